Background: an optimization exercise with open tools, aiming at a short achievable clock period and few clock cycles. Do not read the settings as production practice. In this exercise RTL edits were held to simulation tests only and were not proved equivalent to the original. Runs are listed by start time; runs that overlapped did not see each other's results, and the first one shown may already differ from the original design. Not every run is shown, and edits may drop behaviour that the tests do not exercise. No activity file was given, so power comes from the tool's default toggle rates.

==> flow/constraint.sdc <==
create_clock -name core_clock -period 12.0 [get_ports {clk}]
set_input_delay 2.4000 -clock core_clock [delete_from_list [all_inputs] [get_ports {clk}]]
set_output_delay 2.4000 -clock core_clock [all_outputs]
set_load 0.01 [all_outputs]
==> flow/design.v <==
module bsrw (
    input             clk,
    input             rst,
    input             host_we,
    input      [2:0]  host_addr,
    input      [31:0] host_wdata,
    output            busy,
    output     [31:0] res0,
    output     [31:0] status,
    output            mem_req,
    output            mem_we,
    output     [9:0]  mem_addr,
    output     [7:0]  mem_wdata,
    input      [7:0]  mem_rdata,
    input             mem_ready,
    output            out_valid,
    output     [7:0]  out_data,
    input             out_ready
);
    localparam N_CTX    = 8;
    localparam MEM_SIZE = 1024;
    localparam LEN_MAX  = 32'h0FFF_FFFF;
    localparam POS_MAX  = 14'h3FFF;
    localparam OP_CREATE = 4'h1, OP_DESTROY = 4'h2, OP_AT_END = 4'h3,
               OP_RD1    = 4'h4, OP_RDBITS  = 4'h5, OP_RDFIELD = 4'h6,
               OP_RDBA   = 4'h7, OP_REMBYT  = 4'h8, OP_REMBIT  = 4'h9,
               OP_WRBITS = 4'hA, OP_WRFIELD = 4'hB, OP_WRBA    = 4'hC,
               OP_DUMP   = 4'hD;
    localparam F_ILLEGAL = 4'd1, F_INVALID = 4'd2, F_ALLOC = 4'd3,
               F_LENGTH  = 4'd4, F_FIELD   = 4'd5, F_ADDR  = 4'd6,
               F_POSOVF  = 4'd7, F_OVERRUN = 4'd8;
    localparam RS_OK = 2'd0, RS_TRUNC = 2'd1, RS_PAST = 2'd2;
    localparam S_IDLE    = 5'd0,
               S_DEC     = 5'd1,
               S_DONE    = 5'd2,
               S_CR_Z    = 5'd3,
               S_RBIT    = 5'd4,
               S_RF_NEXT = 5'd5,
               S_RF_WR   = 5'd6,
               S_RBA_RD  = 5'd7,
               S_RBA_WR  = 5'd8,
               S_WB_START= 5'd9,
               S_WB_BIT  = 5'd10,
               S_WB_WR   = 5'd11,
               S_WB_ZERO = 5'd12,
               S_WF_NEXT = 5'd13,
               S_BW_NEXT = 5'd14,
               S_AC_WR   = 5'd15,
               S_AC_ZERO = 5'd16,
               S_SP_RD   = 5'd17,
               S_SP_WR1  = 5'd18,
               S_SP_WR2  = 5'd19,
               S_DH_HDR  = 5'd20,
               S_DH_ROW  = 5'd21,
               S_DH_FETCH= 5'd22,
               S_DH_HEX  = 5'd23,
               S_DH_BAR  = 5'd24,
               S_DH_ASC  = 5'd25,
               S_DH_SP   = 5'd26,
               S_DH_LF   = 5'd27;
    reg [31:0] arg0, arg1, arg2;
    reg [31:0] cmdw;
    reg [31:0] res0_r;
    reg        err_r;
    reg [3:0]  fcode_r;
    reg [1:0]  rstat_r;
    reg        ctx_valid [0:N_CTX-1];
    reg [10:0] ctx_base  [0:N_CTX-1];
    reg [10:0] ctx_len   [0:N_CTX-1];
    reg [13:0] ctx_pos   [0:N_CTX-1];
    reg [3:0]  ctx_brib  [0:N_CTX-1];
    reg [4:0]  state;
    reg [2:0]  cur;         
    reg [10:0] w_base;
    reg [10:0] w_len;
    reg [13:0] w_pos;
    reg [3:0]  w_brib;
    reg [31:0] pend_res;    
    reg [1:0]  pend_rstat;
    reg        res_acc;     
    reg        wb_ctx;      
    reg [3:0]  cnt;         
    reg [7:0]  acc;         
    reg [31:0] rem;         
    reg [3:0]  chunk;       
    reg        ge8;         
    reg        tail;        
    reg [10:0] ptr;         
    reg [10:0] nbytes;      
    reg [7:0]  xbyte;       
    reg [7:0]  ybyte;       
    reg [7:0]  wval;        
    reg [4:0]  wret;        
    reg        aligned;     
    reg [10:0] dsize;       
    reg [3:0]  hidx;        
    reg [4:0]  nrow;        
    reg [3:0]  col;         
    reg [1:0]  sub;         
    reg [7:0]  rowbuf [0:15];
    assign busy   = (state != S_IDLE);
    assign res0   = res0_r;
    assign status = {22'd0, rstat_r, fcode_r, 3'd0, err_r};
    wire [3:0] opc  = cmdw[3:0];
    wire [3:0] cid  = cmdw[7:4];
    wire [3:0] wf   = cmdw[11:8];
    wire       sf   = cmdw[12];
    wire       zf   = cmdw[13];
    wire [7:0] valf = cmdw[23:16];
    wire       w_ok = (wf >= 4'd1) && (wf <= 4'd8);
    reg illegal;
    always @(*) begin
        illegal = (cmdw[15:14] != 2'b00) || (cmdw[31:24] != 8'd0);
        case (opc)
            OP_CREATE:  illegal = illegal || (cid != 0) || (wf != 0) || sf || (valf != 0);
            OP_DESTROY, OP_AT_END, OP_RDBA, OP_REMBYT, OP_REMBIT:
                        illegal = illegal || (wf != 0) || sf || zf || (valf != 0);
            OP_RD1, OP_RDFIELD, OP_WRFIELD, OP_WRBA:
                        illegal = illegal || (wf != 0) || zf || (valf != 0);
            OP_RDBITS:  illegal = illegal || !w_ok || zf || (valf != 0);
            OP_WRBITS:  illegal = illegal || !w_ok || zf;
            OP_DUMP:    illegal = illegal || (cid != 0) || (wf != 0) || sf || zf || (valf != 0);
            default:    illegal = 1'b1;
        endcase
    end
    wire [2:0]  ci     = cid[2:0];
    wire        uses_ctx = (opc != OP_CREATE) && (opc != OP_DUMP);
    wire        invalid  = uses_ctx && (cid[3] || !ctx_valid[ci]);
    wire [10:0] c_base = ctx_base[ci];
    wire [10:0] c_len  = ctx_len[ci];
    wire [13:0] c_pos  = ctx_pos[ci];
    wire [3:0]  c_brib = ctx_brib[ci];
    wire        c_at_end = ({3'd0, c_len} <= c_pos);
    wire [15:0] c_len_m_pos = {5'd0, c_len} - {2'd0, c_pos};
    wire [31:0] rembits = c_at_end ? 32'd0
                        : ({16'd0, (c_len_m_pos - 16'd1)} << 3) + {28'd0, c_brib};
    function in_range;
        input [31:0] a;
        input [34:0] n;
        begin
            in_range = ({3'd0, a} + n) <= MEM_SIZE;
        end
    endfunction
    function [29:0] ceil8;
        input [31:0] x;
        reg [32:0] t;
        begin
            t = {1'b0, x} + 33'd7;
            ceil8 = t[32:3];
        end
    endfunction
    reg [31:0] nbits;
    always @(*) begin
        case (opc)
            OP_RD1:    nbits = 32'd1;
            OP_RDBITS: nbits = {28'd0, wf};
            default:   nbits = arg0;
        endcase
    end
    wire [33:0] adv_t   = {2'd0, nbits} + {30'd0, (4'd8 - c_brib)};
    wire [31:0] adv_pos = {18'd0, c_pos} + {1'b0, adv_t[33:3]};
    wire        pos_ovf = adv_pos > {18'd0, POS_MAX};
    wire [29:0] fcount = (arg0 >= 32'd8) ? ceil8(arg0) : 30'd1;
    wire signed [31:0] maxl     = arg0;
    wire signed [31:0] rem_bytes_s = $signed({21'd0, c_len}) - $signed({18'd0, c_pos});
    wire signed [31:0] rba_min  = (maxl < rem_bytes_s) ? maxl : rem_bytes_s;
    wire [31:0]        rba_n    = (rba_min < 0) ? 32'd0 : rba_min;
    wire [31:0]        rba_req  = (maxl < 0) ? 32'd0 : maxl;
    wire [11:0] dump_sz15 = {1'b0, arg1[10:0]} + 12'd15;
    wire [7:0]  dump_rows = dump_sz15[11:4];
    reg        any_free;
    reg [2:0]  free_idx;
    integer    k;
    always @(*) begin
        any_free = 1'b0;
        free_idx = 3'd0;
        for (k = N_CTX - 1; k >= 0; k = k - 1) begin
            if (!ctx_valid[k]) begin
                any_free = 1'b1;
                free_idx = k[2:0];
            end
        end
    end
    function [1:0] classify;
        input [34:0] req;
        input [31:0] rb;
        begin
            if (req <= {3'd0, rb})
                classify = RS_OK;
            else if (rb == 32'd0)
                classify = RS_PAST;
            else
                classify = RS_TRUNC;
        end
    endfunction
    reg [3:0] fault;
    always @(*) begin
        fault = 4'd0;
        if (illegal)
            fault = F_ILLEGAL;
        else if (invalid)
            fault = F_INVALID;
        else begin
            case (opc)
                OP_CREATE: begin
                    if (!any_free)                          fault = F_ALLOC;
                    else if (arg1 > LEN_MAX)                fault = F_LENGTH;
                    else if (!in_range(arg0, {3'd0, arg1})) fault = F_ADDR;
                end
                OP_RD1, OP_RDBITS: begin
                    if (pos_ovf)                            fault = F_POSOVF;
                    else if (sf && (nbits > rembits))       fault = F_OVERRUN;
                end
                OP_RDFIELD: begin
                    if (!in_range(arg1, {5'd0, fcount}))    fault = F_ADDR;
                    else if (pos_ovf)                       fault = F_POSOVF;
                    else if (sf && (arg0 > rembits))        fault = F_OVERRUN;
                end
                OP_RDBA: begin
                    if (!in_range(arg1, {3'd0, rba_n}))     fault = F_ADDR;
                end
                OP_WRBITS: begin
                    if (sf && ({28'd0, wf} > rembits))      fault = F_OVERRUN;
                end
                OP_WRFIELD: begin
                    if (arg1 != {2'd0, ceil8(arg2)})        fault = F_FIELD;
                    else if (!in_range(arg0, {3'd0, arg1})) fault = F_ADDR;
                    else if (sf && (arg2 > rembits))        fault = F_OVERRUN;
                end
                OP_WRBA: begin
                    if (!in_range(arg0, {3'd0, arg1}))      fault = F_ADDR;
                    else if (sf && ({arg1, 3'd0} > {3'd0, rembits})) fault = F_OVERRUN;
                end
                OP_DUMP: begin
                    if (!in_range(arg0, {3'd0, arg1}))      fault = F_ADDR;
                end
                default: ;
            endcase
        end
    end
    wire        w_in_buf   = (w_pos < {3'd0, w_len});
    wire [13:0] w_pos_inc  = w_pos + 14'd1;
    wire        w_next_in  = (w_pos_inc < {3'd0, w_len});
    wire [9:0]  w_addr     = w_base[9:0] + w_pos[9:0];
    wire [3:0]  nb         = w_brib - 4'd1;    
    wire [3:0]  cnt_m1     = cnt - 4'd1;
    wire        wbit       = wval[cnt_m1[2:0]];
    function [7:0] hexdigit;
        input [3:0] d;
        begin
            hexdigit = (d < 4'd10) ? (8'h30 + {4'd0, d}) : (8'h37 + {4'd0, d});
        end
    endfunction
    function [7:0] hdr_char;
        input [3:0] i;
        begin
            case (i)
                4'd0: hdr_char = "H";
                4'd1: hdr_char = "E";
                4'd2: hdr_char = "X";
                4'd3: hdr_char = "D";
                4'd4: hdr_char = "U";
                4'd5: hdr_char = "M";
                4'd6: hdr_char = "P";
                default: hdr_char = 8'h0A;
            endcase
        end
    endfunction
    localparam HDR_LAST = 4'd7;
    wire [7:0] cellb = rowbuf[col];
    wire       col_used = ({1'b0, col} < nrow);
    reg [7:0] dump_char;
    always @(*) begin
        case (state)
            S_DH_HDR: dump_char = hdr_char(hidx);
            S_DH_HEX: begin
                if (!col_used || sub >= 2'd2)
                    dump_char = 8'h20;
                else if (sub == 2'd0)
                    dump_char = hexdigit(cellb[7:4]);
                else
                    dump_char = hexdigit(cellb[3:0]);
            end
            S_DH_BAR: dump_char = (sub == 2'd0) ? 8'h7C : 8'h20;
            S_DH_ASC: dump_char = (cellb >= 8'h20 && cellb <= 8'h7E) ? cellb : 8'h2E;
            S_DH_SP:  dump_char = 8'h20;
            default:  dump_char = 8'h0A;
        endcase
    end
    assign out_valid = (state >= S_DH_HDR) && (state != S_DH_ROW) && (state != S_DH_FETCH);
    assign out_data  = dump_char;
    reg        m_req, m_we;
    reg [9:0]  m_addr;
    reg [7:0]  m_wdata;
    always @(*) begin
        m_req   = 1'b0;
        m_we    = 1'b0;
        m_addr  = w_addr;
        m_wdata = 8'd0;
        case (state)
            S_CR_Z:    begin m_req = 1'b1; m_we = 1'b1; m_addr = w_base[9:0]; end
            S_RBIT:    begin m_req = w_in_buf; end
            S_RF_WR:   begin m_req = 1'b1; m_we = 1'b1; m_addr = ptr[9:0];
                             m_wdata = tail ? (acc << (4'd8 - chunk)) : acc; end
            S_RBA_RD:  begin m_req = 1'b1; end
            S_RBA_WR:  begin m_req = 1'b1; m_we = 1'b1; m_addr = ptr[9:0]; m_wdata = xbyte; end
            S_WB_BIT:  begin m_req = w_in_buf; end
            S_WB_WR:   begin m_req = 1'b1; m_we = 1'b1; m_wdata = ybyte; end
            S_WB_ZERO: begin m_req = 1'b1; m_we = 1'b1; end
            S_WF_NEXT: begin m_req = 1'b1; m_addr = ptr[9:0]; end
            S_BW_NEXT: begin m_req = w_in_buf; m_addr = ptr[9:0]; end
            S_AC_WR:   begin m_req = 1'b1; m_we = 1'b1; m_wdata = xbyte; end
            S_AC_ZERO: begin m_req = 1'b1; m_we = 1'b1; end
            S_SP_RD:   begin m_req = 1'b1; end
            S_SP_WR1:  begin m_req = 1'b1; m_we = 1'b1; m_wdata = ybyte; end
            S_SP_WR2:  begin m_req = 1'b1; m_we = 1'b1; m_wdata = xbyte << w_brib; end
            S_DH_FETCH:begin m_req = 1'b1; m_addr = ptr[9:0]; end
            default: ;
        endcase
    end
    assign mem_req   = m_req;
    assign mem_we    = m_we;
    assign mem_addr  = m_addr;
    assign mem_wdata = m_wdata;
    integer i;
    always @(posedge clk) begin
        if (rst) begin
            state   <= S_IDLE;
            arg0    <= 32'd0;
            arg1    <= 32'd0;
            arg2    <= 32'd0;
            cmdw    <= 32'd0;
            res0_r  <= 32'd0;
            err_r   <= 1'b0;
            fcode_r <= 4'd0;
            rstat_r <= 2'd0;
            for (i = 0; i < N_CTX; i = i + 1)
                ctx_valid[i] <= 1'b0;
        end else begin
            case (state)
            S_IDLE: begin
                if (host_we) begin
                    case (host_addr)
                        3'd0: begin cmdw <= host_wdata; state <= S_DEC; end
                        3'd1: arg0 <= host_wdata;
                        3'd2: arg1 <= host_wdata;
                        3'd3: arg2 <= host_wdata;
                        default: ;
                    endcase
                end
            end
            S_DEC: begin
                cur        <= ci;
                w_base     <= c_base;
                w_len      <= c_len;
                w_pos      <= c_pos;
                w_brib     <= c_brib;
                res_acc    <= 1'b0;
                wb_ctx     <= 1'b0;
                pend_res   <= 32'd0;
                pend_rstat <= RS_OK;
                if (fault != 4'd0) begin
                    res0_r  <= 32'd0;
                    fcode_r <= fault;
                    rstat_r <= RS_OK;
                    err_r   <= 1'b1;
                    state   <= S_IDLE;
                end else begin
                    case (opc)
                    OP_CREATE: begin
                        ctx_valid[free_idx] <= 1'b1;
                        ctx_base[free_idx]  <= arg0[10:0];
                        ctx_len[free_idx]   <= arg1[10:0];
                        ctx_pos[free_idx]   <= 14'd0;
                        ctx_brib[free_idx]  <= 4'd8;
                        w_base   <= arg0[10:0];
                        pend_res <= {29'd0, free_idx};
                        if (zf && arg1 != 32'd0)
                            state <= S_CR_Z;
                        else
                            state <= S_DONE;
                    end
                    OP_DESTROY: begin
                        ctx_valid[ci] <= 1'b0;
                        state <= S_DONE;
                    end
                    OP_AT_END: begin
                        pend_res <= {31'd0, c_at_end};
                        state <= S_DONE;
                    end
                    OP_REMBYT: begin
                        pend_res <= rem_bytes_s;
                        state <= S_DONE;
                    end
                    OP_REMBIT: begin
                        pend_res <= rembits;
                        state <= S_DONE;
                    end
                    OP_RD1, OP_RDBITS: begin
                        wb_ctx     <= 1'b1;
                        res_acc    <= 1'b1;
                        pend_rstat <= classify({3'd0, nbits}, rembits);
                        acc        <= 8'd0;
                        cnt        <= nbits[3:0];
                        state      <= S_RBIT;
                    end
                    OP_RDFIELD: begin
                        wb_ctx     <= 1'b1;
                        pend_res   <= {2'd0, fcount};
                        pend_rstat <= classify({3'd0, arg0}, rembits);
                        rem        <= arg0;
                        ge8        <= (arg0 >= 32'd8);
                        ptr        <= arg1[10:0];
                        state      <= S_RF_NEXT;
                    end
                    OP_RDBA: begin
                        wb_ctx     <= 1'b1;
                        pend_res   <= rba_n;
                        pend_rstat <= (rba_n == rba_req) ? RS_OK :
                                      (rba_n == 32'd0)   ? RS_PAST : RS_TRUNC;
                        nbytes     <= rba_n[10:0];
                        ptr        <= arg1[10:0];
                        state      <= (rba_n == 32'd0) ? S_DONE : S_RBA_RD;
                    end
                    OP_WRBITS: begin
                        wb_ctx     <= 1'b1;
                        pend_rstat <= classify({31'd0, wf}, rembits);
                        wval       <= valf;
                        cnt        <= wf;
                        wret       <= S_DONE;
                        state      <= S_WB_START;
                    end
                    OP_WRFIELD: begin
                        wb_ctx     <= 1'b1;
                        pend_rstat <= classify({3'd0, arg2}, rembits);
                        ptr        <= arg0[10:0];
                        nbytes     <= arg1[10:0];
                        rem        <= arg2;
                        aligned    <= 1'b1;
                        if (arg1 == 32'd0)
                            state <= S_DONE;
                        else if (c_brib == 4'd8 && arg2[2:0] == 3'd0)
                            state <= S_BW_NEXT;
                        else
                            state <= S_WF_NEXT;
                    end
                    OP_WRBA: begin
                        wb_ctx     <= 1'b1;
                        pend_rstat <= classify({arg1, 3'd0}, rembits);
                        ptr        <= arg0[10:0];
                        nbytes     <= arg1[10:0];
                        aligned    <= (c_brib == 4'd8);
                        state      <= (arg1 == 32'd0) ? S_DONE : S_BW_NEXT;
                    end
                    OP_DUMP: begin
                        pend_res <= {24'd0, dump_rows};
                        ptr      <= arg0[10:0];
                        dsize    <= arg1[10:0];
                        hidx     <= 4'd0;
                        state    <= S_DH_HDR;
                    end
                    default: state <= S_DONE;
                    endcase
                end
            end
            S_CR_Z: if (mem_ready) state <= S_DONE;
            S_RBIT: begin
                if (!w_in_buf || mem_ready) begin
                    acc <= {acc[6:0], (w_in_buf ? mem_rdata[nb[2:0]] : 1'b0)};
                    if (nb == 4'd0) begin
                        w_pos  <= w_pos_inc;
                        w_brib <= 4'd8;
                    end else begin
                        w_brib <= nb;
                    end
                    cnt <= cnt - 4'd1;
                    if (cnt == 4'd1)
                        state <= res_acc ? S_DONE : S_RF_WR;
                end
            end
            S_RF_NEXT: begin
                acc <= 8'd0;
                if (ge8) begin
                    if (rem == 32'd0) begin
                        state <= S_DONE;
                    end else begin
                        chunk <= (rem >= 32'd8) ? 4'd8 : {1'b0, rem[2:0]};
                        cnt   <= (rem >= 32'd8) ? 4'd8 : {1'b0, rem[2:0]};
                        tail  <= (rem < 32'd8);
                        state <= S_RBIT;
                    end
                end else begin
                    chunk <= {1'b0, rem[2:0]};
                    cnt   <= {1'b0, rem[2:0]};
                    tail  <= 1'b0;
                    state <= (rem[2:0] == 3'd0) ? S_RF_WR : S_RBIT;
                end
            end
            S_RF_WR: begin
                if (mem_ready) begin
                    ptr <= ptr + 11'd1;
                    rem <= rem - {28'd0, chunk};
                    state <= ge8 ? S_RF_NEXT : S_DONE;
                end
            end
            S_RBA_RD: begin
                if (mem_ready) begin
                    xbyte <= mem_rdata;
                    state <= S_RBA_WR;
                end
            end
            S_RBA_WR: begin
                if (mem_ready) begin
                    ptr    <= ptr + 11'd1;
                    w_pos  <= w_pos_inc;
                    nbytes <= nbytes - 11'd1;
                    state  <= (nbytes == 11'd1) ? S_DONE : S_RBA_RD;
                end
            end
            S_WB_START: begin
                state <= w_in_buf ? S_WB_BIT : wret;
            end
            S_WB_BIT: begin
                if (w_in_buf) begin
                    if (mem_ready) begin
                        ybyte <= mem_rdata | ({7'd0, wbit} << nb[2:0]);
                        state <= S_WB_WR;
                    end
                end else begin
                    cnt <= cnt - 4'd1;
                    if (nb == 4'd0) begin
                        w_pos  <= w_pos_inc;
                        w_brib <= 4'd8;
                    end else begin
                        w_brib <= nb;
                    end
                    if (cnt == 4'd1)
                        state <= wret;
                end
            end
            S_WB_WR: begin
                if (mem_ready) begin
                    cnt <= cnt - 4'd1;
                    if (nb == 4'd0) begin
                        w_pos  <= w_pos_inc;
                        w_brib <= 4'd8;
                        if (w_next_in)
                            state <= S_WB_ZERO;
                        else
                            state <= (cnt == 4'd1) ? wret : S_WB_BIT;
                    end else begin
                        w_brib <= nb;
                        state  <= (cnt == 4'd1) ? wret : S_WB_BIT;
                    end
                end
            end
            S_WB_ZERO: begin
                if (mem_ready)
                    state <= (cnt == 4'd0) ? wret : S_WB_BIT;
            end
            S_WF_NEXT: begin
                if (mem_ready) begin
                    ptr    <= ptr + 11'd1;
                    nbytes <= nbytes - 11'd1;
                    if (rem < 32'd8) begin
                        wval <= mem_rdata >> (4'd8 - rem[3:0]);
                        cnt  <= rem[3:0];
                    end else begin
                        wval <= mem_rdata;
                        cnt  <= 4'd8;
                        rem  <= rem - 32'd8;
                    end
                    wret  <= (nbytes == 11'd1) ? S_DONE : S_WF_NEXT;
                    state <= S_WB_START;
                end
            end
            S_BW_NEXT: begin
                if (!w_in_buf) begin
                    state <= S_DONE;
                end else if (mem_ready) begin
                    xbyte <= mem_rdata;
                    ptr   <= ptr + 11'd1;
                    state <= aligned ? S_AC_WR : S_SP_RD;
                end
            end
            S_AC_WR: begin
                if (mem_ready) begin
                    w_pos  <= w_pos_inc;
                    nbytes <= nbytes - 11'd1;
                    if (w_next_in)
                        state <= S_AC_ZERO;
                    else
                        state <= (nbytes == 11'd1) ? S_DONE : S_BW_NEXT;
                end
            end
            S_AC_ZERO: begin
                if (mem_ready)
                    state <= (nbytes == 11'd0) ? S_DONE : S_BW_NEXT;
            end
            S_SP_RD: begin
                if (mem_ready) begin
                    ybyte <= mem_rdata | (xbyte >> (4'd8 - w_brib));
                    state <= S_SP_WR1;
                end
            end
            S_SP_WR1: begin
                if (mem_ready) begin
                    w_pos  <= w_pos_inc;
                    nbytes <= nbytes - 11'd1;
                    if (w_next_in)
                        state <= S_SP_WR2;
                    else
                        state <= (nbytes == 11'd1) ? S_DONE : S_BW_NEXT;
                end
            end
            S_SP_WR2: begin
                if (mem_ready)
                    state <= (nbytes == 11'd0) ? S_DONE : S_BW_NEXT;
            end
            S_DH_HDR: begin
                if (out_ready) begin
                    hidx <= hidx + 4'd1;
                    if (hidx == HDR_LAST)
                        state <= S_DH_ROW;
                end
            end
            S_DH_ROW: begin
                if (dsize == 11'd0) begin
                    state <= S_DONE;
                end else begin
                    nrow  <= (dsize >= 11'd16) ? 5'd16 : dsize[4:0];
                    col   <= 4'd0;
                    state <= S_DH_FETCH;
                end
            end
            S_DH_FETCH: begin
                if (mem_ready) begin
                    rowbuf[col] <= mem_rdata;
                    ptr <= ptr + 11'd1;
                    col <= col + 4'd1;
                    if ({1'b0, col} == nrow - 5'd1) begin
                        col   <= 4'd0;
                        sub   <= 2'd0;
                        state <= S_DH_HEX;
                    end
                end
            end
            S_DH_HEX: begin
                if (out_ready) begin
                    if (sub == 2'd3 || (sub == 2'd2 && col != 4'd7)) begin
                        sub <= 2'd0;
                        col <= col + 4'd1;
                        if (col == 4'd15)
                            state <= S_DH_BAR;
                    end else begin
                        sub <= sub + 2'd1;
                    end
                end
            end
            S_DH_BAR: begin
                if (out_ready) begin
                    sub <= sub + 2'd1;
                    if (sub == 2'd2) begin
                        col   <= 4'd0;
                        state <= S_DH_ASC;
                    end
                end
            end
            S_DH_ASC: begin
                if (out_ready) begin
                    col <= col + 4'd1;
                    if ({1'b0, col} == nrow - 5'd1)
                        state <= S_DH_SP;
                end
            end
            S_DH_SP: if (out_ready) state <= S_DH_LF;
            S_DH_LF: begin
                if (out_ready) begin
                    dsize <= dsize - {6'd0, nrow};
                    state <= S_DH_ROW;
                end
            end
            S_DONE: begin
                if (wb_ctx) begin
                    ctx_pos[cur]  <= w_pos;
                    ctx_brib[cur] <= w_brib;
                end
                res0_r  <= res_acc ? {24'd0, acc} : pend_res;
                fcode_r <= 4'd0;
                rstat_r <= pend_rstat;
                state   <= S_IDLE;
            end
            default: state <= S_IDLE;
            endcase
        end
    end
endmodule
==> flow/config.mk <==
export PLATFORM = sky130hd
export DESIGN_NAME = bsrw
export DESIGN_NICKNAME = bsrw
export VERILOG_FILES = /design/flow/design.v
export SDC_FILE = /design/flow/constraint.sdc
export NUM_CORES = 4
export LEC_CHECK = 0
export CAP_MARGIN = 20
export CORE_MARGIN = 2
export CORE_UTILIZATION = 40
export SLEW_MARGIN = 20
==> flow/run.sh <==
#!/bin/bash
# synth_recipe.tcl (not shown) runs the flow's synth.tcl, then flattens the netlist and writes it again
# the make line also repeats each setting of config.mk as NAME=value (left out here)
make -C /OpenROAD-flow-scripts/flow DESIGN_CONFIG=/design/flow/config.mk WORK_HOME=/design/flow/orfs CLKGATE_MAP_FILE= SYNTH_SCRIPT=/design/flow/synth_recipe.tcl finish
==> flow_metrics.tcl, run 1 <==
set metrics [dict create \
    outcome "timing/DRC/antenna clean" \
    die_area_um2 138000 \
    post_drt_wl_per_cell_um 26.5 \
    nets 5904 \
    max-clock-path-buffers 3 \
    track_usage_pct 27.7 \
    worst_slew_pin_slew_ps 1230 \
    slowest_stage "a2111oi_0" \
    fin_area_um2 61100 \
    layout_common_cells "nand2_1, edfxtp_1, a21oi_1, nor2_1, ha_1" \
    die_h_um 372 \
    via_count 46100 \
    final_common_cell "nand2_1" \
    wl_mm 196 \
    grt_pass1_wl_mm 287 \
    grt_pass1_vias 43400 \
    layout-drive-gt1-share_pct 11.1 \
    drtIter0Drc 5347 \
    port_buffers 115 \
    worstSkewPairLatency_ps 760 \
    syn_to_final_growth_pct 12.9 \
    setup_tns_ps 0 \
    cpPeakStageDelay_ps 640 \
    hpwl_mm 144 \
    synth_seq_area_share_pct 42.7 \
    critPathKind "reg2reg" \
    syn-cell-area_um2 54100 \
    htree_levels 3 \
    grt_setup_unrepaired "false" \
    avgSynthCellArea_um2 9.92 \
    synth-main-ff-cell "edfxtp_1" \
    max-slew-margin-rel_pct 17.6 \
    ys_types 106 \
    crit_fanout 29 \
    cts_tree "done" \
    coreArea_um2 134000 \
    critPathArrivalTime_ps 11610 \
    numCtsBuffers 91 \
    synthCells 5455 \
    grt_max_degree 97 \
    p_leak_nw 21.8 \
    fin_crit_sh_pct 93.2 \
    p_total_mw 6.96 \
    setup_viol 0 \
    drtAntennaViolNets 0 \
    crit_path_end_kind "flop" \
    worstRegToRegCells 35 \
    grt_antenna_before_repair 7 \
    cp.required_ps 12430 \
    cts-root-buf "clkbuf_16" \
    holdPathStages 2 \
    start_util_pct 40.4 \
    core.rowCount 134 \
    ys_warn_count 1 \
    period_needed_ps 11190 \
    power_density_nw_per_um2 114 \
    clkTransAtPathRegs_ps 60 \
    placed_area_um2 57700 \
    grt.overflow.total 0 \
    die_x_um 372 \
    firstDrtPassIters 9 \
    min_path_type "reg2reg" \
    routed_via_density 6.23 \
    ys_ff_latch 829 \
    ios 142 \
    post-route-util_pct 45.7 \
    start_kind "flop" \
    holdWs_ps 454 \
    async_flop_share_pct 0 \
    slew_violations 0 \
    hold_viol_final 0 \
    fmax_ghz 0.0894 \
    cts.sinks 829 \
    ir_worst_vdd_v 0.0000988 \
    skew_ps 64.1 \
    drc 0 \
    place_congestion 1.03 \
    maxCapViolCount 0 \
    synth-edff-count 650 \
]
==> state kept, by name, summed over array words and instances (netlist names), 80 cells and up, named ones only <==
| signal | count |
|---|---|
| ctx_base | 80 |
| ctx_len | 88 |
| ctx_pos | 112 |
| rowbuf | 128 |
==> path summary, 6_finish.rpt <==
kind / from / endpoint / slack, ps
worst max register to register: flop / rem[29]$_DFFE_PP_ / 810
worst min-delay path: cmdw[29]$_SDFFE_PP0P_ / cmdw[29]$_SDFFE_PP0P_ / 450
worst max-delay path: flop / rem[29]$_DFFE_PP_ / 810
worst min register to register: cmdw[29]$_SDFFE_PP0P_ / cmdw[29]$_SDFFE_PP0P_ / 450
==> final cells by class <==
| cell class | count | area, um^2 |
|---|---|---|
| Sequential cell | 829 | 23100 |
| Tap cell | 1768 | 2210 |
| Inverter | 155 | 582 |
| Clock buffer | 115 | 2510 |
| Fill cell | 12700 | 72700 |
| Timing Repair Buffer | 289 | 2500 |
| Antenna cell | 1 | 2.50 |
| Clock inverter | 57 | 802 |
| Multi-Input combinational cell | 4178 | 29400 |
==> cell usage after synthesis (all sizes together), types with 29 or more instances <==
library cell | count | area share [%]
a21oi | 439 | 4.1
xor2 | 94 | 1.5
nor2b | 65 | 0.75
nor3 | 146 | 1.4
a22oi | 34 | 0.47
mux2i | 106 | 2.0
nand2 | 705 | 4.9
o21a | 59 | 0.82
inv | 151 | 1.0
o211ai | 45 | 0.62
and2 | 55 | 0.64
a21o | 91 | 1.3
ha | 304 | 7.0
mux2 | 53 | 1.1
nand4 | 71 | 0.85
clkbuf | 237 | 1.6
nor4 | 78 | 1.0
nand2b | 60 | 0.69
dfxtp | 179 | 6.6
nand3 | 151 | 1.4
nor2 | 360 | 2.5
and3 | 71 | 0.82
mux4 | 131 | 5.5
a221oi | 29 | 0.47
a31oi | 41 | 0.50
a22o | 38 | 0.62
o22ai | 32 | 0.37
xnor2 | 137 | 2.2
o221ai | 30 | 0.49
edfxtp | 650 | 36
or3 | 42 | 0.49
a211oi | 41 | 0.58
o21ai | 270 | 2.5
buf | 81 | 0.86
==> metal layers <==
layer / up-vias / share of wire (%) / GRT usage [%]
met5: - / 0.025 / 0
met4: 8 / 6.5 / 15.8
met3: 580 / 8.2 / 4.90
met2: 2221 / 44 / 42.1
met1: 22500 / 42 / 37.3
li1: 20800 / - / -
==> report_power, final <==
part / internal, mW / switching, mW / total (mW)
Combinational: 0.233 / 0.469 / 0.703
Clock: 1.79 / 1.29 / 3.08
Sequential: 3.12 / 0.0542 / 3.17
Total: 5.15 / 1.81 / 6.96
==> critical path: cells and delay by family, from the launching register on <==
family	cells	cell delay [ps]
xor+xnor	1	440
buf+inv	4	1040
simple gates	8	1750
flops	1	630
mux	3	1260
fa+ha+maj	4	1290
compound gates	15	4380
==> cells by family after synthesis <==
logic type | after synthesis | share of synthesized area (%)
buffers and inverters | 473 | 3.57
AOI/OAI and AO/OA | 1383 | 16.7
DFF | 829 | 42.7
xor gates and xnor gates | 232 | 3.79
other | 1 | 0.00693
adders and majority gates | 313 | 7.34
muxes | 290 | 8.52
and+or+nand+nor | 1934 | 17.4
==> per-stage QoR <==
| stage | worst slack (ps) | std cells |
|---|---|---|
| 2_1_floorplan | -567 | 5480 |
| 3_3_place_gp | 780 | 7212 |
| 3_5_place_dp | 635 | 7212 |
| 4_1_cts | 532 | 7384 |
| 5_1_grt | 141 | 7391 |
| 6_report | 812 | 7392 |
==> repair_timing <==
| action | 4_1_cts | 5_1_grt |
|---|---|---|
| hold buffers | 0 | 0 |
| setup buffers | 0 | 5 |
| setup endpoints to repair | 0 | 224 |
| resized for setup | 0 | 2 |
Testbench counts, summed over its fixed seeds: cycles 70,368.
==> run 2, diff against run 1 <==
==> flow/design.v (replaced) <==
module bsrw (
    input             clk,
    input             rst,
    input             host_we,
    input      [2:0]  host_addr,
    input      [31:0] host_wdata,
    output            busy,
    output     [31:0] res0,
    output     [31:0] status,
    output            mem_req,
    output            mem_we,
    output     [9:0]  mem_addr,
    output     [7:0]  mem_wdata,
    input      [7:0]  mem_rdata,
    input             mem_ready,
    output            out_valid,
    output     [7:0]  out_data,
    input             out_ready
);
    localparam N_CTX    = 8;
    localparam MEM_SIZE = 1024;
    localparam LEN_MAX  = 32'h0FFF_FFFF;
    localparam POS_MAX  = 14'h3FFF;
    localparam OP_CREATE = 4'h1, OP_DESTROY = 4'h2, OP_AT_END = 4'h3,
               OP_RD1    = 4'h4, OP_RDBITS  = 4'h5, OP_RDFIELD = 4'h6,
               OP_RDBA   = 4'h7, OP_REMBYT  = 4'h8, OP_REMBIT  = 4'h9,
               OP_WRBITS = 4'hA, OP_WRFIELD = 4'hB, OP_WRBA    = 4'hC,
               OP_DUMP   = 4'hD;
    localparam F_ILLEGAL = 4'd1, F_INVALID = 4'd2, F_ALLOC = 4'd3,
               F_LENGTH  = 4'd4, F_FIELD   = 4'd5, F_ADDR  = 4'd6,
               F_POSOVF  = 4'd7, F_OVERRUN = 4'd8;
    localparam RS_OK = 2'd0, RS_TRUNC = 2'd1, RS_PAST = 2'd2;
    localparam ST_IDLE = 3'd0, ST_DEC = 3'd1, ST_RD = 3'd2, ST_RBA = 3'd3,
               ST_WR   = 3'd4, ST_DUMP = 3'd5, ST_CZ = 3'd6;
    localparam PH_INIT = 2'd0, PH_READ = 2'd1, PH_WRITE = 2'd2, PH_FINAL = 2'd3;
    localparam G_HDR = 3'd0, G_HEX = 3'd1, G_BAR = 3'd2, G_ASC = 3'd3,
               G_SP  = 3'd4, G_LF  = 3'd5, G_END = 3'd6;
    reg [31:0] arg0, arg1, arg2;
    reg [31:0] res0_r;
    reg        err_r;
    reg [3:0]  fcode_r;
    reg [1:0]  rstat_r;
    reg        busy_r;
    reg [2:0]  st;
    reg        ctx_valid [0:N_CTX-1];
    reg [10:0] ctx_base  [0:N_CTX-1];
    reg [10:0] ctx_len   [0:N_CTX-1];
    reg [13:0] ctx_pos   [0:N_CTX-1];
    reg [3:0]  ctx_brib  [0:N_CTX-1];
    reg        mreq, mwe;
    reg [9:0]  maddr;
    reg [7:0]  mwdata;
    reg        oval;
    reg [7:0]  odata;
    assign busy      = busy_r;
    assign res0      = res0_r;
    assign status    = {22'd0, rstat_r, fcode_r, 3'd0, err_r};
    assign mem_req   = mreq;
    assign mem_we    = mwe;
    assign mem_addr  = maddr;
    assign mem_wdata = mwdata;
    assign out_valid = oval;
    assign out_data  = odata;
    function in_range;
        input [31:0] a;
        input [34:0] n;
        begin
            in_range = ({3'd0, a} + n) <= MEM_SIZE;
        end
    endfunction
    function [29:0] ceil8;
        input [31:0] x;
        reg [32:0] t;
        begin
            t = {1'b0, x} + 33'd7;
            ceil8 = t[32:3];
        end
    endfunction
    function [1:0] classify;      
        input ov;
        input ae;
        begin
            classify = !ov ? RS_OK : ae ? RS_PAST : RS_TRUNC;
        end
    endfunction
    function [7:0] hexdigit;
        input [3:0] d;
        begin
            hexdigit = (d < 4'd10) ? (8'h30 + {4'd0, d}) : (8'h37 + {4'd0, d});
        end
    endfunction
    function [7:0] hdr_char;
        input [2:0] i;
        begin
            case (i)
                3'd0: hdr_char = "H";
                3'd1: hdr_char = "E";
                3'd2: hdr_char = "X";
                3'd3: hdr_char = "D";
                3'd4: hdr_char = "U";
                3'd5: hdr_char = "M";
                3'd6: hdr_char = "P";
                default: hdr_char = 8'h0A;
            endcase
        end
    endfunction
    function [7:0] win;
        input [7:0] hi;
        input [7:0] lo;
        input [3:0] s;
        reg [15:0] t;
        begin
            t = {hi, lo} >> s;
            win = t[7:0];
        end
    endfunction
    function illegal_f;
        input [31:0] c;
        reg [3:0] o, ci, w;
        reg       s, z;
        reg [7:0] v;
        reg       wok;
        begin
            o = c[3:0]; ci = c[7:4]; w = c[11:8]; s = c[12]; z = c[13]; v = c[23:16];
            wok = (w >= 4'd1) && (w <= 4'd8);
            illegal_f = (c[15:14] != 2'b00) || (c[31:24] != 8'd0);
            case (o)
                OP_CREATE:  illegal_f = illegal_f || (ci != 0) || (w != 0) || s || (v != 0);
                OP_DESTROY, OP_AT_END, OP_RDBA, OP_REMBYT, OP_REMBIT:
                            illegal_f = illegal_f || (w != 0) || s || z || (v != 0);
                OP_RD1, OP_RDFIELD, OP_WRFIELD, OP_WRBA:
                            illegal_f = illegal_f || (w != 0) || z || (v != 0);
                OP_RDBITS:  illegal_f = illegal_f || !wok || z || (v != 0);
                OP_WRBITS:  illegal_f = illegal_f || !wok || z;
                OP_DUMP:    illegal_f = illegal_f || (ci != 0) || (w != 0) || s || z || (v != 0);
                default:    illegal_f = 1'b1;
            endcase
        end
    endfunction
    wire        pc_ae    [0:N_CTX-1];    
    wire        pc_in1   [0:N_CTX-1];    
    wire        pc_in2   [0:N_CTX-1];    
    wire [15:0] pc_lmp   [0:N_CTX-1];    
    wire [13:0] pc_rb    [0:N_CTX-1];    
    wire [9:0]  pc_addr  [0:N_CTX-1];    
    wire [13:0] pc_pp1   [0:N_CTX-1];    
    wire        pc_pmax  [0:N_CTX-1];    
    wire        pc_rbsm  [0:N_CTX-1];    
    wire        pc_pov0  [0:N_CTX-1];    
    genvar g;
    generate
        for (g = 0; g < N_CTX; g = g + 1) begin : pcx
            wire [13:0] P   = ctx_pos[g];
            wire [10:0] L   = ctx_len[g];
            wire [3:0]  K   = ctx_brib[g];
            wire [15:0] lmp = {5'd0, L} - {2'd0, P};
            wire        ae  = ({3'd0, L} <= P);
            wire [15:0] rbx = ((lmp - 16'd1) << 3) + {12'd0, K};
            wire [13:0] rb  = ae ? 14'd0 : rbx[13:0];
            wire [14:0] adv = {1'b0, P} + {1'b0, arg0[16:3]} +
                              {14'd0, ({1'b0, arg0[2:0]} >= K)};
            assign pc_pov0[g]  = (arg0[31:17] != 15'd0) || adv[14];
            assign pc_ae[g]    = ae;
            assign pc_in1[g]   = ({3'd0, L} > (P + 14'd1)) && (P != 14'h3FFF);
            assign pc_in2[g]   = ({3'd0, L} > (P + 14'd2)) && (P < 14'h3FFE);
            assign pc_lmp[g]   = lmp;
            assign pc_rb[g]    = rb;
            assign pc_addr[g]  = ctx_base[g][9:0] + P[9:0];
            assign pc_pp1[g]   = P + 14'd1;
            assign pc_pmax[g]  = (P == POS_MAX);
            assign pc_rbsm[g]  = (rb < 14'd16);
        end
    endgenerate
    reg        any_free;
    reg [2:0]  free_idx;
    integer    k;
    always @(*) begin
        any_free = 1'b0;
        free_idx = 3'd0;
        for (k = N_CTX - 1; k >= 0; k = k - 1) begin
            if (!ctx_valid[k]) begin
                any_free = 1'b1;
                free_idx = k[2:0];
            end
        end
    end
    wire [11:0] s01_c     = {1'b0, arg0[10:0]} + {1'b0, arg1[10:0]};
    wire        inr01_c   = (arg0 <= 32'd1024) && (arg1 <= 32'd1024) && (s01_c <= 12'd1024);
    wire [10:0] fc11_c    = (arg0 < 32'd8) ? 11'd1 : (arg0[13:3] + {10'd0, (arg0[2:0] != 3'd0)});
    wire [11:0] s1f_c     = {1'b0, arg1[10:0]} + {1'b0, fc11_c};
    wire        inr1f_c   = (arg0 <= 32'd8192) && (arg1 <= 32'd1024) && (s1f_c <= 12'd1024);
    wire        a1gt_c    = (arg1 > LEN_MAX);
    wire [29:0] fcount_c  = (arg0 >= 32'd8) ? ceil8(arg0) : 30'd1;
    wire        cz_ok_c   = any_free && !a1gt_c && inr01_c && (arg1 != 32'd0);
    wire [10:0] ncnk_c    = arg0[13:3] + {10'd0, (arg0[2:0] != 3'd0)} - 11'd1;
    wire [10:0] a0c_c     = (arg0 > 32'd1024) ? 11'd1025 : arg0[10:0];
    wire [10:0] lim1_c    = 11'd1024 - arg1[10:0];
    reg         p_inr01, p_a1gt, p_inr1f, p_fbad, p_a0lt8;
    reg [29:0]  p_fcount;
    reg [10:0]  p_cl0;
    reg         p_cl0z, p_cl01, p_a1z, p_a11;
    reg         p_a0big, p_a1big, p_a2big, p_a0hbig, p_a0pos, p_a1ok, p_a0cle;
    reg [13:0]  p_a0h;
    reg [10:0]  p_a0c, p_lim1;
    always @(posedge clk) begin
        p_a0big  <= (arg0[31:14] != 18'd0);
        p_a1big  <= (arg1[31:11] != 21'd0);
        p_a2big  <= (arg2[31:14] != 18'd0);
        p_a0hbig <= (arg0[31:17] != 15'd0);
        p_a0h    <= arg0[16:3];
        p_a0pos  <= !arg0[31] && (arg0 != 32'd0);
        p_a0c    <= a0c_c;
        p_a1ok   <= (arg1 <= 32'd1024);
        p_lim1   <= lim1_c;
        p_a0cle  <= (a0c_c <= lim1_c);
        p_inr01  <= inr01_c;
        p_a1gt   <= a1gt_c;
        p_inr1f  <= inr1f_c;
        p_fbad   <= (arg1 != {2'd0, ceil8(arg2)});
        p_fcount <= fcount_c;
        p_a0lt8  <= (arg0 < 32'd8);
        p_cl0    <= ncnk_c;
        p_cl0z   <= (ncnk_c == 11'd0);
        p_cl01   <= (ncnk_c == 11'd1);
        p_a1z    <= (arg1 == 32'd0);
        p_a11    <= (arg1 == 32'd1);
    end
    wire [2:0] a_ci  = host_wdata[6:4];
    wire [3:0] a_opc = host_wdata[3:0];
    wire       a_k8  = (ctx_brib[a_ci] == 4'd8);
    wire       a_src = ((a_opc == OP_WRBA) && a_k8) ||
                       ((a_opc == OP_WRFIELD) && a_k8 && (arg2[2:0] == 3'd0));
    wire       a_ill = illegal_f(host_wdata);
    wire       a_inv = (a_opc != OP_CREATE) && (a_opc != OP_DUMP) &&
                       (host_wdata[7] || !ctx_valid[a_ci]);
    wire       a_q   = (host_wdata[31:7] == 25'd0) && ctx_valid[a_ci] &&
                       ((a_opc == OP_DESTROY) || (a_opc == OP_AT_END) ||
                        (a_opc == OP_REMBYT) || (a_opc == OP_REMBIT));
    wire       a_cr  = ((host_wdata == 32'h0000_0001) ||
                        ((host_wdata == 32'h0000_2001) && (arg1 == 32'd0))) &&
                       any_free && !a1gt_c && inr01_c;
    wire       a_zc  = a_q || a_cr;
    wire [3:0] a_K     = ctx_brib[a_ci];
    wire       a_rd    = (a_opc == OP_RD1) || (a_opc == OP_RDBITS);
    wire [3:0] a_W     = (a_opc == OP_RD1) ? 4'd1 : host_wdata[11:8];
    wire       a0lt8_c = (arg0 < 32'd8);
    wire [3:0] a_rn0   = a_rd ? a_W : (a0lt8_c ? {1'b0, arg0[2:0]} : 4'd8);
    reg        d_illegal, d_invalid;
    reg        d_create, d_destroy, d_atend, d_rd, d_rdf, d_rba, d_rembyt, d_rembit,
               d_wrbits, d_wrf, d_wrba, d_dump;
    reg [2:0]  d_ci;
    reg [3:0]  d_W;
    reg        d_S;
    reg [7:0]  d_val;
    reg        d_src;
    reg        d_ae, d_in1, d_in2, d_pmax, d_rbsm;
    reg [15:0] d_lmp;
    reg [13:0] d_rb;
    reg [9:0]  d_addr;
    reg [13:0] d_pos, d_pp1;
    reg [3:0]  d_brib;
    reg        d_ovw, d_povw, d_rf1, d_pov0;
    reg [3:0]  d_rs0;
    reg [7:0]  d_rmask0;
    reg [13:0] d_rdpos;
    reg [3:0]  d_rdbrib;
    wire       ovw    = d_ovw;                                  
    wire       povw   = d_povw;                                 
    wire       k8     = (d_brib == 4'd8);
    wire       ov0    = p_a0big || (arg0[13:0] > d_rb);
    wire       ov1    = p_a1big || ({arg1[10:0], 3'd0} > d_rb);
    wire       ov2    = p_a2big || (arg2[13:0] > d_rb);
    wire       rc_c   = ({1'b0, arg0[2:0]} >= d_brib);
    wire [14:0] adv0  = {1'b0, d_pos} + {1'b0, p_a0h} + {14'd0, rc_c};
    wire       pov0   = d_pov0;
    wire [13:0] np0   = adv0[13:0];
    wire [3:0]  nb0   = 4'd8 - (({1'b0, arg0[2:0]} + 4'd8 - d_brib) & 4'd7);
    wire       rba_nz  = p_a0pos && !d_ae;
    wire       rba_a0le = (p_a0c <= d_lmp[10:0]);
    wire [10:0] rba_n  = !rba_nz ? 11'd0 : (rba_a0le ? p_a0c : d_lmp[10:0]);
    wire       rba_inr = p_a1ok && (!rba_nz || p_a0cle || (d_lmp[10:0] <= p_lim1));
    wire [1:0] rba_rs  = (!p_a0pos || (rba_nz && rba_a0le)) ? RS_OK :
                         !rba_nz ? RS_PAST : RS_TRUNC;
    wire ok_create = any_free && !p_a1gt && p_inr01;
    wire ok_rd     = !povw && !(d_S && ovw);
    wire ok_rdf    = p_inr1f && !pov0 && !(d_S && ov0);
    wire ok_wrbits = !(d_S && ovw);
    wire ok_wrf    = !p_fbad && p_inr01 && !(d_S && ov2);
    wire ok_wrba   = p_inr01 && !(d_S && ov1);
    wire nofault   = !d_illegal && !d_invalid &&
                     !(d_create && !ok_create) && !(d_rd && !ok_rd) &&
                     !(d_rdf && !ok_rdf) && !(d_rba && !rba_inr) &&
                     !(d_wrbits && !ok_wrbits) && !(d_wrf && !ok_wrf) &&
                     !(d_wrba && !ok_wrba) && !(d_dump && !p_inr01);
    reg [3:0] fault;
    always @(*) begin
        fault = 4'd0;
        if (d_illegal)
            fault = F_ILLEGAL;
        else if (d_invalid)
            fault = F_INVALID;
        else if (d_create) begin
            if (!any_free)             fault = F_ALLOC;
            else if (p_a1gt)           fault = F_LENGTH;
            else if (!p_inr01)         fault = F_ADDR;
        end else if (d_rd) begin
            if (povw)                  fault = F_POSOVF;
            else if (d_S && ovw)       fault = F_OVERRUN;
        end else if (d_rdf) begin
            if (!p_inr1f)              fault = F_ADDR;
            else if (pov0)             fault = F_POSOVF;
            else if (d_S && ov0)       fault = F_OVERRUN;
        end else if (d_rba) begin
            if (!rba_inr)              fault = F_ADDR;
        end else if (d_wrbits) begin
            if (d_S && ovw)            fault = F_OVERRUN;
        end else if (d_wrf) begin
            if (p_fbad)                fault = F_FIELD;
            else if (!p_inr01)         fault = F_ADDR;
            else if (d_S && ov2)       fault = F_OVERRUN;
        end else if (d_wrba) begin
            if (!p_inr01)              fault = F_ADDR;
            else if (d_S && ov1)       fault = F_OVERRUN;
        end else if (d_dump) begin
            if (!p_inr01)              fault = F_ADDR;
        end
    end
    wire [3:0] rs0     = d_rs0;       
    wire [7:0] rmask0  = d_rmask0;
    wire       rf1     = d_rf1;       
    wire [7:0] rmtail  = ~(8'hFF >> arg0[2:0]);
    wire       rtfetch = k8 || ({1'b0, arg0[2:0]} > d_brib);
    wire [7:0] wv      = d_val & ~(8'hFF << d_W);
    wire       wlt     = (d_W < d_brib);
    wire [3:0] wdk     = d_W - d_brib;                       
    wire [7:0] wor_a   = wlt ? (wv << (d_brib - d_W)) : (wv >> wdk);
    wire [7:0] wnxt    = wv << (4'd8 - wdk);
    wire [3:0] wnk     = wlt ? (d_brib - d_W) : (4'd8 - wdk);
    wire [2:0] wr_r    = arg2[2:0];
    wire       wtlt    = ({1'b0, wr_r} < d_brib);
    wire [7:0] wma     = ~(8'hFF << d_brib) & (8'hFF << (d_brib - {1'b0, wr_r}));
    wire [7:0] wmb     = ~(8'hFF >> ({1'b0, wr_r} - d_brib));
    wire [3:0] wkt     = wtlt ? (d_brib - {1'b0, wr_r}) : (4'd8 - ({1'b0, wr_r} - d_brib));
    reg [1:0]  pend_rstat;
    reg [31:0] pend_res;
    reg [13:0] pend_pos;
    reg [3:0]  pend_brib;
    reg [1:0]  ph;
    reg        r_isrd;
    reg [7:0]  r_hA, r_hB;
    reg [9:0]  r_hBaddr;
    reg        r_hBmem;
    reg [3:0]  r_s, r_sfull;
    reg [7:0]  r_mask, r_mtail;
    reg        r_f1, r_hastail, r_tfetch;
    reg [10:0] r_cl;
    reg        r_clz, r_cl1;
    reg [9:0]  r_faddr;
    reg [15:0] r_fql;
    reg        r_fqin, r_fqin2;
    reg [9:0]  r_dptr;
    reg [10:0] b_rc, b_n;
    reg        b_rc1;
    reg [9:0]  b_raddr;
    reg        w_isbits, w_isbulk;
    reg [13:0] w_wp, w_wp1;
    reg [3:0]  w_wk, w_k;
    reg [9:0]  w_waddr;
    reg [7:0]  w_cur;
    reg [9:0]  w_sp;
    reg [10:0] w_bl, w_cl;
    reg        w_bl1, w_cl1;
    reg        w_fwd, w_hastail, w_taillt;
    reg [7:0]  w_ma, w_mb;
    reg [3:0]  w_wkt;
    reg [2:0]  gph;
    reg [3:0]  gcol;
    reg [1:0]  gsub;
    reg [2:0]  gidx;
    reg [3:0]  gnm1;         
    reg [3:0]  glastm1;      
    reg [6:0]  grl;          
    reg        grl1, grl2;
    reg [3:0]  fcol;
    reg [10:0] fleft;
    reg        fl1, flnz;
    reg [15:0] fv;
    reg [7:0]  rowbuf [0:15];
    wire [7:0] rb0      = d_ae ? 8'd0 : mem_rdata;
    wire [7:0] rchunk0  = win(rb0, 8'd0, rs0) & rmask0;
    wire [7:0] rchunk0r = win(rb0, 8'd0, r_s) & r_mask;        
    wire [7:0] rchunkf  = win(r_hA, mem_rdata, r_s) & r_mask;
    wire [7:0] r_hAn    = (r_hBmem && (r_hBaddr == maddr)) ? mwdata : r_hB;
    wire       r_ntail  = r_cl1 && r_hastail;
    wire [7:0] r_nmask  = r_ntail ? r_mtail : 8'hFF;
    wire       r_nfetch = r_ntail ? r_tfetch : 1'b1;
    wire [7:0] rchunkw  = win(r_hAn, 8'd0, r_sfull) & r_nmask;
    wire [7:0] w_x      = w_fwd ? w_cur : mem_rdata;
    wire [7:0] w_A      = w_x >> (4'd8 - w_k);
    wire [7:0] w_B      = w_x << w_k;
    wire       w_part   = w_cl1 && w_hastail;
    wire [7:0] g_cell   = rowbuf[gcol];
    wire       g_inrow  = (gcol <= gnm1);
    reg  [7:0] g_char;
    reg        g_avail;
    always @(*) begin
        g_avail = 1'b1;
        case (gph)
            G_HDR: g_char = hdr_char(gidx);
            G_HEX: begin
                g_avail = !g_inrow || fv[gcol];
                if (!g_inrow || gsub[1])
                    g_char = 8'h20;
                else if (gsub == 2'd0)
                    g_char = hexdigit(g_cell[7:4]);
                else
                    g_char = hexdigit(g_cell[3:0]);
            end
            G_BAR: g_char = (gsub == 2'd0) ? 8'h7C : 8'h20;
            G_ASC: g_char = (g_cell >= 8'h20 && g_cell <= 8'h7E) ? g_cell : 8'h2E;
            G_SP:  g_char = 8'h20;
            default: g_char = 8'h0A;
        endcase
    end
    reg        fin;
    reg [31:0] fin_res;
    reg [1:0]  fin_rstat;
    reg        fin_wb;
    reg [13:0] fin_pos;
    reg [3:0]  fin_brib;
    wire dgo    = (st == ST_DEC);      
    wire r_go   = (dgo && (d_rd || d_rdf) && (d_ae || mem_ready)) ||
                  (st == ST_RD && ph == PH_INIT && mem_ready);
    wire r_fir  = (st == ST_DEC) ? rf1 : r_f1;
    wire [9:0] r_faddr_n = (st == ST_DEC) ? (d_addr + 10'd1) : r_faddr;
    wire [7:0] r_c0 = (st == ST_DEC) ? rchunk0 : rchunk0r;
    wire b_go   = (dgo && d_rba && rba_nz && mem_ready) ||
                  (st == ST_RBA && ph == PH_INIT && mem_ready);
    wire w_none = d_ae || (!d_wrbits && p_a1z);
    wire w_go   = (dgo && (d_wrbits || d_wrf || d_wrba) && !w_none && mem_ready) ||
                  (st == ST_WR && ph == PH_INIT && mem_ready);
    integer i;
    always @(*) begin
        fin       = 1'b0;
        fin_res   = pend_res;
        fin_rstat = pend_rstat;
        fin_wb    = 1'b0;
        fin_pos   = pend_pos;
        fin_brib  = pend_brib;
        case (st)
            ST_DEC: begin
                fin_rstat = d_rd     ? classify(ovw, d_ae) :
                            d_rdf    ? classify(ov0, d_ae) :
                            d_rba    ? rba_rs :
                            d_wrbits ? classify(ovw, d_ae) :
                            d_wrf    ? classify(ov2, d_ae) :
                            d_wrba   ? classify(ov1, d_ae) : RS_OK;
                fin_res   = d_create ? {29'd0, free_idx} :
                            d_rd     ? {24'd0, rchunk0} : 32'd0;
                fin_pos   = d_rdpos;
                fin_brib  = d_rdbrib;
                if (nofault) begin
                    if (d_create)
                        fin = !mwe || mem_ready;
                    else if (d_rd)
                        fin = (d_ae || mem_ready) && !(rf1 && d_in1);
                    else if (d_rba)
                        fin = !rba_nz;
                    else if (d_wrbits || d_wrf || d_wrba)
                        fin = w_none;
                    fin_wb = d_rd;
                end
            end
            ST_RD: begin
                fin_wb = 1'b1;
                if (ph == PH_INIT) begin
                    fin_res = {24'd0, rchunk0r};
                    fin = r_isrd && mem_ready && !(r_f1 && r_fqin);
                end else if (ph == PH_READ) begin
                    fin_res = {24'd0, rchunkf};
                    fin = r_isrd && mem_ready;
                end else begin
                    fin = mem_ready && r_clz;
                end
            end
            ST_RBA: begin
                fin_wb = 1'b1;
                fin_pos = d_pos + {3'd0, b_n};
                fin = (ph == PH_WRITE) && mem_ready && b_rc1;
            end
            ST_WR: begin
                fin_wb   = 1'b1;
                fin_pos  = (ph == PH_WRITE) ? w_wp1 : w_wp;
                fin_brib = w_wk;
                fin = mem_ready && ((ph == PH_FINAL) || ((ph == PH_WRITE) && w_bl1));
            end
            ST_CZ:   fin = mem_ready;
            ST_DUMP: fin = (gph == G_END) && out_ready;
            default: ;
        endcase
    end
    always @(posedge clk) begin
        if (rst) begin
            st      <= ST_IDLE;
            busy_r  <= 1'b0;
            arg0    <= 32'd0;
            arg1    <= 32'd0;
            arg2    <= 32'd0;
            res0_r  <= 32'd0;
            err_r   <= 1'b0;
            fcode_r <= 4'd0;
            rstat_r <= 2'd0;
            mreq    <= 1'b0;
            mwe     <= 1'b0;
            oval    <= 1'b0;
            for (i = 0; i < N_CTX; i = i + 1)
                ctx_valid[i] <= 1'b0;
        end else begin
            case (st)
            ST_IDLE: begin
                if (host_we) begin
                    case (host_addr)
                        3'd0: begin
                            d_illegal <= illegal_f(host_wdata);
                            d_invalid <= (a_opc != OP_CREATE) && (a_opc != OP_DUMP) &&
                                         (host_wdata[7] || !ctx_valid[a_ci]);
                            d_create  <= (a_opc == OP_CREATE);
                            d_destroy <= (a_opc == OP_DESTROY);
                            d_atend   <= (a_opc == OP_AT_END);
                            d_rd      <= (a_opc == OP_RD1) || (a_opc == OP_RDBITS);
                            d_rdf     <= (a_opc == OP_RDFIELD);
                            d_rba     <= (a_opc == OP_RDBA);
                            d_rembyt  <= (a_opc == OP_REMBYT);
                            d_rembit  <= (a_opc == OP_REMBIT);
                            d_wrbits  <= (a_opc == OP_WRBITS);
                            d_wrf     <= (a_opc == OP_WRFIELD);
                            d_wrba    <= (a_opc == OP_WRBA);
                            d_dump    <= (a_opc == OP_DUMP);
                            d_ci      <= a_ci;
                            d_W       <= a_W;
                            d_S       <= host_wdata[12];
                            d_val     <= host_wdata[23:16];
                            d_src     <= a_src;
                            d_ae      <= pc_ae[a_ci];
                            d_in1     <= pc_in1[a_ci];
                            d_in2     <= pc_in2[a_ci];
                            d_pmax    <= pc_pmax[a_ci];
                            d_rbsm    <= pc_rbsm[a_ci];
                            d_lmp     <= pc_lmp[a_ci];
                            d_rb      <= pc_rb[a_ci];
                            d_addr    <= pc_addr[a_ci];
                            d_pos     <= ctx_pos[a_ci];
                            d_pp1     <= pc_pp1[a_ci];
                            d_brib    <= ctx_brib[a_ci];
                            d_ovw     <= pc_rbsm[a_ci] && (a_W > pc_rb[a_ci][3:0]);
                            d_povw    <= pc_pmax[a_ci] && (a_W >= a_K);
                            d_pov0    <= pc_pov0[a_ci];
                            d_rf1     <= (a_rn0 > a_K);
                            d_rs0     <= (a_rd || a0lt8_c) ? (4'd8 + a_K - a_rn0) : a_K;
                            d_rmask0  <= ~(8'hFF << a_rn0);
                            d_rdpos   <= (a_W >= a_K) ? pc_pp1[a_ci] : ctx_pos[a_ci];
                            d_rdbrib  <= 4'd8 - ((4'd8 - a_K + a_W) & 4'd7);
                            busy_r    <= 1'b1;
                            mreq   <= 1'b1;
                            mwe    <= (host_wdata == 32'h0000_2001) && cz_ok_c;
                            mwdata <= 8'd0;
                            maddr  <= ((a_opc == OP_CREATE) || (a_opc == OP_DUMP) || a_src) ?
                                      arg0[9:0] : pc_addr[a_ci];
                            if ((host_wdata == 32'h0000_000D) && inr01_c) begin
                                st       <= ST_DUMP;
                                oval     <= 1'b1;
                                odata    <= "H";
                                gph      <= G_HDR;
                                gidx     <= 3'd1;
                                gcol     <= 4'd0;
                                gsub     <= 2'd0;
                                gnm1     <= (arg1[10:4] != 7'd0) ? 4'd15 : (arg1[3:0] - 4'd1);
                                glastm1  <= arg1[3:0] - 4'd1;
                                grl      <= arg1[10:4] + {6'd0, (arg1[3:0] != 4'd0)};
                                grl1     <= ((arg1[10:4] + {6'd0, (arg1[3:0] != 4'd0)}) == 7'd1);
                                grl2     <= ((arg1[10:4] + {6'd0, (arg1[3:0] != 4'd0)}) == 7'd2);
                                pend_res <= {25'd0, (arg1[10:4] + {6'd0, (arg1[3:0] != 4'd0)})};
                                pend_rstat <= RS_OK;
                                fcol     <= 4'd0;
                                fleft    <= arg1[10:0];
                                fl1      <= (arg1[10:0] == 11'd1);
                                flnz     <= (arg1[10:0] != 11'd0);
                                fv       <= 16'd0;
                                mreq     <= (arg1[10:0] != 11'd0);
                            end else if (a_zc) begin
                                st      <= ST_IDLE;
                                busy_r  <= 1'b0;
                                mreq    <= 1'b0;
                                mwe     <= 1'b0;
                                rstat_r <= RS_OK;
                                begin
                                    fcode_r <= 4'd0;
                                    res0_r  <= (a_opc == OP_AT_END) ? {31'd0, pc_ae[a_ci]} :
                                               (a_opc == OP_REMBYT) ? {{16{pc_lmp[a_ci][15]}}, pc_lmp[a_ci]} :
                                               (a_opc == OP_REMBIT) ? {18'd0, pc_rb[a_ci]} :
                                               (a_opc == OP_CREATE) ? {29'd0, free_idx} : 32'd0;
                                    if (a_opc == OP_DESTROY)
                                        ctx_valid[a_ci] <= 1'b0;
                                    if (a_opc == OP_CREATE) begin
                                        ctx_valid[free_idx] <= 1'b1;
                                        ctx_base[free_idx]  <= arg0[10:0];
                                        ctx_len[free_idx]   <= arg1[10:0];
                                        ctx_pos[free_idx]   <= 14'd0;
                                        ctx_brib[free_idx]  <= 4'd8;
                                    end
                                end
                            end else begin
                                st <= ST_DEC;
                            end
                        end
                        3'd1: arg0 <= host_wdata;
                        3'd2: arg1 <= host_wdata;
                        3'd3: arg2 <= host_wdata;
                        default: ;
                    endcase
                end
            end
            ST_DEC: begin
                pend_rstat <= fin_rstat;
                if (!nofault) begin
                    mreq <= 1'b0;
                    mwe  <= 1'b0;
                end
                if (d_create && nofault) begin
                    ctx_valid[free_idx] <= 1'b1;
                    ctx_base[free_idx]  <= arg0[10:0];
                    ctx_len[free_idx]   <= arg1[10:0];
                    ctx_pos[free_idx]   <= 14'd0;
                    ctx_brib[free_idx]  <= 4'd8;
                    pend_res <= {29'd0, free_idx};
                    if (mwe && !mem_ready)
                        st <= ST_CZ;
                end
                begin
                    if (d_rd || d_rdf) begin
                        st        <= ST_RD;
                        ph        <= PH_INIT;
                        r_isrd    <= d_rd;
                        pend_res  <= {2'd0, p_fcount};
                        pend_pos  <= d_rd ? d_rdpos : np0;
                        pend_brib <= d_rd ? d_rdbrib : nb0;
                        r_s       <= rs0;
                        r_mask    <= rmask0;
                        r_f1      <= rf1;
                        r_sfull   <= k8 ? 4'd0 : d_brib;
                        r_mtail   <= rmtail;
                        r_hastail <= (arg0[2:0] != 3'd0);
                        r_tfetch  <= rtfetch;
                        r_cl      <= (d_rd || p_a0lt8) ? 11'd0 : p_cl0;
                        r_clz     <= (d_rd || p_a0lt8) ? 1'b1  : p_cl0z;
                        r_cl1     <= (d_rd || p_a0lt8) ? 1'b0  : p_cl01;
                        r_faddr   <= d_addr + 10'd1;
                        r_fql     <= d_lmp - 16'd1;
                        r_fqin    <= d_in1;
                        r_fqin2   <= d_in2;
                        r_dptr    <= arg1[9:0];
                    end
                    if (d_rba) begin
                        st        <= ST_RBA;
                        ph        <= PH_INIT;
                        pend_res  <= {21'd0, rba_n};
                        b_n       <= rba_n;
                        pend_brib <= d_brib;
                        b_rc      <= rba_n;
                        b_rc1     <= (rba_n == 11'd1);
                        b_raddr   <= d_addr + 10'd1;
                        r_dptr    <= arg1[9:0];
                    end
                    if (d_wrbits || d_wrf || d_wrba) begin
                        st        <= ST_WR;
                        ph        <= PH_INIT;
                        pend_res  <= 32'd0;
                        w_isbits  <= d_wrbits;
                        w_isbulk  <= d_src;
                        w_wp      <= d_pos;
                        w_wp1     <= d_pp1;
                        w_wk      <= d_brib;
                        w_k       <= d_brib;
                        w_waddr   <= d_addr;
                        w_cur     <= 8'd0;
                        w_sp      <= d_src ? (arg0[9:0] + 10'd1) : arg0[9:0];
                        w_bl      <= d_lmp[10:0];
                        w_bl1     <= !d_in1;
                        w_cl      <= d_wrbits ? 11'd1 : arg1[10:0];
                        w_cl1     <= d_wrbits ? 1'b1 : p_a11;
                        w_fwd     <= (arg0[9:0] == d_addr);
                        w_hastail <= d_wrf && !d_src && (wr_r != 3'd0);
                        w_taillt  <= wtlt;
                        w_ma      <= wma;
                        w_mb      <= wmb;
                        w_wkt     <= wkt;
                    end
                end
            end
            ST_CZ: ;
            ST_RD: begin
                if (ph == PH_READ && mem_ready) begin
                    r_hB     <= mem_rdata;
                    r_hBaddr <= maddr;
                    r_hBmem  <= 1'b1;
                    r_faddr  <= r_faddr + 10'd1;
                    r_fql    <= r_fql - 16'd1;
                    r_fqin   <= r_fqin2;
                    r_fqin2  <= ($signed(r_fql) > 16'sd2);
                    r_dptr   <= r_dptr;
                    maddr    <= r_dptr;
                    mwe      <= 1'b1;
                    mwdata   <= rchunkf;
                    ph       <= PH_WRITE;
                end
                if (ph == PH_WRITE && mem_ready && !r_clz) begin
                    r_hA    <= r_hAn;
                    r_s     <= r_sfull;
                    r_mask  <= r_nmask;
                    r_dptr  <= r_dptr + 10'd1;
                    r_cl    <= r_cl - 11'd1;
                    r_clz   <= r_cl1;
                    r_cl1   <= (r_cl == 11'd2);
                    if (r_nfetch && r_fqin) begin
                        mwe   <= 1'b0;
                        maddr <= r_faddr;
                        ph    <= PH_READ;
                    end else begin
                        r_hB    <= 8'd0;
                        r_hBmem <= 1'b0;
                        maddr   <= r_dptr + 10'd1;
                        mwdata  <= rchunkw;
                    end
                end
            end
            ST_RBA: begin
                if (ph == PH_READ && mem_ready) begin
                    maddr   <= r_dptr;
                    mwe     <= 1'b1;
                    mwdata  <= mem_rdata;
                    b_raddr <= b_raddr + 10'd1;
                    ph      <= PH_WRITE;
                end
                if (ph == PH_WRITE && mem_ready && !b_rc1) begin
                    b_rc   <= b_rc - 11'd1;
                    b_rc1  <= (b_rc == 11'd2);
                    r_dptr <= r_dptr + 10'd1;
                    maddr  <= b_raddr;
                    mwe    <= 1'b0;
                    ph     <= PH_READ;
                end
            end
            ST_WR: begin
                if (ph == PH_READ && mem_ready) begin
                    w_sp   <= w_sp + 10'd1;
                    maddr  <= w_waddr;
                    mwe    <= 1'b1;
                    if (w_part && w_taillt) begin
                        mwdata <= w_cur | (w_A & w_ma);
                        w_wk   <= w_wkt;
                        ph     <= PH_FINAL;
                    end else begin
                        mwdata <= w_cur | w_A;
                        w_cur  <= w_part ? (w_B & w_mb) : w_B;
                        if (w_part)
                            w_wk <= w_wkt;
                        ph     <= PH_WRITE;
                    end
                end
                if (ph == PH_WRITE && mem_ready && !w_bl1) begin
                    w_wp    <= w_wp1;
                    w_wp1   <= w_wp1 + 14'd1;
                    w_waddr <= w_waddr + 10'd1;
                    w_bl    <= w_bl - 11'd1;
                    w_bl1   <= (w_bl == 11'd2);
                    w_cl    <= w_cl - 11'd1;
                    w_cl1   <= (w_cl == 11'd2);
                    if (w_cl1) begin
                        maddr  <= w_waddr + 10'd1;
                        mwdata <= w_cur;
                        ph     <= PH_FINAL;
                    end else begin
                        maddr  <= w_sp;
                        mwe    <= 1'b0;
                        ph     <= PH_READ;
                    end
                end
            end
            ST_DUMP: begin
                if (mreq && mem_ready) begin
                    rowbuf[fcol] <= mem_rdata;
                    fv[fcol]     <= 1'b1;
                    fcol         <= fcol + 4'd1;
                    fleft        <= fleft - 11'd1;
                    fl1          <= (fleft == 11'd2);
                    flnz         <= !fl1;
                    maddr        <= maddr + 10'd1;
                    if (fcol == 4'd15 || fl1)
                        mreq <= 1'b0;
                end
                if (!oval || out_ready) begin
                    if (gph != G_END) begin
                        oval  <= g_avail;
                        odata <= g_char;
                    end
                    if (gph != G_END && g_avail) begin
                        case (gph)
                            G_HDR: begin
                                gidx <= gidx + 3'd1;
                                if (gidx == 3'd7)
                                    gph <= (grl == 7'd0) ? G_END : G_HEX;
                            end
                            G_HEX: begin
                                if (gsub == 2'd3 || (gsub == 2'd2 && gcol != 4'd7)) begin
                                    gsub <= 2'd0;
                                    gcol <= gcol + 4'd1;
                                    if (gcol == 4'd15)
                                        gph <= G_BAR;
                                end else begin
                                    gsub <= gsub + 2'd1;
                                end
                            end
                            G_BAR: begin
                                gsub <= gsub + 2'd1;
                                if (gsub == 2'd2) begin
                                    gph  <= G_ASC;
                                    gcol <= 4'd0;
                                end
                            end
                            G_ASC: begin
                                gcol <= gcol + 4'd1;
                                if (gcol == gnm1) begin
                                    gph <= G_SP;
                                    fcol <= 4'd0;
                                    fv   <= 16'd0;
                                    mreq <= flnz;
                                end
                            end
                            G_SP: gph <= G_LF;
                            default: begin
                                grl  <= grl - 7'd1;
                                grl1 <= grl2;
                                grl2 <= (grl == 7'd3);
                                gcol <= 4'd0;
                                gsub <= 2'd0;
                                gnm1 <= grl2 ? glastm1 : 4'd15;
                                gph  <= grl1 ? G_END : G_HEX;
                            end
                        endcase
                    end
                end
            end
            default: st <= ST_IDLE;
            endcase
            if (r_go) begin
                r_hA <= rb0;
                if (r_fir && (st == ST_DEC ? d_in1 : r_fqin)) begin
                    maddr <= r_faddr_n;
                    mwe   <= 1'b0;
                    ph    <= PH_READ;
                end else begin
                    r_hB    <= 8'd0;
                    r_hBmem <= 1'b0;
                    maddr   <= (st == ST_DEC) ? arg1[9:0] : r_dptr;
                    mwe     <= 1'b1;
                    mwdata  <= r_c0;
                    ph      <= PH_WRITE;
                end
            end
            if (b_go) begin
                maddr  <= (st == ST_DEC) ? arg1[9:0] : r_dptr;
                mwe    <= 1'b1;
                mwdata <= mem_rdata;
                ph     <= PH_WRITE;
            end
            if (w_go) begin
                maddr <= d_addr;
                if ((st == ST_DEC) ? d_wrbits : w_isbits) begin
                    mwe    <= 1'b1;
                    mwdata <= mem_rdata | wor_a;
                    w_cur  <= wnxt;
                    w_wk   <= wnk;
                    ph     <= wlt ? PH_FINAL : PH_WRITE;
                end else if ((st == ST_DEC) ? d_src : w_isbulk) begin
                    mwe    <= 1'b1;
                    mwdata <= mem_rdata;
                    w_cur  <= 8'd0;
                    ph     <= PH_WRITE;
                end else begin
                    w_cur  <= mem_rdata;
                    maddr  <= arg0[9:0];
                    mwe    <= 1'b0;
                    ph     <= PH_READ;
                end
            end
            if (fin) begin
                res0_r  <= fin_res;
                fcode_r <= 4'd0;
                rstat_r <= fin_rstat;
                busy_r  <= 1'b0;
                st      <= ST_IDLE;
                mreq    <= 1'b0;
                mwe     <= 1'b0;
                oval    <= 1'b0;
                if (fin_wb) begin
                    ctx_pos[d_ci]  <= fin_pos;
                    ctx_brib[d_ci] <= fin_brib;
                end
            end else if (st == ST_DEC && !nofault) begin
                res0_r  <= 32'd0;
                fcode_r <= fault;
                rstat_r <= RS_OK;
                err_r   <= 1'b1;
                busy_r  <= 1'b0;
                st      <= ST_IDLE;
            end
        end
    end
endmodule
==> flow/flow/run.sh (new file) <==
#!/bin/bash
# Layout flow: the standard flow (standard.sh, unchanged synthesis and
# ORFS steps) with setup repair aimed below the clock period, so that the
# layout reaches a shorter period than the constraint asks for. The SDC,
# clock period and I/O constraints are the standard flow's.
set -e
export SETUP_SLACK_MARGIN=7.5
bash standard.sh > standard.log 2>&1
==> flow/standard.sh (new file) <==
#!/bin/bash
# synth_recipe.tcl (not shown) runs the flow's synth.tcl, then flattens the netlist and writes it again
# the make line also repeats each setting of config.mk as NAME=value (left out here)
make -C /OpenROAD-flow-scripts/flow DESIGN_CONFIG=/design/flow/config.mk WORK_HOME=/design/flow/orfs CLKGATE_MAP_FILE= SYNTH_SCRIPT=/design/flow/synth_recipe.tcl "${@:-finish}"
--- a/flow/config.mk
+++ b/flow/config.mk
@@ -7,2 +7,3 @@
 export LEC_CHECK = 0
+export ABC_CLOCK_PERIOD_IN_PS = 3000
 export CAP_MARGIN = 20
@@ -11 +12,2 @@
 export SLEW_MARGIN = 20
+export TNS_END_PERCENT = 10
removed: flow/run.sh
==> run 2 against run 1 <==
Effect of this change: still clean on timing, DRC and antenna; final cell count is 73% higher; non-clock buffer count rose by 333; core utilization is 2.0 points higher; clock power grew 54%; clock skew rose by 17 ps; wire length rose by 130%; maximum frequency rose by 130%; global-route usage grew 10 points; critical endpoint is now res0_r[0]$_SDFFE_PP0P_; highest routed layer unchanged.
==> flow_metrics.tcl, run 2 <==
set metrics [dict create \
    placed_area_um2 93000 \
    ys_ff_latch 1210 \
    cts-root-buf "clkbuf_16" \
    critPathCapture "res0_r[0]$_SDFFE_PP0P_" \
    reg2reg_slack_ps 7230 \
    maxCapViolCount 0 \
    synth_top_area_share_pct 33.3 \
    synth-adder-area-share_pct 11.0 \
    cts.sinks 1210 \
    hold_viol_final 0 \
    skew_ps 81.5 \
    final_cells 12800 \
    port_buffers 116 \
    p_leak_nw 40.2 \
    slew_violations 0 \
    critPathKind "in2reg" \
    setup_viol 0 \
    synth-edff-count 973 \
    routed_via_density 6.47 \
    clkTransAtPathRegs_ps 60 \
    reg2reg_to "d_in2$_DFFE_PP_" \
    ys_warn_count 1 \
    cts_tree "done" \
    synth_top_cells_by_area "edfxtp_1, ha_1, dfxtp_1, xnor2_1, nand2_1" \
    ys_types 107 \
    start_kind "input port" \
    cp.required_ps 12670 \
    worstRegToRegCells 14 \
    grt_antenna_before_repair 45 \
    rr_startpoint "ctx_pos[6][2]$_SDFFCE_PN0P_" \
    largest_reg_flops 128 \
    startpoint "host_wdata[6]" \
    fmax_ghz 0.208 \
    drc 0 \
    muxShareOfSynthArea_pct 4.68 \
    synthCells 9462 \
    worst_slew_pin_slew_ps 1290 \
    firstDrtPassIters 7 \
    htree_levels 4 \
    ir_worst_vdd_v 0.000146 \
    core.rowCount 171 \
    final_common_cell "edfxtp_1" \
    grt_setup_unrepaired "true" \
    critPathArrivalTime_ps 5490 \
    post-route-util_pct 47.7 \
    wl_mm 441 \
    setup_tns_ps 0 \
    syn-cell-area_um2 87800 \
    fill_cells 20400 \
    numCtsBuffers 147 \
    nets 10600 \
    hpwl_mm 328 \
    worstSkewPairLatency_ps 850 \
    synth_largest_area_cell "edfxtp_1" \
    outcome "timing/DRC/antenna clean" \
    grt_max_degree 73 \
    min_path_type "reg2reg" \
    grt_pass1_vias 77500 \
    period_needed_ps 4820 \
    syn_to_final_growth_pct 18.1 \
    fin_area_um2 104000 \
    max-slew-margin-rel_pct 13.3 \
    synthXorXnorAreaFrac_pct 7.20 \
    dpl.cell_count 12200 \
    ios 142 \
    avgSynthCellArea_um2 9.28 \
    regMostFlops "rowbuf" \
    start_util_pct 40.4 \
    drtIter0Drc 11400 \
    grt.overflow.total 0 \
    crit_fanout 9 \
    die_h_um 473 \
    grt_pass1_wl_mm 604 \
    max-clock-path-buffers 3 \
    via_count 82800 \
    post_drt_wl_per_cell_um 34.5 \
    track_usage_pct 38.2 \
    synth_compound_area_share_pct 17.1 \
    die_x_um 473 \
    crit_path_end_kind "flop" \
    layout-drive-gt1-share_pct 14.1 \
    power_density_nw_per_um2 124 \
    async_flop_share_pct 0 \
    die_area_um2 223000 \
    fin_crit_sh_pct 40.1 \
    synth_comb_area_leader "simple AND/OR/NAND/NOR gates" \
    synth-simple-area-share_pct 17.2 \
    largestRegisters "rowbuf: 128 flops, ctx_pos: 112 flops, ctx_len: 88 flops" \
    synth_seq_area_share_pct 38.7 \
    fin_ws_ps 7180 \
    ctsHoldBuffers 0 \
    yosysMostFrequentCell "nand2_1" \
    layout_common_cells "edfxtp_1, nand2_1, nor2_1, ha_1, a21oi_1" \
    drtAntennaViolNets 0 \
    coreArea_um2 218000 \
    synth-main-ff-cell "edfxtp_1" \
    place_ws_ps 4850 \
    synth_commonest_cells "nand2_1, edfxtp_1, nor2_1" \
    place_congestion 1.06 \
]
==> run 2: cell count changes after synthesis, sizes merged, moves of 243 or more <==
| cell | delta |
|---|---|
| a21oi | +282 |
| inv | +301 |
| edfxtp | +323 |
| nand2 | +276 |
| xnor2 | +363 |
| nor2 | +463 |
| ha | +408 |
| o21ai | +243 |
==> run 2: cell families (layout without fill, tap and decap cells) <==
group	Yosys count	after routing
mux	307	307
other cells	1	53
buf+inv	931	1352
xor+xnor	722	722
compound gates	2366	2368
flops	1210	1210
simple gates	3176	3185
fa+ha+maj	749	749
==> run 2: routing by layer <==
metal | vias to the layer above | part of all wire, % | global-route usage [%]
met1 | 40500 | 37 | 46.9
met4 | 22 | 9.4 | 29.6
met5 | - | 0.035 | 0
met3 | 1484 | 10 | 9.00
li1 | 35500 | - | -
met2 | 5338 | 43 | 57.8
==> run 2: what timing repair did <==
item | 4_1_cts | 5_1_grt
resized for setup | 477 | 200
pin swaps | 87 | 39
endpoints found under the setup margin | 1186 | 649
gates cloned | 25 | 3
setup buffers | 190 | 65
==> run 2: how the worst min path moves through the flow <==
| stage | endpoint | startpoint | cells past startpoint | slack [ps] |
|---|---|---|---|---|
| after floorplan | r_isrd$_DFFE_PP_ | d_rd$_DFFE_PP_ | 0 | 420 |
| after global placement | arg1[31]$_SDFFE_PP0P_ | arg1[31]$_SDFFE_PP0P_ | 2 | 470 |
| after CTS | arg1[31]$_SDFFE_PP0P_ | arg1[31]$_SDFFE_PP0P_ | 2 | 480 |
| final | arg1[31]$_SDFFE_PP0P_ | arg1[31]$_SDFFE_PP0P_ | 2 | 480 |
| after detailed placement | arg1[31]$_SDFFE_PP0P_ | arg1[31]$_SDFFE_PP0P_ | 2 | 470 |
| after global routing | arg0[6]$_SDFFE_PP0P_ | arg0[6]$_SDFFE_PP0P_ | 2 | 510 |
==> run 2: cell type report <==
class | instances | area [um^2] | share of cell area [%]
clock buffers | 185 | 4050 | 3.91
inverters | 460 | 1780 | 1.72
repair buffers | 622 | 6210 | 5.99
clock inverters | 85 | 1090 | 1.05
flip-flops and latches | 1210 | 34000 | 32.8
well taps | 2854 | 3570 | 3.44
diodes | 27 | 67.6 | 0.0652
multi-input cells | 7357 | 52900 | 51.0
==> run 2: power breakdown <==
part	internal [mW]	switching, mW
registers	4.83	0.288
logic	0.931	2.07
clock network	2.68	2.06
==> run 2: worst max-delay path, cell delays in order <==
cell,delay (ps)
buf_16,130
buf_16,140
clkinv_8,60
buf_12,140
buf_12,120
nor2_1,150
buf_4,320
a221oi_1,160
a221oi_1,740
a21oi_1,280
a221o_1,440
a21o_1,210
nand3_1,90
a21oi_1,80
==> run 2: stage by stage <==
| stage | hold slack (ps) | power (mW) |
|---|---|---|
| 3_5_place_dp | 473 | 7.92 |
| 5_1_grt | 506 | 13.2 |
| 4_1_cts | 483 | 12.7 |
| 2_1_floorplan | 424 | 6.56 |
| 6_report | 484 | 12.9 |
| 3_3_place_gp | 469 | 7.88 |
Testbench counts for the RTL of run 2, summed over its fixed seeds: cycles 29,292.
==> run 3, diff against run 2 <==
--- a/flow/design.v
+++ b/flow/design.v
@@ -147,3 +147,2 @@
     wire        pc_pmax  [0:N_CTX-1];    
-    wire        pc_rbsm  [0:N_CTX-1];    
     wire        pc_pov0  [0:N_CTX-1];    
@@ -157,4 +156,5 @@
             wire        ae  = ({3'd0, L} <= P);
-            wire [15:0] rbx = ((lmp - 16'd1) << 3) + {12'd0, K};
-            wire [13:0] rb  = ae ? 14'd0 : rbx[13:0];
+            wire [15:0] lmpm1 = {5'd0, L} + ~{2'd0, P};
+            wire [13:0] rb  = ae ? 14'd0 :
+                              K[3] ? {lmp[10:0], 3'd0} : {lmpm1[10:0], K[2:0]};
             wire [14:0] adv = {1'b0, P} + {1'b0, arg0[16:3]} +
@@ -170,3 +170,2 @@
             assign pc_pmax[g]  = (P == POS_MAX);
-            assign pc_rbsm[g]  = (rb < 14'd16);
         end
@@ -255,3 +254,3 @@
     reg        d_src;
-    reg        d_ae, d_in1, d_in2, d_pmax, d_rbsm;
+    reg        d_ae, d_in1, d_in2, d_pmax;
     reg [15:0] d_lmp;
@@ -520,2 +519,8 @@
             ST_IDLE: begin
+                if (any_free) begin
+                    ctx_base[free_idx] <= arg0[10:0];
+                    ctx_len[free_idx]  <= arg1[10:0];
+                    ctx_pos[free_idx]  <= 14'd0;
+                    ctx_brib[free_idx] <= 4'd8;
+                end
                 if (host_we) begin
@@ -547,3 +552,2 @@
                             d_pmax    <= pc_pmax[a_ci];
-                            d_rbsm    <= pc_rbsm[a_ci];
                             d_lmp     <= pc_lmp[a_ci];
@@ -554,3 +558,3 @@
                             d_brib    <= ctx_brib[a_ci];
-                            d_ovw     <= pc_rbsm[a_ci] && (a_W > pc_rb[a_ci][3:0]);
+                            d_ovw     <= pc_ae[a_ci] || (!pc_in1[a_ci] && (a_W > a_K));
                             d_povw    <= pc_pmax[a_ci] && (a_W >= a_K);
@@ -603,9 +607,4 @@
                                         ctx_valid[a_ci] <= 1'b0;
-                                    if (a_opc == OP_CREATE) begin
+                                    if (a_opc == OP_CREATE)
                                         ctx_valid[free_idx] <= 1'b1;
-                                        ctx_base[free_idx]  <= arg0[10:0];
-                                        ctx_len[free_idx]   <= arg1[10:0];
-                                        ctx_pos[free_idx]   <= 14'd0;
-                                        ctx_brib[free_idx]  <= 4'd8;
-                                    end
                                 end
@@ -630,6 +629,2 @@
                     ctx_valid[free_idx] <= 1'b1;
-                    ctx_base[free_idx]  <= arg0[10:0];
-                    ctx_len[free_idx]   <= arg1[10:0];
-                    ctx_pos[free_idx]   <= 14'd0;
-                    ctx_brib[free_idx]  <= 4'd8;
                     pend_res <= {29'd0, free_idx};
==> flow/flow/run.sh (replaced) <==
#!/bin/bash
# Layout flow: the standard flow (standard.sh: unchanged synthesis and
# ORFS steps, the standard flow's SDC and clock period) with two changes to how the
# layout is made:
#  - setup repair aims well below the clock period, so that the layout
#    reaches a shorter period than the constraint asks for;
#  - the port buffers that the standard flow inserts on every input and
#    output are buf_8 cells instead of the smallest buffer.
set -e
export SETUP_SLACK_MARGIN=7.8
export BUFFER_PORTS_ARGS="-buffer_cell sky130_fd_sc_hd__buf_8"
bash standard.sh > standard.log 2>&1
--- a/flow/config.mk
+++ b/flow/config.mk
@@ -8,6 +8,6 @@
 export ABC_CLOCK_PERIOD_IN_PS = 3000
-export CAP_MARGIN = 20
+export CAP_MARGIN = 35
 export CORE_MARGIN = 2
 export CORE_UTILIZATION = 40
-export SLEW_MARGIN = 20
+export SLEW_MARGIN = 35
 export TNS_END_PERCENT = 10
==> run 3 against run 2 <==
Effect of this change: still clean on timing, DRC and antenna; critical path depth up 2; final cell count down 2.6%; clock-buffer cell count down 11; first-iteration DRC count up 14%; via count up 0.63%; die area down 1.6%; critical path type is now reg2reg; critical endpoint is now d_ovw$_DFFE_PP_; largest cell class unchanged; highest routed layer unchanged.
==> flow_metrics.tcl, run 3 <==
set metrics [dict create \
    place_congestion 1.11 \
    max-clock-path-buffers 3 \
    port_buffers 116 \
    post_drt_wl_per_cell_um 36.2 \
    die_h_um 469 \
    layout-drive-gt1-share_pct 14.5 \
    syn_to_final_growth_pct 18.2 \
    hpwl_mm 327 \
    synth_commonest_cells "nand2_1, edfxtp_1, a21oi_1" \
    numCtsBuffers 144 \
    holdWs_ps 475 \
    grt_pass1_vias 77000 \
    final_common_cell "edfxtp_1" \
    routed_via_density 6.68 \
    period_needed_ps 4650 \
    drc 0 \
    ir_worst_vdd_v 0.000171 \
    start_util_pct 40.2 \
    via_count 83300 \
    fill_cells 19900 \
    critPathKind "reg2reg" \
    synth-edff-count 973 \
    yosysMostFrequentCell "nand2_1" \
    slew_violations 0 \
    ys_types 98 \
    regMostFlops "rowbuf" \
    synthCells 9218 \
    maxCapViolCount 0 \
    die_area_um2 220000 \
    ys_warn_count 1 \
    die_x_um 469 \
    wl_mm 452 \
    max-slew-margin-rel_pct 17.5 \
    cts_tree "done" \
    htree_levels 4 \
    largestRegisters "rowbuf: 128 flops, ctx_pos: 112 flops, ctx_len: 88 flops" \
    grt_antenna_before_repair 56 \
    synth_seq_area_share_pct 39.3 \
    hold_start "arg1[31]$_SDFFE_PP0P_" \
    firstDrtPassIters 15 \
    setup_viol 0 \
    ios 142 \
    grt_max_degree 87 \
    skew_ps 61.0 \
    synth_top_cells_by_area "edfxtp_1, ha_1, dfxtp_1, xnor2_1, a21oi_1" \
    hold_viol_final 0 \
    async_flop_share_pct 0 \
    worst_slew_pin_slew_ps 1230 \
    multiInputGateArea_um2 51300 \
    fin_crit_sh_pct 38.7 \
    crit_fanout 8 \
    track_usage_pct 39.2 \
    critPathArrivalTime_ps 5320 \
    drtAntennaViolNets 0 \
    min_to "arg1[31]$_SDFFE_PP0P_" \
    layout_common_cells "edfxtp_1, nand2_1, a21oi_1, ha_1, nor2_1" \
    grt_pass1_wl_mm 603 \
    core.rowCount 170 \
    start_kind "flop" \
    power_density_nw_per_um2 127 \
    synth_largest_area_cell "edfxtp_1" \
    post-route-util_pct 47.5 \
    setup_tns_ps 0 \
    clkTransAtPathRegs_ps 70 \
    min_path_type "reg2reg" \
    nets 10300 \
    avgSynthCellArea_um2 9.37 \
    cp.required_ps 12670 \
    worstRegToRegCells 16 \
    grt_setup_unrepaired "true" \
    synth_top_area_share_pct 33.8 \
    seqCellArea_um2 34000 \
    largest_reg_flops 128 \
    syn-cell-area_um2 86400 \
    drtIter0Drc 12900 \
    reg2reg_to "d_ovw$_DFFE_PP_" \
    ys_ff_latch 1210 \
    synth-main-ff-cell "edfxtp_1" \
    cts.sinks 1210 \
    outcome "timing/DRC/antenna clean" \
    reg2reg_slack_ps 7350 \
    crit_path_end_kind "flop" \
    p_leak_nw 38.8 \
    coreArea_um2 215000 \
    holdPathStages 2 \
    cts-root-buf "clkbuf_16" \
    worstSkewPairLatency_ps 850 \
    fmax_ghz 0.215 \
    grt.overflow.total 0 \
    rr_startpoint "ctx_pos[0][2]$_DFFE_PP_" \
]
run 3: cell count changes in the layout (fill, tap and decap cells not counted), moves of 22 or more:
cell and change:
a211oi_1 +41, clkdlybuf4s50_1 -83, and3_1 -31, nor2_1 -125
buf_8 +111, buf_4 -31, a21o_1 -76, inv_1 -49
a21oi_1 +22, xnor2_2 -22
run 3: worst max path at each step:
stage / startpoint / to / slack, ps
2_1_floorplan: host_addr[0] / res0_r[2]$_SDFFE_PP0P_ / 6260
3_3_place_gp: host_wdata[5] / fleft[6]$_DFFE_PP_ / 4810
3_5_place_dp: mem_ready / ctx_len[1][7]$_DFFE_PP_ / 4820
4_1_cts: host_wdata[4] / maddr[0]$_DFFE_PP_ / 7470
5_1_grt: host_wdata[4] / maddr[2]$_DFFE_PP_ / 7360
6_report: ctx_pos[0][2]$_DFFE_PP_ / d_ovw$_DFFE_PP_ / 7350
run 3: kinds of logic (layout without fill, tap and decap cells):
kind of cell    after synthesis  after routing  share of synthesized area (%)
compound gates             2349           2357                           17.1
xor+xnor                    673            673                           6.83
fa+ha+maj                   736            736                           11.0
buf+inv                     920           1262                           4.16
flops                      1210           1210                           39.3
mux                         307            307                           4.79
other cells                   1             59                        0.00434
simple gates               3022           3031                           16.7
run 3: final cells by class:
type	instances	share of cell area, %
Multi-Input combinational cell	7130	50.3
Sequential cell	1210	33.3
Timing Repair Buffer	589	6.47
Clock buffer	174	3.75
Tap cell	2838	3.48
Inverter	405	1.54
Clock inverter	94	1.06
Antenna cell	33	0.0809
run 3: repair_timing:
item,CTS,global route
setup buffers,91,132
hold endpoints to repair,0,0
cloned,27,18
setup endpoints to repair,960,995
gates resized for setup,208,304
pin swaps,32,74
hold buffers,0,0
run 3: through the flow:
stage	worst slack (ps)	cell area (um^2)	total power, mW	std cells
after global routing	7360	102000	13.3	12500
after global placement	4810	91600	7.96	11900
after CTS	7470	99000	12.7	12300
after floorplan	6260	86500	6.70	9243
after detailed placement	4820	91900	7.99	11900
final	7350	102000	13.0	12500
run 3: critical path, stage by stage (launching register included):
cell	delay, ps
edfxtp_1	630
ha_1	340
and3_1	250
nand2_1	110
nor2_1	270
nand2_1	110
xnor2_1	450
ha_1	350
a21oi_1	150
nor2b_1	60
o21ai_0	160
nand2b_1	90
a21oi_1	140
o21ai_0	110
a21oi_1	800
a31oi_4	220
o21bai_1	230
run 3: per-layer routing:
metal	vias up	share of wire (%)	global-route usage (%)
met5	-	0.16	1.06
met4	38	11	33.8
met3	1978	12	12.8
met2	6358	41	57.4
met1	40300	35	46.2
li1	34700	-	-
run 3: power by group:
group	leakage [nW]	internal (mW)	switching, mW
combinational	25.5	1.10	2.12
sequential	10.9	4.83	0.307
clock	2.35	2.58	2.02
Testbench counts for the RTL of run 3, summed over its fixed seeds: cycles 29,292.
==> run 4, diff against run 3 <==
--- a/flow/design.v
+++ b/flow/design.v
@@ -139,2 +139,8 @@
     endfunction
+    reg         f_ae     [0:N_CTX-1];
+    reg         f_in1    [0:N_CTX-1];
+    reg         f_in2    [0:N_CTX-1];
+    reg         f_pmax   [0:N_CTX-1];
+    wire        cf_ae    [0:N_CTX-1];
+    wire        cf_in1   [0:N_CTX-1];
     wire        pc_ae    [0:N_CTX-1];    
@@ -162,5 +168,7 @@
             assign pc_pov0[g]  = (arg0[31:17] != 15'd0) || adv[14];
-            assign pc_ae[g]    = ae;
-            assign pc_in1[g]   = ({3'd0, L} > (P + 14'd1)) && (P != 14'h3FFF);
-            assign pc_in2[g]   = ({3'd0, L} > (P + 14'd2)) && (P < 14'h3FFE);
+            assign cf_ae[g]    = ae;
+            assign cf_in1[g]   = ({3'd0, L} > (P + 14'd1)) && (P != 14'h3FFF);
+            assign pc_ae[g]    = f_ae[g];
+            assign pc_in1[g]   = f_in1[g];
+            assign pc_in2[g]   = f_in2[g];
             assign pc_lmp[g]   = lmp;
@@ -169,3 +177,3 @@
             assign pc_pp1[g]   = P + 14'd1;
-            assign pc_pmax[g]  = (P == POS_MAX);
+            assign pc_pmax[g]  = f_pmax[g];
         end
@@ -228,3 +236,3 @@
     wire [3:0] a_opc = host_wdata[3:0];
-    wire       a_k8  = (ctx_brib[a_ci] == 4'd8);
+    wire       a_k8  = k8v[a_ci];
     wire       a_src = ((a_opc == OP_WRBA) && a_k8) ||
@@ -246,2 +254,22 @@
     wire [3:0] a_rn0   = a_rd ? a_W : (a0lt8_c ? {1'b0, arg0[2:0]} : 4'd8);
+    wire [63:0] t_ge, t_gt;
+    wire [7:0]  k8v, rf1f;
+    wire [9:0]  fa_wba [0:N_CTX-1];
+    wire [9:0]  fa_wf  [0:N_CTX-1];
+    genvar gw;
+    generate
+        for (g = 0; g < N_CTX; g = g + 1) begin : tcx
+            wire [3:0] K = ctx_brib[g];
+            assign k8v[g]    = (K == 4'd8);
+            assign rf1f[g]   = ((a0lt8_c ? {1'b0, arg0[2:0]} : 4'd8) > K);
+            assign fa_wba[g] = k8v[g] ? arg0[9:0] : pc_addr[g];
+            assign fa_wf[g]  = (k8v[g] && (arg2[2:0] == 3'd0)) ? arg0[9:0] : pc_addr[g];
+            for (gw = 0; gw < 8; gw = gw + 1) begin : tw
+                localparam [3:0] WV = (gw == 0) ? 4'd8 : gw;
+                assign t_ge[g*8+gw] = (WV >= K);
+                assign t_gt[g*8+gw] = (WV > K);
+            end
+        end
+    endgenerate
+    wire [5:0] a_idx   = {a_ci, host_wdata[10:9], host_wdata[8] | (a_opc == OP_RD1)};
     reg        d_illegal, d_invalid;
@@ -259,2 +287,3 @@
     reg [13:0] d_pos, d_pp1;
+    reg [10:0] d_len;
     reg [3:0]  d_brib;
@@ -423,3 +452,3 @@
     end
-    reg        fin;
+    reg        fin, fin_nr, fin_mr, fin_or;
     reg [31:0] fin_res;
@@ -441,4 +470,32 @@
     integer i;
+    reg [7:0] mwdata_n;
+    always @(*) begin
+        case (st)
+            ST_IDLE: mwdata_n = 8'd0;
+            ST_DEC: begin
+                if (d_rd || d_rdf)   mwdata_n = rchunk0;
+                else if (d_wrbits)   mwdata_n = mem_rdata | wor_a;
+                else                 mwdata_n = mem_rdata;
+            end
+            ST_RD:   mwdata_n = (ph == PH_INIT) ? rchunk0r : (ph == PH_READ) ? rchunkf : rchunkw;
+            ST_RBA:  mwdata_n = mem_rdata;
+            ST_WR: begin
+                if (ph == PH_INIT)
+                    mwdata_n = w_isbits ? (mem_rdata | wor_a) : mem_rdata;
+                else if (ph == PH_READ)
+                    mwdata_n = (w_part && w_taillt) ? (w_cur | (w_A & w_ma)) : (w_cur | w_A);
+                else
+                    mwdata_n = w_cur;
+            end
+            default: mwdata_n = mwdata;
+        endcase
+    end
+    always @(posedge clk) begin
+        if (!(mreq && mwe && !mem_ready))
+            mwdata <= mwdata_n;
+    end
     always @(*) begin
-        fin       = 1'b0;
+        fin_nr    = 1'b0;      
+        fin_mr    = 1'b0;      
+        fin_or    = 1'b0;      
         fin_res   = pend_res;
@@ -461,10 +518,12 @@
                 if (nofault) begin
-                    if (d_create)
-                        fin = !mwe || mem_ready;
-                    else if (d_rd)
-                        fin = (d_ae || mem_ready) && !(rf1 && d_in1);
-                    else if (d_rba)
-                        fin = !rba_nz;
+                    if (d_create) begin
+                        fin_nr = !mwe;
+                        fin_mr = mwe;
+                    end else if (d_rd) begin
+                        fin_nr = d_ae && !(rf1 && d_in1);
+                        fin_mr = !(rf1 && d_in1);
+                    end else if (d_rba)
+                        fin_nr = !rba_nz;
                     else if (d_wrbits || d_wrf || d_wrba)
-                        fin = w_none;
+                        fin_nr = w_none;
                     fin_wb = d_rd;
@@ -476,8 +535,8 @@
                     fin_res = {24'd0, rchunk0r};
-                    fin = r_isrd && mem_ready && !(r_f1 && r_fqin);
+                    fin_mr = r_isrd && !(r_f1 && r_fqin);
                 end else if (ph == PH_READ) begin
                     fin_res = {24'd0, rchunkf};
-                    fin = r_isrd && mem_ready;
+                    fin_mr = r_isrd;
                 end else begin
-                    fin = mem_ready && r_clz;
+                    fin_mr = r_clz;
                 end
@@ -487,3 +546,3 @@
                 fin_pos = d_pos + {3'd0, b_n};
-                fin = (ph == PH_WRITE) && mem_ready && b_rc1;
+                fin_mr = (ph == PH_WRITE) && b_rc1;
             end
@@ -493,6 +552,6 @@
                 fin_brib = w_wk;
-                fin = mem_ready && ((ph == PH_FINAL) || ((ph == PH_WRITE) && w_bl1));
+                fin_mr = (ph == PH_FINAL) || ((ph == PH_WRITE) && w_bl1);
             end
-            ST_CZ:   fin = mem_ready;
-            ST_DUMP: fin = (gph == G_END) && out_ready;
+            ST_CZ:   fin_mr = 1'b1;
+            ST_DUMP: fin_or = (gph == G_END);
             default: ;
@@ -500,2 +559,3 @@
     end
+    always @(*) fin = fin_nr || (fin_mr && mem_ready) || (fin_or && out_ready);
     always @(posedge clk) begin
@@ -524,2 +584,6 @@
                     ctx_brib[free_idx] <= 4'd8;
+                    f_ae[free_idx]     <= (arg1[10:0] == 11'd0);
+                    f_in1[free_idx]    <= (arg1[10:0] > 11'd1);
+                    f_in2[free_idx]    <= (arg1[10:0] > 11'd2);
+                    f_pmax[free_idx]   <= 1'b0;
                 end
@@ -556,11 +620,12 @@
                             d_pos     <= ctx_pos[a_ci];
+                            d_len     <= ctx_len[a_ci];
                             d_pp1     <= pc_pp1[a_ci];
                             d_brib    <= ctx_brib[a_ci];
-                            d_ovw     <= pc_ae[a_ci] || (!pc_in1[a_ci] && (a_W > a_K));
-                            d_povw    <= pc_pmax[a_ci] && (a_W >= a_K);
+                            d_ovw     <= pc_ae[a_ci] || (!pc_in1[a_ci] && t_gt[a_idx]);
+                            d_povw    <= pc_pmax[a_ci] && t_ge[a_idx];
                             d_pov0    <= pc_pov0[a_ci];
-                            d_rf1     <= (a_rn0 > a_K);
+                            d_rf1     <= a_rd ? t_gt[a_idx] : rf1f[a_ci];
                             d_rs0     <= (a_rd || a0lt8_c) ? (4'd8 + a_K - a_rn0) : a_K;
                             d_rmask0  <= ~(8'hFF << a_rn0);
-                            d_rdpos   <= (a_W >= a_K) ? pc_pp1[a_ci] : ctx_pos[a_ci];
+                            d_rdpos   <= t_ge[a_idx] ? pc_pp1[a_ci] : ctx_pos[a_ci];
                             d_rdbrib  <= 4'd8 - ((4'd8 - a_K + a_W) & 4'd7);
@@ -569,5 +634,5 @@
                             mwe    <= (host_wdata == 32'h0000_2001) && cz_ok_c;
-                            mwdata <= 8'd0;
-                            maddr  <= ((a_opc == OP_CREATE) || (a_opc == OP_DUMP) || a_src) ?
-                                      arg0[9:0] : pc_addr[a_ci];
+                            maddr  <= ((a_opc == OP_CREATE) || (a_opc == OP_DUMP)) ? arg0[9:0] :
+                                      (a_opc == OP_WRBA) ? fa_wba[a_ci] :
+                                      (a_opc == OP_WRFIELD) ? fa_wf[a_ci] : pc_addr[a_ci];
                             if ((host_wdata == 32'h0000_000D) && inr01_c) begin
@@ -707,3 +772,2 @@
                     mwe      <= 1'b1;
-                    mwdata   <= rchunkf;
                     ph       <= PH_WRITE;
@@ -726,3 +790,2 @@
                         maddr   <= r_dptr + 10'd1;
-                        mwdata  <= rchunkw;
                     end
@@ -734,3 +797,2 @@
                     mwe     <= 1'b1;
-                    mwdata  <= mem_rdata;
                     b_raddr <= b_raddr + 10'd1;
@@ -753,3 +815,2 @@
                     if (w_part && w_taillt) begin
-                        mwdata <= w_cur | (w_A & w_ma);
                         w_wk   <= w_wkt;
@@ -757,3 +818,2 @@
                     end else begin
-                        mwdata <= w_cur | w_A;
                         w_cur  <= w_part ? (w_B & w_mb) : w_B;
@@ -774,3 +834,2 @@
                         maddr  <= w_waddr + 10'd1;
-                        mwdata <= w_cur;
                         ph     <= PH_FINAL;
@@ -860,3 +919,2 @@
                     mwe     <= 1'b1;
-                    mwdata  <= r_c0;
                     ph      <= PH_WRITE;
@@ -867,3 +925,2 @@
                 mwe    <= 1'b1;
-                mwdata <= mem_rdata;
                 ph     <= PH_WRITE;
@@ -874,3 +931,2 @@
                     mwe    <= 1'b1;
-                    mwdata <= mem_rdata | wor_a;
                     w_cur  <= wnxt;
@@ -880,3 +936,2 @@
                     mwe    <= 1'b1;
-                    mwdata <= mem_rdata;
                     w_cur  <= 8'd0;
@@ -902,2 +957,6 @@
                     ctx_brib[d_ci] <= fin_brib;
+                    f_ae[d_ci]     <= ({3'd0, d_len} <= fin_pos);
+                    f_in1[d_ci]    <= ({3'd0, d_len} > (fin_pos + 14'd1)) && (fin_pos != 14'h3FFF);
+                    f_in2[d_ci]    <= ({3'd0, d_len} > (fin_pos + 14'd2)) && (fin_pos < 14'h3FFE);
+                    f_pmax[d_ci]   <= (fin_pos == POS_MAX);
                 end
==> run 4 against run 3 <==
Effect of this change: worst setup slack better by 120 ps; sequential power rose by 5.8%; hold slack worse by 6.7 ps; register-to-register slack gained 130 ps; final area shrank 0.54%.
==> flow_metrics.tcl, run 4 <==
set metrics [dict create \
    synthCells 8972 \
    startpoint "host_addr[2]" \
    maxCapViolCount 0 \
    ir_worst_vdd_v 0.000167 \
    hold_start "pend_res[14]$_SDFFCE_PP0P_" \
    final_common_cell "edfxtp_1" \
    clkTransAtPathRegs_ps 60 \
    crit_fanout 69 \
    layout-drive-gt1-share_pct 15.3 \
    use_met2_pct 60.6 \
    synth_seq_area_share_pct 41.1 \
    regMostFlops "rowbuf" \
    routed_via_density 6.62 \
    seqCellArea_um2 35300 \
    htree_levels 4 \
    grt_setup_unrepaired "true" \
    grt_pass1_vias 75400 \
    rr_startpoint "arg0[2]$_SDFFE_PP0P_" \
    cp.required_ps 12450 \
    drtIter0Drc 11800 \
    grt-busiest-layer "met2" \
    synth-main-ff-cell "edfxtp_1" \
    synth_top_cells_by_area "edfxtp_1, ha_1, dfxtp_1, nand2_1, a21oi_1" \
    syn_to_final_growth_pct 18.4 \
    synth-edff-count 1016 \
    crit_path_end_kind "flop" \
    min_path_type "reg2reg" \
    grt_pass1_wl_mm 615 \
    layout_common_cells "edfxtp_1, nand2_1, a21oi_1, nor2_1, ha_1" \
    ys_warn_count 1 \
    skew_ps 71.4 \
    synth_top_area_share_pct 35.6 \
    ys_ff_latch 1253 \
    grt.overflow.total 0 \
    synth_largest_area_cell "edfxtp_1" \
    max-slew-margin-rel_pct 29.3 \
    gr-usage-met1_pct 49.1 \
    largestRegisters "rowbuf: 128 flops, ctx_pos: 112 flops, ctx_len: 88 flops" \
    track_usage_pct 40.5 \
    syn-cell-area_um2 85700 \
    firstDrtPassIters 9 \
    ios 142 \
    wl_mm 453 \
    ctsHoldBuffers 0 \
    fmax_ghz 0.221 \
    numCtsBuffers 149 \
    critPathArrivalTime_ps 4980 \
    cts_tree "done" \
    worst_slew_pin_slew_ps 1060 \
    drtAntennaViolNets 0 \
    grt_max_degree 80 \
    synth_commonest_cells "edfxtp_1, nand2_1, nor2_1" \
    port_buffers 116 \
    critPathKind "in2reg" \
    outcome "timing/DRC/antenna clean" \
    nets 9873 \
    largest_reg_flops 128 \
    setup_viol 0 \
    fill_cells 19700 \
    hold_viol_final 0 \
    hpwl_mm 333 \
    power_density_nw_per_um2 147 \
    slew_violations 0 \
    fin_crit_sh_pct 37.8 \
    start_kind "input port" \
    p_leak_nw 38.8 \
    grtUsageMet3_pct 10.1 \
    cts-root-buf "clkbuf_16" \
    drc 0 \
    grt_antenna_before_repair 58 \
    via_count 80700 \
    die_h_um 467 \
    async_flop_share_pct 0 \
    ys_types 117 \
    multiInputGateArea_um2 48900 \
    max-clock-path-buffers 3 \
    yosysMostFrequentCell "edfxtp_1" \
    worstSkewPairLatency_ps 890 \
    die_area_um2 218000 \
    period_needed_ps 4530 \
    die_x_um 467 \
    avgSynthCellArea_um2 9.56 \
    placed_area_um2 91300 \
    cts.sinks 1253 \
    coreArea_um2 213000 \
    start_util_pct 40.3 \
    setup_tns_ps 0 \
    post_drt_wl_per_cell_um 37.1 \
    place_congestion 1.09 \
    fin_area_um2 101000 \
    core.rowCount 169 \
]
==> run 4: cell count changes in the layout (fill, tap and decap cells not counted), moves of 28 or more <==
cell / change
a21o_1: +31
a21oi_1: -35
a221o_1: +28
a22oi_1: -29
edfxtp_1: +43
ha_1: -110
mux2i_1: +29
mux4_2: +28
nand2b_1: -30
nand3_1: -83
xnor2_1: -111
==> run 4: layout make-up <==
type	count	share of cell area (%)
Antenna cell	29	0.0715
Clock buffer	185	3.93
Clock inverter	92	1.24
Inverter	421	1.62
Multi-Input combinational cell	6800	48.2
Sequential cell	1253	34.8
Tap cell	2821	3.48
Timing Repair Buffer	588	6.68
==> run 4: metal layers <==
layer	share of wire (%)	wire length, um
met5	0.044	197
met3	10	46400
met4	10	47200
met2	43	193000
met1	37	166000
==> run 4: per-stage QoR <==
step	utilization (%)	setup slack, ps	power, mW	std cells	hold slack (ps)
global placement	42.8	5130	9.39	11600	442
global route	47.7	7380	15.3	12200	487
finish	47.8	7470	14.9	12200	468
CTS	47.4	7490	14.7	12100	462
floorplan	-	6580	7.66	8997	424
detailed placement	43.0	5090	9.43	11600	454
==> run 4: timing repair <==
item,CTS,global route
resized for setup,455,85
endpoints found under the setup margin,778,701
setup buffers,188,18
pin swaps,98,32
gates cloned,27,3
==> run 4: critical path: stages <==
cell and delay (ps):
buf_8 110, nand2b_4 160, nor2_4 190, nand2_4 170
nor2_4 410, buf_6 670, buf_6 710
==> run 4: report_power, final <==
part | internal [mW] | total, mW | switching (mW) | leakage [nW]
sequential | 5.08 | 5.44 | 0.353 | 11.6
clock | 2.80 | 4.89 | 2.09 | 2.54
combinational | 1.56 | 4.55 | 2.99 | 24.7
total | 9.45 | 14.9 | 5.43 | 38.8
==> run 4: cell families after synthesis <==
kind of cell	after synthesis	synth area share, %
adders and majority gates	616	9.29
buffers and inverters	947	4.46
and+or+nand+nor	2864	15.8
xor gates and xnor gates	553	5.65
other	1	0.00437
muxes	352	5.75
DFF	1253	41.1
AOI/OAI and AO/OA	2386	17.9
==> run 4: path summary, 6_finish.rpt <==
path | end | depth (start not counted) | slack (ps)
worst min register to register | res0_r[14]$_SDFFE_PP0P_ | 1 | 470
worst max register to register | d_pov0$_DFFE_PP_ | 10 | 7480
worst max-delay path | d_lmp[11]$_DFFE_PP_ | 7 | 7470
worst min-delay path | res0_r[14]$_SDFFE_PP0P_ | 1 | 470
Testbench counts for the RTL of run 4, summed over its fixed seeds: cycles 29,292.
==> run 5, diff against run 4 <==
--- a/flow/design.v
+++ b/flow/design.v
@@ -196,4 +196,4 @@
     wire [10:0] fc11_c    = (arg0 < 32'd8) ? 11'd1 : (arg0[13:3] + {10'd0, (arg0[2:0] != 3'd0)});
-    wire [11:0] s1f_c     = {1'b0, arg1[10:0]} + {1'b0, fc11_c};
-    wire        inr1f_c   = (arg0 <= 32'd8192) && (arg1 <= 32'd1024) && (s1f_c <= 12'd1024);
+    wire        inr1f_c   = (arg0 <= 32'd8192) && (arg1 <= 32'd1024) &&
+                            (fc11_c <= (11'd1024 - arg1[10:0]));
     wire        a1gt_c    = (arg1 > LEN_MAX);
@@ -589,2 +589,62 @@
                 end
+                d_illegal <= illegal_f(host_wdata);
+                d_invalid <= (a_opc != OP_CREATE) && (a_opc != OP_DUMP) &&
+                             (host_wdata[7] || !ctx_valid[a_ci]);
+                d_create  <= (a_opc == OP_CREATE);
+                d_destroy <= (a_opc == OP_DESTROY);
+                d_atend   <= (a_opc == OP_AT_END);
+                d_rd      <= (a_opc == OP_RD1) || (a_opc == OP_RDBITS);
+                d_rdf     <= (a_opc == OP_RDFIELD);
+                d_rba     <= (a_opc == OP_RDBA);
+                d_rembyt  <= (a_opc == OP_REMBYT);
+                d_rembit  <= (a_opc == OP_REMBIT);
+                d_wrbits  <= (a_opc == OP_WRBITS);
+                d_wrf     <= (a_opc == OP_WRFIELD);
+                d_wrba    <= (a_opc == OP_WRBA);
+                d_dump    <= (a_opc == OP_DUMP);
+                d_ci      <= a_ci;
+                d_W       <= a_W;
+                d_S       <= host_wdata[12];
+                d_val     <= host_wdata[23:16];
+                d_src     <= a_src;
+                d_ae      <= pc_ae[a_ci];
+                d_in1     <= pc_in1[a_ci];
+                d_in2     <= pc_in2[a_ci];
+                d_pmax    <= pc_pmax[a_ci];
+                d_lmp     <= pc_lmp[a_ci];
+                d_rb      <= pc_rb[a_ci];
+                d_addr    <= pc_addr[a_ci];
+                d_pos     <= ctx_pos[a_ci];
+                d_len     <= ctx_len[a_ci];
+                d_pp1     <= pc_pp1[a_ci];
+                d_brib    <= ctx_brib[a_ci];
+                d_ovw     <= pc_ae[a_ci] || (!pc_in1[a_ci] && t_gt[a_idx]);
+                d_povw    <= pc_pmax[a_ci] && t_ge[a_idx];
+                d_pov0    <= pc_pov0[a_ci];
+                d_rf1     <= a_rd ? t_gt[a_idx] : rf1f[a_ci];
+                d_rs0     <= (a_rd || a0lt8_c) ? (4'd8 + a_K - a_rn0) : a_K;
+                d_rmask0  <= ~(8'hFF << a_rn0);
+                d_rdpos   <= t_ge[a_idx] ? pc_pp1[a_ci] : ctx_pos[a_ci];
+                d_rdbrib  <= 4'd8 - ((4'd8 - a_K + a_W) & 4'd7);
+                mwe    <= (host_wdata == 32'h0000_2001) && cz_ok_c;
+                maddr  <= ((a_opc == OP_CREATE) || (a_opc == OP_DUMP)) ? arg0[9:0] :
+                          (a_opc == OP_WRBA) ? fa_wba[a_ci] :
+                          (a_opc == OP_WRFIELD) ? fa_wf[a_ci] : pc_addr[a_ci];
+                odata    <= "H";
+                gph      <= G_HDR;
+                gidx     <= 3'd1;
+                gcol     <= 4'd0;
+                gsub     <= 2'd0;
+                gnm1     <= (arg1[10:4] != 7'd0) ? 4'd15 : (arg1[3:0] - 4'd1);
+                glastm1  <= arg1[3:0] - 4'd1;
+                grl      <= arg1[10:4] + {6'd0, (arg1[3:0] != 4'd0)};
+                grl1     <= ((arg1[10:4] + {6'd0, (arg1[3:0] != 4'd0)}) == 7'd1);
+                grl2     <= ((arg1[10:4] + {6'd0, (arg1[3:0] != 4'd0)}) == 7'd2);
+                pend_res <= {25'd0, (arg1[10:4] + {6'd0, (arg1[3:0] != 4'd0)})};
+                pend_rstat <= RS_OK;
+                fcol     <= 4'd0;
+                fleft    <= arg1[10:0];
+                fl1      <= (arg1[10:0] == 11'd1);
+                flnz     <= (arg1[10:0] != 11'd0);
+                fv       <= 16'd0;
                 if (host_we) begin
@@ -592,47 +652,4 @@
                         3'd0: begin
-                            d_illegal <= illegal_f(host_wdata);
-                            d_invalid <= (a_opc != OP_CREATE) && (a_opc != OP_DUMP) &&
-                                         (host_wdata[7] || !ctx_valid[a_ci]);
-                            d_create  <= (a_opc == OP_CREATE);
-                            d_destroy <= (a_opc == OP_DESTROY);
-                            d_atend   <= (a_opc == OP_AT_END);
-                            d_rd      <= (a_opc == OP_RD1) || (a_opc == OP_RDBITS);
-                            d_rdf     <= (a_opc == OP_RDFIELD);
-                            d_rba     <= (a_opc == OP_RDBA);
-                            d_rembyt  <= (a_opc == OP_REMBYT);
-                            d_rembit  <= (a_opc == OP_REMBIT);
-                            d_wrbits  <= (a_opc == OP_WRBITS);
-                            d_wrf     <= (a_opc == OP_WRFIELD);
-                            d_wrba    <= (a_opc == OP_WRBA);
-                            d_dump    <= (a_opc == OP_DUMP);
-                            d_ci      <= a_ci;
-                            d_W       <= a_W;
-                            d_S       <= host_wdata[12];
-                            d_val     <= host_wdata[23:16];
-                            d_src     <= a_src;
-                            d_ae      <= pc_ae[a_ci];
-                            d_in1     <= pc_in1[a_ci];
-                            d_in2     <= pc_in2[a_ci];
-                            d_pmax    <= pc_pmax[a_ci];
-                            d_lmp     <= pc_lmp[a_ci];
-                            d_rb      <= pc_rb[a_ci];
-                            d_addr    <= pc_addr[a_ci];
-                            d_pos     <= ctx_pos[a_ci];
-                            d_len     <= ctx_len[a_ci];
-                            d_pp1     <= pc_pp1[a_ci];
-                            d_brib    <= ctx_brib[a_ci];
-                            d_ovw     <= pc_ae[a_ci] || (!pc_in1[a_ci] && t_gt[a_idx]);
-                            d_povw    <= pc_pmax[a_ci] && t_ge[a_idx];
-                            d_pov0    <= pc_pov0[a_ci];
-                            d_rf1     <= a_rd ? t_gt[a_idx] : rf1f[a_ci];
-                            d_rs0     <= (a_rd || a0lt8_c) ? (4'd8 + a_K - a_rn0) : a_K;
-                            d_rmask0  <= ~(8'hFF << a_rn0);
-                            d_rdpos   <= t_ge[a_idx] ? pc_pp1[a_ci] : ctx_pos[a_ci];
-                            d_rdbrib  <= 4'd8 - ((4'd8 - a_K + a_W) & 4'd7);
                             busy_r    <= 1'b1;
                             mreq   <= 1'b1;
-                            mwe    <= (host_wdata == 32'h0000_2001) && cz_ok_c;
-                            maddr  <= ((a_opc == OP_CREATE) || (a_opc == OP_DUMP)) ? arg0[9:0] :
-                                      (a_opc == OP_WRBA) ? fa_wba[a_ci] :
-                                      (a_opc == OP_WRFIELD) ? fa_wf[a_ci] : pc_addr[a_ci];
                             if ((host_wdata == 32'h0000_000D) && inr01_c) begin
@@ -640,19 +657,2 @@
                                 oval     <= 1'b1;
-                                odata    <= "H";
-                                gph      <= G_HDR;
-                                gidx     <= 3'd1;
-                                gcol     <= 4'd0;
-                                gsub     <= 2'd0;
-                                gnm1     <= (arg1[10:4] != 7'd0) ? 4'd15 : (arg1[3:0] - 4'd1);
-                                glastm1  <= arg1[3:0] - 4'd1;
-                                grl      <= arg1[10:4] + {6'd0, (arg1[3:0] != 4'd0)};
-                                grl1     <= ((arg1[10:4] + {6'd0, (arg1[3:0] != 4'd0)}) == 7'd1);
-                                grl2     <= ((arg1[10:4] + {6'd0, (arg1[3:0] != 4'd0)}) == 7'd2);
-                                pend_res <= {25'd0, (arg1[10:4] + {6'd0, (arg1[3:0] != 4'd0)})};
-                                pend_rstat <= RS_OK;
-                                fcol     <= 4'd0;
-                                fleft    <= arg1[10:0];
-                                fl1      <= (arg1[10:0] == 11'd1);
-                                flnz     <= (arg1[10:0] != 11'd0);
-                                fv       <= 16'd0;
                                 mreq     <= (arg1[10:0] != 11'd0);
@@ -662,3 +662,2 @@
                                 mreq    <= 1'b0;
-                                mwe     <= 1'b0;
                                 rstat_r <= RS_OK;
==> run 5 against run 4 <==
Effect of this change: power down 20%; clock-buffer cell count is 3 higher; synthesized cell count up 2.3%; still clean; worst setup slack got worse by 270 ps; largest power group unchanged; clock power grew 0.8%; critical path depth rose by 4; hold slack gained 5.5 ps.
==> flow_metrics.tcl, run 5 <==
set metrics [dict create \
    yosysMostFrequentCell "edfxtp_1" \
    fill_cells 20300 \
    post-route-util_pct 47.3 \
    clkTransAtPathRegs_ps 60 \
    critPathKind "reg2reg" \
    place_ws_ps 4940 \
    synth-edff-count 1016 \
    combPwrFrac_pct 16.3 \
    critPathArrivalTime_ps 5480 \
    cts-root-buf "clkbuf_16" \
    routed_via_density 6.62 \
    die_h_um 471 \
    grt_pass1_vias 76500 \
    fin_ws_ps 7190 \
    synth_seq_area_share_pct 40.4 \
    power_density_nw_per_um2 116 \
    cts.sinks 1253 \
    regMostFlops "rowbuf" \
    ys_types 116 \
    port_buffers 116 \
    p_leak_nw 38.7 \
    setup_viol 0 \
    multiInputGateArea_um2 50200 \
    fmax_ghz 0.208 \
    period_needed_ps 4810 \
    syn_to_final_growth_pct 17.6 \
    synth_commonest_cells "edfxtp_1, nand2_1, nor2_1" \
    layout-drive-gt1-share_pct 14.8 \
    max-clock-path-buffers 3 \
    synth_top_area_share_pct 35.0 \
    p_int_mw 8.37 \
    synth-main-ff-cell "edfxtp_1" \
    start_util_pct 40.2 \
    coreArea_um2 217000 \
    ys_ff_latch 1253 \
    crit_fanout 30 \
    fin_area_um2 103000 \
    min_path_type "reg2reg" \
    start_kind "flop" \
    power.switching_mw 3.58 \
    grt.overflow.total 0 \
    synth_largest_area_cell "edfxtp_1" \
    syn-cell-area_um2 87200 \
    worst_slew_pin_slew_ps 1100 \
    place_congestion 1.07 \
    ios 142 \
    hpwl_mm 344 \
    grt_setup_unrepaired "true" \
    track_usage_pct 40.0 \
    grt_pass1_wl_mm 622 \
    cts_tree "done" \
    drtAntennaViolNets 0 \
    largestRegisters "rowbuf: 128 flops, ctx_pos: 112 flops, ctx_len: 88 flops" \
    grt_antenna_before_repair 42 \
    crit_path_end_kind "flop" \
    die_x_um 471 \
    async_flop_share_pct 0 \
    hold_viol_final 0 \
    firstDrtPassIters 9 \
    p_total_mw 11.9 \
    avgSynthCellArea_um2 9.50 \
    cp.required_ps 12680 \
    maxCapViolCount 0 \
    ir_worst_vdd_v 0.000161 \
    max-slew-margin-rel_pct 26.0 \
    seqCellArea_um2 35300 \
    htree_levels 4 \
    grt_max_degree 91 \
    drc 0 \
    ctsHoldBuffers 0 \
    p_sw_share_pct 30.0 \
    slew_violations 0 \
    core.rowCount 171 \
    largest_reg_flops 128 \
    synth_top_cells_by_area "edfxtp_1, ha_1, dfxtp_1, nand2_1, a21oi_1" \
    setup_tns_ps 0 \
    final_common_cell "edfxtp_1" \
    clockPowerShare_pct 41.3 \
    drtIter0Drc 11900 \
    worstSkewPairLatency_ps 860 \
    skew_ps 60.8 \
    synthCells 9177 \
    outcome "timing/DRC/antenna clean" \
    numCtsBuffers 149 \
    layout_common_cells "edfxtp_1, nand2_1, nor2_1, a21oi_1, ha_1" \
    reg2reg_slack_ps 7190 \
    placed_area_um2 93100 \
    ys_warn_count 1 \
    wl_mm 460 \
    fin_crit_sh_pct 40.0 \
    nets 10000 \
    die_area_um2 222000 \
    post_drt_wl_per_cell_um 37.2 \
    p_seq_share_pct 42.4 \
    via_count 81900 \
]
-- run 5: path summary, 6_finish.rpt --
| kind | start | to | cells past startpoint |
|---|---|---|---|
| max | st[0]$_SDFFE_PP0P_ | maddr[7]$_DFFE_PP_ | 11 |
| max reg2reg | st[0]$_SDFFE_PP0P_ | maddr[7]$_DFFE_PP_ | 11 |
| min | arg1[31]$_SDFFE_PP0P_ | arg1[31]$_SDFFE_PP0P_ | 2 |
| min reg2reg | arg1[31]$_SDFFE_PP0P_ | arg1[31]$_SDFFE_PP0P_ | 2 |
-- run 5: power groups by stage --
stage                     Sequential (mW)  Clock [mW]  Combinational (mW)
after floorplan                      5.03           0                1.06
after global placement               5.15           0                1.70
after detailed placement             5.15           0                1.72
after CTS                            5.05        4.96                1.86
after global routing                 5.07        5.12                2.04
final                                5.06        4.93                1.95
-- run 5: cells by family (layout without fill, tap and decap cells) --
| group | after synthesis | in the layout | synth area share [%] |
|---|---|---|---|
| buffers and inverters | 1003 | 1297 | 4.53 |
| muxes | 408 | 408 | 6.31 |
| other | 1 | 48 | 0.00430 |
| and+or+nand+nor | 2965 | 2967 | 16.5 |
| adders and majority gates | 618 | 618 | 9.15 |
| DFF | 1253 | 1253 | 40.4 |
| AOI/OAI and AO/OA | 2432 | 2432 | 18.1 |
| xor gates and xnor gates | 497 | 497 | 4.99 |
-- run 5: routing by layer --
layer  up-vias  wire (um)  global-route usage, %
li1      34800          -                      -
met1     40200     170000                   48.4
met2      5405     200000                   61.2
met3      1493      46000                   9.71
met4        32      44400                   30.9
met5         -        220                      0
-- run 5: layout make-up --
type                            instances  area share [%]
Multi-Input combinational cell       6948            48.9
Inverter                              457            1.74
Clock buffer                          188            4.01
Clock inverter                         91            1.15
Sequential cell                      1253            34.4
Timing Repair inverter                  2          0.0134
Tap cell                             2854            3.48
Antenna cell                           22          0.0537
Timing Repair Buffer                  559            6.19
-- run 5: what timing repair did --
action                                 CTS  global route
resized for setup                      391            71
cloned                                  20             6
endpoints found under the hold margin    0             0
pin swaps                               78            39
setup endpoints to repair              714           479
setup buffers                          127            30
-- run 5: critical path, cell delays in order (launching register included) --
cell	delay, ps
dfxtp_4	520
buf_4	290
or3b_2	660
buf_6	280
nor2_1	420
a22o_1	550
nand2_1	350
a211oi_1	440
or3_1	250
or4_1	390
o221ai_2	290
a21oi_1	180
-- run 5: stage by stage --
step	instances	hold slack [ps]
final	12400	474
after global routing	12400	511
after CTS	12300	476
after detailed placement	11900	469
after global placement	11900	468
after floorplan	9202	424
Testbench counts for the RTL of run 5, summed over its fixed seeds: cycles 29,292.
==> run 6, diff against run 5 <==
--- a/flow/design.v
+++ b/flow/design.v
@@ -143,2 +143,9 @@
     reg         f_pmax   [0:N_CTX-1];
+    reg [15:0]  f_lmp    [0:N_CTX-1];    
+    reg [15:0]  f_lmpm1  [0:N_CTX-1];    
+    reg [13:0]  f_pp1    [0:N_CTX-1];    
+    reg [9:0]   f_addr   [0:N_CTX-1];    
+    wire [15:0] cf_lmp   [0:N_CTX-1];
+    wire [13:0] cf_pp1   [0:N_CTX-1];
+    wire [9:0]  cf_addr  [0:N_CTX-1];
     wire        cf_ae    [0:N_CTX-1];
@@ -160,7 +167,10 @@
             wire [3:0]  K   = ctx_brib[g];
-            wire [15:0] lmp = {5'd0, L} - {2'd0, P};
+            wire [15:0] lmp = f_lmp[g];
             wire        ae  = ({3'd0, L} <= P);
-            wire [15:0] lmpm1 = {5'd0, L} + ~{2'd0, P};
-            wire [13:0] rb  = ae ? 14'd0 :
+            wire [15:0] lmpm1 = f_lmpm1[g];
+            wire [13:0] rb  = f_ae[g] ? 14'd0 :
                               K[3] ? {lmp[10:0], 3'd0} : {lmpm1[10:0], K[2:0]};
+            assign cf_lmp[g]   = {5'd0, L} - {2'd0, P};
+            assign cf_pp1[g]   = P + 14'd1;
+            assign cf_addr[g]  = ctx_base[g][9:0] + P[9:0];
             wire [14:0] adv = {1'b0, P} + {1'b0, arg0[16:3]} +
@@ -175,4 +185,4 @@
             assign pc_rb[g]    = rb;
-            assign pc_addr[g]  = ctx_base[g][9:0] + P[9:0];
-            assign pc_pp1[g]   = P + 14'd1;
+            assign pc_addr[g]  = f_addr[g];
+            assign pc_pp1[g]   = f_pp1[g];
             assign pc_pmax[g]  = f_pmax[g];
@@ -288,2 +298,3 @@
     reg [10:0] d_len;
+    reg [9:0]  d_base;
     reg [3:0]  d_brib;
@@ -389,3 +400,4 @@
     reg [9:0]  r_dptr;
-    reg [10:0] b_rc, b_n;
+    reg [10:0] b_rc;
+    reg [13:0] b_pos1;       
     reg        b_rc1;
@@ -545,3 +557,3 @@
                 fin_wb = 1'b1;
-                fin_pos = d_pos + {3'd0, b_n};
+                fin_pos = b_pos1;
                 fin_mr = (ph == PH_WRITE) && b_rc1;
@@ -588,2 +600,6 @@
                     f_pmax[free_idx]   <= 1'b0;
+                    f_lmp[free_idx]    <= {5'd0, arg1[10:0]};
+                    f_lmpm1[free_idx]  <= {5'd0, arg1[10:0]} - 16'd1;
+                    f_pp1[free_idx]    <= 14'd1;
+                    f_addr[free_idx]   <= arg0[9:0];
                 end
@@ -618,2 +634,3 @@
                 d_len     <= ctx_len[a_ci];
+                d_base    <= ctx_base[a_ci][9:0];
                 d_pp1     <= pc_pp1[a_ci];
@@ -725,3 +742,3 @@
                         pend_res  <= {21'd0, rba_n};
-                        b_n       <= rba_n;
+                        b_pos1    <= d_pp1;
                         pend_brib <= d_brib;
@@ -802,2 +819,3 @@
                     b_rc1  <= (b_rc == 11'd2);
+                    b_pos1 <= b_pos1 + 14'd1;
                     r_dptr <= r_dptr + 10'd1;
@@ -960,2 +978,6 @@
                     f_pmax[d_ci]   <= (fin_pos == POS_MAX);
+                    f_lmp[d_ci]    <= {5'd0, d_len} - {2'd0, fin_pos};
+                    f_lmpm1[d_ci]  <= {5'd0, d_len} + ~{2'd0, fin_pos};
+                    f_pp1[d_ci]    <= fin_pos + 14'd1;
+                    f_addr[d_ci]   <= d_base + fin_pos[9:0];
                 end
==> run 6 against run 5 <==
Effect of this change: wire length is 15% lower; synthesized cell count down 9.2%; sequential cell count is 413 higher.
==> flow_metrics.tcl, run 6 <==
set metrics [dict create \
    synth_top_area_share_pct 47.0 \
    synth_top_cells_by_area "edfxtp_1, ha_1, dfxtp_1, mux2i_1, nand2_1" \
    reg2reg_slack_ps 7430 \
    min_path_type "reg2reg" \
    worstSkewPairLatency_ps 880 \
    grt_setup_unrepaired "true" \
    cp.required_ps 12600 \
    largestRegisters "rowbuf: 128 flops, f_lmp: 120 flops" \
    slowest_stage "a211oi_1" \
    ys_types 101 \
    grtUsageMet3_pct 8.63 \
    ios 142 \
    drc 0 \
    cpPeakStageDelay_ps 860 \
    period_needed_ps 4700 \
    path_buf_inv 2 \
    placed_area_um2 97000 \
    grt.overflow.total 0 \
    place_congestion 1.01 \
    async_flop_share_pct 0 \
    nets 9089 \
    maxCapViolCount 0 \
    drtIter0Drc 11000 \
    synth-main-ff-cell "edfxtp_1" \
    cts.sinks 1666 \
    die_h_um 482 \
    port_buffers 116 \
    layout_common_cells "edfxtp_1, nand2_1, nor2_1, a21oi_1, ha_1" \
    syn_to_final_growth_pct 19.1 \
    p_leak_nw 40.4 \
    slew_violations 0 \
    htree_levels 4 \
    yosysMostFrequentCell "edfxtp_1" \
    cp_top_family "compound AO/OA/AOI/OAI gates" \
    crit_path_cell_trace "buf_16 > buf_4 > nand3_1 > nand3_1 > o21ai_0 > a211oi_1 > a221oi_1 > a211o_1" \
    crit_path_end_kind "flop" \
    max-clock-path-buffers 3 \
    layout-drive-gt1-share_pct 16.3 \
    clkTransAtPathRegs_ps 60 \
    largest_reg_flops 128 \
    track_usage_pct 32.6 \
    ys_ff_latch 1666 \
    syn-cell-area_um2 91300 \
    use_met2_pct 48.6 \
    synth_commonest_cells "edfxtp_1, nand2_1, nor2_1" \
    avgSynthCellArea_um2 11.0 \
    post_drt_wl_per_cell_um 33.1 \
    die_x_um 482 \
    max-slew-margin-rel_pct 30.8 \
    crit_top_cell "nand3_1" \
    fmax_ghz 0.213 \
    die_area_um2 232000 \
    fin_crit_sh_pct 39.2 \
    critPathKind "in2reg" \
    cts_tree "done" \
    grt-busiest-layer "met2" \
    fill_cells 20200 \
    regMostFlops "rowbuf" \
    via_count 75200 \
    cts-root-buf "clkbuf_16" \
    firstDrtPassIters 7 \
    worst_slew_pin_slew_ps 1040 \
    crit_fanout 11 \
    outcome "timing/DRC/antenna clean" \
    final_common_cell "edfxtp_1" \
    ir_worst_vdd_v 0.000164 \
    hold_viol_final 0 \
    numCtsBuffers 181 \
    setup_viol 0 \
    core.rowCount 175 \
    grt_antenna_before_repair 28 \
    synth_seq_area_share_pct 52.2 \
    routed_via_density 6.38 \
    grt_pass1_vias 71300 \
    synth_largest_area_cell "edfxtp_1" \
    wl_mm 391 \
    gr-usage-met1_pct 41.9 \
    synth-edff-count 1429 \
    coreArea_um2 227000 \
    power_density_nw_per_um2 134 \
    skew_ps 49.1 \
    ctsHoldBuffers 0 \
    drtAntennaViolNets 0 \
    synthCells 8334 \
    hpwl_mm 266 \
    start_util_pct 40.2 \
    start_kind "input port" \
    fin_area_um2 109000 \
    setup_tns_ps 0 \
    holdWs_ps 469 \
    ys_warn_count 1 \
    critPathArrivalTime_ps 5300 \
    grt_pass1_wl_mm 540 \
    grt_max_degree 91 \
]
-- run 6: cell types whose count changed after synthesis, sizes merged, moves of 66 or more --
cell and change:
o21ai -114, ha -170, edfxtp +413, mux2i +138, a21oi -110, inv -195
o22ai +66, nor3 -74, xnor2 -102
-- run 6: area by class of cell --
class                      count  area, um^2  area share [%]
sequential                  1666       47700            43.9
antenna                        8        20.0          0.0184
multi-input combinational   5927       42600            39.2
inverter                     257        1040           0.953
clock inverter               104        1150            1.06
timing repair buffer         587        7590            6.98
tap                         3009        3760            3.46
clock buffer                 229        4900            4.51
-- run 6: logic make-up (layout without fill, tap and decap cells) --
logic type      after synthesis  in the layout  share of synthesized area (%)
simple gates               2621           2625                           13.3
compound gates             1912           1914                           13.3
flops                      1666           1666                           52.2
buf+inv                     772           1177                           3.38
mux                         591            591                           8.52
fa+ha+maj                   421            421                           5.89
xor+xnor                    350            350                           3.36
other cells                   1             34                        0.00411
-- run 6: worst paths after layout --
| path | to | cells after the start | start |
|---|---|---|---|
| min reg2reg | res0_r[28]$_SDFFE_PP0P_ | 1 | pend_res[28]$_SDFFCE_PP0P_ |
| max reg2reg | f_pp1[5][13]$_DFFE_PP_ | 18 | d_rb[11]$_DFFE_PP_ |
| max | maddr[3]$_DFFE_PP_ | 8 | mem_ready |
| min | res0_r[28]$_SDFFE_PP0P_ | 1 | pend_res[28]$_SDFFCE_PP0P_ |
-- run 6: metal layers --
layer	up-vias	share of wire, %	routed length (um)
met5	-	0.033	129
met4	18	7.8	30400
met3	1233	12	45500
met2	4951	43	168000
met1	37200	38	147000
li1	31900	-	-
-- run 6: power breakdown --
group          total (mW)  switching (mW)  internal [mW]  leakage (nW)
clock                5.77            2.48           3.30          2.96
sequential           6.73           0.234           6.50          15.6
combinational        2.11            1.36          0.749          21.9
-- run 6: worst register-to-register path: cells and delay by family, from the launching register on --
kind                       cells  cell delay (ps)
buffers and inverters          8             1350
AOI/OAI and AO/OA              5             1470
DFF                            1              590
adders and majority gates      1              320
and+or+nand+nor                4              570
-- run 6: stage by stage --
step,std cells,setup WS (ps),total power [mW],utilization [%]
2_1_floorplan,8359,4390,7.84,-
3_3_place_gp,11200,4880,8.64,42.6
3_5_place_dp,11200,5040,8.67,42.7
4_1_cts,11700,7520,14.5,47.2
5_1_grt,11800,7380,15.0,47.9
6_report,11800,7300,14.6,47.9
-- run 6: repair_timing --
| item | in CTS | in global routing |
|---|---|---|
| pin swaps | 40 | 42 |
| gates cloned | 52 | 4 |
| gates resized for setup | 350 | 154 |
| setup endpoints to repair | 1434 | 1444 |
| setup buffers | 121 | 84 |
Testbench counts for the RTL of run 6, summed over its fixed seeds: cycles 29,292.
==> run 7, diff against run 6 <==
--- a/flow/design.v
+++ b/flow/design.v
@@ -645,6 +645,2 @@
                 d_rdbrib  <= 4'd8 - ((4'd8 - a_K + a_W) & 4'd7);
-                mwe    <= (host_wdata == 32'h0000_2001) && cz_ok_c;
-                maddr  <= ((a_opc == OP_CREATE) || (a_opc == OP_DUMP)) ? arg0[9:0] :
-                          (a_opc == OP_WRBA) ? fa_wba[a_ci] :
-                          (a_opc == OP_WRFIELD) ? fa_wf[a_ci] : pc_addr[a_ci];
                 odata    <= "H";
@@ -671,2 +667,6 @@
                             mreq   <= 1'b1;
+                            mwe    <= (host_wdata == 32'h0000_2001) && cz_ok_c;
+                            maddr  <= ((a_opc == OP_CREATE) || (a_opc == OP_DUMP)) ? arg0[9:0] :
+                                      (a_opc == OP_WRBA) ? fa_wba[a_ci] :
+                                      (a_opc == OP_WRFIELD) ? fa_wf[a_ci] : pc_addr[a_ci];
                             if ((host_wdata == 32'h0000_000D) && inr01_c) begin
==> run 7 against run 6 <==
Effect of this change: synthesized cell count is 0.31% lower; register-to-register slack worse by 280 ps; clock skew is 2.1 ps higher; clock power is 3% lower.
==> flow_metrics.tcl, run 7 <==
set metrics [dict create \
    period_needed_ps 4890 \
    hold_viol_final 0 \
    synth_commonest_cells "edfxtp_1, nand2_1, nor2_1" \
    coreArea_um2 225000 \
    worst_slew_pin_slew_ps 1040 \
    synth_compound_area_share_pct 13.1 \
    ys_warn_count 1 \
    largest_reg_flops 128 \
    yosysMostFrequentCell "edfxtp_1" \
    post-route-util_pct 48.0 \
    muxShareOfSynthArea_pct 8.32 \
    crit_top_cell "buf_12" \
    p_seq_share_pct 44.1 \
    routed_via_density 6.38 \
    grt_antenna_before_repair 22 \
    skew_ps 51.2 \
    multiInputGateArea_um2 42000 \
    via_count 75200 \
    synth-adder-area-share_pct 6.02 \
    fill_cells 20100 \
    avgSynthCellArea_um2 10.9 \
    setup_viol 0 \
    numCtsBuffers 178 \
    path_buf_inv 7 \
    critPathArrivalTime_ps 5450 \
    p_leak_nw 40.1 \
    combPwrFrac_pct 20.3 \
    grt_setup_unrepaired "true" \
    slew_violations 0 \
    async_flop_share_pct 0 \
    crit_path_cell_trace "buf_12 > clkinvlp_4 > a211oi_4 > a2bb2oi_2 > o21a_1 > o211ai_1 > o31a_2 > or2_4 > a31o_4 > buf_12 > or3_4 > buf_6 > o22ai_4 > buf_12 > buf_12 > buf_16" \
    grt_max_degree 104 \
    grt_pass1_wl_mm 528 \
    layout-drive-gt1-share_pct 16.0 \
    drtAntennaViolNets 0 \
    syn-cell-area_um2 90700 \
    clockPowerShare_pct 35.6 \
    synth-edff-count 1429 \
    cts-root-buf "clkbuf_16" \
    fin_crit_sh_pct 40.8 \
    p_int_mw 10.9 \
    worstSkewPairLatency_ps 870 \
    synth_seq_area_share_pct 52.5 \
    clkTransAtPathRegs_ps 60 \
    grt.overflow.total 0 \
    grt_pass1_vias 69400 \
    synth_top_area_share_pct 47.3 \
    synthXorXnorAreaFrac_pct 3.28 \
    nets 9105 \
    synth-simple-area-share_pct 13.4 \
    fmax_ghz 0.204 \
    ctsHoldBuffers 0 \
    final_common_cell "edfxtp_1" \
    ios 142 \
    holdWs_ps 477 \
    htree_levels 4 \
    cts_tree "done" \
    drtIter0Drc 11000 \
    crit_path_end_kind "flop" \
    post_drt_wl_per_cell_um 33.1 \
    cpPeakStageDelay_ps 360 \
    reg2reg_slack_ps 7150 \
    crit_fanout 9 \
    core.rowCount 174 \
    synth_largest_area_cell "edfxtp_1" \
    maxCapViolCount 0 \
    cp.required_ps 12560 \
    regMostFlops "rowbuf" \
    ys_types 96 \
    syn_to_final_growth_pct 19.1 \
    start_util_pct 40.3 \
    min_path_type "reg2reg" \
    ys_ff_latch 1666 \
    drc 0 \
    synthCells 8308 \
    synth_top_cells_by_area "edfxtp_1, ha_1, dfxtp_1, nand2_1, mux2i_1" \
    layout_common_cells "edfxtp_1, nand2_1, nor2_1, a21oi_1, o21ai_0" \
    final_cells 11800 \
    track_usage_pct 32.1 \
    power_density_nw_per_um2 146 \
    seqCellArea_um2 47700 \
    largestRegisters "rowbuf: 128 flops, f_lmp: 120 flops" \
    setup_tns_ps 0 \
    slowest_stage "or3_4" \
    cts.sinks 1666 \
    start_kind "input port" \
    p_sw_share_pct 30.8 \
    synth_comb_area_leader "simple AND/OR/NAND/NOR gates" \
    place_congestion 1.02 \
    power.switching_mw 4.85 \
    die_area_um2 231000 \
    outcome "timing/DRC/antenna clean" \
    die_x_um 480 \
    hpwl_mm 262 \
    die_h_um 480 \
    place_ws_ps 4680 \
    port_buffers 116 \
    max-slew-margin-rel_pct 30.1 \
    ir_worst_vdd_v 0.000155 \
    dpl.cell_count 11200 \
    critPathKind "in2reg" \
    fin_ws_ps 7110 \
    wl_mm 389 \
    max-clock-path-buffers 3 \
    synth-main-ff-cell "edfxtp_1" \
    firstDrtPassIters 7 \
    cp_top_family "compound AO/OA/AOI/OAI gates" \
]
==> run 7: layout make-up <==
class                      count  share of cell area [%]
clock inverter                96                   0.857
clock buffer                 231                    4.55
timing repair inverter         1                 0.00463
sequential                  1666                    44.1
tap                         2992                    3.47
timing repair buffer         621                    7.20
antenna                        4                 0.00927
multi-input combinational   5915                    38.8
inverter                     251                   0.928
==> run 7: what timing repair did <==
item	in CTS	in global routing
pin swaps	29	55
setup buffers	94	132
endpoints found under the setup margin	1550	1616
gates resized for setup	274	228
cloned	41	24
==> run 7: path summary, 6_finish.rpt <==
path / startpoint / cells past startpoint / endpoint
setup reg to reg: arg1[7]$_SDFFE_PP0P_ / 16 / f_lmp[0][9]$_DFFE_PP_
setup / recovery: mem_ready / 16 / f_lmp[0][9]$_DFFE_PP_
hold / removal: arg1[31]$_SDFFE_PP0P_ / 2 / arg1[31]$_SDFFE_PP0P_
hold reg to reg: arg1[31]$_SDFFE_PP0P_ / 2 / arg1[31]$_SDFFE_PP0P_
==> run 7: cells by family (layout without fill, tap and decap cells) <==
kind of cell,Yosys count,count (layout)
AO/OA/AOI/OAI,1883,1886
buffers and inverters,759,1200
AND/OR/NAND/NOR,2664,2668
multiplexers,566,566
flip-flops,1666,1666
other,1,30
adder cells (fa/ha/maj),429,429
XOR/XNOR,340,340
==> run 7: stage by stage <==
step           instance area (um^2)  total power [mW]
2_1_floorplan                 90900              8.60
3_3_place_gp                  96300              9.82
3_5_place_dp                  96400              9.86
4_1_cts                      105000              15.6
5_1_grt                      108000              16.2
6_report                     108000              15.8
==> run 7: power by group through the flow <==
stage | sequential (mW) | clock [mW] | combinational, mW
2_1_floorplan | 6.90 | 0 | 1.71
3_3_place_gp | 7.05 | 0 | 2.77
3_5_place_dp | 7.06 | 0 | 2.80
4_1_cts | 6.93 | 5.65 | 2.97
5_1_grt | 6.96 | 5.86 | 3.35
6_report | 6.95 | 5.61 | 3.20
==> run 7: tightest hold or removal path, cell delays in order, from the launching register on <==
cell,delay [ps]
dfxtp_1,320
nand2_1,60
a21oi_1,50
==> run 7: per-layer routing <==
metal / global-route usage, % / wire, um / up-vias
met3: 8.35 / 46900 / 1084
met2: 47.1 / 165000 / 5061
met4: 18.9 / 28400 / 4
li1: - / - / 31800
met1: 42.6 / 149000 / 37200
met5: 0 / 36 / -
Testbench counts for the RTL of run 7, summed over its fixed seeds: cycles 29,292.
==> run 8, diff against run 7 <==
--- a/flow/flow/run.sh
+++ b/flow/flow/run.sh
@@ -9,3 +9,3 @@
 set -e
-export SETUP_SLACK_MARGIN=7.8
+export SETUP_SLACK_MARGIN=7.6
 export BUFFER_PORTS_ARGS="-buffer_cell sky130_fd_sc_hd__buf_8"
--- a/flow/config.mk
+++ b/flow/config.mk
@@ -12,2 +12,2 @@
 export SLEW_MARGIN = 35
-export TNS_END_PERCENT = 10
+export TNS_END_PERCENT = 20
==> run 8 against run 7 <==
Effect of this change: worst setup slack better by 85 ps; sequential cell count unchanged; largest power group unchanged; sequential share of layout area up 0.27 points; global-route usage decreased by 0.38 points; sequential power about the same; clock power is 5.2% higher; first-iteration DRC count rose by 0.38%; power rose by 1.2%; synthesized cell count stayed put; largest cell class unchanged; combinational power shrank 3%.
==> flow_metrics.tcl, run 8 <==
set metrics [dict create \
    grt.overflow.total 0 \
    via_count 74400 \
    cp.required_ps 12610 \
    wl_mm 386 \
    grt_max_degree 87 \
    grt_pass1_wl_mm 523 \
    power.switching_mw 4.89 \
    synth-edff-count 1429 \
    place_congestion 0.995 \
    port_buffers 116 \
    start_kind "flop" \
    track_usage_pct 31.7 \
    grt_pass1_vias 69000 \
    yosysMostFrequentCell "edfxtp_1" \
    maxCapViolCount 0 \
    startpoint "arg1[1]$_SDFFE_PP0P_" \
    ys_warn_count 1 \
    final_common_cell "edfxtp_1" \
    numCtsBuffers 180 \
    async_flop_share_pct 0 \
    firstDrtPassIters 8 \
    final_cells 11700 \
    cts-root-buf "clkbuf_16" \
    crit_path_end_kind "flop" \
    p_sw_share_pct 30.6 \
    coreArea_um2 225000 \
    clkTransAtPathRegs_ps 60 \
    synth_top_area_share_pct 47.3 \
    die_area_um2 231000 \
    drtAntennaViolNets 0 \
    synthCells 8308 \
    max-clock-path-buffers 3 \
    die_h_um 480 \
    post-route-util_pct 47.7 \
    power_density_nw_per_um2 149 \
    critPathArrivalTime_ps 5420 \
    synth_commonest_cells "edfxtp_1, nand2_1, nor2_1" \
    place_ws_ps 4780 \
    p_int_mw 11.1 \
    synth_seq_area_share_pct 52.5 \
    gr-usage-met1_pct 42.1 \
    ys_ff_latch 1666 \
    setup_tns_ps 0 \
    layout-drive-gt1-share_pct 15.4 \
    regMostFlops "rowbuf" \
    fill_cells 20300 \
    largest_reg_flops 128 \
    htree_levels 4 \
    synth_top_cells_by_area "edfxtp_1, ha_1, dfxtp_1, nand2_1, mux2i_1" \
    crit_fanout 20 \
    hold_start "arg1[27]$_SDFFE_PP0P_" \
    post_drt_wl_per_cell_um 32.9 \
    routed_via_density 6.35 \
    skew_ps 75.3 \
    critPathKind "reg2reg" \
    dpl.cell_count 11200 \
    grtUsageMet3_pct 7.27 \
    p_leak_nw 39.7 \
    multiInputGateArea_um2 41800 \
    hpwl_mm 260 \
    fin_crit_sh_pct 40.0 \
    min_path_type "reg2reg" \
    slew_violations 0 \
    seqCellArea_um2 47700 \
    grt_setup_unrepaired "true" \
    synth_largest_area_cell "edfxtp_1" \
    layout_common_cells "edfxtp_1, nand2_1, nor2_1, a21oi_1, o21ai_0" \
    setup_viol 0 \
    grt_antenna_before_repair 18 \
    drtIter0Drc 11000 \
    ios 142 \
    hold_viol_final 0 \
    p_total_mw 15.9 \
    die_x_um 480 \
    clockPowerShare_pct 37.0 \
    cts.sinks 1666 \
    grt-busiest-layer "met2" \
    nets 9036 \
    worstSkewPairLatency_ps 890 \
    p_seq_share_pct 43.5 \
    start_util_pct 40.3 \
    syn-cell-area_um2 90700 \
    largestRegisters "rowbuf: 128 flops, f_lmp: 120 flops" \
    ctsHoldBuffers 0 \
    syn_to_final_growth_pct 18.4 \
    fin_ws_ps 7190 \
    outcome "timing/DRC/antenna clean" \
    combPwrFrac_pct 19.5 \
    reg2reg_slack_ps 7190 \
    avgSynthCellArea_um2 10.9 \
    synth-main-ff-cell "edfxtp_1" \
    core.rowCount 174 \
    use_met2_pct 47.5 \
    rr_startpoint "arg1[1]$_SDFFE_PP0P_" \
    period_needed_ps 4810 \
    worst_slew_pin_slew_ps 1050 \
    ys_types 96 \
    max-slew-margin-rel_pct 29.0 \
    drc 0 \
    fmax_ghz 0.208 \
    cts_tree "done" \
    ir_worst_vdd_v 0.000154 \
]
==> run 8: cell counts after synthesis <==
Identical to the previous run, type by type.
==> run 8: layer usage <==
| metal | part of all wire [%] | vias to the layer above |
|---|---|---|
| met5 | 0.019 | - |
| li1 | - | 31600 |
| met1 | 38 | 36900 |
| met2 | 43 | 4801 |
| met3 | 11 | 1066 |
| met4 | 7.3 | 10 |
==> run 8: stage by stage <==
stage	area (um^2)	hold WS [ps]
after floorplan	91000	424
after global placement	96300	468
after detailed placement	96600	478
after CTS	105000	484
after global routing	107000	505
final	107000	484
==> run 8: path summary, 6_finish.rpt <==
kind | depth (start not counted) | to
setup reg to reg | 13 | ctx_valid[6]$_SDFFCE_PN0P_
hold / removal | 2 | arg1[27]$_SDFFE_PP0P_
hold reg to reg | 2 | arg1[27]$_SDFFE_PP0P_
setup / recovery | 13 | ctx_valid[6]$_SDFFCE_PN0P_
==> run 8: repair_timing <==
| item | 4_1_cts | 5_1_grt |
|---|---|---|
| gates cloned | 30 | 29 |
| setup buffers | 69 | 83 |
| resized for setup | 237 | 212 |
| endpoints found under the setup margin | 1448 | 1268 |
| pin swaps | 23 | 59 |
==> run 8: critical path, stage by stage (launching register included) <==
cell,delay (ps)
dfxtp_1,310
buf_4,460
ha_1,360
a211oi_1,420
nor2_1,140
o311ai_1,880
o2111ai_1,240
o21ai_2,500
a41oi_4,240
o32ai_2,160
buf_4,210
mux2i_4,380
buf_4,180
o21ai_2,50
==> run 8: power by group through the flow <==
stage          Clock (mW)  Combinational, mW  Sequential, mW
6_report             5.90               3.11            6.94
5_1_grt              6.14               3.26            6.96
3_5_place_dp            0               2.75            7.05
2_1_floorplan           0               1.71            6.90
3_3_place_gp            0               2.72            7.05
4_1_cts              5.92               2.88            6.93
==> run 8: cells by family (layout without fill, tap and decap cells) <==
family	Yosys count	count (layout)	synth area share, %
xor+xnor	340	340	3.28
simple gates	2664	2669	13.4
compound gates	1883	1886	13.1
buf+inv	759	1135	3.31
other cells	1	40	0.00413
fa+ha+maj	429	429	6.02
flops	1666	1666	52.5
mux	566	566	8.32
==> run 8: area by class of cell <==
type	count	share of cell area (%)
clock inverters	109	1.34
repair buffers	550	6.48
clock buffers	225	4.40
flip-flops and latches	1666	44.4
diodes	14	0.0326
multi-input cells	5916	38.9
well taps	2992	3.49
inverters	251	0.946

-- port drivers added, routing unchanged --
In the flow no input, the clock included, has a driving cell. The finished layouts below were timed again as built, in two steps.
Step 1: set_driving_cell puts a clkbuf_16 on clk and a buf_2 on each other input, an assumption about the parent block.
Step 2 moves the port delays by t, midway between the first and last clock arrival at a register: inputs arrive t later, outputs are due t later. That takes back most of the time a late clock gives input paths.
Slacks: ideal / step 1 / step 2; pairs: ideal / step 1.
run | t (ns) | slack for setup (ns) | worst setup path at the end | clock arrival spread, ns
run 1 | 0.811 | 0.812 / 0.812 / 0.812 | register to register | 0.064 / 0.065
run 2 | 0.922 | 7.185 / 7.093 / 6.171 | input to register | 0.083 / 0.084
run 3 | 0.918 | 7.351 / 7.103 / 6.184 | input to register | 0.063 / 0.063
run 4 | 0.943 | 7.467 / 7.320 / 6.377 | input to register | 0.072 / 0.072
run 5 | 0.925 | 7.195 / 7.120 / 6.195 | input to register | 0.061 / 0.061
run 6 | 0.948 | 7.297 / 7.263 / 6.315 | input to register | 0.050 / 0.049
run 7 | 0.941 | 7.109 / 7.132 / 6.191 | input to register | 0.052 / 0.052
run 8 | 0.950 | 7.195 / 7.195 / 6.253 | input to register | 0.076 / 0.077
After both steps every run listed still meets setup and hold. The setup slack of run 3, which loses most, moves by -0.248 ns with the drivers and by -1.167 ns with both steps.
